This is an optimization exercise on Yosys and OpenROAD, whose aim is small area, a short achievable clock period and few clock cycles, not a production implementation.
Where RTL was checked, it was by simulation tests only, not by an equivalence proof against the original.
Runs are listed by start time; runs that overlapped did not see each other's results, and the first one shown may already differ from the original design.
Some runs may be left out. An edit can pass the tests and still lose a function that they never use.
Only the layout flow was run in runs 2 to 6, 11 and 12; the RTL was not checked for function there.
No activity file was given, so power comes from the tool's default toggle rates.

<file path="flow/config.mk">
export PLATFORM = sky130hd
export DESIGN_NAME = upb
export DESIGN_NICKNAME = upb
export VERILOG_FILES = /design/flow/design.v
export SDC_FILE = /design/flow/constraint.sdc
export NUM_CORES = 4
export LEC_CHECK = 0
export CAP_MARGIN = 20
export CORE_MARGIN = 2
export CORE_UTILIZATION = 30
export SLEW_MARGIN = 20
</file>
<file path="flow/constraint.sdc">
create_clock -name core_clock -period 12.0 [get_ports {clk}]
set_input_delay 2.4000 -clock core_clock [delete_from_list [all_inputs] [get_ports {clk}]]
set_output_delay 2.4000 -clock core_clock [all_outputs]
set_load 0.01 [all_outputs]
</file>
<file path="flow/design.v">
module upb (
    input  wire        clk,
    input  wire        rst,           
    input  wire        cmd_valid,
    output wire        cmd_ready,
    input  wire [39:0] cmd,
    output wire [31:0] res,
    output wire [3:0]  flt,
    output wire [1:0]  st,
    output reg         tx_valid,
    output reg  [7:0]  tx_data,
    input  wire        rx_valid,
    output wire        rx_ready,
    input  wire [7:0]  rx_data,
    output reg  [23:0] mem_addr,
    input  wire [7:0]  mem_rdata
);
    localparam [24:0] IMEM_SIZE = 25'd65536;
    localparam [7:0] OP_NOP     = 8'h00, OP_RESET   = 8'h01, OP_RDR     = 8'h02,
                     OP_RXFLUSH = 8'h03, OP_TXRAW   = 8'h04, OP_RXGET   = 8'h05,
                     OP_LSEED   = 8'h10, OP_LSTEP   = 8'h11, OP_LTX     = 8'h12,
                     OP_LCHK    = 8'h13, OP_SCLR    = 8'h20, OP_SADD    = 8'h21,
                     OP_SIMG    = 8'h22, OP_SMARK   = 8'h23, OP_STEST   = 8'h24,
                     OP_LRCCLR  = 8'h28, OP_LRCXOR  = 8'h29, OP_ENCWORD = 8'h30,
                     OP_ENCMEM  = 8'h31, OP_FSYNC   = 8'h40, OP_FBYTE   = 8'h41,
                     OP_FFIELD  = 8'h42, OP_PCLR    = 8'h50, OP_PPTR    = 8'h51,
                     OP_PLEN    = 8'h52, OP_PDEL    = 8'h53, OP_SSTART  = 8'h58;
    localparam [1:0] ST_IDLE = 2'd0, ST_RUN = 2'd1, ST_SUCCESS = 2'd2, ST_ABORTED = 2'd3;
    localparam [2:0] PH_NONE = 3'd0, PH_SSYNC = 3'd1, PH_CSYNC = 3'd2, PH_HDR = 3'd3,
                     PH_PAY = 3'd4, PH_ACK = 3'd5, PH_NEXT = 3'd6;
    localparam [2:0] R_NONE = 3'd0, R_MISSSYNC = 3'd1, R_COGMIS = 3'd2, R_CKSUM = 3'd3;
    localparam [1:0] H_IDLE = 2'd0, H_EMIT = 2'd1, H_SUM = 2'd2, H_ENCRD = 2'd3;
    localparam [2:0] K_RAW = 3'd0, K_SYNC = 3'd1, K_BYTE = 3'd2, K_FIELD = 3'd3, K_ENC = 3'd4;
    reg [7:0]   lfsr;
    reg [7:0]   sum;
    reg [7:0]   lrc;
    reg [31:0]  res_q;
    reg [3:0]   flt_q;
    reg [7:0]   plan_valid;           
    reg [191:0] plan_ptr;             
    reg [191:0] plan_len;
    reg [1:0]   st_q;
    reg [2:0]   ph;
    reg [2:0]   reason;
    reg [3:0]   n_q;
    reg [3:0]   cog;
    reg [3:0]   scan;
    reg         mk;
    reg [31:0]  base;
    reg [23:0]  off;
    reg [9:0]   chunk;
    reg [9:0]   idx;
    reg [1:0]   flags;
    reg [7:0]   ackb0, ackb1, ackb2;
    reg [1:0]   ackn;
    reg         sq_sub;               
    reg         sq_stuff;             
    reg [7:0]   rxq [0:3];
    reg [1:0]   rx_rd, rx_wr;
    reg [2:0]   rx_cnt;
    reg [1:0]   hs;
    reg [2:0]   ekind;
    reg [31:0]  ew;
    reg [3:0]   ek;
    reg         estuff;
    reg [23:0]  maddr;
    reg [23:0]  mcnt;
    reg         msub;
    assign cmd_ready = (hs == H_IDLE);
    assign res       = res_q;
    assign flt       = flt_q;
    assign st        = st_q;
    assign rx_ready  = (rx_cnt != 3'd4);
    function [7:0] lfsr_next(input [7:0] s);
        lfsr_next = {s[6:0], s[7] ^ s[5] ^ s[4] ^ s[1]};
    endfunction
    function [7:0] enc_d(input [2:0] g);
        enc_d = 8'h92 | {1'b0, g[2], 2'b00, g[1], 2'b00, g[0]};
    endfunction
    function [7:0] enc_f(input [1:0] g);
        enc_f = 8'hF2 | {4'b0000, g[1], 2'b00, g[0]};
    endfunction
    function [2:0] ci(input [3:0] c);
        ci = c[2:0] - 3'd1;
    endfunction
    function [23:0] ptr_of(input [3:0] c);
        ptr_of = plan_ptr[ci(c) * 24 +: 24];
    endfunction
    function [23:0] len_of(input [3:0] c);
        len_of = plan_len[ci(c) * 24 +: 24];
    endfunction
    function valid_of(input [3:0] c);
        valid_of = plan_valid[ci(c)];
    endfunction
    function [3:0] next_valid(input [3:0] k);
        integer i;
        begin
            next_valid = 4'd0;
            for (i = 8; i >= 1; i = i - 1)
                if (i >= k && plan_valid[i-1])
                    next_valid = i[3:0];
        end
    endfunction
    wire [7:0]  op  = cmd[39:32];
    wire [31:0] arg = cmd[31:0];
    wire [3:0]  c_lo = arg[3:0];      
    wire [3:0]  c_p  = arg[27:24];    
    reg known, resv_ok, allowed_run, range_bad;
    always @* begin
        known   = 1'b1;
        resv_ok = 1'b1;
        case (op)
            OP_NOP, OP_RESET, OP_RXFLUSH, OP_RXGET, OP_LSTEP, OP_LTX, OP_LCHK,
            OP_SCLR, OP_STEST, OP_LRCCLR, OP_PCLR:
                resv_ok = (arg == 32'd0);
            OP_RDR, OP_TXRAW, OP_LSEED, OP_SADD, OP_LRCXOR, OP_FSYNC, OP_FBYTE:
                resv_ok = (arg[31:8] == 24'd0);
            OP_SIMG, OP_PDEL:
                resv_ok = (arg[31:4] == 28'd0);
            OP_SMARK:
                resv_ok = (arg[31:1] == 31'd0);
            OP_SSTART:
                resv_ok = (arg[31:2] == 30'd0);
            OP_ENCWORD, OP_FFIELD:
                resv_ok = 1'b1;
            OP_ENCMEM:
                resv_ok = (arg[31:24] == 8'd0);
            OP_PPTR, OP_PLEN:
                resv_ok = (arg[31:28] == 4'd0);
            default:
                known = 1'b0;
        endcase
        allowed_run = (op == OP_NOP) || (op == OP_RESET) || (op == OP_RDR);
    end
    reg        rdr_ok;
    reg [31:0] rdr_val;
    always @* begin
        rdr_ok  = 1'b1;
        rdr_val = 32'd0;
        case (arg[7:0])
            8'h00: rdr_val = {9'd0, flags, mk, scan, n_q, cog, reason, ph, st_q};
            8'h01: rdr_val = {28'd0, flt_q};
            8'h02: rdr_val = {24'd0, lfsr};
            8'h03: rdr_val = {24'd0, sum};
            8'h04: rdr_val = {24'd0, lrc};
            8'h06: rdr_val = base;
            8'h07: rdr_val = {8'd0, off};
            8'h08: rdr_val = {22'd0, chunk};
            8'h09: rdr_val = {22'd0, idx};
            8'h0A: rdr_val = {6'd0, ackn, ackb2, ackb1, ackb0};
            8'h11, 8'h12, 8'h13, 8'h14, 8'h15, 8'h16, 8'h17, 8'h18:
                rdr_val = {8'd0, ptr_of(arg[3:0])};
            8'h21, 8'h22, 8'h23, 8'h24, 8'h25, 8'h26, 8'h27, 8'h28:
                rdr_val = {valid_of(arg[3:0]), 7'd0, len_of(arg[3:0])};
            default: rdr_ok = 1'b0;
        endcase
    end
    wire c_lo_ok = (c_lo >= 4'd1) && (c_lo <= 4'd8);
    wire c_p_ok  = (c_p  >= 4'd1) && (c_p  <= 4'd8);
    reg       plan_oob;        
    reg [3:0] plan_n;
    integer   j;
    always @* begin
        plan_oob = 1'b0;
        plan_n   = 4'd0;
        for (j = 0; j < 8; j = j + 1) begin
            if (plan_valid[j]) begin
                plan_n = plan_n + 4'd1;
                if ({1'b0, plan_ptr[j*24 +: 24]} + {1'b0, plan_len[j*24 +: 24]} > IMEM_SIZE)
                    plan_oob = 1'b1;
            end
        end
    end
    wire simg_oob = ({1'b0, ptr_of(c_lo)} + {1'b0, len_of(c_lo)}) > IMEM_SIZE;
    always @* begin
        range_bad = 1'b0;
        case (op)
            OP_RDR:    range_bad = !rdr_ok;
            OP_SIMG:   range_bad = !c_lo_ok || !valid_of(c_lo) || simg_oob;
            OP_ENCMEM: range_bad = (arg[1:0] != 2'b00) || ({1'b0, arg[23:0]} + 25'd4 > IMEM_SIZE);
            OP_PPTR:   range_bad = !c_p_ok;
            OP_PLEN:   range_bad = !c_p_ok || (arg[1:0] != 2'b00);
            OP_PDEL:   range_bad = !c_lo_ok;
            OP_SSTART: range_bad = (plan_valid == 8'd0) || plan_oob;
            default:   range_bad = 1'b0;
        endcase
    end
    wire accept   = cmd_valid && cmd_ready;
    wire f_ill    = !known || !resv_ok;
    wire f_busy   = !f_ill && (st_q == ST_RUN) && !allowed_run;
    wire f_range  = !f_ill && !f_busy && range_bad;
    wire exec     = accept && !f_ill && !f_busy && !f_range;
    wire do_reset = rst || (exec && op == OP_RESET);
    reg [7:0] e_byte;
    reg       e_stuffed;
    reg       e_last;
    always @* begin
        e_byte    = ew[7:0];
        e_stuffed = 1'b0;
        e_last    = 1'b1;
        case (ekind)
            K_RAW:   begin e_byte = ew[7:0]; end
            K_SYNC:  begin e_byte = (ek == 4'd0) ? 8'hFF : ew[7:0]; e_last = (ek == 4'd1); end
            K_BYTE:  begin e_byte = ew[7:0]; e_stuffed = 1'b1; end
            K_FIELD: begin e_byte = ew[31:24]; e_stuffed = 1'b1; e_last = (ek == 4'd3); end
            K_ENC:   begin
                         e_byte = (ek == 4'd10) ? enc_f(ew[1:0]) : enc_d(ew[2:0]);
                         e_last = (ek == 4'd10);
                     end
            default: ;
        endcase
    end
    wire [23:0] cur_ptr = ptr_of(cog);
    wire [23:0] cur_len = len_of(cog);
    wire [31:0] hdr_w   = {4'd0, cog, (mk ? 24'hFFFFFE : base[23:0] + off)};
    reg  [7:0]  hdr_b;
    always @* begin
        case (idx[2:0])
            3'd0: hdr_b = hdr_w[31:24];
            3'd1: hdr_b = hdr_w[23:16];
            3'd2: hdr_b = hdr_w[15:8];
            3'd3: hdr_b = hdr_w[7:0];
            3'd4: hdr_b = 8'd0;
            3'd5: hdr_b = 8'd0;
            3'd6: hdr_b = {6'd0, chunk[9:8]};
            default: hdr_b = chunk[7:0];
        endcase
    end
    wire [3:0]  nv_scan = next_valid(scan);
    wire [3:0]  nv_after = (cog == 4'd8) ? 4'd0 : next_valid(cog + 4'd1);
    wire        seq_run = (st_q == ST_RUN);
    always @* begin
        if (hs == H_SUM || hs == H_ENCRD)
            mem_addr = maddr;
        else
            mem_addr = cur_ptr + off + {14'd0, idx};
    end
    wire        rx_have = (rx_cnt != 3'd0);
    wire [7:0]  rx_head = rxq[rx_rd];
    wire        rx_push = rx_valid && rx_ready;
    wire        rx_pop  = rx_have && ((exec && (op == OP_RXGET || op == OP_LCHK)) ||
                                      (seq_run && ph == PH_ACK));
    function [9:0] chunk_for(input [23:0] o, input [23:0] l);
        chunk_for = (l - o > 24'd512) ? 10'd512 : (l[9:0] - o[9:0]);
    endfunction
    reg [23:0] o_next;
    always @(posedge clk) begin
        tx_valid <= 1'b0;
        tx_data  <= 8'h00;
        if (do_reset) begin
            lfsr       <= 8'h50;
            sum        <= 8'd0;
            lrc        <= 8'd0;
            res_q      <= 32'd0;
            flt_q      <= 4'd0;
            plan_valid <= 8'd0;
            plan_ptr   <= 192'd0;
            plan_len   <= 192'd0;
            st_q       <= ST_IDLE;
            ph         <= PH_NONE;
            reason     <= R_NONE;
            n_q        <= 4'd0;
            cog        <= 4'd0;
            scan       <= 4'd0;
            mk         <= 1'b0;
            base       <= 32'd0;
            off        <= 24'd0;
            chunk      <= 10'd0;
            idx        <= 10'd0;
            flags      <= 2'd0;
            ackb0      <= 8'd0;
            ackb1      <= 8'd0;
            ackb2      <= 8'd0;
            ackn       <= 2'd0;
            sq_sub     <= 1'b0;
            sq_stuff   <= 1'b0;
            rx_rd      <= 2'd0;
            rx_wr      <= 2'd0;
            rx_cnt     <= 3'd0;
            hs         <= H_IDLE;
            ekind      <= K_RAW;
            ew         <= 32'd0;
            ek         <= 4'd0;
            estuff     <= 1'b0;
            maddr      <= 24'd0;
            mcnt       <= 24'd0;
            msub       <= 1'b0;
        end else begin
            if (accept) begin
                if (f_ill)
                    flt_q[0] <= 1'b1;
                else if (f_busy)
                    flt_q[1] <= 1'b1;
                else if (f_range)
                    flt_q[2] <= 1'b1;
            end
            if (exec) begin
                case (op)
                    OP_RDR:     res_q <= rdr_val;
                    OP_RXFLUSH: begin
                                    rx_rd  <= 2'd0;
                                    rx_wr  <= 2'd0;
                                end
                    OP_TXRAW:   begin hs <= H_EMIT; ekind <= K_RAW; ew <= arg; ek <= 4'd0; estuff <= 1'b0; end
                    OP_RXGET:   begin
                                    if (rx_have) begin
                                        res_q  <= {24'd0, rx_head};
                                    end else
                                        res_q <= 32'h100;
                                end
                    OP_LSEED:   lfsr <= arg[7:0];
                    OP_LSTEP:   begin res_q <= {31'd0, lfsr[0]}; lfsr <= lfsr_next(lfsr); end
                    OP_LTX:     begin
                                    hs <= H_EMIT; ekind <= K_RAW; ew <= {24'd0, 7'h7F, lfsr[0]};
                                    ek <= 4'd0; estuff <= 1'b0;
                                    lfsr <= lfsr_next(lfsr);
                                end
                    OP_LCHK:    begin
                                    if (!rx_have)
                                        res_q <= 32'd2;
                                    else begin
                                        if (rx_head[7:1] == 7'h7F && rx_head[0] == lfsr[0]) begin
                                            res_q <= 32'd1;
                                            lfsr  <= lfsr_next(lfsr);
                                        end else begin
                                            res_q    <= 32'd0;
                                            flt_q[3] <= 1'b1;
                                        end
                                    end
                                end
                    OP_SCLR:    sum <= 8'd0;
                    OP_SADD:    sum <= sum + arg[7:0];
                    OP_SIMG:    begin
                                    if (len_of(c_lo) != 24'd0) begin
                                        hs    <= H_SUM;
                                        maddr <= ptr_of(c_lo);
                                        mcnt  <= len_of(c_lo);
                                        msub  <= 1'b0;
                                    end
                                end
                    OP_SMARK:   sum <= sum + (arg[0] ? 8'hD8 : 8'hEC);
                    OP_STEST:   res_q <= {31'd0, (sum == 8'd0)};
                    OP_LRCCLR:  lrc <= 8'd0;
                    OP_LRCXOR:  lrc <= lrc ^ arg[7:0];
                    OP_ENCWORD: begin hs <= H_EMIT; ekind <= K_ENC; ew <= arg; ek <= 4'd0; estuff <= 1'b0; end
                    OP_ENCMEM:  begin
                                    hs    <= H_ENCRD;
                                    maddr <= arg[23:0];
                                    mcnt  <= 24'd4;
                                    msub  <= 1'b0;
                                    ew    <= 32'd0;
                                end
                    OP_FSYNC:   begin hs <= H_EMIT; ekind <= K_SYNC;  ew <= arg; ek <= 4'd0; estuff <= 1'b0; end
                    OP_FBYTE:   begin hs <= H_EMIT; ekind <= K_BYTE;  ew <= arg; ek <= 4'd0; estuff <= 1'b0; end
                    OP_FFIELD:  begin hs <= H_EMIT; ekind <= K_FIELD; ew <= arg; ek <= 4'd0; estuff <= 1'b0; end
                    OP_PCLR:    begin
                                    plan_valid <= 8'd0;
                                    plan_ptr   <= 192'd0;
                                    plan_len   <= 192'd0;
                                end
                    OP_PPTR:    plan_ptr[ci(c_p) * 24 +: 24] <= arg[23:0];
                    OP_PLEN:    begin
                                    plan_len[ci(c_p) * 24 +: 24] <= arg[23:0];
                                    plan_valid[ci(c_p)] <= 1'b1;
                                end
                    OP_PDEL:    plan_valid[ci(c_lo)] <= 1'b0;
                    OP_SSTART:  begin
                                    st_q   <= ST_RUN;
                                    ph     <= PH_SSYNC;
                                    reason <= R_NONE;
                                    n_q    <= plan_n;
                                    cog    <= 4'd0;
                                    scan   <= 4'd1;
                                    mk     <= 1'b0;
                                    base   <= 32'd0;
                                    off    <= 24'd0;
                                    chunk  <= 10'd0;
                                    idx    <= 10'd0;
                                    ackn   <= 2'd0;
                                    ackb0  <= 8'd0;
                                    ackb1  <= 8'd0;
                                    ackb2  <= 8'd0;
                                    lrc    <= 8'd0;
                                    flags  <= arg[1:0];
                                    sq_sub   <= 1'b0;
                                    sq_stuff <= 1'b0;
                                end
                    default: ;
                endcase
            end
            case (hs)
                H_EMIT: begin
                    tx_valid <= 1'b1;
                    if (estuff) begin
                        tx_data <= 8'h00;
                        estuff  <= 1'b0;
                        if (e_last) hs <= H_IDLE;
                        else begin
                            ek <= ek + 4'd1;
                            ew <= (ekind == K_ENC) ? (ew >> 3) : (ew << 8);
                        end
                    end else begin
                        tx_data <= e_byte;
                        if (e_stuffed && e_byte == 8'hFF)
                            estuff <= 1'b1;
                        else if (e_last)
                            hs <= H_IDLE;
                        else begin
                            ek <= ek + 4'd1;
                            if (ekind == K_ENC)        ew <= ew >> 3;
                            else if (ekind == K_FIELD) ew <= ew << 8;
                        end
                    end
                end
                H_SUM: begin
                    if (!msub)
                        msub <= 1'b1;
                    else begin
                        msub  <= 1'b0;
                        sum   <= sum + mem_rdata;
                        maddr <= maddr + 24'd1;
                        mcnt  <= mcnt - 24'd1;
                        if (mcnt == 24'd1) hs <= H_IDLE;
                    end
                end
                H_ENCRD: begin
                    if (!msub)
                        msub <= 1'b1;
                    else begin
                        msub  <= 1'b0;
                        ew    <= {mem_rdata, ew[31:8]};
                        maddr <= maddr + 24'd1;
                        mcnt  <= mcnt - 24'd1;
                        if (mcnt == 24'd1) begin
                            hs     <= H_EMIT;
                            ekind  <= K_ENC;
                            ek     <= 4'd0;
                            estuff <= 1'b0;
                        end
                    end
                end
                default: ;
            endcase
            if (seq_run) begin
                case (ph)
                    PH_SSYNC: begin
                        tx_valid <= 1'b1;
                        if (!sq_sub) begin
                            tx_data <= 8'hFF;
                            sq_sub  <= 1'b1;
                        end else begin
                            tx_data <= {4'd0, n_q};
                            sq_sub  <= 1'b0;
                            ph      <= PH_CSYNC;
                        end
                    end
                    PH_CSYNC: begin
                        tx_valid <= 1'b1;
                        if (!sq_sub) begin
                            tx_data <= 8'hFF;
                            cog     <= nv_scan;
                            sq_sub  <= 1'b1;
                        end else begin
                            tx_data <= {4'd0, cog};
                            sq_sub  <= 1'b0;
                            off     <= 24'd0;
                            if (cur_len != 24'd0) begin
                                mk    <= 1'b0;
                                chunk <= chunk_for(24'd0, cur_len);
                            end else begin
                                mk    <= 1'b1;
                                chunk <= 10'd0;
                            end
                            idx <= 10'd0;
                            lrc <= 8'd0;
                            ph  <= PH_HDR;
                        end
                    end
                    PH_HDR: begin
                        tx_valid <= 1'b1;
                        if (sq_stuff) begin
                            tx_data  <= 8'h00;
                            sq_stuff <= 1'b0;
                        end else begin
                            tx_data <= hdr_b;
                            if (hdr_b == 8'hFF)
                                sq_stuff <= 1'b1;
                        end
                        if (sq_stuff || hdr_b != 8'hFF) begin
                            if (idx == 10'd7) begin
                                idx  <= 10'd0;
                                ackn <= 2'd0;
                                ph   <= mk ? PH_ACK : PH_PAY;
                            end else
                                idx <= idx + 10'd1;
                        end
                    end
                    PH_PAY: begin
                        if (sq_stuff) begin
                            tx_valid <= 1'b1;
                            tx_data  <= 8'h00;
                            sq_stuff <= 1'b0;
                            if (idx == chunk - 10'd1) begin
                                idx <= 10'd0;
                                ph  <= PH_ACK;
                            end else
                                idx <= idx + 10'd1;
                        end else if (!sq_sub) begin
                            sq_sub <= 1'b1;
                        end else begin
                            sq_sub   <= 1'b0;
                            tx_valid <= 1'b1;
                            tx_data  <= mem_rdata;
                            lrc      <= lrc ^ mem_rdata;
                            if (mem_rdata == 8'hFF)
                                sq_stuff <= 1'b1;
                            else if (idx == chunk - 10'd1) begin
                                idx <= 10'd0;
                                ph  <= PH_ACK;
                            end else
                                idx <= idx + 10'd1;
                        end
                    end
                    PH_ACK: begin
                        if (rx_have) begin
                            case (ackn)
                                2'd0: ackb0 <= rx_head;
                                2'd1: ackb1 <= rx_head;
                                default: ackb2 <= rx_head;
                            endcase
                            ackn <= ackn + 2'd1;
                            if (!mk && ackn == 2'd2) begin
                                if (ackb0 != 8'hFF) begin
                                    st_q <= ST_ABORTED; ph <= PH_NONE; reason <= R_MISSSYNC;
                                end else if (ackb1 != {4'd0, cog}) begin
                                    st_q <= ST_ABORTED; ph <= PH_NONE; reason <= R_COGMIS;
                                end else if (rx_head != lrc) begin
                                    st_q <= ST_ABORTED; ph <= PH_NONE; reason <= R_CKSUM;
                                end else begin
                                    o_next = off + {14'd0, chunk};
                                    off <= o_next;
                                    if (o_next < cur_len) begin
                                        mk    <= 1'b0;
                                        chunk <= chunk_for(o_next, cur_len);
                                    end else begin
                                        mk    <= 1'b1;
                                        chunk <= 10'd0;
                                    end
                                    idx <= 10'd0;
                                    lrc <= 8'd0;
                                    ph  <= PH_HDR;
                                end
                            end else if (mk && ackn == 2'd1) begin
                                if (ackb0 != 8'hFF) begin
                                    st_q <= ST_ABORTED; ph <= PH_NONE; reason <= R_MISSSYNC;
                                end else if (rx_head != {4'd0, cog}) begin
                                    st_q <= ST_ABORTED; ph <= PH_NONE; reason <= R_COGMIS;
                                end else
                                    ph <= PH_NEXT;
                            end
                        end
                    end
                    PH_NEXT: begin
                        base <= base + {8'd0, cur_len};
                        scan <= cog + 4'd1;
                        mk   <= 1'b0;
                        if (nv_after != 4'd0)
                            ph <= PH_CSYNC;
                        else begin
                            st_q <= ST_SUCCESS;
                            ph   <= PH_NONE;
                        end
                    end
                    default: ;
                endcase
            end
            if (exec && op == OP_RXFLUSH) begin
                rx_cnt <= 3'd0;
                if (rx_push) begin
                    rxq[0] <= rx_data;
                    rx_wr  <= 2'd1;
                    rx_cnt <= 3'd1;
                end
            end else begin
                if (rx_push) begin
                    rxq[rx_wr] <= rx_data;
                    rx_wr      <= rx_wr + 2'd1;
                end
                if (rx_pop)
                    rx_rd <= rx_rd + 2'd1;
                rx_cnt <= rx_cnt + {2'd0, rx_push} - {2'd0, rx_pop};
            end
        end
    end
endmodule
</file>
<file path="flow/run.sh">
#!/bin/bash
# synth_recipe.tcl (not shown) runs the flow's synth.tcl, then flattens the netlist and writes it again
# the make line also repeats each setting of config.mk as NAME=value (left out here)
make -C /OpenROAD-flow-scripts/flow DESIGN_CONFIG=/design/flow/config.mk WORK_HOME=/design/flow/orfs CLKGATE_MAP_FILE= SYNTH_SCRIPT=/design/flow/synth_recipe.tcl finish
</file>
==> summary.md, run 1 <==
| Metric | Value |
|---|---|
| Data required time of the worst path | `9600 ps` |
| Die area | `~210000 um^2` |
| Placed instance area | `approximately 66000 um^2` |
| PD cells | `slightly below 90 nW/um^2` |
| Clk slew on worst S/H paths | `around 60 ps` |
| Routability-driven placement congestion ratio | `roughly 1.1` |
| DRT Pass-1 Iters | `9` |
| DR WL/cell | `around 33 um` |
| Setup TNS Final | `0 ps` |
| Crit-path max FO | `32` |
| CP startpoint | `cog[0]` |
| Initial detailed-routing violation count | `10200` |
| Reg-to-reg slack, setup | `4190 ps` |
| Critical path's largest stage delay | `roughly 950 ps` |
| # rows | `between 150 and 200` |
| H-tree depth | `3` |
| Synth area leader | `dfxtp_1` |
| Final slew viol count | `0` |
| Die H | `456 um` |
| Leak | `0.0254 uW` |
| Worst relative slew slack | `between 10% and 20%` |
| Post-CTS Setup Bufs | `0` |
| Min-delay worst type | `flop to flop` |
| Period utilization | `between 90% and 100%` |
| CP Class | `flop to output pin` |
| Yosys warns | `1` |
| Design Area, Final | `around 69000 um^2` |
| Via density | `6.51` |
| Core ar. | `203000 um^2` |
| Io pins | `roughly 130` |
| Worst skew pair latency | `770 ps` |
| Worst r2r src | `cog[0]` |
| CTS tree | `built` |
| Global-route usage over all layers | `a little under a third` |
| Root Buffer | `clkbuf_16` |
| Syn avg cell area | `just over 8 um^2` |
| CTS max path bufs | `3` |
| Distinct cells, synth | `105` |
| Post-Syn Area | `61200 um^2` |
| Worst Tran Pin Value | `between 1000 and 1500 ps` |
| Hold_buf cts | `0` |
| Leading post-synthesis cells by cell area | `dfxtp_1, ha_1, mux4_2` |
| Grt total ovfl | `0` |
| Clock skew | `98.8 ps` |
| Synth top area share | `22.4%` |
| Die Wd | `around 460 um` |
| IO Port Bufs | `roughly 130` |
| Routed vias | `between 60000 and 70000` |
| Post-route ant nets | `0` |
| Number of buffers created by CTS | `88` |
| Hpwl dp | `between 200 and 300 mm` |
| Final setup viols | `0` |
| Peak supply drop | `0.000100 V` |
| Hold Crit Start | `res_q[0]` |
| DRT Wirelength | `342 mm` |
| NumNets Final | `roughly 8000` |
| Vias in the first global route | `between 60000 and 70000` |
| CTS sink cnt | `approximately 700` |
| Status | `finished clean` |
| Synth async-reset ratio | `0%` |
| Fin Hold WS | `between 400 and 500 ps` |
| Cell Chain, Critical Path | `inv_1, ha_4, mux4_2, mux2_2, fa_1, ha_1, inv_1, fa_1, nor2b_1, o21ai_0, a21boi_0, o21ai_0, a21boi_0, o21ai_0, a21boi_0, o21ai_0, a211oi_1, buf_4, a41oi_1, a21oi_1, a311oi_1, o311ai_1, clkdlybuf4s50_1` |
| Cell count after synthesis | `7536` |
| Pin count of the biggest net entering global routing | `~100` |
| RSZ-0062 raised after global routing | `no` |
| Crit path launch type | `flop` |
| Crit path DAT | `8750 ps` |
| Global-route wire length before repair | `472 mm` |
| #FFs+latches synth | `718` |
| Synth-to-layout area growth | `12.6%` |
| Effective utilization at floorplan | `a little under a third` |
| DR DRC count | `0` |
| Post-synth EDFFs | `32` |
| Register area share after synthesis | `between 20% and 30%` |
| Main synth FF type | `dfxtp_1` |
| Fraction of layout cells with a size suffix above 1 | `10.2%` |
| Slowest cell on crit path | `clkdlybuf4s50_1` |
| Most Frequent Cell on Critical Path | `o21ai_0` |
| Min Tclk post-route | `11150 ps` |
| Total of max-cap violations | `0` |
| Power, Total | `approximately 6100 uW` |
| Final hold violations | `0` |
| Initial antenna violation count | `23` |
| Crit end category | `output pin` |
| Fmax | `89.7 MHz` |
| Post-CTS resize count | `0` |
worst max-delay path, delay by kind of cell (launching register included):
family	cells	cell delay [ps]
AO/OA/AOI/OAI	12	2990
adder cells (fa/ha/maj)	4	1800
buffers and inverters	4	1460
flip-flops	1	740
multiplexers	2	820
AND/OR/NAND/NOR	1	120
area by class of cell:
class | instances | area [um^2]
Timing Repair Buffer | 323 | 2830
Inverter | 269 | 1010
Antenna cell | 15 | 37.5
Multi-Input combinational cell | 6078 | 43800
Clock buffer | 120 | 2460
Sequential cell | 718 | 14700
Fill cell | 20900 | 134000
Clock inverter | 43 | 757
Tap cell | 2672 | 3340
kinds of logic after synthesis:
kind of cell	count (synthesis)	share of synthesized area (%)
mux	435	11.5
xor+xnor	265	3.79
flops	718	24.0
fa+ha+maj	422	8.97
compound gates	2503	27.8
simple gates	2453	19.2
buf+inv	740	4.79
synthesized netlist by cell type, types with 48 or more instances:
library cell,count
nand2_1,644
a31oi_1,82
nand4_1,71
o22ai_1,132
o21ai_0,416
dfxtp_1,686
nor4_1,63
o211ai_1,59
a221oi_1,65
or3_1,48
xnor2_1,158
mux2i_1,119
nand3_1,303
a21o_1,120
clkbuf_1,337
a211oi_1,104
nor3_1,149
ha_1,394
nor2_1,705
nor2b_1,63
mux2_2,114
nand2b_1,96
o2bb2ai_1,156
and3_1,79
a22oi_1,235
buf_2,83
mux4_2,202
inv_1,266
xor2_1,107
a21oi_1,582
registers in the layout (all words and copies together) (netlist names), 10 cells and up:
name / count
off: 24
maddr: 24
chunk: 10
idx: 10
rxq: 32
plan_len: 192
mcnt: 24
ew: 32
plan_ptr: 192
base: 32
res_q: 32
report_power, final:
part / total, uW / leakage (uW) / internal (uW) / switching [uW]
Clock: 3040 / 0.00156 / 1780 / 1250
Sequential: 2420 / 0.00581 / 2410 / 6.04
Combinational: 663 / 0.0180 / 156 / 507
through the flow:
stage	util, %	instances	worst slack, ps
floorplan	-	7536	95.8
global placement	32.4	10100	1230
detailed placement	32.4	10100	1360
CTS	34.0	10200	958
global route	34.0	10200	439
finish	34.0	10200	852
per-layer routing:
metal	routed length, um	GRT usage [%]	vias up
met5	70	0	-
met4	21600	16.7	10
met3	43800	9.67	800
met2	138000	44.2	4485
met1	139000	42.5	32800
li1	-	-	28600
cells in the final DEF (no fill, tap or decap), drive strengths merged, types with 192 or more instances in the layout:
cell type,n
a21oi,583
dfxtp,686
nand2,647
ha,394
mux4,202
buf,192
a22oi,235
nor2,706
inv,272
o21ai,447
nand3,305
path summary, 6_finish.rpt:
path | cells after the start | end
setup reg to reg | 20 | chunk[8]
setup / recovery | 23 | mem_addr[23]
hold reg to reg | 2 | res_q[0]
hold / removal | 2 | res_q[0]
Testbench counts, summed over its fixed seeds: cycles 126,474.
==> run 2: changes to the inputs <==
==> flow/design.v (replaced) <==
module upb (
    input  wire        clk,
    input  wire        rst,           
    input  wire        cmd_valid,
    output wire        cmd_ready,
    input  wire [39:0] cmd,
    output wire [31:0] res,
    output wire [3:0]  flt,
    output wire [1:0]  st,
    output wire        tx_valid,
    output wire [7:0]  tx_data,
    input  wire        rx_valid,
    output wire        rx_ready,
    input  wire [7:0]  rx_data,
    output wire [23:0] mem_addr,
    input  wire [7:0]  mem_rdata
);
    localparam [7:0] OP_NOP     = 8'h00, OP_RESET   = 8'h01, OP_RDR     = 8'h02,
                     OP_RXFLUSH = 8'h03, OP_TXRAW   = 8'h04, OP_RXGET   = 8'h05,
                     OP_LSEED   = 8'h10, OP_LSTEP   = 8'h11, OP_LTX     = 8'h12,
                     OP_LCHK    = 8'h13, OP_SCLR    = 8'h20, OP_SADD    = 8'h21,
                     OP_SIMG    = 8'h22, OP_SMARK   = 8'h23, OP_STEST   = 8'h24,
                     OP_LRCCLR  = 8'h28, OP_LRCXOR  = 8'h29, OP_ENCWORD = 8'h30,
                     OP_ENCMEM  = 8'h31, OP_FSYNC   = 8'h40, OP_FBYTE   = 8'h41,
                     OP_FFIELD  = 8'h42, OP_PCLR    = 8'h50, OP_PPTR    = 8'h51,
                     OP_PLEN    = 8'h52, OP_PDEL    = 8'h53, OP_SSTART  = 8'h58;
    localparam [1:0] ST_IDLE = 2'd0, ST_RUN = 2'd1, ST_SUCCESS = 2'd2, ST_ABORTED = 2'd3;
    localparam [2:0] PH_NONE = 3'd0, PH_SSYNC = 3'd1, PH_CSYNC = 3'd2, PH_HDR = 3'd3,
                     PH_PAY = 3'd4, PH_ACK = 3'd5, PH_NEXT = 3'd6;
    localparam [2:0] R_NONE = 3'd0, R_MISSSYNC = 3'd1, R_COGMIS = 3'd2, R_CKSUM = 3'd3;
    reg         rst_q;
    reg         rdy;                  
    reg         cv;                   
    reg         xg;                   
    reg  [39:0] cq;                   
    reg  [1:0]  xsub;                 
    reg  [3:0]  hk;                   
    reg  [2:0]  ld;                   
    reg         rx_e0;                
    reg         oacc;                 
    reg  [31:0] res_q;
    reg  [3:0]  flt_q;
    reg  [1:0]  st_q;
    reg  [7:0]  lfsr, sum, lrc;
    reg  [191:0] rptr;                
    reg  [175:0] rlen;                
    reg  [2:0]  rp;                   
    reg  [3:0]  clr;                  
    reg  [7:0]  pv;                   
    reg  [2:0]  sq;                   
    reg         sf;                   
    reg  [3:0]  ek;                   
    reg  [2:0]  reason;
    reg  [3:0]  n_q, cog, scan;
    reg         mk;
    reg  [19:0] base;
    reg  [16:0] off;
    reg  [9:0]  chunk;
    reg  [1:0]  flags;
    reg  [7:0]  ackb0, ackb1, ackb2;
    reg  [1:0]  ackn;
    reg  [15:0] paddr;                
    reg         p16, phi;             
    reg  [16:0] rdcnt;                
    reg         v1, v2;               
    reg  [7:0]  f0, f1;               
    reg  [1:0]  fo;                   
    reg         stf;                  
    reg         txv;
    reg  [7:0]  txd;
    reg  [31:0] rxq;
    reg  [1:0]  rx_rd, rx_wr;
    reg  [2:0]  rx_cnt;
    reg         rxr;
    assign cmd_ready = rdy;
    assign res       = res_q;
    assign flt       = flt_q;
    assign st        = st_q;
    assign tx_valid  = txv;
    assign tx_data   = txd;
    assign rx_ready  = rxr;
    assign mem_addr  = {8'd0, paddr};
    function [7:0] lfsr_next(input [7:0] s);
        lfsr_next = {s[6:0], s[7] ^ s[5] ^ s[4] ^ s[1]};
    endfunction
    function [7:0] enc_d(input [2:0] g);
        enc_d = 8'h92 | {1'b0, g[2], 2'b00, g[1], 2'b00, g[0]};
    endfunction
    function [7:0] enc_f(input [1:0] g);
        enc_f = 8'hF2 | {4'b0000, g[1], 2'b00, g[0]};
    endfunction
    function [3:0] next_valid(input [3:0] k, input [7:0] v);
        integer i;
        begin
            next_valid = 4'd0;
            for (i = 8; i >= 1; i = i - 1)
                if (i >= k && v[i-1])
                    next_valid = i[3:0];
        end
    endfunction
    wire [7:0]  op   = cq[39:32];
    wire [31:0] arg  = cq[31:0];
    wire [3:0]  c_lo = arg[3:0];
    wire [3:0]  c_p  = arg[27:24];
    wire [2:0]  e_lo = c_lo[2:0] - 3'd1;
    wire [2:0]  e_p  = c_p[2:0] - 3'd1;
    wire is_reset  = (op == OP_RESET);
    wire is_rdr    = (op == OP_RDR);
    wire is_flush  = (op == OP_RXFLUSH);
    wire is_txraw  = (op == OP_TXRAW);
    wire is_rxget  = (op == OP_RXGET);
    wire is_lseed  = (op == OP_LSEED);
    wire is_lstep  = (op == OP_LSTEP);
    wire is_ltx    = (op == OP_LTX);
    wire is_lchk   = (op == OP_LCHK);
    wire is_sclr   = (op == OP_SCLR);
    wire is_sadd   = (op == OP_SADD);
    wire is_simg   = (op == OP_SIMG);
    wire is_smark  = (op == OP_SMARK);
    wire is_stest  = (op == OP_STEST);
    wire is_lrcclr = (op == OP_LRCCLR);
    wire is_lrcxor = (op == OP_LRCXOR);
    wire is_encw   = (op == OP_ENCWORD);
    wire is_encm   = (op == OP_ENCMEM);
    wire is_fsync  = (op == OP_FSYNC);
    wire is_fbyte  = (op == OP_FBYTE);
    wire is_ffield = (op == OP_FFIELD);
    wire is_pclr   = (op == OP_PCLR);
    wire is_pptr   = (op == OP_PPTR);
    wire is_plen   = (op == OP_PLEN);
    wire is_pdel   = (op == OP_PDEL);
    wire is_sstart = (op == OP_SSTART);
    wire is_enc    = is_encw | is_encm;
    wire z31_8 = (arg[31:8] == 24'd0);
    wire z7_4  = (arg[7:4] == 4'd0);
    wire z3_2  = (arg[3:2] == 2'd0);
    wire z31_0 = z31_8 && z7_4 && z3_2 && (arg[1:0] == 2'd0);
    reg known, resv_ok;
    always @* begin
        known   = 1'b1;
        resv_ok = 1'b1;
        case (op)
            OP_NOP, OP_RESET, OP_RXFLUSH, OP_RXGET, OP_LSTEP, OP_LTX, OP_LCHK,
            OP_SCLR, OP_STEST, OP_LRCCLR, OP_PCLR:
                resv_ok = z31_0;
            OP_RDR, OP_TXRAW, OP_LSEED, OP_SADD, OP_LRCXOR, OP_FSYNC, OP_FBYTE:
                resv_ok = z31_8;
            OP_SIMG, OP_PDEL:
                resv_ok = z31_8 && z7_4;
            OP_SMARK:
                resv_ok = z31_8 && z7_4 && z3_2 && !arg[1];
            OP_SSTART:
                resv_ok = z31_8 && z7_4 && z3_2;
            OP_ENCWORD, OP_FFIELD:
                resv_ok = 1'b1;
            OP_ENCMEM:
                resv_ok = (arg[31:24] == 8'd0);
            OP_PPTR, OP_PLEN:
                resv_ok = (arg[31:28] == 4'd0);
            default:
                known = 1'b0;
        endcase
    end
    wire allowed_run = (op == OP_NOP) || is_reset || is_rdr;
    wire [7:0] ra = arg[7:0];
    wire ra_ptr = (ra[7:4] == 4'h1) && (ra[3:0] >= 4'd1) && (ra[3:0] <= 4'd8);
    wire ra_len = (ra[7:4] == 4'h2) && (ra[3:0] >= 4'd1) && (ra[3:0] <= 4'd8);
    wire ra_reg = (ra[7:4] == 4'h0) && (ra[3:0] <= 4'hA) && (ra[3:0] != 4'h5);
    wire rdr_ok = ra_ptr | ra_len | ra_reg;
    wire c_lo_ok = (c_lo >= 4'd1) && (c_lo <= 4'd8);
    wire c_p_ok  = (c_p  >= 4'd1) && (c_p  <= 4'd8);
    reg range_early;
    always @* begin
        case (op)
            OP_RDR:    range_early = !rdr_ok;
            OP_SIMG:   range_early = !c_lo_ok || !pv[e_lo];
            OP_ENCMEM: range_early = (arg[1:0] != 2'b00) || (arg[23:16] != 8'd0);
            OP_PPTR:   range_early = !c_p_ok;
            OP_PLEN:   range_early = !c_p_ok || (arg[1:0] != 2'b00);
            OP_PDEL:   range_early = !c_lo_ok;
            OP_SSTART: range_early = (pv == 8'd0);
            default:   range_early = 1'b0;
        endcase
    end
    wire seq_run = (st_q == ST_RUN);
    wire f_ill   = !known || !resv_ok;
    wire f_busy  = !f_ill && seq_run && !allowed_run;
    wire f_range = !f_ill && !f_busy && range_early;
    wire first   = cv && !xg;
    wire go      = cv && (xg || (!f_ill && !f_busy && !range_early));
    wire go1     = first && !f_ill && !f_busy && !range_early;
    wire [23:0] hp = rptr[23:0];      
    wire [21:0] hl = rlen[21:0];      
    wire        rclr   = (clr != 4'd0);
    wire [2:0]  rp_l   = rp - 3'd2;   
    wire        at_plo = !rclr && (rp == e_lo);
    wire        at_llo = !rclr && (rp_l == e_lo);
    wire        at_pp  = !rclr && (rp == e_p);
    wire        at_lp  = !rclr && (rp_l == e_p);
    wire [17:0] oob_s = {1'b0, p16, paddr} + {1'b0, hl[14:0], 2'b00};
    wire        oob   = phi || (hl[21:15] != 7'd0) || oob_s[17] || (oob_s[16] && (oob_s[15:0] != 16'd0));
    wire [16:0] hlen  = {hl[14:0], 2'b00};
    wire [2:0]  e_cog    = cog[2:0] - 3'd1;
    wire [3:0]  nv_scan  = next_valid(scan, pv);
    wire [3:0]  nv_after = (cog == 4'd8) ? 4'd0 : next_valid(cog + 4'd1, pv);
    wire [19:0] haddr    = base + {3'd0, off};
    reg  [7:0]  hdr_b;
    always @* begin
        case (ek[2:0])
            3'd0: hdr_b = {4'd0, cog};
            3'd1: hdr_b = mk ? 8'hFF : {4'd0, haddr[19:16]};
            3'd2: hdr_b = mk ? 8'hFF : haddr[15:8];
            3'd3: hdr_b = mk ? 8'hFE : haddr[7:0];
            3'd4: hdr_b = 8'd0;
            3'd5: hdr_b = 8'd0;
            3'd6: hdr_b = {6'd0, chunk[9:8]};
            default: hdr_b = chunk[7:0];
        endcase
    end
    wire       rx_have = (rx_cnt != 3'd0);
    reg  [7:0] rx_head;
    always @* begin
        case (rx_rd)
            2'd0: rx_head = rxq[7:0];
            2'd1: rx_head = rxq[15:8];
            2'd2: rx_head = rxq[23:16];
            default: rx_head = rxq[31:24];
        endcase
    end
    wire rx_push = rx_valid && rxr;
    wire s_emit = seq_run && !sf && (sq == PH_SSYNC || sq == PH_CSYNC || sq == PH_HDR || sq == PH_PAY);
    wire s_pay  = seq_run && !sf && (sq == PH_PAY);
    reg  [3:0] h_n;                   
    reg        h_s;                   
    reg  [7:0] h_b;
    always @* begin
        h_n = 4'd0;
        h_s = 1'b0;
        h_b = arg[7:0];
        if (is_txraw) h_n = 4'd1;
        if (is_ltx)   begin h_n = 4'd1; h_b = {7'h7F, lfsr[0]}; end
        if (is_fsync) begin h_n = 4'd2; h_b = (hk[0] == 1'b0) ? 8'hFF : arg[7:0]; end
        if (is_fbyte) begin h_n = 4'd1; h_s = 1'b1; end
        if (is_ffield) begin
            h_n = 4'd4; h_s = 1'b1;
            case (hk[1:0])
                2'd0: h_b = arg[31:24];
                2'd1: h_b = arg[23:16];
                2'd2: h_b = arg[15:8];
                default: h_b = arg[7:0];
            endcase
        end
        if (is_enc) begin
            h_n = 4'd11;
            case (hk)
                4'd0:  h_b = enc_d(arg[2:0]);
                4'd1:  h_b = enc_d(arg[5:3]);
                4'd2:  h_b = enc_d(arg[8:6]);
                4'd3:  h_b = enc_d(arg[11:9]);
                4'd4:  h_b = enc_d(arg[14:12]);
                4'd5:  h_b = enc_d(arg[17:15]);
                4'd6:  h_b = enc_d(arg[20:18]);
                4'd7:  h_b = enc_d(arg[23:21]);
                4'd8:  h_b = enc_d(arg[26:24]);
                4'd9:  h_b = enc_d(arg[29:27]);
                default: h_b = enc_f(arg[31:30]);
            endcase
        end
    end
    reg [2:0] enc_need;
    always @* begin
        case (hk)
            4'd0, 4'd1:       enc_need = 3'd1;
            4'd2, 4'd3, 4'd4: enc_need = 3'd2;
            4'd5, 4'd6, 4'd7: enc_need = 3'd3;
            default:          enc_need = 3'd4;
        endcase
    end
    wire h_avail = !is_encm || (ld >= enc_need);
    wire h_emit  = go && (h_n != 4'd0) && (hk != h_n) && h_avail && !seq_run;
    wire        m_sum  = cv && is_simg && (xsub == 2'd3);
    wire        m_enc  = cv && xg && is_encm;
    wire        m_mode = m_sum || m_enc || s_pay;
    wire        pop    = (fo != 2'd0) && (m_sum || m_enc || (s_pay && !stf));
    wire        popff  = s_pay && pop && (f0 == 8'hFF);
    reg         e_v;
    reg         e_s;
    reg  [7:0]  e_b;
    always @* begin
        e_v = 1'b0;
        e_s = 1'b0;
        e_b = h_b;
        if (s_emit) begin
            e_s = (sq == PH_HDR) || (sq == PH_PAY);
            case (sq)
                PH_SSYNC: begin e_v = 1'b1; e_b = ek[0] ? {4'd0, n_q} : 8'hFF; end
                PH_CSYNC: begin e_v = 1'b1; e_b = ek[0] ? {4'd0, cog} : 8'hFF; end
                PH_HDR:   begin e_v = 1'b1; e_b = hdr_b; end
                default:  begin e_v = (fo != 2'd0); e_b = f0; end
            endcase
        end else if (h_emit) begin
            e_v = 1'b1;
            e_s = h_s;
        end
    end
    wire e_acc = e_v && !stf;                  
    wire e_ff  = e_acc && e_s && (e_b == 8'hFF);
    wire [2:0] m_tot  = {1'b0, fo} - {2'd0, pop} + {2'd0, v2} + {2'd0, v1};
    wire       issue  = (rdcnt != 17'd0) && !popff && (m_tot < (m_mode ? 3'd3 : 3'd2));
    wire       drain  = (rdcnt == 17'd0) && !v1 && !v2 && ((fo == 2'd0) || (fo == 2'd1 && pop));
    wire h_last  = (hk == h_n - 4'd1);
    wire h_done  = (h_emit && e_acc && h_last && !e_ff) || (cv && (h_n != 4'd0) && stf && (hk == h_n) && !seq_run);
    reg done;
    always @* begin
        done = 1'b0;
        if (first && (f_ill || f_busy || range_early))
            done = 1'b1;
        else if (go) begin
            if (h_n != 4'd0)
                done = h_done;
            else if (is_rdr)
                done = ra_ptr ? at_plo : (ra_len ? at_llo : 1'b1);
            else if (is_pptr)
                done = at_pp;
            else if (is_plen)
                done = at_lp;
            else if (is_simg)
                done = (xsub == 2'd2 && (oob || hlen == 17'd0)) || (xsub == 2'd3 && drain);
            else if (is_sstart)
                done = (xsub == 2'd2) && (hk == 4'd7);
            else
                done = 1'b1;
        end
    end
    wire do_reset = rst_q || (go && is_reset);
    wire flush    = do_reset || (go && is_flush);
    wire x_pop    = go1 && (is_rxget || is_lchk) && !rx_e0;
    wire lchk_ok  = (rx_head[7:1] == 7'h7F) && (rx_head[0] == lfsr[0]);
    reg [31:0] rdr_val;
    always @* begin
        rdr_val = 32'd0;
        if (ra_ptr)
            rdr_val = {8'd0, hp};
        else if (ra_len)
            rdr_val = {pv[e_lo], 7'd0, hl, 2'b00};
        else case (ra[3:0])
            4'h0: rdr_val = {9'd0, flags, mk, scan, n_q, cog, reason, (seq_run ? sq : PH_NONE), st_q};
            4'h1: rdr_val = {28'd0, flt_q};
            4'h2: rdr_val = {24'd0, lfsr};
            4'h3: rdr_val = {24'd0, sum};
            4'h4: rdr_val = {24'd0, lrc};
            4'h6: rdr_val = {12'd0, base};
            4'h7: rdr_val = {15'd0, off};
            4'h8: rdr_val = {22'd0, chunk};
            4'hA: rdr_val = {6'd0, ackn, ackb2, ackb1, ackb0};
            default: rdr_val = 32'd0;
        endcase
    end
    wire [7:0] sum_op = m_sum ? f0 : (is_smark ? (arg[0] ? 8'hD8 : 8'hEC) : arg[7:0]);
    wire [7:0] sum_nx = sum + sum_op;
    wire [7:0] off_hi1  = off[16:9] + 8'd1;
    wire       len_more = (hlen[16:9] > off[16:9]) || ((hlen[16:9] == off[16:9]) && (hlen[8:0] != 9'd0));
    wire [9:0] len_chk  = (hlen[16:9] == off[16:9]) ? {1'b0, hlen[8:0]} : 10'd512;
    wire [9:0] chunk0   = (hlen[16:9] == 8'd0) ? {1'b0, hlen[8:0]} : 10'd512;
    always @(posedge clk) begin
        rst_q <= rst;
        if (rdy) begin
            cq    <= cmd;
            rx_e0 <= !rx_have;
            xsub  <= 2'd0;
            hk    <= 4'd0;
            ld    <= 3'd0;
            oacc  <= 1'b0;
        end
        if (rst) begin
            rdy <= 1'b0;
            cv  <= 1'b0;
            xg  <= 1'b0;
        end else if (rst_q) begin
            rdy <= 1'b1;
            cv  <= 1'b0;
            xg  <= 1'b0;
        end else if (rdy) begin
            if (cmd_valid) begin
                rdy <= 1'b0;
                cv  <= 1'b1;
            end
        end else if (cv) begin
            xg <= 1'b1;
            if (done) begin
                rdy <= 1'b1;
                cv  <= 1'b0;
                xg  <= 1'b0;
            end
        end
        txv <= !rst && !do_reset && (stf || e_acc);
        txd <= stf ? 8'h00 : e_b;
        stf <= !do_reset && e_ff;
        rp <= do_reset ? 3'd0 : rp + 3'd5;
        rptr <= {(rclr ? 24'd0 : ((go && is_pptr && at_pp) ? arg[23:0] : hp)), rptr[191:24]};
        rlen <= {(rclr ? 22'd0 : ((go && is_plen && at_lp) ? arg[23:2] : hl)), rlen[175:22]};
        if (do_reset || (go && is_pclr))
            clr <= 4'd8;
        else if (rclr)
            clr <= clr - 4'd1;
        v2 <= !do_reset && v1;
        if (v1) paddr <= paddr + 16'd1;
        if (issue) rdcnt <= rdcnt - 17'd1;
        v1 <= !do_reset && issue;
        if (pop) begin
            if (fo == 2'd2) begin
                f0 <= f1;
                if (v2) f1 <= mem_rdata;
            end else if (v2)
                f0 <= mem_rdata;
        end else if (v2) begin
            if (fo == 2'd0) f0 <= mem_rdata;
            else            f1 <= mem_rdata;
        end
        fo <= do_reset ? 2'd0 : fo - {1'b0, pop} + {1'b0, v2};
        if (rxr) begin
            case (flush ? 2'd0 : rx_wr)
                2'd0: rxq[7:0]   <= rx_data;
                2'd1: rxq[15:8]  <= rx_data;
                2'd2: rxq[23:16] <= rx_data;
                default: rxq[31:24] <= rx_data;
            endcase
        end
        begin : rxq_ctl
            reg       rpop;
            reg [2:0] ncnt;
            rpop = x_pop || (seq_run && !sf && sq == PH_ACK && rx_have);
            if (flush) begin
                rx_rd <= 2'd0;
                rx_wr <= {1'b0, rx_push};
                ncnt  = {2'd0, rx_push};
            end else begin
                rx_rd <= rx_rd + {1'b0, rpop};
                rx_wr <= rx_wr + {1'b0, rx_push};
                ncnt  = rx_cnt + {2'd0, rx_push} - {2'd0, rpop};
            end
            rx_cnt <= ncnt;
            rxr    <= rst || (ncnt != 3'd4);
        end
        if (do_reset) begin
            lfsr   <= 8'h50;
            sum    <= 8'd0;
            lrc    <= 8'd0;
            res_q  <= 32'd0;
            flt_q  <= 4'd0;
            pv     <= 8'd0;
            st_q   <= ST_IDLE;
            sq     <= PH_NONE;
            sf     <= 1'b0;
            reason <= R_NONE;
            n_q    <= 4'd0;
            cog    <= 4'd0;
            scan   <= 4'd0;
            mk     <= 1'b0;
            base   <= 20'd0;
            off    <= 17'd0;
            chunk  <= 10'd0;
            flags  <= 2'd0;
            ackb0  <= 8'd0;
            ackb1  <= 8'd0;
            ackb2  <= 8'd0;
            ackn   <= 2'd0;
            rdcnt  <= 17'd0;
        end else begin
            if (first) begin
                if (f_ill)        flt_q[0] <= 1'b1;
                else if (f_busy)  flt_q[1] <= 1'b1;
                else if (f_range) flt_q[2] <= 1'b1;
            end
            if (go1) begin
                if (is_rxget) res_q <= rx_e0 ? 32'h100 : {24'd0, rx_head};
                if (is_lseed) lfsr <= arg[7:0];
                if (is_lstep) begin res_q <= {31'd0, lfsr[0]}; lfsr <= lfsr_next(lfsr); end
                if (is_ltx)   lfsr <= lfsr_next(lfsr);
                if (is_lchk) begin
                    if (rx_e0)
                        res_q <= 32'd2;
                    else if (lchk_ok) begin
                        res_q <= 32'd1;
                        lfsr  <= lfsr_next(lfsr);
                    end else begin
                        res_q    <= 32'd0;
                        flt_q[3] <= 1'b1;
                    end
                end
                if (is_sclr)   sum <= 8'd0;
                if (is_sadd || is_smark) sum <= sum_nx;
                if (is_stest)  res_q <= {31'd0, (sum == 8'd0)};
                if (is_lrcclr) lrc <= 8'd0;
                if (is_lrcxor) lrc <= lrc ^ arg[7:0];
                if (is_pclr)   pv <= 8'd0;
                if (is_pdel)   pv[e_lo] <= 1'b0;
                if (is_encm) begin
                    paddr <= arg[15:0];
                    rdcnt <= 17'd3;
                    v1    <= 1'b1;
                end
            end
            if (go && is_rdr && done)
                res_q <= rdr_val;
            if (go && is_plen && at_lp)
                pv[e_p] <= 1'b1;
            if (h_emit && e_acc)
                hk <= hk + 4'd1;
            if (m_enc && pop) begin
                case (ld[1:0])
                    2'd0: cq[7:0]   <= f0;
                    2'd1: cq[15:8]  <= f0;
                    2'd2: cq[23:16] <= f0;
                    default: cq[31:24] <= f0;
                endcase
                ld <= ld + 3'd1;
            end
            if (go && is_simg) begin
                case (xsub)
                    2'd0: if (at_plo) begin
                              paddr <= hp[15:0]; p16 <= hp[16]; phi <= (hp[23:17] != 7'd0);
                              xsub  <= 2'd1;
                          end
                    2'd1: xsub <= 2'd2;
                    2'd2: begin
                              if (oob) flt_q[2] <= 1'b1;
                              else if (hlen != 17'd0) begin
                                  rdcnt <= hlen;
                                  xsub  <= 2'd3;
                              end
                          end
                    default: if (pop) sum <= sum_nx;
                endcase
            end
            if (go && is_sstart) begin
                case (xsub)
                    2'd0: if (!rclr) begin
                              paddr <= hp[15:0]; p16 <= hp[16]; phi <= (hp[23:17] != 7'd0);
                              xsub  <= 2'd1;
                          end
                    2'd1: xsub <= 2'd2;
                    default: begin
                        xsub <= 2'd0;
                        hk   <= hk + 4'd1;
                        oacc <= oacc || (pv[rp_l] && oob);
                        if (hk == 4'd7) begin
                            if (oacc || (pv[rp_l] && oob))
                                flt_q[2] <= 1'b1;
                            else begin
                                st_q   <= ST_RUN;
                                sq     <= PH_SSYNC;
                                sf     <= 1'b0;
                                ek     <= 4'd0;
                                reason <= R_NONE;
                                n_q    <= {3'd0, pv[0]} + {3'd0, pv[1]} + {3'd0, pv[2]} + {3'd0, pv[3]} +
                                          {3'd0, pv[4]} + {3'd0, pv[5]} + {3'd0, pv[6]} + {3'd0, pv[7]};
                                cog    <= 4'd0;
                                scan   <= 4'd1;
                                mk     <= 1'b0;
                                base   <= 20'd0;
                                off    <= 17'd0;
                                chunk  <= 10'd0;
                                ackn   <= 2'd0;
                                ackb0  <= 8'd0;
                                ackb1  <= 8'd0;
                                ackb2  <= 8'd0;
                                lrc    <= 8'd0;
                                flags  <= arg[1:0];
                            end
                        end
                    end
                endcase
            end
            if (seq_run) begin
                if (sf) begin
                    if (sq == PH_CSYNC) begin
                        case (ek[1:0])
                            2'd0: if (rp == e_cog) begin
                                      paddr <= hp[15:0];
                                      ek    <= 4'd1;
                                  end
                            2'd1: ek <= 4'd2;
                            default: begin
                                off   <= 17'd0;
                                mk    <= (hlen == 17'd0);
                                chunk <= chunk0;
                                rdcnt <= {7'd0, chunk0};
                                lrc   <= 8'd0;
                                sq    <= PH_HDR;
                                sf    <= 1'b0;
                                ek    <= 4'd0;
                            end
                        endcase
                    end else begin
                        if (rp_l == e_cog) begin
                            mk    <= !len_more;
                            chunk <= len_more ? len_chk : 10'd0;
                            rdcnt <= len_more ? {7'd0, len_chk} : 17'd0;
                            lrc   <= 8'd0;
                            sq    <= PH_HDR;
                            sf    <= 1'b0;
                            ek    <= 4'd0;
                        end
                    end
                end else begin
                    case (sq)
                        PH_SSYNC: if (e_acc) begin
                            if (ek[0]) begin sq <= PH_CSYNC; ek <= 4'd0; end
                            else ek <= 4'd1;
                        end
                        PH_CSYNC: if (e_acc) begin
                            if (ek[0]) begin sf <= 1'b1; ek <= 4'd0; end
                            else begin cog <= nv_scan; ek <= 4'd1; end
                        end
                        PH_HDR: begin
                            if ((e_acc && ek == 4'd7 && !e_ff) || (stf && ek == 4'd8)) begin
                                ackn <= 2'd0;
                                ek   <= 4'd0;
                                sq   <= mk ? PH_ACK : PH_PAY;
                            end else if (e_acc)
                                ek <= ek + 4'd1;
                        end
                        PH_PAY: begin
                            if (pop) lrc <= lrc ^ f0;
                            if (drain && !popff)
                                sq <= PH_ACK;
                        end
                        PH_ACK: if (rx_have) begin
                            case (ackn)
                                2'd0: ackb0 <= rx_head;
                                2'd1: ackb1 <= rx_head;
                                default: ackb2 <= rx_head;
                            endcase
                            ackn <= ackn + 2'd1;
                            if (!mk && ackn == 2'd2) begin
                                if (ackb0 != 8'hFF) begin
                                    st_q <= ST_ABORTED; sq <= PH_NONE; reason <= R_MISSSYNC;
                                end else if (ackb1 != {4'd0, cog}) begin
                                    st_q <= ST_ABORTED; sq <= PH_NONE; reason <= R_COGMIS;
                                end else if (rx_head != lrc) begin
                                    st_q <= ST_ABORTED; sq <= PH_NONE; reason <= R_CKSUM;
                                end else if (chunk[9]) begin
                                    off <= {off_hi1, 9'd0};
                                    sf  <= 1'b1;
                                end else begin
                                    off   <= {off[16:9], chunk[8:0]};
                                    mk    <= 1'b1;
                                    chunk <= 10'd0;
                                    lrc   <= 8'd0;
                                    sq    <= PH_HDR;
                                    ek    <= 4'd0;
                                end
                            end else if (mk && ackn == 2'd1) begin
                                if (ackb0 != 8'hFF) begin
                                    st_q <= ST_ABORTED; sq <= PH_NONE; reason <= R_MISSSYNC;
                                end else if (rx_head != {4'd0, cog}) begin
                                    st_q <= ST_ABORTED; sq <= PH_NONE; reason <= R_COGMIS;
                                end else
                                    sq <= PH_NEXT;
                            end
                        end
                        PH_NEXT: begin
                            base <= haddr;
                            scan <= cog + 4'd1;
                            mk   <= 1'b0;
                            ek   <= 4'd0;
                            if (nv_after != 4'd0)
                                sq <= PH_CSYNC;
                            else begin
                                st_q <= ST_SUCCESS;
                                sq   <= PH_NONE;
                            end
                        end
                        default: ;
                    endcase
                end
            end
        end
    end
endmodule
--- a/flow/config.mk
+++ b/flow/config.mk
@@ -7,5 +7,7 @@
 export LEC_CHECK = 0
+export ABC_CLOCK_PERIOD_IN_PS = 3000
 export CAP_MARGIN = 20
 export CORE_MARGIN = 2
-export CORE_UTILIZATION = 30
+export CORE_UTILIZATION = 45
+export SETUP_SLACK_MARGIN = 5
 export SLEW_MARGIN = 20
==> summary.md, run 2 <==
| Metric | Value |
|---|---|
| Grt total ovfl | `0 (unchanged)` |
| Pre-CTS setup slack | `6200 ps (was 1360 ps)` |
| Biggest register | `rptr` |
| Worst relative slew slack | `23.4% (was 15.4%)` |
| Initial detailed-routing violation count | `3667 (was 10200)` |
| Placed Instances | `4297 (was 10100)` |
| Routability-driven placement congestion ratio | `1.13 (was 1.09)` |
| Data required time of the worst path | `12560 ps (was 9600 ps)` |
| Final hold violations | `0 (unchanged)` |
| Design Area, Final | `35800 um^2 (was 68900 um^2)` |
| Worst skew pair latency | `650 ps (was 770 ps)` |
| Commonest cells post-synth | `dfxtp_1, nand2_1, a21oi_1 (was nor2_1, dfxtp_1, nand2_1)` |
| IO Port Bufs | `119 (was 132)` |
| Routed vias | `27900 (was 66700)` |
| DR DRC count | `0 (unchanged)` |
| Post-Syn Area | `31400 um^2 (was 61200 um^2)` |
| DRT Wirelength | `124 mm (was 342 mm)` |
| GR peak layer | `met2 (unchanged)` |
| Main synth FF type | `dfxtp_1 (unchanged)` |
| Commonest non-fill, non-tap cells in the layout | `dfxtp_1, nand2_1, a21oi_1 (was nor2_1, dfxtp_1, nand2_1)` |
| Final setup viols | `0 (unchanged)` |
| Final slew viol count | `0 (unchanged)` |
| Min-delay worst type | `flop to flop (unchanged)` |
| Met1 global-route usage | `47.5% (was 42.5%)` |
| Period utilization | `49.1% (was 92.9%)` |
| Number of buffers created by CTS | `76 (was 88)` |
| PD cells | `166 nW/um^2 (was 88.7 nW/um^2)` |
| Fill count | `6375 (was 20900)` |
| DR WL/cell | `28.0 um (was 33.4 um)` |
| Die area | `71800 um^2 (was 208000 um^2)` |
| Multi-input logic area | `15400 um^2 (was 43800 um^2)` |
| CTS max path bufs | `3 (unchanged)` |
| Die H | `268 um (was 456 um)` |
| Effective utilization at floorplan | `45.6% (was 30.2%)` |
| Cell count after synthesis | `3412 (was 7536)` |
| Crit end category | `flop (was output pin)` |
| Commonest non-fill, non-tap cell in the layout | `dfxtp_1 (was nor2_1)` |
| Post-CTS resize count | `0 (unchanged)` |
| Pin count of the biggest net entering global routing | `80 (was 103)` |
| Total of max-cap violations | `0 (unchanged)` |
| Clock skew | `34.7 ps (was 98.8 ps)` |
| Most frequent cell after synthesis | `dfxtp_1 (was nor2_1)` |
| CTS tree | `built (unchanged)` |
| Yosys warns | `1 (unchanged)` |
| Distinct cells, synth | `115 (was 105)` |
| CTS sink cnt | `701 (was 718)` |
| Vias in the first global route | `25800 (was 60100)` |
| # rows | `96 (was 165)` |
| Met2 usage | `50.3% (was 44.2%)` |
| Fmax | `170 MHz (was 89.7 MHz)` |
| Root Buffer | `clkbuf_16 (unchanged)` |
| Initial antenna violation count | `3 (was 23)` |
| Peak supply drop | `0.000125 V (was 0.000100 V)` |
| Synth area leader | `dfxtp_1 (unchanged)` |
| Post-CTS Setup Bufs | `0 (unchanged)` |
| Crit path DAT | `6460 ps (was 8750 ps)` |
| Synth async-reset ratio | `0% (unchanged)` |
| Met3 Track Usage GR | `6.93% (was 9.67%)` |
| Min Tclk post-route | `5900 ps (was 11150 ps)` |
| H-tree depth | `3 (unchanged)` |
| Power, Total | `5970 uW (was 6110 uW)` |
| Synth top area share | `40.7% (was 22.4%)` |
| Fraction of layout cells with a size suffix above 1 | `8.42% (was 10.2%)` |
| Die Wd | `268 um (was 456 um)` |
| Crit path launch type | `flop (unchanged)` |
| Global-route usage over all layers | `34.1% (was 31.4%)` |
| DRT Pass-1 Iters | `9 (unchanged)` |
| Global-route wire length before repair | `179 mm (was 472 mm)` |
| Synth-to-layout area growth | `14.3% (was 12.6%)` |
| Syn avg cell area | `9.19 um^2 (was 8.12 um^2)` |
| Status | `finished clean (unchanged)` |
| Hpwl dp | `92.1 mm (was 272 mm)` |
| Max FFs per register | `between 150 and 200` |
| CP startpoint | `cq[0] (was cog[0])` |
| Clk slew on worst S/H paths | `60 ps (about the same)` |
| Via density | `6.29 (was 6.51)` |
| RSZ-0062 raised after global routing | `no (unchanged)` |
| Post-synth EDFFs | `63 (was 32)` |
| Final cell count without fillers | `4437 (was 10200)` |
| Post-route ant nets | `0 (unchanged)` |
| Io pins | `133 (unchanged)` |
| #FFs+latches synth | `701 (was 718)` |
| Leading post-synthesis cells by cell area | `dfxtp_1, edfxtp_1, a21oi_1 (was dfxtp_1, ha_1, mux4_2)` |
| Setup TNS Final | `0 ps (unchanged)` |
| Core ar. | `68800 um^2 (was 203000 um^2)` |
| CP Class | `flop to flop (was flop to output pin)` |
| Hold_buf cts | `0 (unchanged)` |
| NumNets Final | `3618 (was 7960)` |
| Register area share after synthesis | `46.8% (was 24.0%)` |
| Crit-path max FO | `60 (was 32)` |
| Placed instance area | `33200 um^2 (was 65700 um^2)` |
| Final worst setup slack | `6100 ps (was 852 ps)` |
| Worst r2r src | `cq[0] (was cog[0])` |
| Leak | `0.0131 uW (was 0.0254 uW)` |
| Worst Tran Pin Value | `1140 ps (was 1270 ps)` |
| Hold Crit Start | `rptr[27] (was res_q[0])` |
| Biggest registers after layout | `rptr (192), rlen (176), cq (40) (was plan_len (192), plan_ptr (192))` |
| Storage element area | `14700 um^2 (about the same)` |
[run 2: layer usage]
layer,routed length (um),vias to the layer above
met4,6570,2
met2,52400,1562
met3,12000,297
met5,11,-
met1,53100,13600
li1,-,12400
[run 2: layout make-up]
type | instances | share of cell area, %
Clock inverter | 34 | 1.30
Clock buffer | 105 | 6.01
Inverter | 89 | 0.932
Sequential cell | 701 | 40.9
Antenna cell | 1 | 0.00698
Multi-Input combinational cell | 2396 | 43.0
Timing Repair Buffer | 180 | 4.60
Tap cell | 931 | 3.25
[run 2: worst paths after layout]
check	endpoint	slack [ps]	cells after the start
setup / recovery	rdcnt[5]	6100	15
hold / removal	rptr[3]	300	0
hold reg to reg	rptr[3]	300	0
setup reg to reg	rdcnt[5]	6100	15
[run 2: power breakdown]
part           switching [uW]  internal, uW  leakage (uW)
Clock                    1020          1410       0.00127
Combinational             565           353       0.00611
Sequential                155          2460       0.00575
[run 2: through the flow]
step                hold WS, ps  utilization, %
finish                      301            52.1
global placement            310            48.2
global route                315            52.1
floorplan                   310               -
detailed placement          312            48.2
CTS                         309            52.1
[run 2: critical path, cell delays in order, from the launching register on]
cell,delay [ps]
dfxtp_1,310
buf_4,290
inv_1,220
ha_1,480
mux4_2,520
mux2_2,340
o211ai_1,270
nor3_4,150
o211a_4,200
o21ai_2,690
o21bai_4,130
inv_2,240
buf_4,690
nand2_1,470
or3_1,560
o2bb2ai_1,180
[run 2: cells by family (layout without fill, tap and decap cells)]
group / Yosys count / after routing / synth area share (%)
AND/OR/NAND/NOR: 1140 / 1140 / 18.1
AO/OA/AOI/OAI: 936 / 936 / 19.6
flip-flops: 701 / 701 / 46.8
buffers and inverters: 327 / 408 / 4.46
XOR/XNOR: 118 / 118 / 3.30
adder cells (fa/ha/maj): 114 / 114 / 4.79
multiplexers: 75 / 75 / 2.95
other: 1 / 14 / 0.0120
==> run 3: changes to the inputs <==
--- a/flow/design.v
+++ b/flow/design.v
@@ -30,8 +30,12 @@
     localparam [2:0] R_NONE = 3'd0, R_MISSSYNC = 3'd1, R_COGMIS = 3'd2, R_CKSUM = 3'd3;
-    reg         rst_q;
+    reg         rs_q;                 
     reg         rdy;                  
-    reg         cv;                   
-    reg         xg;                   
+    reg         gq;                   
+    reg         fst;                  
+    reg  [7:0]  kq;                   
+    reg         ar;                   
+    reg  [1:0]  rq2;                  
     reg  [39:0] cq;                   
-    reg  [1:0]  xsub;                 
+    reg  [2:0]  xsub;                 
+    reg         oq, hz;               
     reg  [3:0]  hk;                   
@@ -47,2 +51,3 @@
     reg  [2:0]  rp;                   
+    reg  [2:0]  rq;                   
     reg  [3:0]  clr;                  
@@ -51,2 +56,3 @@
     reg         sf;                   
+    reg         sp;                   
     reg  [3:0]  ek;                   
@@ -64,2 +70,3 @@
     reg  [16:0] rdcnt;                
+    reg         rdz;                  
     reg         v1, v2;               
@@ -67,2 +74,3 @@
     reg  [1:0]  fo;                   
+    reg         pm;                   
     reg         stf;                  
@@ -72,3 +80,3 @@
     reg  [1:0]  rx_rd, rx_wr;
-    reg  [2:0]  rx_cnt;
+    reg  [3:0]  rx_t;                 
     reg         rxr;
@@ -100,9 +108,45 @@
     endfunction
+    wire [7:0]  i_op  = cmd[39:32];
+    wire [31:0] i_arg = cmd[31:0];
+    wire        iz31_8 = (i_arg[31:8] == 24'd0);
+    wire        iz7_4  = (i_arg[7:4] == 4'd0);
+    wire        iz3_2  = (i_arg[3:2] == 2'd0);
+    wire        iz31_0 = iz31_8 && iz7_4 && iz3_2 && (i_arg[1:0] == 2'd0);
+    wire [3:0]  i_clo  = i_arg[3:0];
+    wire [3:0]  i_cp   = i_arg[27:24];
+    wire        i_clo_ok = (i_clo >= 4'd1) && (i_clo <= 4'd8);
+    wire        i_cp_ok  = (i_cp  >= 4'd1) && (i_cp  <= 4'd8);
+    wire [7:0]  i_ra = i_arg[7:0];
+    wire        i_rdr_ok = ((i_ra[7:4] == 4'h1) && i_clo_ok) || ((i_ra[7:4] == 4'h2) && i_clo_ok) ||
+                           ((i_ra[7:4] == 4'h0) && (i_ra[3:0] <= 4'hA) && (i_ra[3:0] != 4'h5));
+    wire i_cA = (i_op == OP_NOP) || (i_op == OP_RESET) || (i_op == OP_RXFLUSH) || (i_op == OP_RXGET) ||
+                (i_op == OP_LSTEP) || (i_op == OP_LTX) || (i_op == OP_LCHK) || (i_op == OP_SCLR) ||
+                (i_op == OP_STEST) || (i_op == OP_LRCCLR) || (i_op == OP_PCLR);
+    wire i_cB = (i_op == OP_RDR) || (i_op == OP_TXRAW) || (i_op == OP_LSEED) || (i_op == OP_SADD) ||
+                (i_op == OP_LRCXOR) || (i_op == OP_FSYNC) || (i_op == OP_FBYTE);
+    wire i_cC = (i_op == OP_SIMG) || (i_op == OP_PDEL);
+    wire i_cF = (i_op == OP_ENCWORD) || (i_op == OP_FFIELD);
+    wire i_cH = (i_op == OP_PPTR) || (i_op == OP_PLEN);
+    wire [7:0] i_kq = {i_cH && (i_arg[31:28] == 4'd0),
+                       (i_op == OP_ENCMEM) && (i_arg[31:24] == 8'd0),
+                       i_cF,
+                       (i_op == OP_SSTART) && iz31_8 && iz7_4 && iz3_2,
+                       (i_op == OP_SMARK) && iz31_8 && iz7_4 && iz3_2 && !i_arg[1],
+                       i_cC && iz31_8 && iz7_4,
+                       i_cB && iz31_8,
+                       i_cA && iz31_0};
+    wire [7:0] i_pvr = {pv[6:0], pv[7]};
+    wire i_rg1 = ((i_op == OP_RDR) && !i_rdr_ok) ||
+                 ((i_op == OP_SIMG) && (!i_clo_ok || !i_pvr[i_clo[2:0]])) ||
+                 ((i_op == OP_PDEL) && !i_clo_ok);
+    wire i_rg2 = ((i_op == OP_ENCMEM) && ((i_arg[1:0] != 2'b00) || (i_arg[23:16] != 8'd0))) ||
+                 ((i_op == OP_PPTR) && !i_cp_ok) ||
+                 ((i_op == OP_PLEN) && (!i_cp_ok || (i_arg[1:0] != 2'b00))) ||
+                 ((i_op == OP_SSTART) && (pv == 8'd0));
+    wire i_arun  = (i_op == OP_NOP) || (i_op == OP_RESET) || (i_op == OP_RDR);
+    wire i_reset = (i_op == OP_RESET) && iz31_0;
     wire [7:0]  op   = cq[39:32];
     wire [31:0] arg  = cq[31:0];
-    wire [3:0]  c_lo = arg[3:0];
-    wire [3:0]  c_p  = arg[27:24];
-    wire [2:0]  e_lo = c_lo[2:0] - 3'd1;
-    wire [2:0]  e_p  = c_p[2:0] - 3'd1;
-    wire is_reset  = (op == OP_RESET);
+    wire [2:0]  c_lo = arg[2:0];      
+    wire [2:0]  c_p  = arg[26:24];
     wire is_rdr    = (op == OP_RDR);
@@ -133,60 +177,11 @@
     wire is_enc    = is_encw | is_encm;
-    wire z31_8 = (arg[31:8] == 24'd0);
-    wire z7_4  = (arg[7:4] == 4'd0);
-    wire z3_2  = (arg[3:2] == 2'd0);
-    wire z31_0 = z31_8 && z7_4 && z3_2 && (arg[1:0] == 2'd0);
-    reg known, resv_ok;
-    always @* begin
-        known   = 1'b1;
-        resv_ok = 1'b1;
-        case (op)
-            OP_NOP, OP_RESET, OP_RXFLUSH, OP_RXGET, OP_LSTEP, OP_LTX, OP_LCHK,
-            OP_SCLR, OP_STEST, OP_LRCCLR, OP_PCLR:
-                resv_ok = z31_0;
-            OP_RDR, OP_TXRAW, OP_LSEED, OP_SADD, OP_LRCXOR, OP_FSYNC, OP_FBYTE:
-                resv_ok = z31_8;
-            OP_SIMG, OP_PDEL:
-                resv_ok = z31_8 && z7_4;
-            OP_SMARK:
-                resv_ok = z31_8 && z7_4 && z3_2 && !arg[1];
-            OP_SSTART:
-                resv_ok = z31_8 && z7_4 && z3_2;
-            OP_ENCWORD, OP_FFIELD:
-                resv_ok = 1'b1;
-            OP_ENCMEM:
-                resv_ok = (arg[31:24] == 8'd0);
-            OP_PPTR, OP_PLEN:
-                resv_ok = (arg[31:28] == 4'd0);
-            default:
-                known = 1'b0;
-        endcase
-    end
-    wire allowed_run = (op == OP_NOP) || is_reset || is_rdr;
     wire [7:0] ra = arg[7:0];
-    wire ra_ptr = (ra[7:4] == 4'h1) && (ra[3:0] >= 4'd1) && (ra[3:0] <= 4'd8);
-    wire ra_len = (ra[7:4] == 4'h2) && (ra[3:0] >= 4'd1) && (ra[3:0] <= 4'd8);
-    wire ra_reg = (ra[7:4] == 4'h0) && (ra[3:0] <= 4'hA) && (ra[3:0] != 4'h5);
-    wire rdr_ok = ra_ptr | ra_len | ra_reg;
-    wire c_lo_ok = (c_lo >= 4'd1) && (c_lo <= 4'd8);
-    wire c_p_ok  = (c_p  >= 4'd1) && (c_p  <= 4'd8);
-    reg range_early;
-    always @* begin
-        case (op)
-            OP_RDR:    range_early = !rdr_ok;
-            OP_SIMG:   range_early = !c_lo_ok || !pv[e_lo];
-            OP_ENCMEM: range_early = (arg[1:0] != 2'b00) || (arg[23:16] != 8'd0);
-            OP_PPTR:   range_early = !c_p_ok;
-            OP_PLEN:   range_early = !c_p_ok || (arg[1:0] != 2'b00);
-            OP_PDEL:   range_early = !c_lo_ok;
-            OP_SSTART: range_early = (pv == 8'd0);
-            default:   range_early = 1'b0;
-        endcase
-    end
-    wire seq_run = (st_q == ST_RUN);
-    wire f_ill   = !known || !resv_ok;
-    wire f_busy  = !f_ill && seq_run && !allowed_run;
-    wire f_range = !f_ill && !f_busy && range_early;
-    wire first   = cv && !xg;
-    wire go      = cv && (xg || (!f_ill && !f_busy && !range_early));
-    wire go1     = first && !f_ill && !f_busy && !range_early;
+    wire ra_ptr = (ra[7:4] == 4'h1);
+    wire ra_len = (ra[7:4] == 4'h2);
+    wire kr     = (kq != 8'd0);
+    wire f_busy = kr && (st_q == ST_RUN) && !ar;
+    wire fault  = !kr || f_busy || (rq2 != 2'd0);
+    wire fq     = gq && fst && fault;
+    wire go     = gq && !(fst && fault);
+    wire first  = go && fst;
     wire [23:0] hp = rptr[23:0];      
@@ -194,7 +189,6 @@
     wire        rclr   = (clr != 4'd0);
-    wire [2:0]  rp_l   = rp - 3'd2;   
-    wire        at_plo = !rclr && (rp == e_lo);
-    wire        at_llo = !rclr && (rp_l == e_lo);
-    wire        at_pp  = !rclr && (rp == e_p);
-    wire        at_lp  = !rclr && (rp_l == e_p);
+    wire        at_plo = !rclr && (rp == c_lo);
+    wire        at_llo = !rclr && (rq == c_lo);
+    wire        at_pp  = !rclr && (rp == c_p);
+    wire        at_lp  = !rclr && (rq == c_p);
     wire [17:0] oob_s = {1'b0, p16, paddr} + {1'b0, hl[14:0], 2'b00};
@@ -202,6 +196,8 @@
     wire [16:0] hlen  = {hl[14:0], 2'b00};
-    wire [2:0]  e_cog    = cog[2:0] - 3'd1;
+    wire        hlz   = (hl[14:0] == 15'd0);
+    wire        seq_run  = (st_q == ST_RUN);
     wire [3:0]  nv_scan  = next_valid(scan, pv);
     wire [3:0]  nv_after = (cog == 4'd8) ? 4'd0 : next_valid(cog + 4'd1, pv);
-    wire [19:0] haddr    = base + {3'd0, off};
+    wire [10:0] hadd_hi  = base[19:9] + {3'd0, off[16:9]};
+    wire [19:0] haddr    = {hadd_hi, base[8:0]};
     reg  [7:0]  hdr_b;
@@ -219,3 +215,3 @@
     end
-    wire       rx_have = (rx_cnt != 3'd0);
+    wire       rx_have = rx_t[0];
     reg  [7:0] rx_head;
@@ -230,11 +226,10 @@
     wire rx_push = rx_valid && rxr;
-    wire s_emit = seq_run && !sf && (sq == PH_SSYNC || sq == PH_CSYNC || sq == PH_HDR || sq == PH_PAY);
-    wire s_pay  = seq_run && !sf && (sq == PH_PAY);
+    wire s_emit = seq_run && !sf && (sq == PH_SSYNC || sq == PH_CSYNC || sq == PH_HDR);
     reg  [3:0] h_n;                   
-    reg        h_s;                   
     reg  [7:0] h_b;
+    reg        h_ff;                  
     always @* begin
-        h_n = 4'd0;
-        h_s = 1'b0;
-        h_b = arg[7:0];
+        h_n  = 4'd0;
+        h_b  = arg[7:0];
+        h_ff = 1'b0;
         if (is_txraw) h_n = 4'd1;
@@ -242,5 +237,5 @@
         if (is_fsync) begin h_n = 4'd2; h_b = (hk[0] == 1'b0) ? 8'hFF : arg[7:0]; end
-        if (is_fbyte) begin h_n = 4'd1; h_s = 1'b1; end
+        if (is_fbyte) begin h_n = 4'd1; h_ff = (arg[7:0] == 8'hFF); end
         if (is_ffield) begin
-            h_n = 4'd4; h_s = 1'b1;
+            h_n = 4'd4;
             case (hk[1:0])
@@ -251,2 +246,3 @@
             endcase
+            h_ff = (h_b == 8'hFF);
         end
@@ -279,22 +275,29 @@
     wire h_avail = !is_encm || (ld >= enc_need);
-    wire h_emit  = go && (h_n != 4'd0) && (hk != h_n) && h_avail && !seq_run;
-    wire        m_sum  = cv && is_simg && (xsub == 2'd3);
-    wire        m_enc  = cv && xg && is_encm;
-    wire        m_mode = m_sum || m_enc || s_pay;
-    wire        pop    = (fo != 2'd0) && (m_sum || m_enc || (s_pay && !stf));
-    wire        popff  = s_pay && pop && (f0 == 8'hFF);
+    wire h_emit  = go && (h_n != 4'd0) && (hk != h_n) && h_avail;
+    wire        pop    = (fo != 2'd0) && (pm || (sp && !stf));
+    wire        f0ff   = (f0 == 8'hFF);
+    wire        popff  = sp && pop && f0ff;
+    wire [2:0]  m_now  = {1'b0, fo} + {2'd0, v2} + {2'd0, v1};
+    wire        m_mode = pm || sp;
+    wire        m_room = m_mode ? ((m_now < 3'd3) || ((m_now == 3'd3) && pop))
+                                : ((m_now < 3'd2) || ((m_now == 3'd2) && pop));
+    wire        issue  = !rdz && !popff && m_room;
+    wire        drain  = rdz && !v1 && !v2 && ((fo == 2'd0) || (fo == 2'd1 && pop));
     reg         e_v;
-    reg         e_s;
     reg  [7:0]  e_b;
+    reg         e_f;                  
     always @* begin
         e_v = 1'b0;
-        e_s = 1'b0;
         e_b = h_b;
-        if (s_emit) begin
-            e_s = (sq == PH_HDR) || (sq == PH_PAY);
+        e_f = 1'b0;
+        if (sp) begin
+            e_v = (fo != 2'd0);
+            e_b = f0;
+            e_f = f0ff;
+        end else if (s_emit) begin
+            e_v = 1'b1;
             case (sq)
-                PH_SSYNC: begin e_v = 1'b1; e_b = ek[0] ? {4'd0, n_q} : 8'hFF; end
-                PH_CSYNC: begin e_v = 1'b1; e_b = ek[0] ? {4'd0, cog} : 8'hFF; end
-                PH_HDR:   begin e_v = 1'b1; e_b = hdr_b; end
-                default:  begin e_v = (fo != 2'd0); e_b = f0; end
+                PH_SSYNC: e_b = ek[0] ? {4'd0, n_q} : 8'hFF;
+                PH_CSYNC: e_b = ek[0] ? {4'd0, cog} : 8'hFF;
+                default:  begin e_b = hdr_b; e_f = (hdr_b == 8'hFF); end
             endcase
@@ -302,3 +305,3 @@
             e_v = 1'b1;
-            e_s = h_s;
+            e_f = h_ff;
         end
@@ -306,8 +309,7 @@
     wire e_acc = e_v && !stf;                  
-    wire e_ff  = e_acc && e_s && (e_b == 8'hFF);
-    wire [2:0] m_tot  = {1'b0, fo} - {2'd0, pop} + {2'd0, v2} + {2'd0, v1};
-    wire       issue  = (rdcnt != 17'd0) && !popff && (m_tot < (m_mode ? 3'd3 : 3'd2));
-    wire       drain  = (rdcnt == 17'd0) && !v1 && !v2 && ((fo == 2'd0) || (fo == 2'd1 && pop));
+    wire e_ff  = e_acc && e_f;
     wire h_last  = (hk == h_n - 4'd1);
-    wire h_done  = (h_emit && e_acc && h_last && !e_ff) || (cv && (h_n != 4'd0) && stf && (hk == h_n) && !seq_run);
+    wire h_done  = (h_emit && e_acc && h_last && !e_f) || ((h_n != 4'd0) && stf && (hk == h_n));
+    wire rdr_done = ra_ptr ? at_plo : (ra_len ? at_llo : 1'b1);
+    wire [7:0] pvr = {pv[6:0], pv[7]};    
     reg done;
@@ -315,3 +317,3 @@
         done = 1'b0;
-        if (first && (f_ill || f_busy || range_early))
+        if (fq)
             done = 1'b1;
@@ -321,3 +323,3 @@
             else if (is_rdr)
-                done = ra_ptr ? at_plo : (ra_len ? at_llo : 1'b1);
+                done = rdr_done;
             else if (is_pptr)
@@ -327,5 +329,5 @@
             else if (is_simg)
-                done = (xsub == 2'd2 && (oob || hlen == 17'd0)) || (xsub == 2'd3 && drain);
+                done = (xsub == 3'd3 && (oq || hz)) || (xsub == 3'd4 && drain);
             else if (is_sstart)
-                done = (xsub == 2'd2) && (hk == 4'd7);
+                done = (xsub == 3'd3);
             else
@@ -334,5 +336,5 @@
     end
-    wire do_reset = rst_q || (go && is_reset);
-    wire flush    = do_reset || (go && is_flush);
-    wire x_pop    = go1 && (is_rxget || is_lchk) && !rx_e0;
+    wire do_reset = rs_q;
+    wire flush    = rs_q || (first && is_flush);
+    wire x_pop    = first && (is_rxget || is_lchk) && !rx_e0;
     wire lchk_ok  = (rx_head[7:1] == 7'h7F) && (rx_head[0] == lfsr[0]);
@@ -344,5 +346,5 @@
         else if (ra_len)
-            rdr_val = {pv[e_lo], 7'd0, hl, 2'b00};
+            rdr_val = {pvr[c_lo], 7'd0, hl, 2'b00};
         else case (ra[3:0])
-            4'h0: rdr_val = {9'd0, flags, mk, scan, n_q, cog, reason, (seq_run ? sq : PH_NONE), st_q};
+            4'h0: rdr_val = {9'd0, flags, mk, scan, n_q, cog, reason, sq, st_q};
             4'h1: rdr_val = {28'd0, flt_q};
@@ -358,3 +360,3 @@
     end
-    wire [7:0] sum_op = m_sum ? f0 : (is_smark ? (arg[0] ? 8'hD8 : 8'hEC) : arg[7:0]);
+    wire [7:0] sum_op = pm ? f0 : (is_smark ? (arg[0] ? 8'hD8 : 8'hEC) : arg[7:0]);
     wire [7:0] sum_nx = sum + sum_op;
@@ -365,3 +367,3 @@
     always @(posedge clk) begin
-        rst_q <= rst;
+        rs_q <= rst || (rdy && cmd_valid && i_reset);
         if (rdy) begin
@@ -369,3 +371,3 @@
             rx_e0 <= !rx_have;
-            xsub  <= 2'd0;
+            xsub  <= 3'd0;
             hk    <= 4'd0;
@@ -373,23 +375,19 @@
             oacc  <= 1'b0;
+            kq    <= i_kq;
+            ar    <= i_arun;
+            rq2   <= {i_rg2, i_rg1};
         end
+        fst <= rdy;
         if (rst) begin
             rdy <= 1'b0;
-            cv  <= 1'b0;
-            xg  <= 1'b0;
-        end else if (rst_q) begin
+            gq  <= 1'b0;
+        end else if (rs_q) begin
             rdy <= 1'b1;
-            cv  <= 1'b0;
-            xg  <= 1'b0;
+            gq  <= 1'b0;
         end else if (rdy) begin
-            if (cmd_valid) begin
-                rdy <= 1'b0;
-                cv  <= 1'b1;
-            end
-        end else if (cv) begin
-            xg <= 1'b1;
-            if (done) begin
-                rdy <= 1'b1;
-                cv  <= 1'b0;
-                xg  <= 1'b0;
-            end
+            rdy <= !cmd_valid;
+            gq  <= cmd_valid;
+        end else if (done) begin
+            rdy <= 1'b1;
+            gq  <= 1'b0;
         end
@@ -398,6 +396,7 @@
         stf <= !do_reset && e_ff;
-        rp <= do_reset ? 3'd0 : rp + 3'd5;
+        rp <= do_reset ? 3'd1 : rp + 3'd5;
+        rq <= do_reset ? 3'd7 : rq + 3'd5;
         rptr <= {(rclr ? 24'd0 : ((go && is_pptr && at_pp) ? arg[23:0] : hp)), rptr[191:24]};
         rlen <= {(rclr ? 22'd0 : ((go && is_plen && at_lp) ? arg[23:2] : hl)), rlen[175:22]};
-        if (do_reset || (go && is_pclr))
+        if (do_reset || (first && is_pclr))
             clr <= 4'd8;
@@ -407,3 +406,6 @@
         if (v1) paddr <= paddr + 16'd1;
-        if (issue) rdcnt <= rdcnt - 17'd1;
+        if (issue) begin
+            rdcnt <= rdcnt - 17'd1;
+            rdz   <= (rdcnt == 17'd1);
+        end
         v1 <= !do_reset && issue;
@@ -433,12 +435,12 @@
             if (flush) begin
-                rx_rd <= 2'd0;
-                rx_wr <= {1'b0, rx_push};
-                ncnt  = {2'd0, rx_push};
+                rx_rd  <= 2'd0;
+                rx_wr  <= {1'b0, rx_push};
+                rx_t   <= {3'd0, rx_push};
             end else begin
-                rx_rd <= rx_rd + {1'b0, rpop};
-                rx_wr <= rx_wr + {1'b0, rx_push};
-                ncnt  = rx_cnt + {2'd0, rx_push} - {2'd0, rpop};
+                if (rpop) rx_rd <= rx_rd + 2'd1;
+                if (rx_push) rx_wr <= rx_wr + 2'd1;
+                if (rx_push && !rpop) rx_t <= {rx_t[2:0], 1'b1};
+                else if (rpop && !rx_push) rx_t <= {1'b0, rx_t[3:1]};
             end
-            rx_cnt <= ncnt;
-            rxr    <= rst || (ncnt != 3'd4);
+            rxr <= rst || flush || !(!rpop && (rx_t[3] || (rx_t[2] && rx_push)));
         end
@@ -454,2 +456,4 @@
             sf     <= 1'b0;
+            sp     <= 1'b0;
+            pm     <= 1'b0;
             reason <= R_NONE;
@@ -467,10 +471,10 @@
             ackn   <= 2'd0;
-            rdcnt  <= 17'd0;
+            rdz    <= 1'b1;
         end else begin
-            if (first) begin
-                if (f_ill)        flt_q[0] <= 1'b1;
-                else if (f_busy)  flt_q[1] <= 1'b1;
-                else if (f_range) flt_q[2] <= 1'b1;
+            if (fq) begin
+                if (!kr)         flt_q[0] <= 1'b1;
+                else if (f_busy) flt_q[1] <= 1'b1;
+                else            flt_q[2] <= 1'b1;
             end
-            if (go1) begin
+            if (first) begin
                 if (is_rxget) res_q <= rx_e0 ? 32'h100 : {24'd0, rx_head};
@@ -496,3 +500,3 @@
                 if (is_pclr)   pv <= 8'd0;
-                if (is_pdel)   pv[e_lo] <= 1'b0;
+                if (is_pdel)   pv[c_lo - 3'd1] <= 1'b0;
                 if (is_encm) begin
@@ -500,12 +504,14 @@
                     rdcnt <= 17'd3;
+                    rdz   <= 1'b0;
                     v1    <= 1'b1;
+                    pm    <= 1'b1;
                 end
             end
-            if (go && is_rdr && done)
+            if (go && is_rdr && rdr_done)
                 res_q <= rdr_val;
             if (go && is_plen && at_lp)
-                pv[e_p] <= 1'b1;
+                pv[c_p - 3'd1] <= 1'b1;
             if (h_emit && e_acc)
                 hk <= hk + 4'd1;
-            if (m_enc && pop) begin
+            if (pm && is_encm && pop) begin
                 case (ld[1:0])
@@ -518,14 +524,23 @@
             end
+            if (pm && done)
+                pm <= 1'b0;
             if (go && is_simg) begin
                 case (xsub)
-                    2'd0: if (at_plo) begin
+                    3'd0: if (at_plo) begin
                               paddr <= hp[15:0]; p16 <= hp[16]; phi <= (hp[23:17] != 7'd0);
-                              xsub  <= 2'd1;
+                              xsub  <= 3'd1;
                           end
-                    2'd1: xsub <= 2'd2;
-                    2'd2: begin
-                              if (oob) flt_q[2] <= 1'b1;
-                              else if (hlen != 17'd0) begin
-                                  rdcnt <= hlen;
-                                  xsub  <= 2'd3;
+                    3'd1: xsub <= 3'd2;
+                    3'd2: begin
+                              oq    <= oob;
+                              hz    <= hlz;
+                              rdcnt <= hlen;
+                              xsub  <= 3'd3;
+                          end
+                    3'd3: begin
+                              if (oq) flt_q[2] <= 1'b1;
+                              else if (!hz) begin
+                                  rdz   <= 1'b0;
+                                  pm    <= 1'b1;
+                                  xsub  <= 3'd4;
                               end
@@ -537,13 +552,14 @@
                 case (xsub)
-                    2'd0: if (!rclr) begin
+                    3'd0: if (!rclr) begin
                               paddr <= hp[15:0]; p16 <= hp[16]; phi <= (hp[23:17] != 7'd0);
-                              xsub  <= 2'd1;
+                              xsub  <= 3'd1;
                           end
-                    2'd1: xsub <= 2'd2;
-                    default: begin
-                        xsub <= 2'd0;
+                    3'd1: xsub <= 3'd2;
+                    3'd2: begin
+                        xsub <= (hk == 4'd7) ? 3'd3 : 3'd0;
                         hk   <= hk + 4'd1;
-                        oacc <= oacc || (pv[rp_l] && oob);
-                        if (hk == 4'd7) begin
-                            if (oacc || (pv[rp_l] && oob))
+                        oacc <= oacc || (pvr[rq] && oob);
+                    end
+                    default: begin
+                            if (oacc)
                                 flt_q[2] <= 1'b1;
@@ -570,3 +586,2 @@
                             end
-                        end
                     end
@@ -578,3 +593,3 @@
                         case (ek[1:0])
-                            2'd0: if (rp == e_cog) begin
+                            2'd0: if (rp == cog[2:0]) begin
                                       paddr <= hp[15:0];
@@ -585,5 +600,6 @@
                                 off   <= 17'd0;
-                                mk    <= (hlen == 17'd0);
+                                mk    <= hlz;
                                 chunk <= chunk0;
                                 rdcnt <= {7'd0, chunk0};
+                                rdz   <= hlz;
                                 lrc   <= 8'd0;
@@ -595,6 +611,7 @@
                     end else begin
-                        if (rp_l == e_cog) begin
+                        if (rq == cog[2:0]) begin
                             mk    <= !len_more;
                             chunk <= len_more ? len_chk : 10'd0;
-                            rdcnt <= len_more ? {7'd0, len_chk} : 17'd0;
+                            rdcnt <= {7'd0, len_chk};
+                            rdz   <= !len_more;
                             lrc   <= 8'd0;
@@ -616,3 +633,3 @@
                         PH_HDR: begin
-                            if ((e_acc && ek == 4'd7 && !e_ff) || (stf && ek == 4'd8)) begin
+                            if ((e_acc && ek == 4'd7 && !e_f) || (stf && ek == 4'd8)) begin
                                 ackn <= 2'd0;
@@ -620,2 +637,3 @@
                                 sq   <= mk ? PH_ACK : PH_PAY;
+                                sp   <= !mk;
                             end else if (e_acc)
@@ -625,4 +643,6 @@
                             if (pop) lrc <= lrc ^ f0;
-                            if (drain && !popff)
+                            if (drain && !popff) begin
                                 sq <= PH_ACK;
+                                sp <= 1'b0;
+                            end
                         end
@@ -663,3 +683,3 @@
                         PH_NEXT: begin
-                            base <= haddr;
+                            base <= base + {3'd0, off};
                             scan <= cog + 4'd1;
==> summary.md, run 3 <==
| Metric | Value |
|---|---|
| Syn avg cell area | `9.19 um^2 (about the same)` |
| Post-route ant nets | `0 (unchanged)` |
| Leading post-synthesis cells by cell area | `dfxtp_1, edfxtp_1, a21oi_1 (unchanged)` |
| #FFs+latches synth | `722 (was 701)` |
| Logic pwr share | `8.2% (was 15.4%)` |
| DRT Pass-1 Iters | `6 (was 9)` |
| Post-CTS Setup Bufs | `0 (unchanged)` |
| Number of buffers created by CTS | `78 (was 76)` |
| Peak supply drop | `0.000145 V (was 0.000125 V)` |
| Final slew viol count | `0 (unchanged)` |
| Commonest cells post-synth | `dfxtp_1, nor2_1, a21oi_1 (was dfxtp_1, nand2_1, a21oi_1)` |
| DR WL/cell | `26.6 um (was 28.0 um)` |
| Switching Share | `26.1% (was 29.2%)` |
| Cell Chain, Critical Path | `nor4_1, a2111oi_4, o21ai_2, nor2_1, a21oi_1, nor2_1, a31oi_2, nand2_1, o22ai_1, a21oi_1 (was buf_4, inv_1, ha_1, mux4_2, mux2_2, o211ai_1, nor3_4, o211a_4, o21ai_2, o21bai_4, inv_2, buf_4, nand2_1, or3_1, o2bb2ai_1)` |
| Leak | `0.0132 uW (was 0.0131 uW)` |
| CTS sink cnt | `722 (was 701)` |
| Core ar. | `68900 um^2 (was 68800 um^2)` |
| Hold Crit Start | `rptr[160] (was rptr[27])` |
| Global-route wire length before repair | `171 mm (was 179 mm)` |
| Vias in the first global route | `25600 (was 25800)` |
| Biggest register | `rptr (unchanged)` |
| Fill count | `6467 (was 6375)` |
| Die area | `72100 um^2 (was 71800 um^2)` |
| Synth async-reset ratio | `0% (unchanged)` |
| CP delay by family, top | `compound AO/OA/AOI/OAI gates (unchanged)` |
| Reg power frac | `46.9% (was 43.8%)` |
| Routability-driven placement congestion ratio | `1.00 (was 1.13)` |
| Setup TNS Final | `0 ps (unchanged)` |
| Worst relative slew slack | `16.9% (was 23.4%)` |
| CTS tree | `built (unchanged)` |
| Psw | `1430 uW (was 1740 uW)` |
| Die H | `269 um (was 268 um)` |
| Post-Syn Area | `31500 um^2 (was 31400 um^2)` |
| Min Tclk post-route | `4340 ps (was 5900 ps)` |
| Slowest cell on crit path | `a31oi_2 (was o21ai_2)` |
| Register area share after synthesis | `48.4% (was 46.8%)` |
| CP Class | `flop to flop (unchanged)` |
| Hold depth | `0 (unchanged)` |
| Post-CTS resize count | `0 (unchanged)` |
| Synth top area share | `40.9% (was 40.7%)` |
| Yosys warns | `1 (unchanged)` |
| Critical path's largest stage delay | `800 ps (was 690 ps)` |
| Distinct cells, synth | `115 (unchanged)` |
| Clock skew | `43.8 ps (was 34.7 ps)` |
| Worst r2r src | `kq[4] (was cq[0])` |
| Synth area leader | `dfxtp_1 (unchanged)` |
| PD cells | `153 nW/um^2 (was 166 nW/um^2)` |
| Total of max-cap violations | `0 (unchanged)` |
| Commonest non-fill, non-tap cell in the layout | `dfxtp_1 (unchanged)` |
| CTS max path bufs | `3 (unchanged)` |
| DRT Wirelength | `119 mm (was 124 mm)` |
| Cell count after synthesis | `3428 (was 3412)` |
| Data required time of the worst path | `12500 ps (was 12560 ps)` |
| Worst Tran Pin Value | `1240 ps (was 1140 ps)` |
| Max FFs per register | `192 (unchanged)` |
| H-tree depth | `3 (unchanged)` |
| Status | `finished clean (unchanged)` |
| Hpwl dp | `87.1 mm (was 92.1 mm)` |
| Final hold violations | `0 (unchanged)` |
| # rows | `96 (unchanged)` |
| Initial antenna violation count | `0 (was 3)` |
| RSZ-0062 raised after global routing | `no (unchanged)` |
| Pin count of the biggest net entering global routing | `154 (was 80)` |
| Final setup viols | `0 (unchanged)` |
| Biggest registers after layout | `rptr (192), rlen (176), cq (40) (unchanged)` |
| Crit path launch type | `flop (unchanged)` |
| Routed vias | `27100 (was 27900)` |
| Initial detailed-routing violation count | `3255 (was 3667)` |
| Via density | `6.09 (was 6.29)` |
| Hold_buf cts | `0 (unchanged)` |
| Synth-to-layout area growth | `14.3% (about the same)` |
| Fmax | `230 MHz (was 170 MHz)` |
| Crit-path max FO | `18 (was 60)` |
| Global-route usage over all layers | `32.4% (was 34.1%)` |
| Clk slew on worst S/H paths | `60 ps (about the same)` |
| NumNets Final | `3635 (was 3618)` |
| Fraction of layout cells with a size suffix above 1 | `7.97% (was 8.42%)` |
| IO Port Bufs | `119 (unchanged)` |
| Crit end category | `flop (unchanged)` |
| Final Util | `52.2% (was 52.1%)` |
| FF-to-FF path depth | `10 (was 15)` |
| Reg-to-reg slack, setup | `7660 ps (was 6100 ps)` |
| Min-delay worst type | `flop to flop (unchanged)` |
| Clk pwr share | `45.0% (was 40.8%)` |
| Io pins | `133 (unchanged)` |
| Grt total ovfl | `0 (unchanged)` |
| Die Wd | `269 um (was 268 um)` |
| CP bufs+invs | `0 (was 4)` |
| Internal power | `4060 uW (was 4220 uW)` |
| N_diodes | `0 (was 1)` |
| Main synth FF type | `dfxtp_1 (unchanged)` |
| CP startpoint | `kq[4] (was cq[0])` |
| Crit path DAT | `4840 ps (was 6460 ps)` |
| Most frequent cell after synthesis | `dfxtp_1 (unchanged)` |
| Root Buffer | `clkbuf_16 (unchanged)` |
| Period utilization | `36.2% (was 49.1%)` |
| WHS Endpoint | `rptr[136] (was rptr[3])` |
| Worst skew pair latency | `650 ps (about the same)` |
| DR DRC count | `0 (unchanged)` |
| Commonest non-fill, non-tap cells in the layout | `dfxtp_1, nor2_1, a21oi_1 (was dfxtp_1, nand2_1, a21oi_1)` |
| Effective utilization at floorplan | `45.7% (was 45.6%)` |
| Post-synth EDFFs | `78 (was 63)` |
| FF-to-FF End | `paddr[1] (was rdcnt[5])` |
[run 3: metal layers]
layer  track usage (%)  wire length [um]  up-vias
li1                  -                 -    12400
met1              43.4             50600    13200
met2              50.5             52500     1295
met3              6.69             10000      285
met4              14.3              5600        0
met5                 0                 0        -
[run 3: kinds of logic after synthesis]
group | count (synthesis) | share of synthesized area, %
AOI/OAI and AO/OA | 964 | 19.7
and+or+nand+nor | 1094 | 16.7
xor gates and xnor gates | 128 | 3.56
buffers and inverters | 340 | 4.56
DFF | 722 | 48.4
adders and majority gates | 114 | 4.74
muxes | 65 | 2.37
other | 1 | 0.0119
[run 3: cell type report]
cell class	instances	area [um^2]	share of cell area, %
clock buffer	106	2230	6.21
clock inverter	37	468	1.30
inverter	109	409	1.14
multi-input combinational	2378	14900	41.4
sequential	722	15200	42.3
tap	931	1160	3.23
timing repair buffer	172	1600	4.44
[run 3: how the worst max path moves through the flow]
stage,endpoint,slack (ps),depth (start not counted)
floorplan,kq[3],8120,5
global placement,kq[3],7400,6
detailed placement,kq[0],7360,7
CTS,paddr[7],7720,10
global route,paddr[10],7480,10
finish,paddr[1],7660,10
[run 3: through the flow]
step / hold slack, ps / cell area (um^2) / total power, uW / std cells / setup slack (ps)
after floorplan: 310 / 31500 / 2850 / 3440 / 8120
after global placement: 310 / 33300 / 3060 / 4311 / 7400
after detailed placement: 312 / 33300 / 3060 / 4311 / 7360
after CTS: 318 / 36000 / 5520 / 4454 / 7720
after global routing: 319 / 36000 / 5660 / 4455 / 7480
final: 314 / 36000 / 5500 / 4455 / 7660
[run 3: power groups by stage]
stage               Sequential (uW)  Clock, uW  Combinational (uW)
floorplan                      2580          0                 274
global placement               2630          0                 433
detailed placement             2630          0                 438
CTS                            2570       2510                 440
global route                   2580       2610                 475
finish                         2580       2470                 448
==> run 4: changes to the inputs <==
==> flow/flow/run.sh (new file) <==
#!/bin/bash
set -euo pipefail
bash standard.sh SETUP_SLACK_MARGIN=8.6 finish > standard_make.log 2>&1
==> flow/standard.sh (new file) <==
#!/bin/bash
# synth_recipe.tcl (not shown) runs the flow's synth.tcl, then flattens the netlist and writes it again
# the make line also repeats each setting of config.mk as NAME=value (left out here)
make -C /OpenROAD-flow-scripts/flow DESIGN_CONFIG=/design/flow/config.mk WORK_HOME=/design/flow/orfs CLKGATE_MAP_FILE= SYNTH_SCRIPT=/design/flow/synth_recipe.tcl "${@:-finish}"
--- a/flow/config.mk
+++ b/flow/config.mk
@@ -11,3 +11,2 @@
 export CORE_UTILIZATION = 45
-export SETUP_SLACK_MARGIN = 5
 export SLEW_MARGIN = 20
removed: flow/run.sh
==> summary.md, run 4 <==
| Metric | Value |
|---|---|
| DRT Wirelength | `122 mm (was 119 mm)` |
| Reg-to-reg slack, setup | `8580 ps (was 7660 ps)` |
| DRT Pass-1 Iters | `6 (unchanged)` |
| Setup TNS Final | `0 ps (unchanged)` |
| Yosys warns | `1 (unchanged)` |
| Synth async-reset ratio | `0% (unchanged)` |
| Io pins | `133 (unchanged)` |
| CTS tree | `built (unchanged)` |
| Crit path DAT | `1170 ps (was 4840 ps)` |
| Status | `finished clean (unchanged)` |
| Hold depth | `0 (unchanged)` |
| Fraction of layout cells with a size suffix above 1 | `18.2% (was 7.97%)` |
| Period utilization | `29.7% (was 36.2%)` |
| Final slew viol count | `0 (unchanged)` |
| Worst r2r src | `st_q[1] (was kq[4])` |
| Global-route wire length before repair | `176 mm (was 171 mm)` |
| Post-route ant nets | `0 (unchanged)` |
| Register area share after synthesis | `48.4% (unchanged)` |
| CTS sink cnt | `722 (unchanged)` |
| Final cell count without fillers | `4594 (was 4455)` |
| Worst relative slew slack | `24.6% (was 16.9%)` |
| Cell Chain, Critical Path | `buf_6 (was nor4_1, a2111oi_4, o21ai_2, nor2_1, a21oi_1, nor2_1, a31oi_2, nand2_1, o22ai_1, a21oi_1)` |
| Final hold violations | `0 (unchanged)` |
| Synth area leader | `dfxtp_1 (unchanged)` |
| Commonest non-fill, non-tap cell in the layout | `dfxtp_1 (unchanged)` |
| Critical path depth in cells | `1 (was 10)` |
| CTS max path bufs | `3 (unchanged)` |
| Biggest register | `rptr (unchanged)` |
| Critical path's largest stage delay | `370 ps (was 800 ps)` |
| FF-to-FF End | `txd[0] (was paddr[1])` |
| Final setup viols | `0 (unchanged)` |
| Most frequent cell after synthesis | `dfxtp_1 (unchanged)` |
| Distinct cells, synth | `115 (unchanged)` |
| RSZ-0062 raised after global routing | `yes (was no)` |
| Grt total ovfl | `0 (unchanged)` |
| CP bufs+invs | `1 (was 0)` |
| Reg power frac | `46.2% (was 46.9%)` |
| Total of max-cap violations | `0 (unchanged)` |
| Clk pwr share | `44.8% (was 45.0%)` |
| Switching Share | `26.1% (about the same)` |
| Leading post-synthesis cells by cell area | `dfxtp_1, edfxtp_1, a21oi_1 (unchanged)` |
| Worst skew pair latency | `680 ps (was 650 ps)` |
| Crit end category | `output pin (was flop)` |
| Main synth FF type | `dfxtp_1 (unchanged)` |
| Routed vias | `28100 (was 27100)` |
| CP delay by family, top | `flip-flops (was compound AO/OA/AOI/OAI gates)` |
| Commonest cells post-synth | `dfxtp_1, nor2_1, a21oi_1 (unchanged)` |
| Effective utilization at floorplan | `45.7% (unchanged)` |
| IO Port Bufs | `119 (unchanged)` |
| Crit path launch type | `flop (unchanged)` |
| Hpwl dp | `86.9 mm (was 87.1 mm)` |
| Worst Tran Pin Value | `1120 ps (was 1240 ps)` |
| Max FFs per register | `192 (unchanged)` |
| Hold Crit Start | `rlen[159] (was rptr[160])` |
| DR DRC count | `0 (unchanged)` |
| Clk slew on worst S/H paths | `60 ps (about the same)` |
| NumNets Final | `3779 (was 3635)` |
| Design Area, Final | `38200 um^2 (was 36000 um^2)` |
| Crit-path max FO | `2 (was 18)` |
| Data required time of the worst path | `9600 ps (was 12500 ps)` |
| Leak | `0.0143 uW (was 0.0132 uW)` |
| Slowest cell on crit path | `dfxtp_4 (was a31oi_2)` |
| Psw | `1450 uW (was 1430 uW)` |
| Placed Instances | `4315 (was 4311)` |
| Routability-driven placement congestion ratio | `0.989 (was 1.00)` |
| Root Buffer | `clkbuf_16 (unchanged)` |
| Die Wd | `269 um (unchanged)` |
| Multi-input logic area | `15700 um^2 (was 14900 um^2)` |
| # rows | `96 (unchanged)` |
| Cell count after synthesis | `3428 (unchanged)` |
| FF-to-FF path depth | `11 (was 10)` |
| Biggest registers after layout | `rptr (192), rlen (176), cq (40) (unchanged)` |
| Hold_buf cts | `0 (unchanged)` |
| Peak supply drop | `0.000125 V (was 0.000145 V)` |
| Commonest non-fill, non-tap cells in the layout | `dfxtp_1, nor2_1, a21oi_1 (unchanged)` |
| Fmax | `280 MHz (was 230 MHz)` |
| Clock skew | `54.0 ps (was 43.8 ps)` |
| Internal power | `4100 uW (was 4060 uW)` |
| Core ar. | `68900 um^2 (unchanged)` |
| Min Tclk post-route | `3570 ps (was 4340 ps)` |
| Placed instance area | `33400 um^2 (was 33300 um^2)` |
| #FFs+latches synth | `722 (unchanged)` |
| Post-synth EDFFs | `78 (unchanged)` |
| Initial antenna violation count | `1 (was 0)` |
| PD cells | `145 nW/um^2 (was 153 nW/um^2)` |
| Die H | `269 um (unchanged)` |
| Pin count of the biggest net entering global routing | `68 (was 154)` |
| Via density | `6.11 (was 6.09)` |
| Initial detailed-routing violation count | `3056 (was 3255)` |
| CP Class | `flop to output pin (was flop to flop)` |
| Storage element area | `15400 um^2 (was 15200 um^2)` |
| Logic pwr share | `9.0% (was 8.2%)` |
| Global-route usage over all layers | `33.2% (was 32.4%)` |
| Die area | `72100 um^2 (unchanged)` |
| Post-Syn Area | `31500 um^2 (unchanged)` |
| Vias in the first global route | `26600 (was 25600)` |
| Synth-to-layout area growth | `21.3% (was 14.3%)` |
| DR WL/cell | `26.5 um (was 26.6 um)` |
| H-tree depth | `3 (unchanged)` |
| Fill count | `6188 (was 6467)` |
| Syn avg cell area | `9.19 um^2 (unchanged)` |
| Synth top area share | `40.9% (unchanged)` |
| Number of buffers created by CTS | `76 (was 78)` |
| WHS Endpoint | `rlen[137] (was rptr[136])` |
| Min-delay worst type | `flop to flop (unchanged)` |
-- run 4: cell counts after synthesis --
No cell type changed its count.
-- run 4: worst max path at each step --
stage                         from          end  slack, ps
after floorplan            cmd[30]        kq[3]       8240
final                     paddr[4]  mem_addr[4]       8430
after global placement     cmd[22]        kq[3]       7560
after global routing      paddr[4]  mem_addr[4]       8410
after CTS                  st_q[1]        st[1]       8350
after detailed placement   cmd[22]        kq[3]       7510
-- run 4: logic make-up after synthesis --
kind of cell	share of synthesized area, %
xor+xnor	3.56
flops	48.4
buf+inv	4.56
fa+ha+maj	4.74
mux	2.37
other cells	0.0119
compound gates	19.7
simple gates	16.7
-- run 4: metal layers --
metal  global-route usage (%)  part of all wire [%]  vias to the layer above  routed length (um)
li1                         -                     -                    12700                   -
met1                     43.9                    42                    13700               50800
met2                     50.7                    44                     1378               53400
met3                     6.83                   8.7                      336               10600
met4                     18.3                   5.8                        0                7010
met5                        0                     0                        -                   0
-- run 4: through the flow --
step | total power, uW | hold slack, ps | setup slack [ps] | util [%]
detailed placement | 3070 | 312 | 7510 | 48.4
global route | 5710 | 299 | 8410 | 55.4
CTS | 5550 | 300 | 8350 | 54.3
floorplan | 2850 | 310 | 8240 | -
global placement | 3060 | 310 | 7560 | 48.4
finish | 5550 | 299 | 8430 | 55.4
-- run 4: area by class of cell --
class	instances	area share [%]
clock inverters	37	1.47
clock buffers	98	5.54
well taps	931	3.05
multi-input cells	2379	41.2
repair buffers	317	7.28
diodes	1	0.00655
inverters	109	1.08
flip-flops and latches	722	40.3
-- run 4: power by group through the flow --
stage	sequential, uW	combinational (uW)	clock, uW
after global placement	2620	438	0
after floorplan	2580	275	0
after detailed placement	2620	443	0
final	2560	500	2490
after global routing	2560	526	2620
after CTS	2560	472	2520
-- run 4: what timing repair did --
action	in CTS	in global routing
gates resized for setup	526	115
gates cloned	1	0
setup endpoints to repair	273	220
setup buffers	99	43
pin swaps	38	38
==> run 5: changes to the inputs <==
==> flow/flow/run.sh (replaced) <==
#!/bin/bash
set -euo pipefail
bash standard.sh SETUP_SLACK_MARGIN=8.45 finish > standard_make.log 2>&1
==> summary.md, run 5 <==
| Metric | Value |
|---|---|
| Status | `finished clean (unchanged)` |
| CTS max path bufs | `3 (unchanged)` |
| Io pins | `133 (unchanged)` |
| FF-to-FF path depth | `13 (was 11)` |
| Synth async-reset ratio | `0% (unchanged)` |
| Crit-path max FO | `2 (unchanged)` |
| Worst skew pair latency | `670 ps (was 680 ps)` |
| Min Tclk post-route | `3600 ps (was 3570 ps)` |
| Initial antenna violation count | `0 (was 1)` |
| Pre-CTS setup slack | `7520 ps (was 7510 ps)` |
| Worst r2r src | `cq[35] (was st_q[1])` |
| DR DRC count | `0 (unchanged)` |
| Leading post-synthesis cells by cell area | `dfxtp_1, edfxtp_1, a21oi_1 (unchanged)` |
| Synth top area share | `40.9% (unchanged)` |
| Commonest non-fill, non-tap cells in the layout | `dfxtp_1, nor2_1, a21oi_1 (unchanged)` |
| Biggest registers after layout | `rptr (192), rlen (176), cq (40) (unchanged)` |
| Leak | `0.0141 uW (was 0.0143 uW)` |
| Via density | `6.14 (was 6.11)` |
| Routed vias | `28000 (was 28100)` |
| Synth area leader | `dfxtp_1 (unchanged)` |
| Post-route ant nets | `0 (unchanged)` |
| Crit end category | `output pin (unchanged)` |
| Distinct cells, synth | `115 (unchanged)` |
| Effective utilization at floorplan | `45.7% (unchanged)` |
| Multi-input logic area | `15500 um^2 (was 15700 um^2)` |
| NumNets Final | `3737 (was 3779)` |
| Period utilization | `30.0% (was 29.7%)` |
| Hold depth | `0 (unchanged)` |
| Yosys warns | `1 (unchanged)` |
| Most frequent cell after synthesis | `dfxtp_1 (unchanged)` |
| Main synth FF type | `dfxtp_1 (unchanged)` |
| Commonest non-fill, non-tap cell in the layout | `dfxtp_1 (unchanged)` |
| Root Buffer | `clkbuf_16 (unchanged)` |
| CTS tree | `built (unchanged)` |
| Hpwl dp | `86.4 mm (was 86.9 mm)` |
| Cell count after synthesis | `3428 (unchanged)` |
| H-tree depth | `3 (unchanged)` |
| Grt total ovfl | `0 (unchanged)` |
| Final setup viols | `0 (unchanged)` |
| RSZ-0062 raised after global routing | `yes (unchanged)` |
| FF-to-FF End | `ek[3] (was txd[0])` |
| Data required time of the worst path | `9600 ps (about the same)` |
| Storage element area | `15400 um^2 (about the same)` |
| CP Class | `flop to output pin (unchanged)` |
| Commonest cells post-synth | `dfxtp_1, nor2_1, a21oi_1 (unchanged)` |
| Initial detailed-routing violation count | `3235 (was 3056)` |
| Total of max-cap violations | `0 (unchanged)` |
| Worst relative slew slack | `25.3% (was 24.6%)` |
| DRT Wirelength | `121 mm (was 122 mm)` |
| Core ar. | `68900 um^2 (unchanged)` |
| Fill count | `6224 (was 6188)` |
| DRT Pass-1 Iters | `7 (was 6)` |
| Pin count of the biggest net entering global routing | `68 (unchanged)` |
| Crit path DAT | `1200 ps (was 1170 ps)` |
| Global-route usage over all layers | `32.8% (was 33.2%)` |
| # rows | `96 (unchanged)` |
| Max FFs per register | `192 (unchanged)` |
| Die Wd | `269 um (unchanged)` |
| Post-Syn Area | `31500 um^2 (unchanged)` |
| Routability-driven placement congestion ratio | `1.04 (was 0.989)` |
| Die H | `269 um (unchanged)` |
| Final hold violations | `0 (unchanged)` |
| Power, Total | `5530 uW (was 5550 uW)` |
| Min-delay worst type | `flop to flop (unchanged)` |
| Synth-to-layout area growth | `19.3% (was 21.3%)` |
| Peak supply drop | `0.000146 V (was 0.000125 V)` |
| Hold Crit Start | `rlen[95] (was rlen[159])` |
| CP startpoint | `st_q[1] (was paddr[4])` |
| Cell Chain, Critical Path | `buf_12, buf_6 (was buf_6)` |
| CP delay by family, top | `flip-flops (unchanged)` |
| Vias in the first global route | `26200 (was 26600)` |
| Clock skew | `64.3 ps (was 54.0 ps)` |
| Setup TNS Final | `0 ps (unchanged)` |
| Clk slew on worst S/H paths | `60 ps (about the same)` |
| IO Port Bufs | `119 (unchanged)` |
| CTS sink cnt | `722 (unchanged)` |
| Biggest register | `rptr (unchanged)` |
| Fraction of layout cells with a size suffix above 1 | `16.3% (was 18.2%)` |
| Die area | `72100 um^2 (unchanged)` |
| Critical path's largest stage delay | `350 ps (was 370 ps)` |
| Syn avg cell area | `9.19 um^2 (unchanged)` |
| Final worst setup slack | `8400 ps (was 8430 ps)` |
| PD cells | `147 nW/um^2 (was 145 nW/um^2)` |
| Crit path launch type | `flop (unchanged)` |
| Register area share after synthesis | `48.4% (unchanged)` |
| Worst Tran Pin Value | `1110 ps (was 1120 ps)` |
| Final slew viol count | `0 (unchanged)` |
| #FFs+latches synth | `722 (unchanged)` |
| CP bufs+invs | `2 (was 1)` |
| Post-synth EDFFs | `78 (unchanged)` |
| Slowest cell on crit path | `dfxtp_4 (unchanged)` |
| DR WL/cell | `26.6 um (was 26.5 um)` |
| Number of buffers created by CTS | `76 (unchanged)` |
| Hold_buf cts | `0 (unchanged)` |
| Global-route wire length before repair | `174 mm (was 176 mm)` |
| WHS Endpoint | `rlen[73] (was rlen[137])` |
| Reg-to-reg slack, setup | `8490 ps (was 8580 ps)` |
| Fmax | `278 MHz (was 280 MHz)` |
| N_diodes | `0 (was 1)` |
| Final Util | `54.5% (was 55.4%)` |
[run 5: cell counts after synthesis]
No cell type changed its count.
[run 5: logic make-up (layout without fill, tap and decap cells)]
kind of cell / after synthesis / after routing / synth area share (%)
buf+inv: 340 / 524 / 4.56
simple gates: 1094 / 1095 / 16.7
xor+xnor: 128 / 128 / 3.56
compound gates: 964 / 964 / 19.7
mux: 65 / 65 / 2.37
fa+ha+maj: 114 / 114 / 4.74
other cells: 1 / 13 / 0.0119
flops: 722 / 722 / 48.4
[run 5: per-layer routing]
layer,GRT usage (%),vias to the layer above,share of wire (%)
met1,45.7,13600,44
li1,-,12600,-
met2,49.3,1411,43
met5,0,-,0
met4,15.7,0,5.1
met3,5.64,330,8.2
[run 5: cell type report]
cell class                 count  area share, %
sequential                   722           41.0
clock buffer                  97           5.65
tap                          931           3.10
timing repair buffer         275           6.36
inverter                     109           1.09
multi-input combinational   2379           41.3
clock inverter                43           1.48
[run 5: worst max path at each step]
stage	endpoint	slack, ps	cells past startpoint
floorplan	kq[3]	8240	5
global placement	kq[3]	7600	6
detailed placement	kq[3]	7520	6
CTS	st[1]	8320	1
global route	ek[3]	8370	12
finish	st[1]	8400	2
[run 5: worst reg2reg max path: cells and delay by family (launching register included)]
| kind | cells | cell delay, ps |
|---|---|---|
| AO/OA/AOI/OAI | 3 | 990 |
| XOR/XNOR | 1 | 130 |
| buffers and inverters | 3 | 560 |
| flip-flops | 1 | 380 |
| AND/OR/NAND/NOR | 6 | 1220 |
[run 5: timing repair]
action / in CTS / in global routing
hold endpoints to repair: 0 / 0
resized for setup: 424 / 99
pin swaps: 21 / 31
setup endpoints to repair: 272 / 158
setup buffers: 64 / 40
gates cloned: 0 / 1
[run 5: power by group]
part           switching (uW)  internal (uW)
Sequential               82.2           2480
Clock                    1060           1420
Combinational             314            169
Total                    1460           4070
[run 5: through the flow]
step	hold WS (ps)	cells	area, um^2
final	309	4556	37600
after global routing	314	4556	37600
after CTS	307	4515	36900
after detailed placement	312	4311	33300
after global placement	310	4311	33300
after floorplan	310	3440	31600
==> run 6: changes to the inputs <==
==> flow/flow/run.sh (replaced) <==
#!/bin/bash
set -euo pipefail
bash standard.sh SETUP_SLACK_MARGIN=8.6 finish > standard_make.log 2>&1
--- a/flow/config.mk
+++ b/flow/config.mk
@@ -10,3 +10,3 @@
 export CORE_MARGIN = 2
-export CORE_UTILIZATION = 45
+export CORE_UTILIZATION = 60
 export SLEW_MARGIN = 20
==> summary.md, run 6 <==
| Metric | Value |
|---|---|
| Status | `finished clean (unchanged)` |
| Grt total ovfl | `0 (unchanged)` |
| Leak | `0.0143 uW (was 0.0141 uW)` |
| CTS sink cnt | `722 (unchanged)` |
| Fmax | `282 MHz (was 278 MHz)` |
| RSZ-0062 raised after global routing | `yes (unchanged)` |
| Psw | `1480 uW (was 1460 uW)` |
| Synth area leader | `dfxtp_1 (unchanged)` |
| Leading post-synthesis cells by cell area | `dfxtp_1, edfxtp_1, a21oi_1 (unchanged)` |
| DR DRC count | `0 (unchanged)` |
| Cell count after synthesis | `3428 (unchanged)` |
| Total of max-cap violations | `0 (unchanged)` |
| CTS tree | `built (unchanged)` |
| Period utilization | `29.5% (was 30.0%)` |
| H-tree depth | `3 (unchanged)` |
| Vias in the first global route | `28100 (was 26200)` |
| Crit path launch type | `flop (unchanged)` |
| Commonest cells post-synth | `dfxtp_1, nor2_1, a21oi_1 (unchanged)` |
| Die H | `233 um (was 269 um)` |
| Global-route usage over all layers | `44.2% (was 32.8%)` |
| Worst skew pair latency | `650 ps (was 670 ps)` |
| Synth async-reset ratio | `0% (unchanged)` |
| Commonest non-fill, non-tap cells in the layout | `dfxtp_1, nor2_1, a21oi_1 (unchanged)` |
| Logic pwr share | `9.0% (was 8.7%)` |
| CP Class | `flop to output pin (unchanged)` |
| Peak supply drop | `0.000219 V (was 0.000146 V)` |
| Clock skew | `33.6 ps (was 64.3 ps)` |
| Crit path DAT | `1140 ps (was 1200 ps)` |
| Reg power frac | `46.1% (was 46.4%)` |
| Routability-driven placement congestion ratio | `1.03 (was 1.04)` |
| Via density | `6.88 (was 6.14)` |
| Internal power | `4090 uW (was 4070 uW)` |
| Wire length on met3 | `14.3 mm (was 9.94 mm)` |
| CP bufs+invs | `1 (was 2)` |
| Core ar. | `51600 um^2 (was 68900 um^2)` |
| Crit end category | `output pin (unchanged)` |
| Clk slew on worst S/H paths | `70 ps (was 60 ps)` |
| Initial antenna violation count | `3 (was 0)` |
| Root Buffer | `clkbuf_16 (unchanged)` |
| #FFs+latches synth | `722 (unchanged)` |
| Worst relative slew slack | `26.3% (was 25.3%)` |
| Fraction of layout cells with a size suffix above 1 | `18.4% (was 16.3%)` |
| Min-delay worst type | `flop to flop (unchanged)` |
| # rows | `83 (was 96)` |
| Most frequent cell after synthesis | `dfxtp_1 (unchanged)` |
| CP delay by family, top | `flip-flops (unchanged)` |
| Switching Share | `26.5% (was 26.4%)` |
| Post-synth EDFFs | `78 (unchanged)` |
| Crit-path max FO | `2 (unchanged)` |
| Min Tclk post-route | `3540 ps (was 3600 ps)` |
| Register area share after synthesis | `48.4% (unchanged)` |
| Initial detailed-routing violation count | `4419 (was 3235)` |
| Biggest register | `rptr (unchanged)` |
| Met2 Wirelength | `53.0 mm (was 52.2 mm)` |
| Effective utilization at floorplan | `61.0% (was 45.7%)` |
| Commonest non-fill, non-tap cell in the layout | `dfxtp_1 (unchanged)` |
| DRT Wirelength | `123 mm (was 121 mm)` |
| Setup TNS Final | `0 ps (unchanged)` |
| Post-Syn Area | `31500 um^2 (unchanged)` |
| Yosys warns | `1 (unchanged)` |
| Routed vias | `29700 (was 28000)` |
| Post-route ant nets | `0 (unchanged)` |
| Top sig layer | `met5 (was met4)` |
| Hpwl dp | `82.1 mm (was 86.4 mm)` |
| Number of buffers created by CTS | `72 (was 76)` |
| Pin count of the biggest net entering global routing | `68 (unchanged)` |
| Die area | `54300 um^2 (was 72100 um^2)` |
| Cell Chain, Critical Path | `buf_6 (was buf_12, buf_6)` |
| NumNets Final | `3763 (was 3737)` |
| PD cells | `147 nW/um^2 (about the same)` |
| Slowest cell on crit path | `dfxtp_4 (unchanged)` |
| Worst Tran Pin Value | `1100 ps (was 1110 ps)` |
| Final slew viol count | `0 (unchanged)` |
| Final hold violations | `0 (unchanged)` |
| Data required time of the worst path | `9600 ps (about the same)` |
| DR WL/cell | `28.4 um (was 26.6 um)` |
| Max FFs per register | `192 (unchanged)` |
| Biggest registers after layout | `rptr (192), rlen (176), cq (40) (unchanged)` |
| Clk pwr share | `44.9% (about the same)` |
| Synth top area share | `40.9% (unchanged)` |
| DRT Pass-1 Iters | `9 (was 7)` |
| Distinct cells, synth | `115 (unchanged)` |
| Global-route wire length before repair | `179 mm (was 174 mm)` |
| CTS max path bufs | `3 (unchanged)` |
| Critical path's largest stage delay | `370 ps (was 350 ps)` |
| Die Wd | `233 um (was 269 um)` |
| Final cell count without fillers | `4326 (was 4556)` |
| Main synth FF type | `dfxtp_1 (unchanged)` |
| Final setup viols | `0 (unchanged)` |
| Hold_buf cts | `0 (unchanged)` |
| Synth-to-layout area growth | `20.1% (was 19.3%)` |
| IO Port Bufs | `119 (unchanged)` |
| Syn avg cell area | `9.19 um^2 (unchanged)` |
| Io pins | `133 (unchanged)` |
| Met1 WL | `45.4 mm (was 52.7 mm)` |
| Placed Instances | `4064 (was 4311)` |
==> run 6: cell counts after synthesis <==
Identical to the previous run, type by type.
==> run 6: final cells by class <==
class                      instances  area (um^2)
multi-input combinational       2379        15800
sequential                       722        15400
fill                            3510        13800
timing repair buffer             305         2710
clock buffer                      99         2080
tap                              680          851
clock inverter                    30          569
inverter                         109          409
antenna                            2         5.00
==> run 6: through the flow <==
stage	hold slack (ps)	total power (uW)	utilization (%)	area [um^2]	worst slack, ps
after global routing	310	5670	73.3	37800	8440
after floorplan	310	2850	-	31600	8240
after global placement	310	3040	64.0	33100	7600
after CTS	303	5510	71.8	37100	8460
after detailed placement	312	3050	64.0	33100	7560
final	303	5570	73.3	37800	8460
==> run 6: logic make-up after synthesis <==
kind of cell,Yosys count,share of synthesized area (%)
simple gates,1094,16.7
compound gates,964,19.7
flops,722,48.4
buf+inv,340,4.56
xor+xnor,128,3.56
fa+ha+maj,114,4.74
mux,65,2.37
other cells,1,0.0119
==> run 6: power groups by stage <==
stage / registers [uW] / clock network [uW] / logic [uW]
detailed placement: 2620 / 0 / 429
finish: 2570 / 2500 / 502
CTS: 2560 / 2490 / 461
global route: 2570 / 2590 / 517
floorplan: 2580 / 0 / 275
global placement: 2620 / 0 / 420
==> run 6: per-layer routing <==
| layer | global-route usage [%] | up-vias |
|---|---|---|
| li1 | - | 12600 |
| met1 | 55.4 | 14200 |
| met2 | 67.0 | 2281 |
| met3 | 11.0 | 633 |
| met4 | 30.8 | 2 |
| met5 | 0 | - |
==> run 6: what timing repair did <==
item	in CTS	in global routing
resized for setup	526	127
cloned	1	0
pin swaps	40	44
setup buffers	95	34
setup endpoints to repair	220	239
==> run 6: path summary, 6_finish.rpt <==
path / start / endpoint / slack (ps) / cells past startpoint
setup / recovery: paddr[3] / mem_addr[3] / 8460 / 1
hold / removal: rlen[34] / rlen[12] / 300 / 0
setup reg to reg: cq[37] / sum[7] / 8580 / 16
hold reg to reg: rlen[34] / rlen[12] / 300 / 0
==> run 7: changes to the inputs <==
--- a/flow/design.v
+++ b/flow/design.v
@@ -31,2 +31,3 @@
     reg         rs_q;                 
+    reg         rc_q;                 
     reg         rdy;                  
@@ -191,4 +192,2 @@
     wire        at_llo = !rclr && (rq == c_lo);
-    wire        at_pp  = !rclr && (rp == c_p);
-    wire        at_lp  = !rclr && (rq == c_p);
     wire [17:0] oob_s = {1'b0, p16, paddr} + {1'b0, hl[14:0], 2'b00};
@@ -325,5 +324,5 @@
             else if (is_pptr)
-                done = at_pp;
+                done = (rp == c_p);
             else if (is_plen)
-                done = at_lp;
+                done = (rq == c_p);
             else if (is_simg)
@@ -336,4 +335,4 @@
     end
-    wire do_reset = rs_q;
-    wire flush    = rs_q || (first && is_flush);
+    wire do_reset = rs_q || rc_q;
+    wire flush    = do_reset || (first && is_flush);
     wire x_pop    = first && (is_rxget || is_lchk) && !rx_e0;
@@ -367,3 +366,4 @@
     always @(posedge clk) begin
-        rs_q <= rst || (rdy && cmd_valid && i_reset);
+        rs_q <= rst;
+        rc_q <= rdy && cmd_valid && i_reset;
         if (rdy) begin
@@ -383,3 +383,3 @@
             gq  <= 1'b0;
-        end else if (rs_q) begin
+        end else if (do_reset) begin
             rdy <= 1'b1;
@@ -398,4 +398,4 @@
         rq <= do_reset ? 3'd7 : rq + 3'd5;
-        rptr <= {(rclr ? 24'd0 : ((go && is_pptr && at_pp) ? arg[23:0] : hp)), rptr[191:24]};
-        rlen <= {(rclr ? 22'd0 : ((go && is_plen && at_lp) ? arg[23:2] : hl)), rlen[175:22]};
+        rptr <= {((go && is_pptr && rp == c_p) ? arg[23:0] : (rclr ? 24'd0 : hp)), rptr[191:24]};
+        rlen <= {((go && is_plen && rq == c_p) ? arg[23:2] : (rclr ? 22'd0 : hl)), rlen[175:22]};
         if (do_reset || (first && is_pclr))
@@ -511,3 +511,3 @@
                 res_q <= rdr_val;
-            if (go && is_plen && at_lp)
+            if (go && is_plen && rq == c_p)
                 pv[c_p - 3'd1] <= 1'b1;
==> flow/flow/run.sh (replaced) <==
#!/bin/bash
set -euo pipefail
bash standard.sh SETUP_SLACK_MARGIN=8.5 finish > standard_make.log 2>&1
--- a/flow/config.mk
+++ b/flow/config.mk
@@ -10,3 +10,3 @@
 export CORE_MARGIN = 2
-export CORE_UTILIZATION = 60
+export CORE_UTILIZATION = 45
 export SLEW_MARGIN = 20
==> summary.md, run 7 <==
| Metric | Value |
|---|---|
| Status | `finished clean (unchanged)` |
| Placed instance area | `33400 um^2 (was 33100 um^2)` |
| Fmax | `276 MHz (was 282 MHz)` |
| IO Port Bufs | `119 (unchanged)` |
| Vias in the first global route | `26100 (was 28100)` |
| Commonest cells post-synth | `dfxtp_1, nand2_1, nor2_1 (was dfxtp_1, nor2_1, a21oi_1)` |
| Logic pwr share | `9.2% (was 9.0%)` |
| Global-route wire length before repair | `174 mm (was 179 mm)` |
| Total of max-cap violations | `0 (unchanged)` |
| Clk slew on worst S/H paths | `60 ps (was 70 ps)` |
| Crit path launch type | `flop (unchanged)` |
| Initial antenna violation count | `0 (was 3)` |
| Core ar. | `68700 um^2 (was 51600 um^2)` |
| Register area share after synthesis | `48.8% (was 48.4%)` |
| Final setup viols | `0 (unchanged)` |
| Initial detailed-routing violation count | `3082 (was 4419)` |
| Fill count | `6098 (was 3510)` |
| #FFs+latches synth | `723 (was 722)` |
| Hpwl dp | `86.0 mm (was 82.1 mm)` |
| Setup TNS Final | `0 ps (unchanged)` |
| Switching Share | `26.0% (was 26.5%)` |
| Pin count of the biggest net entering global routing | `58 (was 68)` |
| Post-route ant nets | `0 (unchanged)` |
| Synth top area share | `41.3% (was 40.9%)` |
| Syn avg cell area | `9.24 um^2 (was 9.19 um^2)` |
| DRT Wirelength | `120 mm (was 123 mm)` |
| Worst relative slew slack | `20.0% (was 26.3%)` |
| Final slew viol count | `0 (unchanged)` |
| NumNets Final | `3747 (was 3763)` |
| DRT Pass-1 Iters | `8 (was 9)` |
| Root Buffer | `clkbuf_16 (unchanged)` |
| Synth-to-layout area growth | `22.0% (was 20.1%)` |
| Synth async-reset ratio | `0% (unchanged)` |
| DR DRC count | `0 (unchanged)` |
| PD cells | `148 nW/um^2 (was 147 nW/um^2)` |
| Routability-driven placement congestion ratio | `1.01 (was 1.03)` |
| Number of buffers created by CTS | `77 (was 72)` |
| Final Util | `55.5% (was 73.3%)` |
| Max FFs per register | `192 (unchanged)` |
| CTS max path bufs | `3 (unchanged)` |
| Routed vias | `27800 (was 29700)` |
| Via density | `6.10 (was 6.88)` |
| Post-synth EDFFs | `78 (unchanged)` |
| Worst Tran Pin Value | `1190 ps (was 1100 ps)` |
| Pre-CTS setup slack | `7180 ps (was 7560 ps)` |
| Min Tclk post-route | `3620 ps (was 3540 ps)` |
| Psw | `1460 uW (was 1480 uW)` |
| Cell Chain, Critical Path | `buf_6, or4b_4, nor2_4, buf_6, or4_4, a2111oi_4, nor3_4, buf_6, a31oi_4, o41ai_4, buf_6, o21ai_4, o221ai_2, a31o_1 (was buf_6)` |
| Fraction of layout cells with a size suffix above 1 | `18.9% (was 18.4%)` |
| Grt total ovfl | `0 (unchanged)` |
| CTS sink cnt | `723 (was 722)` |
| Main synth FF type | `dfxtp_1 (unchanged)` |
| Commonest non-fill, non-tap cell in the layout | `dfxtp_1 (unchanged)` |
| # rows | `96 (was 83)` |
| Leak | `0.0148 uW (was 0.0143 uW)` |
| Leading post-synthesis cells by cell area | `dfxtp_1, edfxtp_1, a21oi_1 (unchanged)` |
| Placed Instances | `4291 (was 4064)` |
| Yosys warns | `1 (unchanged)` |
| Most Frequent Cell on Critical Path | `buf_6` |
| Die area | `71600 um^2 (was 54300 um^2)` |
| Final hold violations | `0 (unchanged)` |
| Io pins | `133 (unchanged)` |
| Biggest register | `rptr (unchanged)` |
| Slowest cell on crit path | `or4_4 (was dfxtp_4)` |
| Die H | `268 um (was 233 um)` |
| Internal power | `4180 uW (was 4090 uW)` |
| Clk pwr share | `45.4% (was 44.9%)` |
| Distinct cells, synth | `106 (was 115)` |
| Design Area, Final | `38200 um^2 (was 37800 um^2)` |
| Most frequent cell after synthesis | `dfxtp_1 (unchanged)` |
| Final worst setup slack | `8380 ps (was 8460 ps)` |
| Global-route usage over all layers | `32.8% (was 44.2%)` |
| Commonest non-fill, non-tap cells in the layout | `dfxtp_1, nand2_1, nor2_1 (was dfxtp_1, nor2_1, a21oi_1)` |
| Crit-path max FO | `8 (was 2)` |
| Min-delay worst type | `flop to flop (unchanged)` |
| Synth area leader | `dfxtp_1 (unchanged)` |
| Reg power frac | `45.4% (was 46.1%)` |
| CP Class | `flop to flop (was flop to output pin)` |
| Crit path DAT | `4150 ps (was 1140 ps)` |
| Crit end category | `flop (was output pin)` |
| Critical path's largest stage delay | `530 ps (was 370 ps)` |
| Die Wd | `268 um (was 233 um)` |
| Worst skew pair latency | `650 ps (about the same)` |
| Data required time of the worst path | `12540 ps (was 9600 ps)` |
| Post-Syn Area | `31300 um^2 (was 31500 um^2)` |
| Biggest registers after layout | `rptr (192), rlen (176), cq (40) (unchanged)` |
| Cell count after synthesis | `3386 (was 3428)` |
| RSZ-0062 raised after global routing | `yes (unchanged)` |
| Effective utilization at floorplan | `45.5% (was 61.0%)` |
| Peak supply drop | `0.000148 V (was 0.000219 V)` |
| DR WL/cell | `26.3 um (was 28.4 um)` |
| N_diodes | `0 (was 2)` |
| Clock skew | `31.3 ps (was 33.6 ps)` |
| CTS tree | `built (unchanged)` |
| H-tree depth | `3 (unchanged)` |
| Final cell count without fillers | `4566 (was 4326)` |
| Period utilization | `30.1% (was 29.5%)` |
run 7: cell count changes in the layout (fill, tap and decap cells not counted), sizes merged, moves of 14 or more:
| cell | change |
|---|---|
| nand2b | +14 |
| a21oi | -55 |
| buf | +22 |
| nor2 | -32 |
| nand2 | +16 |
| nand3 | +21 |
| a31oi | -21 |
run 7: cells by family after synthesis:
group                    share of synthesized area, %
buffers and inverters                            4.13
multiplexers                                     2.74
AO/OA/AOI/OAI                                    18.6
AND/OR/NAND/NOR                                  17.4
other                                          0.0120
XOR/XNOR                                         3.58
adder cells (fa/ha/maj)                          4.78
flip-flops                                       48.8
run 7: power groups by stage:
stage | combinational [uW] | sequential [uW] | clock [uW]
finish | 517 | 2560 | 2560
global route | 540 | 2560 | 2700
CTS | 480 | 2560 | 2600
detailed placement | 458 | 2620 | 0
global placement | 452 | 2620 | 0
floorplan | 279 | 2580 | 0
run 7: area by class of cell:
cell class / count / area [um^2] / area share (%)
Clock inverter: 41 / 621 / 1.63
Sequential cell: 723 / 15400 / 40.4
Timing Repair Buffer: 311 / 2710 / 7.10
Inverter: 103 / 389 / 1.02
Clock buffer: 100 / 2160 / 5.66
Multi-Input combinational cell: 2357 / 15700 / 41.2
Tap cell: 931 / 1160 / 3.05
run 7: final timing paths:
| path | start | to | slack (ps) | cells after the start |
|---|---|---|---|---|
| hold reg to reg | rptr[96] | rptr[72] | 310 | 0 |
| hold / removal | rptr[96] | rptr[72] | 310 | 0 |
| setup / recovery | cq[36] | sp | 8380 | 14 |
| setup reg to reg | cq[36] | sp | 8380 | 14 |
run 7: worst max-delay path: cells and delay by family (launching register included):
family / cells / cell delay (ps)
compound gates: 6 / 1570
simple gates: 4 / 950
buf+inv: 4 / 570
flops: 1 / 450
run 7: timing repair:
action | CTS | global route
endpoints found under the hold margin | 0 | 0
setup buffers | 85 | 49
pin swaps | 41 | 47
hold buffers | 0 | 0
resized for setup | 563 | 162
endpoints found under the setup margin | 297 | 207
run 7: layer usage:
| layer | routed length [um] | global-route usage (%) | vias to the layer above |
|---|---|---|---|
| li1 | - | - | 12600 |
| met3 | 10800 | 6.28 | 312 |
| met2 | 52200 | 49.9 | 1484 |
| met4 | 6600 | 16.5 | 0 |
| met1 | 50500 | 44.5 | 13500 |
| met5 | 0 | 0 | - |
run 7: stage by stage:
step | power, uW | hold slack (ps)
floorplan | 2850 | 310
CTS | 5640 | 310
detailed placement | 3080 | 312
finish | 5640 | 310
global route | 5800 | 308
global placement | 3070 | 310
Testbench counts for the RTL of run 7, summed over its fixed seeds: cycles 72,056.
==> run 8: changes to the inputs <==
--- a/flow/config.mk
+++ b/flow/config.mk
@@ -11,2 +11,4 @@
 export CORE_UTILIZATION = 45
+export CTS_CLUSTER_DIAMETER = 100
+export CTS_CLUSTER_SIZE = 30
 export SLEW_MARGIN = 20
==> summary.md, run 8 <==
| Metric | Value |
|---|---|
| Cell count after synthesis | `3386 (unchanged)` |
| Max FFs per register | `192 (unchanged)` |
| DRT Pass-1 Iters | `6 (was 8)` |
| Min Tclk post-route | `3660 ps (was 3620 ps)` |
| Wire length on met3 | `10.1 mm (was 10.8 mm)` |
| Logic pwr share | `11.8% (was 9.2%)` |
| Routability-driven placement congestion ratio | `1.01 (unchanged)` |
| Leading post-synthesis cells by cell area | `dfxtp_1, edfxtp_1, a21oi_1 (unchanged)` |
| Die Wd | `268 um (unchanged)` |
| Top sig layer | `met4 (unchanged)` |
| Hold_buf cts | `0 (unchanged)` |
| Worst Tran Pin Value | `1180 ps (was 1190 ps)` |
| Most frequent cell after synthesis | `dfxtp_1 (unchanged)` |
| Multi-input logic area | `15700 um^2 (about the same)` |
| Met1 WL | `50.4 mm (was 50.5 mm)` |
| RSZ-0062 raised after global routing | `yes (unchanged)` |
| CTS sink cnt | `723 (unchanged)` |
| Setup TNS Final | `0 ps (unchanged)` |
| Final setup viols | `0 (unchanged)` |
| Effective utilization at floorplan | `45.5% (unchanged)` |
| Syn avg cell area | `9.24 um^2 (unchanged)` |
| Fin Hold WS | `319 ps (was 310 ps)` |
| Clk slew on worst S/H paths | `120 ps (was 60 ps)` |
| Commonest non-fill, non-tap cells in the layout | `dfxtp_1, nand2_1, nor2_1 (unchanged)` |
| Clock skew | `27.7 ps (was 31.3 ps)` |
| Crit path launch type | `primary input (was flop)` |
| Commonest non-fill, non-tap cell in the layout | `dfxtp_1 (unchanged)` |
| Global-route usage over all layers | `32.1% (was 32.8%)` |
| Commonest cells post-synth | `dfxtp_1, nand2_1, nor2_1 (unchanged)` |
| # rows | `96 (unchanged)` |
| Data required time of the worst path | `12510 ps (was 12540 ps)` |
| Initial antenna violation count | `0 (unchanged)` |
| Clk pwr share | `29.9% (was 45.4%)` |
| Pin count of the biggest net entering global routing | `58 (unchanged)` |
| Post-route ant nets | `0 (unchanged)` |
| Reg power frac | `58.3% (was 45.4%)` |
| Final slew viol count | `0 (unchanged)` |
| CTS max path bufs | `3 (unchanged)` |
| Synth area leader | `dfxtp_1 (unchanged)` |
| Distinct cells, synth | `106 (unchanged)` |
| Crit-path max FO | `2 (was 8)` |
| #FFs+latches synth | `723 (unchanged)` |
| DRT Wirelength | `118 mm (was 120 mm)` |
| Global-route wire length before repair | `171 mm (was 174 mm)` |
| Crit path DAT | `4160 ps (was 4150 ps)` |
| Biggest registers after layout | `rptr (192), rlen (176), cq (40) (unchanged)` |
| Synth top area share | `41.3% (unchanged)` |
| Synth async-reset ratio | `0% (unchanged)` |
| Crit end category | `flop (unchanged)` |
| DR DRC count | `0 (unchanged)` |
| Psw | `1220 uW (was 1460 uW)` |
| Period utilization | `30.5% (was 30.1%)` |
| H-tree depth | `1 (was 3)` |
| Fmax | `274 MHz (was 276 MHz)` |
| Internal power | `3170 uW (was 4180 uW)` |
| Worst relative slew slack | `21.0% (was 20.0%)` |
| Total of max-cap violations | `0 (unchanged)` |
| Grt total ovfl | `0 (unchanged)` |
| Via density | `6.11 (was 6.10)` |
| Number of buffers created by CTS | `31 (was 77)` |
| Synth-to-layout area growth | `16.3% (was 22.0%)` |
| Initial detailed-routing violation count | `3283 (was 3082)` |
| IO Port Bufs | `119 (unchanged)` |
| Leak | `0.0139 uW (was 0.0148 uW)` |
| Post-synth EDFFs | `78 (unchanged)` |
| Met2 Wirelength | `51.9 mm (was 52.2 mm)` |
| Post-Syn Area | `31300 um^2 (unchanged)` |
| Min-delay worst type | `flop to flop (unchanged)` |
| Core ar. | `68700 um^2 (unchanged)` |
| NumNets Final | `3699 (was 3747)` |
| Io pins | `133 (unchanged)` |
| Die area | `71600 um^2 (unchanged)` |
| Root Buffer | `clkbuf_16 (unchanged)` |
| Register area share after synthesis | `48.8% (unchanged)` |
| Switching Share | `27.8% (was 26.0%)` |
| Peak supply drop | `0.000189 V (was 0.000148 V)` |
| Routed vias | `27300 (was 27800)` |
| Hpwl dp | `86.0 mm (unchanged)` |
| Storage element area | `15400 um^2 (about the same)` |
| Status | `finished clean (unchanged)` |
| DR WL/cell | `26.4 um (was 26.3 um)` |
| Yosys warns | `1 (unchanged)` |
| Vias in the first global route | `25600 (was 26100)` |
| Worst skew pair latency | `660 ps (was 650 ps)` |
| Fraction of layout cells with a size suffix above 1 | `17.0% (was 18.9%)` |
| Biggest register | `rptr (unchanged)` |
| Fill count | `6272 (was 6098)` |
| CP Class | `primary input to flop (was flop to flop)` |
| Main synth FF type | `dfxtp_1 (unchanged)` |
| CTS tree | `built (unchanged)` |
| PD cells | `121 nW/um^2 (was 148 nW/um^2)` |
| Final hold violations | `0 (unchanged)` |
| Die H | `268 um (unchanged)` |
## run 8: cell counts after synthesis
Identical to the previous run, type by type.
## run 8: stage by stage
step           total power, uW  cells  cell area (um^2)  setup slack, ps  util, %
2_1_floorplan             2850   3398             31400             8020        -
5_1_grt                   4530   4471             36400             8310     52.9
4_1_cts                   4380   4430             35500             8360     51.6
3_3_place_gp              3070   4291             33400             7020     48.5
6_report                  4390   4472             36400             8340     52.9
3_5_place_dp              3080   4291             33400             7180     48.5
## run 8: worst max-delay path, cell delays in order
cell,delay (ps)
buf_8,100
nor4_4,270
nand2_2,130
nor3_2,250
nand2_1,130
or3_4,400
or3_4,360
nor3_4,120
## run 8: area by class of cell
class                           count  share of cell area (%)
Clock inverter                     12                   0.416
Inverter                          103                    1.07
Sequential cell                   723                    42.4
Timing Repair Buffer              309                    7.50
Antenna cell                        1                 0.00688
Multi-Input combinational cell   2357                    43.2
Tap cell                          931                    3.20
Clock buffer                       36                    2.24
## run 8: logic make-up (layout without fill, tap and decap cells)
logic type | after synthesis | after routing | share of synthesized area (%)
xor+xnor | 128 | 128 | 3.58
flops | 723 | 723 | 48.8
simple gates | 1130 | 1130 | 17.4
other cells | 1 | 14 | 0.0120
buf+inv | 318 | 460 | 4.13
mux | 76 | 76 | 2.74
compound gates | 896 | 896 | 18.6
fa+ha+maj | 114 | 114 | 4.78
## run 8: path summary, 6_finish.rpt
check                           cells past startpoint        to  slack (ps)     start
worst max-delay path                                8     kq[0]        8340    cmd[8]
worst min-delay path                                0  rlen[30]         320  rlen[52]
worst max register to register                     11  res_q[3]        8460     cq[0]
worst min register to register                      0  rlen[30]         320  rlen[52]
## run 8: per-layer routing
metal  vias to the layer above  global-route usage, %
met4                         0                   13.3
met5                         -                      0
met3                       250                   5.20
met2                      1434                   49.8
met1                     13200                   44.5
li1                      12400                      -
## run 8: timing repair
item                       4_1_cts  5_1_grt
setup endpoints to repair      305      220
pin swaps                       35       50
setup buffers                   91       41
hold endpoints to repair         0        0
gates resized for setup        575      148
## run 8: power groups by stage
| stage | clock network, uW | registers, uW | logic (uW) |
|---|---|---|---|
| floorplan | 0 | 2580 | 279 |
| global placement | 0 | 2620 | 452 |
| detailed placement | 0 | 2620 | 458 |
| CTS | 1340 | 2560 | 485 |
| global route | 1420 | 2560 | 544 |
| finish | 1310 | 2560 | 520 |
==> run 9: changes to the inputs <==
--- a/flow/design.v
+++ b/flow/design.v
@@ -33,2 +33,5 @@
     reg         rdy;                  
+    reg         pre;                  
+    reg         db;                   
+    reg         pb;                   
     reg         gq;                   
@@ -109,4 +112,4 @@
     endfunction
-    wire [7:0]  i_op  = cmd[39:32];
-    wire [31:0] i_arg = cmd[31:0];
+    wire [7:0]  i_op  = cq[39:32];
+    wire [31:0] i_arg = cq[31:0];
     wire        iz31_8 = (i_arg[31:8] == 24'd0);
@@ -284,29 +287,27 @@
     wire        drain  = rdz && !v1 && !v2 && ((fo == 2'd0) || (fo == 2'd1 && pop));
-    reg         e_v;
-    reg  [7:0]  e_b;
-    reg         e_f;                  
+    reg         s_v;
+    reg  [7:0]  s_b;
+    reg         s_f;                  
     always @* begin
-        e_v = 1'b0;
-        e_b = h_b;
-        e_f = 1'b0;
+        s_v = 1'b0;
+        s_b = f0;
+        s_f = 1'b0;
         if (sp) begin
-            e_v = (fo != 2'd0);
-            e_b = f0;
-            e_f = f0ff;
+            s_v = (fo != 2'd0);
+            s_f = f0ff;
         end else if (s_emit) begin
-            e_v = 1'b1;
+            s_v = 1'b1;
             case (sq)
-                PH_SSYNC: e_b = ek[0] ? {4'd0, n_q} : 8'hFF;
-                PH_CSYNC: e_b = ek[0] ? {4'd0, cog} : 8'hFF;
-                default:  begin e_b = hdr_b; e_f = (hdr_b == 8'hFF); end
+                PH_SSYNC: s_b = ek[0] ? {4'd0, n_q} : 8'hFF;
+                PH_CSYNC: s_b = ek[0] ? {4'd0, cog} : 8'hFF;
+                default:  begin s_b = hdr_b; s_f = (hdr_b == 8'hFF); end
             endcase
-        end else if (h_emit) begin
-            e_v = 1'b1;
-            e_f = h_ff;
         end
     end
-    wire e_acc = e_v && !stf;                  
-    wire e_ff  = e_acc && e_f;
+    wire s_acc = s_v && !stf;                  
+    wire h_acc = h_emit && !stf;               
+    wire e_acc = s_acc || h_acc;
+    wire e_ff  = (s_acc && s_f) || (h_acc && h_ff);
     wire h_last  = (hk == h_n - 4'd1);
-    wire h_done  = (h_emit && e_acc && h_last && !e_f) || ((h_n != 4'd0) && stf && (hk == h_n));
+    wire h_done  = (h_acc && h_last && !h_ff) || ((h_n != 4'd0) && stf && (hk == h_n));
     wire rdr_done = ra_ptr ? at_plo : (ra_len ? at_llo : 1'b1);
@@ -367,5 +368,12 @@
         rs_q <= rst;
-        rc_q <= rdy && cmd_valid && i_reset;
+        rc_q <= ((rdy && cmd_valid && pre) || db) && i_reset;
+        if (rdy || done || do_reset)
+            cq <= cmd;
+        pre <= cmd_valid && (done || do_reset || (rdy && !cmd_valid));
+        if (rdy || db) begin
+            kq    <= i_kq;
+            ar    <= i_arun;
+            rq2   <= {i_rg2, i_rg1};
+        end
         if (rdy) begin
-            cq    <= cmd;
             rx_e0 <= !rx_have;
@@ -375,7 +383,4 @@
             oacc  <= 1'b0;
-            kq    <= i_kq;
-            ar    <= i_arun;
-            rq2   <= {i_rg2, i_rg1};
         end
-        fst <= rdy;
+        fst <= rdy || db;
         if (rst) begin
@@ -383,2 +388,3 @@
             gq  <= 1'b0;
+            db  <= 1'b0;
         end else if (do_reset) begin
@@ -386,5 +392,10 @@
             gq  <= 1'b0;
+            db  <= 1'b0;
         end else if (rdy) begin
             rdy <= !cmd_valid;
-            gq  <= cmd_valid;
+            gq  <= cmd_valid && pre;
+            db  <= cmd_valid && !pre;
+        end else if (db) begin
+            db  <= 1'b0;
+            gq  <= 1'b1;
         end else if (done) begin
@@ -394,3 +405,3 @@
         txv <= !rst && !do_reset && (stf || e_acc);
-        txd <= stf ? 8'h00 : e_b;
+        txd <= stf ? 8'h00 : (seq_run ? s_b : h_b);
         stf <= !do_reset && e_ff;
@@ -422,4 +433,5 @@
         fo <= do_reset ? 2'd0 : fo - {1'b0, pop} + {1'b0, v2};
+        pb <= db && rx_push;
         if (rxr) begin
-            case (flush ? 2'd0 : rx_wr)
+            case (rx_wr)
                 2'd0: rxq[7:0]   <= rx_data;
@@ -435,5 +447,5 @@
             if (flush) begin
-                rx_rd  <= 2'd0;
-                rx_wr  <= {1'b0, rx_push};
-                rx_t   <= {3'd0, rx_push};
+                rx_rd  <= rx_wr - {1'b0, pb};
+                if (rx_push) rx_wr <= rx_wr + 2'd1;
+                rx_t   <= {2'd0, pb && rx_push, pb || rx_push};
             end else begin
@@ -513,3 +525,3 @@
                 pv[c_p - 3'd1] <= 1'b1;
-            if (h_emit && e_acc)
+            if (h_acc)
                 hk <= hk + 4'd1;
@@ -624,3 +636,3 @@
                     case (sq)
-                        PH_SSYNC: if (e_acc) begin
+                        PH_SSYNC: if (s_acc) begin
                             if (ek[0]) begin sq <= PH_CSYNC; ek <= 4'd0; end
@@ -628,3 +640,3 @@
                         end
-                        PH_CSYNC: if (e_acc) begin
+                        PH_CSYNC: if (s_acc) begin
                             if (ek[0]) begin sf <= 1'b1; ek <= 4'd0; end
@@ -633,3 +645,3 @@
                         PH_HDR: begin
-                            if ((e_acc && ek == 4'd7 && !e_f) || (stf && ek == 4'd8)) begin
+                            if ((s_acc && ek == 4'd7 && !s_f) || (stf && ek == 4'd8)) begin
                                 ackn <= 2'd0;
@@ -638,3 +650,3 @@
                                 sp   <= !mk;
-                            end else if (e_acc)
+                            end else if (s_acc)
                                 ek <= ek + 4'd1;
==> summary.md, run 9 <==
| Metric | Value |
|---|---|
| Switching Share | `27.2% (was 27.8%)` |
| Clk pwr share | `32.9% (was 29.9%)` |
| Reg-to-reg slack, setup | `8500 ps (was 8460 ps)` |
| #FFs+latches synth | `726 (was 723)` |
| Post-synthesis mux area share | `2.75% (was 2.74%)` |
| RSZ-0062 raised after global routing | `yes (unchanged)` |
| Die Wd | `268 um (about the same)` |
| Min Tclk post-route | `3600 ps (was 3660 ps)` |
| Final Util | `52.5% (was 52.9%)` |
| Post-route ant nets | `0 (unchanged)` |
| Crit path DAT | `1200 ps (was 4160 ps)` |
| Fill count | `6353 (was 6272)` |
| Vias in the first global route | `25800 (was 25600)` |
| CTS sink cnt | `726 (was 723)` |
| Effective utilization at floorplan | `45.5% (about the same)` |
| Biggest registers after layout | `rptr (192), rlen (176), cq (40) (unchanged)` |
| DRT Pass-1 Iters | `8 (was 6)` |
| Syn avg cell area | `9.25 um^2 (was 9.24 um^2)` |
| Crit path launch type | `flop (was primary input)` |
| Leading post-synthesis cells by cell area | `dfxtp_1, edfxtp_1, nand2_1 (was dfxtp_1, edfxtp_1, a21oi_1)` |
| Routed vias | `27700 (was 27300)` |
| Reg power frac | `57.1% (was 58.3%)` |
| Peak supply drop | `0.000138 V (was 0.000189 V)` |
| Worst setup endpoint | `cmd_ready (was kq[0])` |
| Io pins | `133 (unchanged)` |
| Min-delay worst type | `flop to flop (unchanged)` |
| Status | `finished clean (unchanged)` |
| Commonest cells post-synth | `dfxtp_1, nand2_1, nor2_1 (unchanged)` |
| Simple-Gate Fraction of Synth Area | `16.7% (was 17.4%)` |
| Leak | `0.0136 uW (was 0.0139 uW)` |
| Biggest register | `rptr (unchanged)` |
| Fraction of layout cells with a size suffix above 1 | `14.2% (was 17.0%)` |
| Yosys warns | `1 (unchanged)` |
| Worst r2r src | `off[9] (was cq[0])` |
| Clock skew | `30.2 ps (was 27.7 ps)` |
| Crit-path max FO | `2 (unchanged)` |
| Register area share after synthesis | `49.0% (was 48.8%)` |
| Synth-to-layout area growth | `15.4% (was 16.3%)` |
| DR DRC count | `0 (unchanged)` |
| Synth area leader | `dfxtp_1 (unchanged)` |
| Setup TNS Final | `0 ps (unchanged)` |
| # rows | `96 (unchanged)` |
| NumNets Final | `3682 (was 3699)` |
| Commonest non-fill, non-tap cells in the layout | `dfxtp_1, nand2_1, nor2_1 (unchanged)` |
| H-tree depth | `2 (was 1)` |
| Logic pwr share | `10.0% (was 11.8%)` |
| DRT Wirelength | `118 mm (about the same)` |
| Initial detailed-routing violation count | `3465 (was 3283)` |
| Internal power | `3260 uW (was 3170 uW)` |
| Power, Total | `4480 uW (was 4390 uW)` |
| CTS max path bufs | `3 (unchanged)` |
| DR WL/cell | `26.4 um (about the same)` |
| Period utilization | `30.0% (was 30.5%)` |
| Most frequent cell after synthesis | `dfxtp_1 (unchanged)` |
| Pin count of the biggest net entering global routing | `81 (was 58)` |
| Worst relative slew slack | `31.8% (was 21.0%)` |
| IO Port Bufs | `119 (unchanged)` |
| Total of max-cap violations | `0 (unchanged)` |
| Via density | `6.21 (was 6.11)` |
| CP Class | `flop to output pin (was primary input to flop)` |
| Max FFs per register | `192 (unchanged)` |
| N_diodes | `0 (was 1)` |
| Final setup viols | `0 (unchanged)` |
| Fmax | `277 MHz (was 274 MHz)` |
| Cell Chain, Critical Path | `buf_12, buf_6 (was buf_8, nor4_4, nand2_2, nor3_2, nand2_1, or3_4, or3_4, nor3_4)` |
| FF-to-FF End | `txd[3] (was res_q[3])` |
| Adder-Cell Fraction of Synth Area | `4.93% (was 4.78%)` |
| PD cells | `124 nW/um^2 (was 121 nW/um^2)` |
| CTS tree | `built (unchanged)` |
| Psw | `1220 uW (about the same)` |
| Compound-gate portion of the synthesized area | `19.0% (was 18.6%)` |
| Post-synth EDFFs | `82 (was 78)` |
| Initial antenna violation count | `4 (was 0)` |
| Number of buffers created by CTS | `35 (was 31)` |
| Core ar. | `68800 um^2 (was 68700 um^2)` |
| FF-to-FF path depth | `10 (was 11)` |
| Die area | `71800 um^2 (was 71600 um^2)` |
| Final slew viol count | `0 (unchanged)` |
| Worst Tran Pin Value | `1020 ps (was 1180 ps)` |
| Critical path depth in cells | `2 (was 8)` |
| Post-Syn Area | `31300 um^2 (about the same)` |
| Synth top area share | `41.1% (was 41.3%)` |
| Grt total ovfl | `0 (unchanged)` |
| Distinct cells, synth | `94 (was 106)` |
| Clk slew on worst S/H paths | `120 ps (about the same)` |
| CP delay by family, top | `flip-flops (was simple AND/OR/NAND/NOR gates)` |
| CP bufs+invs | `2 (was 1)` |
| Root Buffer | `clkbuf_16 (unchanged)` |
| Global-route wire length before repair | `171 mm (about the same)` |
| Commonest non-fill, non-tap cell in the layout | `dfxtp_1 (unchanged)` |
| CP startpoint | `rdy (was cmd[8])` |
| Main synth FF type | `dfxtp_1 (unchanged)` |
| Final hold violations | `0 (unchanged)` |
| Global-route usage over all layers | `32.1% (about the same)` |
| Hpwl dp | `82.0 mm (was 86.0 mm)` |
| Post-synthesis xor/xnor area fraction | `3.20% (was 3.58%)` |
| Data required time of the worst path | `9600 ps (was 12510 ps)` |
| Slowest cell on crit path | `dfxtp_4 (was or3_4)` |
| Worst skew pair latency | `630 ps (was 660 ps)` |
| Critical path's largest stage delay | `360 ps (was 400 ps)` |
| Fin Hold WS | `322 ps (was 319 ps)` |
| Routability-driven placement congestion ratio | `0.984 (was 1.01)` |
| Die H | `268 um (about the same)` |
| Largest family of logic cells by synthesized area | `compound AO/OA/AOI/OAI gates (unchanged)` |
| Synth async-reset ratio | `0% (unchanged)` |
| Crit end category | `output pin (was flop)` |
| Cell count after synthesis | `3390 (was 3386)` |
## run 9: worst min path at each step
| stage | from | end | slack (ps) | depth (start not counted) |
|---|---|---|---|---|
| 3_5_place_dp | rptr[175] | rptr[151] | 310 | 0 |
| 2_1_floorplan | rlen[22] | rlen[0] | 310 | 0 |
| 5_1_grt | rptr[74] | rptr[50] | 330 | 0 |
| 3_3_place_gp | rlen[48] | rlen[26] | 310 | 0 |
| 6_report | rptr[147] | rptr[123] | 320 | 0 |
| 4_1_cts | rptr[147] | rptr[123] | 330 | 0 |
## run 9: repair_timing
| item | in CTS | in global routing |
|---|---|---|
| setup buffers | 77 | 42 |
| pin swaps | 17 | 35 |
| resized for setup | 452 | 93 |
| endpoints found under the hold margin | 0 | 0 |
| gates cloned | 8 | 0 |
| hold buffers | 0 | 0 |
| endpoints found under the setup margin | 241 | 224 |
## run 9: through the flow
stage	area, um^2	cells	worst slack (ps)
finish	36200	4454	8400
global route	36200	4454	8360
CTS	35500	4412	8370
detailed placement	33200	4271	7070
global placement	33200	4271	7190
floorplan	31400	3402	8520
## run 9: metal layers
layer | part of all wire (%) | GRT usage [%]
met5 | 0.035 | 0
met4 | 4.3 | 12.3
met3 | 10 | 6.74
met2 | 44 | 49.3
met1 | 42 | 44.3
## run 9: cell families after synthesis
kind of cell	Yosys count
and+or+nand+nor	1095
buffers and inverters	331
DFF	726
muxes	78
xor gates and xnor gates	113
adders and majority gates	118
AOI/OAI and AO/OA	928
other	1
## run 9: area by class of cell
cell class,instances,area (um^2),area share (%)
Clock inverter,17,282,0.779
Tap cell,931,1160,3.22
Clock buffer,39,891,2.46
Timing Repair Buffer,289,2620,7.24
Sequential cell,726,15500,42.9
Inverter,100,375,1.04
Multi-Input combinational cell,2352,15300,42.3
## run 9: power by group through the flow
stage | Clock, uW | Combinational, uW | Sequential [uW]
after floorplan | 0 | 242 | 2580
after global placement | 0 | 362 | 2620
after detailed placement | 0 | 369 | 2620
after CTS | 1500 | 413 | 2560
after global routing | 1580 | 469 | 2560
final | 1480 | 448 | 2560
## run 9: worst register-to-register path: stages (launching register included)
cell and delay, ps:
dfxtp_1 410, ha_2 260, fa_1 450, a21o_1 240
a221oi_4 330, a211oi_1 140, xor2_1 210, a21oi_1 150
a221oi_2 620, a211oi_1 130, nor3_1 420
Testbench counts for the RTL of run 9, summed over its fixed seeds: cycles 72,184.
==> run 10: changes to the inputs <==
--- a/flow/config.mk
+++ b/flow/config.mk
@@ -11,4 +11,4 @@
 export CORE_UTILIZATION = 45
-export CTS_CLUSTER_DIAMETER = 100
-export CTS_CLUSTER_SIZE = 30
+export CTS_CLUSTER_DIAMETER = 90
+export CTS_CLUSTER_SIZE = 24
 export SLEW_MARGIN = 20
==> summary.md, run 10 <==
| Metric | Value |
|---|---|
| Initial antenna violation count | `6 (was 4)` |
| Min Tclk post-route | `3620 ps (was 3600 ps)` |
| H-tree depth | `2 (unchanged)` |
| Final slew viol count | `0 (unchanged)` |
| IO Port Bufs | `119 (unchanged)` |
| Synth area leader | `dfxtp_1 (unchanged)` |
| Final hold violations | `0 (unchanged)` |
| Root Buffer | `clkbuf_16 (unchanged)` |
| Synth async-reset ratio | `0% (unchanged)` |
| Core ar. | `68800 um^2 (unchanged)` |
| Final setup viols | `0 (unchanged)` |
| Period utilization | `30.2% (was 30.0%)` |
| Hpwl dp | `82.0 mm (unchanged)` |
| Commonest non-fill, non-tap cells in the layout | `dfxtp_1, nand2_1, nor2_1 (unchanged)` |
| Vias in the first global route | `25900 (was 25800)` |
| Io pins | `133 (unchanged)` |
| Grt total ovfl | `0 (unchanged)` |
| Status | `finished clean (unchanged)` |
| Cell count after synthesis | `3390 (unchanged)` |
| CTS sink cnt | `726 (unchanged)` |
| Via density | `6.21 (about the same)` |
| Final Util | `53.0% (was 52.5%)` |
| PD cells | `128 nW/um^2 (was 124 nW/um^2)` |
| Final cell count without fillers | `4461 (was 4454)` |
| Placed instance area | `33200 um^2 (unchanged)` |
| DRT Pass-1 Iters | `9 (was 8)` |
| DRT Wirelength | `118 mm (about the same)` |
| Leading post-synthesis cells by cell area | `dfxtp_1, edfxtp_1, nand2_1 (unchanged)` |
| Worst Tran Pin Value | `1030 ps (was 1020 ps)` |
| Clock skew | `48.6 ps (was 30.2 ps)` |
| Crit path launch type | `flop (unchanged)` |
| Global-route wire length before repair | `171 mm (about the same)` |
| Number of buffers created by CTS | `42 (was 35)` |
| Min-delay worst type | `flop to flop (unchanged)` |
| RSZ-0062 raised after global routing | `yes (unchanged)` |
| DR WL/cell | `26.4 um (about the same)` |
| Die H | `268 um (unchanged)` |
| Setup TNS Final | `0 ps (unchanged)` |
| Register area share after synthesis | `49.0% (unchanged)` |
| Peak supply drop | `0.000132 V (was 0.000138 V)` |
| Final worst setup slack | `8380 ps (was 8400 ps)` |
| DR DRC count | `0 (unchanged)` |
| CTS tree | `built (unchanged)` |
| Most frequent cell after synthesis | `dfxtp_1 (unchanged)` |
| Crit-path max FO | `2 (unchanged)` |
| Max FFs per register | `192 (unchanged)` |
| Crit end category | `output pin (unchanged)` |
| Placed Instances | `4271 (unchanged)` |
| Synth top area share | `41.1% (unchanged)` |
| CTS max path bufs | `3 (unchanged)` |
| Pin count of the biggest net entering global routing | `81 (unchanged)` |
| Worst relative slew slack | `30.8% (was 31.8%)` |
| Initial detailed-routing violation count | `3485 (was 3465)` |
| Post-route ant nets | `0 (unchanged)` |
| Main synth FF type | `dfxtp_1 (unchanged)` |
| Leak | `0.0137 uW (was 0.0136 uW)` |
| Effective utilization at floorplan | `45.5% (unchanged)` |
| N_diodes | `0 (unchanged)` |
| Worst skew pair latency | `650 ps (was 630 ps)` |
| #FFs+latches synth | `726 (unchanged)` |
| Hold_buf cts | `0 (unchanged)` |
| Die Wd | `268 um (unchanged)` |
| Post-Syn Area | `31300 um^2 (unchanged)` |
| NumNets Final | `3686 (was 3682)` |
| Clk slew on worst S/H paths | `100 ps (was 120 ps)` |
| Design Area, Final | `36500 um^2 (was 36200 um^2)` |
| Commonest cells post-synth | `dfxtp_1, nand2_1, nor2_1 (unchanged)` |
| Die area | `71800 um^2 (unchanged)` |
| Biggest register | `rptr (unchanged)` |
| Crit path DAT | `1220 ps (was 1200 ps)` |
| Routability-driven placement congestion ratio | `0.984 (unchanged)` |
| Total of max-cap violations | `0 (unchanged)` |
| Synth-to-layout area growth | `16.4% (was 15.4%)` |
| Routed vias | `27700 (about the same)` |
| Fraction of layout cells with a size suffix above 1 | `14.4% (was 14.2%)` |
| Post-synth EDFFs | `82 (unchanged)` |
| Commonest non-fill, non-tap cell in the layout | `dfxtp_1 (unchanged)` |
| Fill count | `6274 (was 6353)` |
| Data required time of the worst path | `9600 ps (about the same)` |
| Distinct cells, synth | `94 (unchanged)` |
| Biggest registers after layout | `rptr (192), rlen (176), cq (40) (unchanged)` |
| # rows | `96 (unchanged)` |
| Fmax | `276 MHz (was 277 MHz)` |
| Syn avg cell area | `9.25 um^2 (unchanged)` |
| Pre-CTS setup slack | `7070 ps (unchanged)` |
| CP Class | `flop to output pin (unchanged)` |
| Global-route usage over all layers | `32.1% (about the same)` |
| Yosys warns | `1 (unchanged)` |
[run 10: changes by cell type in the layout (fill, tap and decap cells not counted), moves of 3 or more]
cell	change
clkbuf_16	+8
buf_4	-4
clkinv_8	-3
nor4_1	-3
nor4_2	+3
[run 10: where the power goes]
group          internal, uW  total (uW)  switching, uW  leakage (uW)
logic                   168         452            284       0.00703
clock network           765        1670            900      0.000692
registers              2490        2560           67.9       0.00601
total                  3420        4670           1250        0.0137
[run 10: cell families after synthesis]
group / after synthesis / share of synthesized area [%]
DFF: 726 / 49.0
buffers and inverters: 331 / 4.44
muxes: 78 / 2.75
xor gates and xnor gates: 113 / 3.20
other: 1 / 0.0120
and+or+nand+nor: 1095 / 16.7
adders and majority gates: 118 / 4.93
AOI/OAI and AO/OA: 928 / 19.0
[run 10: worst max-delay path, cell delays in order (launching register included)]
cell and delay (ps):
dfxtp_4 360, buf_12 120, buf_6 110
[run 10: stage by stage]
| stage | power, uW | hold WS, ps |
|---|---|---|
| after global placement | 2980 | 310 |
| after global routing | 4810 | 326 |
| final | 4670 | 318 |
| after floorplan | 2820 | 310 |
| after detailed placement | 2990 | 312 |
| after CTS | 4660 | 318 |
[run 10: layout make-up]
class | count | area [um^2] | share of cell area (%)
inverters | 100 | 375 | 1.03
clock inverters | 17 | 335 | 0.919
well taps | 931 | 1160 | 3.19
clock buffers | 49 | 1100 | 3.01
repair buffers | 286 | 2610 | 7.16
multi-input cells | 2352 | 15400 | 42.1
flip-flops and latches | 726 | 15500 | 42.6
[run 10: metal layers]
layer  part of all wire (%)  vias to the layer above  GRT usage [%]
met1                     42                    13400           44.4
met4                    4.6                       10           12.4
li1                       -                    12400              -
met5                  0.056                        -              0
met3                    9.7                      302           6.38
met2                     44                     1526           49.6
[run 10: worst paths after layout]
check | from | cells after the start | to | slack [ps]
max | rdy | 2 | cmd_ready | 8380
min | rptr[48] | 0 | rptr[24] | 320
max reg2reg | off[9] | 10 | txd[3] | 8510
min reg2reg | rptr[48] | 0 | rptr[24] | 320
[run 10: repair_timing]
item / CTS / global route
setup buffers: 79 / 37
gates cloned: 7 / 1
resized for setup: 449 / 105
pin swaps: 17 / 37
setup endpoints to repair: 242 / 221
==> run 11: changes to the inputs <==
--- a/flow/design.v
+++ b/flow/design.v
@@ -38,5 +38,5 @@
     reg         fst;                  
-    reg  [7:0]  kq;                   
+    reg         kr;                   
     reg         ar;                   
-    reg  [1:0]  rq2;                  
+    reg         rg;                   
     reg  [39:0] cq;                   
@@ -65,5 +65,8 @@
     reg         mk;
-    reg  [19:0] base;
-    reg  [16:0] off;
-    reg  [9:0]  chunk;
+    reg  [19:2] base_q;               
+    reg  [16:2] off_q;
+    reg  [9:2]  chunk_q;
+    wire [19:0] base  = {base_q, 2'b00};
+    wire [16:0] off   = {off_q, 2'b00};
+    wire [9:0]  chunk = {chunk_q, 2'b00};
     reg  [1:0]  flags;
@@ -184,5 +187,4 @@
     wire ra_len = (ra[7:4] == 4'h2);
-    wire kr     = (kq != 8'd0);
     wire f_busy = kr && (st_q == ST_RUN) && !ar;
-    wire fault  = !kr || f_busy || (rq2 != 2'd0);
+    wire fault  = !kr || f_busy || rg;
     wire fq     = gq && fst && fault;
@@ -373,5 +375,5 @@
         if (rdy || db) begin
-            kq    <= i_kq;
+            kr    <= (i_kq != 8'd0);
             ar    <= i_arun;
-            rq2   <= {i_rg2, i_rg1};
+            rg    <= i_rg1 || i_rg2;
         end
@@ -475,5 +477,5 @@
             mk     <= 1'b0;
-            base   <= 20'd0;
-            off    <= 17'd0;
-            chunk  <= 10'd0;
+            base_q  <= 18'd0;
+            off_q   <= 15'd0;
+            chunk_q <= 8'd0;
             flags  <= 2'd0;
@@ -588,5 +590,5 @@
                                 mk     <= 1'b0;
-                                base   <= 20'd0;
-                                off    <= 17'd0;
-                                chunk  <= 10'd0;
+                                base_q  <= 18'd0;
+                                off_q   <= 15'd0;
+                                chunk_q <= 8'd0;
                                 ackn   <= 2'd0;
@@ -611,5 +613,5 @@
                             default: begin
-                                off   <= 17'd0;
+                                off_q <= 15'd0;
                                 mk    <= hlz;
-                                chunk <= chunk0;
+                                chunk_q <= chunk0[9:2];
                                 rdcnt <= {7'd0, chunk0};
@@ -625,3 +627,3 @@
                             mk    <= !len_more;
-                            chunk <= len_more ? len_chk : 10'd0;
+                            chunk_q <= len_more ? len_chk[9:2] : 8'd0;
                             rdcnt <= {7'd0, len_chk};
@@ -675,8 +677,8 @@
                                 end else if (chunk[9]) begin
-                                    off <= {off_hi1, 9'd0};
+                                    off_q <= {off_hi1, 7'd0};
                                     sf  <= 1'b1;
                                 end else begin
-                                    off   <= {off[16:9], chunk[8:0]};
+                                    off_q <= {off_q[16:9], chunk_q[8:2]};
                                     mk    <= 1'b1;
-                                    chunk <= 10'd0;
+                                    chunk_q <= 8'd0;
                                     lrc   <= 8'd0;
@@ -695,3 +697,3 @@
                         PH_NEXT: begin
-                            base <= base + {3'd0, off};
+                            base_q <= base_q + {3'd0, off_q};
                             scan <= cog + 4'd1;
==> summary.md, run 11 <==
| Metric | Value |
|---|---|
| Status | `finished clean (unchanged)` |
| Min Tclk post-route | `3590 ps (was 3620 ps)` |
| Hold Crit Start | `rptr[45] (was rptr[48])` |
| Final hold violations | `0 (unchanged)` |
| Routability-driven placement congestion ratio | `1.05 (was 0.984)` |
| CTS sink cnt | `712 (was 726)` |
| Worst skew pair latency | `650 ps (about the same)` |
| Setup TNS Final | `0 ps (unchanged)` |
| Critical path depth in cells | `1 (was 2)` |
| Synth async-reset ratio | `0% (unchanged)` |
| Post-synth EDFFs | `74 (was 82)` |
| Vias in the first global route | `25600 (was 25900)` |
| Final Util | `52.7% (was 53.0%)` |
| Core ar. | `67500 um^2 (was 68800 um^2)` |
| DR WL/cell | `26.8 um (was 26.4 um)` |
| Peak supply drop | `0.000141 V (was 0.000132 V)` |
| Leading post-synthesis cells by cell area | `dfxtp_1, edfxtp_1, nand2_1 (unchanged)` |
| Max FFs per register | `192 (unchanged)` |
| Crit path DAT | `1190 ps (was 1220 ps)` |
| Die area | `70700 um^2 (was 71800 um^2)` |
| Data required time of the worst path | `9600 ps (about the same)` |
| Commonest non-fill, non-tap cells in the layout | `dfxtp_1, nand2_1, nor2_1 (unchanged)` |
| Total of max-cap violations | `0 (unchanged)` |
| CP Class | `flop to output pin (unchanged)` |
| Io pins | `133 (unchanged)` |
| Grt total ovfl | `0 (unchanged)` |
| Biggest register | `rptr (unchanged)` |
| Routed vias | `27300 (was 27700)` |
| Fmax | `279 MHz (was 276 MHz)` |
| Initial detailed-routing violation count | `3173 (was 3485)` |
| Post-Syn Area | `30800 um^2 (was 31300 um^2)` |
| Crit path launch type | `flop (unchanged)` |
| Global-route usage over all layers | `32.3% (was 32.1%)` |
| #FFs+latches synth | `712 (was 726)` |
| Initial antenna violation count | `2 (was 6)` |
| Worst r2r src | `cq[39] (was off[9])` |
| Synth-to-layout area growth | `15.4% (was 16.4%)` |
| Effective utilization at floorplan | `45.7% (was 45.5%)` |
| Fraction of layout cells with a size suffix above 1 | `13.9% (was 14.4%)` |
| PD cells | `126 nW/um^2 (was 128 nW/um^2)` |
| FF-to-FF path depth | `14 (was 10)` |
| Cell count after synthesis | `3383 (was 3390)` |
| WHS Endpoint | `rptr[21] (was rptr[24])` |
| Via density | `6.23 (was 6.21)` |
| Crit end category | `output pin (unchanged)` |
| Worst relative slew slack | `27.1% (was 30.8%)` |
| DRT Wirelength | `118 mm (about the same)` |
| IO Port Bufs | `119 (unchanged)` |
| Post-route ant nets | `0 (unchanged)` |
| Most frequent cell after synthesis | `dfxtp_1 (unchanged)` |
| Pin count of the biggest net entering global routing | `50 (was 81)` |
| CTS tree | `built (unchanged)` |
| Commonest non-fill, non-tap cell in the layout | `dfxtp_1 (unchanged)` |
| Hpwl dp | `84.8 mm (was 82.0 mm)` |
| RSZ-0062 raised after global routing | `yes (unchanged)` |
| Critical path's largest stage delay | `420 ps (was 360 ps)` |
| Global-route wire length before repair | `170 mm (was 171 mm)` |
| Cell Chain, Critical Path | `buf_6 (was buf_12, buf_6)` |
| Biggest registers after layout | `rptr (192), rlen (176), cq (40) (unchanged)` |
| Hold depth | `0 (unchanged)` |
| Commonest cells post-synth | `dfxtp_1, nand2_1, nor2_1 (unchanged)` |
| Min-delay worst type | `flop to flop (unchanged)` |
| Synth area leader | `dfxtp_1 (unchanged)` |
| Largest family of logic cells by synthesized area | `compound AO/OA/AOI/OAI gates (unchanged)` |
| NumNets Final | `3667 (was 3686)` |
| DRT Pass-1 Iters | `10 (was 9)` |
| Simple-Gate Fraction of Synth Area | `16.6% (was 16.7%)` |
| Synth top area share | `41.4% (was 41.1%)` |
| Distinct cells, synth | `91 (was 94)` |
| Die Wd | `266 um (was 268 um)` |
| Post-synthesis mux area share | `2.79% (was 2.75%)` |
| Yosys warns | `1 (unchanged)` |
| CTS max path bufs | `3 (unchanged)` |
| Worst Tran Pin Value | `1080 ps (was 1030 ps)` |
| Main synth FF type | `dfxtp_1 (unchanged)` |
| H-tree depth | `2 (unchanged)` |
| Final setup viols | `0 (unchanged)` |
| Crit-path max FO | `2 (unchanged)` |
| DR DRC count | `0 (unchanged)` |
| Adder-Cell Fraction of Synth Area | `4.92% (was 4.93%)` |
| Die H | `266 um (was 268 um)` |
| Leak | `0.0133 uW (was 0.0137 uW)` |
| Clock skew | `44.3 ps (was 48.6 ps)` |
| Period utilization | `29.9% (was 30.2%)` |
| Clk slew on worst S/H paths | `110 ps (was 100 ps)` |
| CP delay by family, top | `flip-flops (unchanged)` |
| Compound-gate portion of the synthesized area | `19.4% (was 19.0%)` |
| Syn avg cell area | `9.12 um^2 (was 9.25 um^2)` |
| Fill count | `6230 (was 6274)` |
| Post-synthesis xor/xnor area fraction | `3.21% (was 3.20%)` |
| Reg-to-reg slack, setup | `8510 ps (about the same)` |
| Register area share after synthesis | `48.6% (was 49.0%)` |
| Root Buffer | `clkbuf_16 (unchanged)` |
| Slowest cell on crit path | `dfxtp_4 (unchanged)` |
| CP bufs+invs | `1 (was 2)` |
| Number of buffers created by CTS | `40 (was 42)` |
| # rows | `95 (was 96)` |
| Final slew viol count | `0 (unchanged)` |
| FF-to-FF End | `sum[7] (was txd[3])` |
==> run 11: worst max path at each step <==
| stage | endpoint | from | slack (ps) |
|---|---|---|---|
| global placement | cq[32] | cq[33] | 7720 |
| finish | res[0] | res_q[0] | 8410 |
| detailed placement | cq[32] | cq[33] | 7660 |
| CTS | st[0] | st_q[0] | 8390 |
| floorplan | rx_t[0] | rx_valid | 8520 |
| global route | cq[39] | cq[36] | 8380 |
==> run 11: through the flow <==
step	total power, uW	cell area (um^2)	hold WS, ps	worst slack [ps]	cells
2_1_floorplan	2770	30900	310	8520	3395
3_3_place_gp	2940	32700	310	7720	4216
3_5_place_dp	2950	32700	312	7660	4216
4_1_cts	4480	35000	326	8390	4343
5_1_grt	4630	35600	330	8380	4383
6_report	4490	35600	305	8410	4385
==> run 11: layout make-up <==
type | count | area (um^2) | area share (%)
Multi-Input combinational cell | 2340 | 15100 | 42.4
Tap cell | 873 | 1090 | 3.07
Antenna cell | 2 | 5.00 | 0.0141
Clock buffer | 44 | 1030 | 2.88
Timing Repair Buffer | 279 | 2480 | 6.96
Inverter | 118 | 457 | 1.28
Clock inverter | 17 | 274 | 0.770
Sequential cell | 712 | 15200 | 42.6
==> run 11: kinds of logic after synthesis <==
logic type,Yosys count
DFF,712
other,1
AOI/OAI and AO/OA,935
xor gates and xnor gates,113
buffers and inverters,344
adders and majority gates,116
and+or+nand+nor,1084
muxes,78
==> run 11: repair_timing <==
action	CTS	global route
endpoints found under the setup margin	253	201
hold endpoints to repair	0	0
gates resized for setup	448	83
setup buffers	65	38
pin swaps	12	19
cloned	1	2
hold buffers	0	0
==> run 11: layer usage <==
| layer | GRT usage (%) | part of all wire, % | vias up |
|---|---|---|---|
| met5 | 0 | 0 | - |
| met4 | 12.9 | 4.8 | 0 |
| met3 | 5.39 | 8.6 | 273 |
| met2 | 49.9 | 44 | 1409 |
| met1 | 45.1 | 43 | 13300 |
| li1 | - | - | 12300 |
==> run 11: where the power goes <==
| part | leakage (uW) | internal, uW | switching [uW] |
|---|---|---|---|
| combinational | 0.00675 | 158 | 275 |
| clock | 0.000619 | 673 | 880 |
| sequential | 0.00590 | 2440 | 73.5 |
| total | 0.0133 | 3270 | 1230 |
==> run 12: changes to the inputs <==
--- a/flow/design.v
+++ b/flow/design.v
@@ -44,4 +44,2 @@
     reg         oq, hz;               
-    reg  [3:0]  hk;                   
-    reg  [2:0]  ld;                   
     reg         rx_e0;                
@@ -202,3 +200,2 @@
     wire        seq_run  = (st_q == ST_RUN);
-    wire [3:0]  nv_scan  = next_valid(scan, pv);
     wire [3:0]  nv_after = (cog == 4'd8) ? 4'd0 : next_valid(cog + 4'd1, pv);
@@ -240,3 +237,3 @@
         if (is_ltx)   begin h_n = 4'd1; h_b = {7'h7F, lfsr[0]}; end
-        if (is_fsync) begin h_n = 4'd2; h_b = (hk[0] == 1'b0) ? 8'hFF : arg[7:0]; end
+        if (is_fsync) begin h_n = 4'd2; h_b = (ek[0] == 1'b0) ? 8'hFF : arg[7:0]; end
         if (is_fbyte) begin h_n = 4'd1; h_ff = (arg[7:0] == 8'hFF); end
@@ -244,3 +241,3 @@
             h_n = 4'd4;
-            case (hk[1:0])
+            case (ek[1:0])
                 2'd0: h_b = arg[31:24];
@@ -254,3 +251,3 @@
             h_n = 4'd11;
-            case (hk)
+            case (ek)
                 4'd0:  h_b = enc_d(arg[2:0]);
@@ -271,3 +268,3 @@
     always @* begin
-        case (hk)
+        case (ek)
             4'd0, 4'd1:       enc_need = 3'd1;
@@ -278,4 +275,4 @@
     end
-    wire h_avail = !is_encm || (ld >= enc_need);
-    wire h_emit  = go && (h_n != 4'd0) && (hk != h_n) && h_avail;
+    wire h_avail = !is_encm || (xsub >= enc_need);
+    wire h_emit  = go && (h_n != 4'd0) && (ek != h_n) && h_avail;
     wire        pop    = (fo != 2'd0) && (pm || (sp && !stf));
@@ -312,4 +309,4 @@
     wire e_ff  = (s_acc && s_f) || (h_acc && h_ff);
-    wire h_last  = (hk == h_n - 4'd1);
-    wire h_done  = (h_acc && h_last && !h_ff) || ((h_n != 4'd0) && stf && (hk == h_n));
+    wire h_last  = (ek == h_n - 4'd1);
+    wire h_done  = (h_acc && h_last && !h_ff) || ((h_n != 4'd0) && stf && (ek == h_n));
     wire rdr_done = ra_ptr ? at_plo : (ra_len ? at_llo : 1'b1);
@@ -382,4 +379,3 @@
             xsub  <= 3'd0;
-            hk    <= 4'd0;
-            ld    <= 3'd0;
+            if (!seq_run) ek <= 4'd0;
             oacc  <= 1'b0;
@@ -528,5 +524,5 @@
             if (h_acc)
-                hk <= hk + 4'd1;
+                ek <= ek + 4'd1;
             if (pm && is_encm && pop) begin
-                case (ld[1:0])
+                case (xsub[1:0])
                     2'd0: cq[7:0]   <= f0;
@@ -536,3 +532,3 @@
                 endcase
-                ld <= ld + 3'd1;
+                xsub <= xsub + 3'd1;
             end
@@ -572,4 +568,4 @@
                     3'd2: begin
-                        xsub <= (hk == 4'd7) ? 3'd3 : 3'd0;
-                        hk   <= hk + 4'd1;
+                        xsub <= (ek == 4'd7) ? 3'd3 : 3'd0;
+                        ek   <= ek + 4'd1;
                         oacc <= oacc || (pvr[rq] && oob);
@@ -639,3 +635,3 @@
                         PH_SSYNC: if (s_acc) begin
-                            if (ek[0]) begin sq <= PH_CSYNC; ek <= 4'd0; end
+                            if (ek[0]) begin sq <= PH_CSYNC; ek <= 4'd0; cog <= nv_after; end
                             else ek <= 4'd1;
@@ -644,3 +640,3 @@
                             if (ek[0]) begin sf <= 1'b1; ek <= 4'd0; end
-                            else begin cog <= nv_scan; ek <= 4'd1; end
+                            else ek <= 4'd1;
                         end
@@ -701,4 +697,6 @@
                             ek   <= 4'd0;
-                            if (nv_after != 4'd0)
-                                sq <= PH_CSYNC;
+                            if (nv_after != 4'd0) begin
+                                sq  <= PH_CSYNC;
+                                cog <= nv_after;
+                            end
                             else begin
==> summary.md, run 12 <==
| Metric | Value |
|---|---|
| Initial antenna violation count | `4 (was 2)` |
| Main synth FF type | `dfxtp_1 (unchanged)` |
| Leak | `0.0136 uW (was 0.0133 uW)` |
| Core ar. | `67200 um^2 (was 67500 um^2)` |
| DR DRC count | `0 (unchanged)` |
| Io pins | `133 (unchanged)` |
| Min-delay worst type | `flop to flop (unchanged)` |
| Worst skew pair latency | `630 ps (was 650 ps)` |
| Via density | `6.30 (was 6.23)` |
| #FFs+latches synth | `705 (was 712)` |
| Synth async-reset ratio | `0% (unchanged)` |
| Clock skew | `31.7 ps (was 44.3 ps)` |
| Commonest cells post-synth | `dfxtp_1, nand2_1, nor2_1 (unchanged)` |
| Die area | `70000 um^2 (was 70700 um^2)` |
| Hpwl dp | `91.1 mm (was 84.8 mm)` |
| Commonest non-fill, non-tap cells in the layout | `dfxtp_1, nand2_1, nor2_1 (unchanged)` |
| Final setup viols | `0 (unchanged)` |
| CTS tree | `built (unchanged)` |
| Pin count of the biggest net entering global routing | `64 (was 50)` |
| NumNets Final | `3666 (was 3667)` |
| Post-synth EDFFs | `70 (was 74)` |
| Register area share after synthesis | `48.5% (was 48.6%)` |
| Total of max-cap violations | `0 (unchanged)` |
| Cell count after synthesis | `3323 (was 3383)` |
| Clk slew on worst S/H paths | `100 ps (was 110 ps)` |
| Post-Syn Area | `30600 um^2 (was 30800 um^2)` |
| CTS max path bufs | `3 (unchanged)` |
| # rows | `95 (unchanged)` |
| Effective utilization at floorplan | `45.5% (was 45.7%)` |
| DRT Wirelength | `127 mm (was 118 mm)` |
| Most frequent cell after synthesis | `dfxtp_1 (unchanged)` |
| Die Wd | `265 um (was 266 um)` |
| Worst Tran Pin Value | `1180 ps (was 1080 ps)` |
| Crit path DAT | `4340 ps (was 1190 ps)` |
| Final cell count without fillers | `4384 (was 4385)` |
| Biggest registers after layout | `rptr (192), rlen (176), cq (40) (unchanged)` |
| Leading post-synthesis cells by cell area | `dfxtp_1, edfxtp_1, nand2_1 (unchanged)` |
| CTS sink cnt | `705 (was 712)` |
| Commonest non-fill, non-tap cell in the layout | `dfxtp_1 (unchanged)` |
| DR WL/cell | `29.0 um (was 26.8 um)` |
| Post-route ant nets | `0 (unchanged)` |
| Crit path launch type | `flop (unchanged)` |
| Placed Instances | `4179 (was 4216)` |
| Initial detailed-routing violation count | `3136 (was 3173)` |
| Global-route wire length before repair | `181 mm (was 170 mm)` |
| Period utilization | `32.1% (was 29.9%)` |
| Synth-to-layout area growth | `18.0% (was 15.4%)` |
| Final slew viol count | `0 (unchanged)` |
| Yosys warns | `1 (unchanged)` |
| Distinct cells, synth | `99 (was 91)` |
| Final hold violations | `0 (unchanged)` |
| N_diodes | `0 (was 2)` |
| H-tree depth | `2 (unchanged)` |
| CP Class | `flop to flop (was flop to output pin)` |
| Fin Hold WS | `323 ps (was 305 ps)` |
| Final Util | `53.7% (was 52.7%)` |
| Worst relative slew slack | `21.1% (was 27.1%)` |
| RSZ-0062 raised after global routing | `yes (unchanged)` |
| Vias in the first global route | `26100 (was 25600)` |
| Status | `finished clean (unchanged)` |
| Peak supply drop | `0.000129 V (was 0.000141 V)` |
| Syn avg cell area | `9.20 um^2 (was 9.12 um^2)` |
| Global-route usage over all layers | `35.2% (was 32.3%)` |
| Fraction of layout cells with a size suffix above 1 | `17.3% (was 13.9%)` |
| Grt total ovfl | `0 (unchanged)` |
| Biggest register | `rptr (unchanged)` |
| Crit-path max FO | `8 (was 2)` |
| Hold_buf cts | `0 (unchanged)` |
| Routability-driven placement congestion ratio | `0.991 (was 1.05)` |
| Fmax | `260 MHz (was 279 MHz)` |
| IO Port Bufs | `119 (unchanged)` |
| Min Tclk post-route | `3850 ps (was 3590 ps)` |
| Root Buffer | `clkbuf_16 (unchanged)` |
| Data required time of the worst path | `12490 ps (was 9600 ps)` |
| Routed vias | `27600 (was 27300)` |
| Number of buffers created by CTS | `40 (unchanged)` |
| DRT Pass-1 Iters | `10 (unchanged)` |
| Max FFs per register | `192 (unchanged)` |
| Synth area leader | `dfxtp_1 (unchanged)` |
| Die H | `265 um (was 266 um)` |
| PD cells | `125 nW/um^2 (was 126 nW/um^2)` |
| Crit end category | `flop (was output pin)` |
| Synth top area share | `41.6% (was 41.4%)` |
| Setup TNS Final | `0 ps (unchanged)` |
-- run 12: cells by family after synthesis --
logic type / count (synthesis) / share of synthesized area (%)
compound gates: 908 / 19.4
xor+xnor: 117 / 3.35
buf+inv: 326 / 4.34
fa+ha+maj: 114 / 4.89
other cells: 1 / 0.0123
mux: 76 / 2.71
flops: 705 / 48.5
simple gates: 1076 / 16.8
-- run 12: timing repair --
action,4_1_cts,5_1_grt
setup buffers,103,38
pin swaps,32,42
resized for setup,453,146
cloned,2,1
endpoints found under the setup margin,246,229
-- run 12: report_power, final --
part | total (uW) | internal [uW] | switching, uW | leakage [uW]
Combinational | 483 | 176 | 306 | 0.00716
Sequential | 2470 | 2410 | 60.0 | 0.00583
Clock | 1540 | 684 | 854 | 0.000622
Total | 4490 | 3270 | 1220 | 0.0136
-- run 12: final timing paths --
path,end,slack (ps),cells past startpoint,from
max,cq[12],8150,12,rdz
min,rptr[146],320,0,rptr[170]
max reg2reg,cq[12],8150,12,rdz
min reg2reg,rptr[146],320,0,rptr[170]
-- run 12: area by class of cell --
cell class                 count  area [um^2]
sequential                   705        15000
multi-input combinational   2304        15300
tap                          873         1090
fill                        6182        31100
timing repair buffer         337         2930
inverter                     104          420
clock inverter                15          235
clock buffer                  46         1050
-- run 12: through the flow --
stage	total power (uW)	worst slack, ps	cell area [um^2]
floorplan	2740	8200	30700
global placement	2930	7140	32600
detailed placement	2940	7010	32600
CTS	4480	8150	35200
global route	4610	8070	36100
finish	4490	8150	36100
-- run 12: metal layers --
layer | share of wire (%) | GRT usage (%) | up-vias
met1 | 42 | 47.7 | 13500
li1 | - | - | 12300
met4 | 6.4 | 18.5 | 2
met3 | 8.7 | 5.68 | 331
met5 | 0.010 | 0 | -
met2 | 43 | 54.1 | 1515
-- run 12: critical path, stage by stage, from the launching register on --
cell	delay [ps]
dfxtp_1	560
or4b_2	670
a311oi_1	750
o22ai_1	310
nand3_1	140
a21oi_1	110
and2_1	210
o21a_4	240
nor2_8	130
nor3_4	100
clkbuf_16	250
mux2i_1	160
o21ai_1	90
==> run 13: changes to the inputs <==
--- a/flow/design.v
+++ b/flow/design.v
@@ -228,3 +228,2 @@
     wire s_emit = seq_run && !sf && (sq == PH_SSYNC || sq == PH_CSYNC || sq == PH_HDR);
-    reg  [3:0] h_n;                   
     reg  [7:0] h_b;
@@ -232,11 +231,8 @@
     always @* begin
-        h_n  = 4'd0;
         h_b  = arg[7:0];
         h_ff = 1'b0;
-        if (is_txraw) h_n = 4'd1;
-        if (is_ltx)   begin h_n = 4'd1; h_b = {7'h7F, lfsr[0]}; end
-        if (is_fsync) begin h_n = 4'd2; h_b = (ek[0] == 1'b0) ? 8'hFF : arg[7:0]; end
-        if (is_fbyte) begin h_n = 4'd1; h_ff = (arg[7:0] == 8'hFF); end
+        if (is_ltx)   h_b = {7'h7F, lfsr[0]};
+        if (is_fsync) h_b = (ek[0] == 1'b0) ? 8'hFF : arg[7:0];
+        if (is_fbyte) h_ff = (arg[7:0] == 8'hFF);
         if (is_ffield) begin
-            h_n = 4'd4;
             case (ek[1:0])
@@ -250,3 +246,2 @@
         if (is_enc) begin
-            h_n = 4'd11;
             case (ek)
@@ -276,3 +271,5 @@
     wire h_avail = !is_encm || (xsub >= enc_need);
-    wire h_emit  = go && (h_n != 4'd0) && (ek != h_n) && h_avail;
+    wire h_cmd   = is_txraw || is_ltx || is_fsync || is_fbyte || is_ffield || is_enc;    
+    wire h_end   = (is_fbyte && ek == 4'd1) || (is_ffield && ek == 4'd4);
+    wire h_emit  = go && h_cmd && !h_end && h_avail;
     wire        pop    = (fo != 2'd0) && (pm || (sp && !stf));
@@ -309,4 +306,5 @@
     wire e_ff  = (s_acc && s_f) || (h_acc && h_ff);
-    wire h_last  = (ek == h_n - 4'd1);
-    wire h_done  = (h_acc && h_last && !h_ff) || ((h_n != 4'd0) && stf && (ek == h_n));
+    wire h_last  = ((is_txraw || is_ltx || is_fbyte) && ek == 4'd0) || (is_fsync && ek == 4'd1) ||
+                   (is_ffield && ek == 4'd3) || (is_enc && ek == 4'd10);
+    wire h_done  = (h_acc && h_last && !h_ff) || (h_end && stf);
     wire rdr_done = ra_ptr ? at_plo : (ra_len ? at_llo : 1'b1);
@@ -319,3 +317,3 @@
         else if (go) begin
-            if (h_n != 4'd0)
+            if (h_cmd)
                 done = h_done;
==> summary.md, run 13 <==
| Metric | Value |
|---|---|
| Status | `finished clean (unchanged)` |
| Worst r2r src | `cq[0] (was rdz)` |
| RSZ-0062 raised after global routing | `yes (unchanged)` |
| PD cells | `129 nW/um^2 (was 125 nW/um^2)` |
| FF-to-FF End | `res_q[4] (was cq[12])` |
| Min-delay worst type | `flop to flop (unchanged)` |
| Min Tclk post-route | `3580 ps (was 3850 ps)` |
| NumNets Final | `3638 (was 3666)` |
| Via density | `6.33 (was 6.30)` |
| Crit path DAT | `1180 ps (was 4340 ps)` |
| Yosys warns | `1 (unchanged)` |
| Commonest non-fill, non-tap cells in the layout | `dfxtp_1, nand2_1, nor2_1 (unchanged)` |
| Initial antenna violation count | `5 (was 4)` |
| Commonest non-fill, non-tap cell in the layout | `dfxtp_1 (unchanged)` |
| DRT Pass-1 Iters | `8 (was 10)` |
| Data required time of the worst path | `9600 ps (was 12490 ps)` |
| Final Util | `53.1% (was 53.7%)` |
| Synth top area share | `41.5% (was 41.6%)` |
| Crit-path max FO | `2 (was 8)` |
| Cell Chain, Critical Path | `buf_12, buf_6 (was or4b_2, a311oi_1, o22ai_1, nand3_1, a21oi_1, and2_1, o21a_4, nor2_8, nor3_4, clkbuf_16, mux2i_1, o21ai_1)` |
| Simple-Gate Fraction of Synth Area | `17.0% (was 16.8%)` |
| Biggest registers after layout | `rptr (192), rlen (176), cq (40) (unchanged)` |
| CTS sink cnt | `705 (unchanged)` |
| Core ar. | `67300 um^2 (was 67200 um^2)` |
| Clock skew | `43.6 ps (was 31.7 ps)` |
| Final slew viol count | `0 (unchanged)` |
| Max FFs per register | `192 (unchanged)` |
| Crit end category | `output pin (was flop)` |
| Final setup viols | `0 (unchanged)` |
| Cell count after synthesis | `3356 (was 3323)` |
| Synth-to-layout area growth | `16.6% (was 18.0%)` |
| Setup TNS Final | `0 ps (unchanged)` |
| Main synth FF type | `dfxtp_1 (unchanged)` |
| Routability-driven placement congestion ratio | `1.01 (was 0.991)` |
| Hpwl dp | `91.6 mm (was 91.1 mm)` |
| Fraction of layout cells with a size suffix above 1 | `15.5% (was 17.3%)` |
| Total of max-cap violations | `0 (unchanged)` |
| Critical path's largest stage delay | `340 ps (was 750 ps)` |
| Post-Syn Area | `30600 um^2 (about the same)` |
| Number of buffers created by CTS | `42 (was 40)` |
| Global-route wire length before repair | `180 mm (was 181 mm)` |
| Worst Tran Pin Value | `1220 ps (was 1180 ps)` |
| Fmax | `279 MHz (was 260 MHz)` |
| Final hold violations | `0 (unchanged)` |
| DRT Wirelength | `126 mm (was 127 mm)` |
| CTS tree | `built (unchanged)` |
| Routed vias | `27600 (about the same)` |
| Period utilization | `29.9% (was 32.1%)` |
| CTS max path bufs | `3 (unchanged)` |
| Adder-Cell Fraction of Synth Area | `4.79% (was 4.89%)` |
| Crit path launch type | `flop (unchanged)` |
| Register area share after synthesis | `48.3% (was 48.5%)` |
| CP delay by family, top | `flip-flops (was compound AO/OA/AOI/OAI gates)` |
| Distinct cells, synth | `105 (was 99)` |
| Die area | `70200 um^2 (was 70000 um^2)` |
| Hold Crit Start | `rptr[54] (was rptr[170])` |
| Post-synth EDFFs | `70 (unchanged)` |
| Compound-gate portion of the synthesized area | `19.7% (was 19.4%)` |
| Grt total ovfl | `0 (unchanged)` |
| Initial detailed-routing violation count | `3647 (was 3136)` |
| Root Buffer | `clkbuf_16 (unchanged)` |
| FF-to-FF path depth | `13 (was 12)` |
| #FFs+latches synth | `705 (unchanged)` |
| Biggest register | `rptr (unchanged)` |
| Pin count of the biggest net entering global routing | `55 (was 64)` |
| Hold depth | `0 (unchanged)` |
| H-tree depth | `2 (unchanged)` |
| Vias in the first global route | `25600 (was 26100)` |
| Io pins | `133 (unchanged)` |
| Slowest cell on crit path | `dfxtp_2 (was a311oi_1)` |
| Commonest cells post-synth | `dfxtp_1, nand2_1, nor2_1 (unchanged)` |
| IO Port Bufs | `119 (unchanged)` |
| Worst skew pair latency | `640 ps (was 630 ps)` |
| Die H | `265 um (about the same)` |
| DR WL/cell | `28.8 um (was 29.0 um)` |
| DR DRC count | `0 (unchanged)` |
| Most frequent cell after synthesis | `dfxtp_1 (unchanged)` |
| CP Class | `flop to output pin (was flop to flop)` |
| Fill count | `6171 (was 6182)` |
| WHS Endpoint | `rptr[30] (was rptr[146])` |
| Largest family of logic cells by synthesized area | `compound AO/OA/AOI/OAI gates (unchanged)` |
| Synth area leader | `dfxtp_1 (unchanged)` |
| Leading post-synthesis cells by cell area | `dfxtp_1, edfxtp_1, nand2_1 (unchanged)` |
| Effective utilization at floorplan | `45.6% (was 45.5%)` |
| Global-route usage over all layers | `34.8% (was 35.2%)` |
| Reg-to-reg slack, setup | `8500 ps (was 8150 ps)` |
| Synth async-reset ratio | `0% (unchanged)` |
| Post-route ant nets | `0 (unchanged)` |
| Post-synthesis mux area share | `2.36% (was 2.71%)` |
| Syn avg cell area | `9.13 um^2 (was 9.20 um^2)` |
| Die Wd | `265 um (about the same)` |
| Leak | `0.0137 uW (was 0.0136 uW)` |
| Peak supply drop | `0.000127 V (was 0.000129 V)` |
| # rows | `95 (unchanged)` |
| CP bufs+invs | `2 (was 1)` |
| Worst relative slew slack | `18.4% (was 21.1%)` |
| Clk slew on worst S/H paths | `90 ps (was 100 ps)` |
| Post-synthesis xor/xnor area fraction | `3.43% (was 3.35%)` |
[run 13: how the worst max path moves through the flow]
stage / cells past startpoint / to / slack [ps] / start
final: 2 / cmd_ready / 8420 / rdy
after CTS: 13 / flop / 8380 / ek[0]
after global placement: 11 / res_q[4] / 7230 / cq[0]
after floorplan: 4 / rx_t[0] / 8520 / rx_valid
after global routing: 2 / cmd_ready / 8390 / rdy
after detailed placement: 11 / res_q[4] / 7240 / cq[0]
[run 13: cell families after synthesis]
kind of cell | Yosys count
and+or+nand+nor | 1104
AOI/OAI and AO/OA | 926
xor gates and xnor gates | 119
adders and majority gates | 112
DFF | 705
buffers and inverters | 324
muxes | 65
other | 1
[run 13: routing by layer]
layer	share of wire, %	track usage (%)	vias up
met5	0.018	0	-
met2	43	52.6	1532
li1	-	-	12200
met4	5.5	15.8	4
met1	43	48.6	13500
met3	9.1	5.85	307
[run 13: report_power, final]
group / internal [uW] / total (uW) / leakage [uW] / switching, uW
logic: 190 / 523 / 0.00717 / 333
clock network: 687 / 1590 / 0.000652 / 900
registers: 2410 / 2490 / 0.00584 / 75.3
[run 13: area by class of cell]
cell class,instances,area [um^2],area share [%]
Antenna cell,2,5.00,0.0140
Clock buffer,45,1060,2.97
Clock inverter,19,288,0.805
Inverter,99,390,1.09
Multi-Input combinational cell,2340,15400,43.0
Sequential cell,705,15000,42.0
Tap cell,873,1090,3.06
Timing Repair Buffer,278,2530,7.08
[run 13: stage by stage]
step	hold slack (ps)	power (uW)	std cells	setup slack (ps)	area, um^2
after CTS	329	4570	4323	8380	34900
after detailed placement	312	2990	4193	7240	32500
after global routing	328	4730	4359	8390	35700
final	325	4600	4361	8420	35700
after floorplan	310	2780	3368	8520	30700
after global placement	309	2980	4193	7230	32500
[run 13: timing repair]
action | in CTS | in global routing
gates cloned | 1 | 0
hold buffers | 0 | 0
resized for setup | 482 | 110
setup buffers | 65 | 36
pin swaps | 19 | 23
endpoints found under the setup margin | 233 | 193
Testbench counts for the RTL of run 13, summed over its fixed seeds: cycles 72,184.
==> run 14: changes to the inputs <==
--- a/flow/config.mk
+++ b/flow/config.mk
@@ -8,3 +8,3 @@
 export ABC_CLOCK_PERIOD_IN_PS = 3000
-export CAP_MARGIN = 20
+export CAP_MARGIN = 5
 export CORE_MARGIN = 2
@@ -13,2 +13,2 @@
 export CTS_CLUSTER_SIZE = 24
-export SLEW_MARGIN = 20
+export SLEW_MARGIN = 5
==> summary.md, run 14 <==
| Metric | Value |
|---|---|
| Status | `finished clean (unchanged)` |
| IO Port Bufs | `119 (unchanged)` |
| Commonest non-fill, non-tap cells in the layout | `dfxtp_1, nand2_1, nor2_1 (unchanged)` |
| CTS max path bufs | `3 (unchanged)` |
| Hpwl dp | `91.6 mm (about the same)` |
| Most frequent cell after synthesis | `dfxtp_1 (unchanged)` |
| Syn avg cell area | `9.13 um^2 (unchanged)` |
| Distinct cells, synth | `105 (unchanged)` |
| Post-route ant nets | `0 (unchanged)` |
| #FFs+latches synth | `705 (unchanged)` |
| Crit-path max FO | `48 (was 2)` |
| Biggest registers after layout | `rptr (192), rlen (176), cq (40) (unchanged)` |
| CP Class | `flop to flop (was flop to output pin)` |
| Worst skew pair latency | `640 ps (about the same)` |
| Commonest non-fill, non-tap cell in the layout | `dfxtp_1 (unchanged)` |
| Internal power | `3330 uW (was 3290 uW)` |
| Synth top area share | `41.5% (unchanged)` |
| Data required time of the worst path | `12540 ps (was 9600 ps)` |
| Hold depth | `0 (unchanged)` |
| Die H | `265 um (unchanged)` |
| Final setup viols | `0 (unchanged)` |
| Initial detailed-routing violation count | `3155 (was 3647)` |
| Min-delay worst type | `flop to flop (unchanged)` |
| Core ar. | `67300 um^2 (unchanged)` |
| Fraction of layout cells with a size suffix above 1 | `15.6% (was 15.5%)` |
| Cell count after synthesis | `3356 (unchanged)` |
| Io pins | `133 (unchanged)` |
| Routed vias | `27500 (was 27600)` |
| Final worst setup slack | `8310 ps (was 8420 ps)` |
| Register area share after synthesis | `48.3% (unchanged)` |
| Die Wd | `265 um (unchanged)` |
| Leading post-synthesis cells by cell area | `dfxtp_1, edfxtp_1, nand2_1 (unchanged)` |
| Final slew viol count | `0 (unchanged)` |
| Final hold violations | `0 (unchanged)` |
| Met2 Wirelength | `54.1 mm (was 53.8 mm)` |
| Leak | `0.0138 uW (was 0.0137 uW)` |
| DR DRC count | `0 (unchanged)` |
| Min Tclk post-route | `3690 ps (was 3580 ps)` |
| Met1 WL | `54.3 mm (was 53.5 mm)` |
| Post-Syn Area | `30600 um^2 (unchanged)` |
| Biggest register | `rptr (unchanged)` |
| NumNets Final | `3648 (was 3638)` |
| Synth area leader | `dfxtp_1 (unchanged)` |
| Grt total ovfl | `0 (unchanged)` |
| FF-to-FF path depth | `8 (was 13)` |
| Total of max-cap violations | `0 (unchanged)` |
| Synth-to-layout area growth | `16.9% (was 16.6%)` |
| Crit end category | `flop (was output pin)` |
| Cell Chain, Critical Path | `buf_4, xnor2_1, nand4_1, a221oi_2, nand2_4, o21ai_2, o21ai_1, o211a_1 (was buf_12, buf_6)` |
| Root Buffer | `clkbuf_16 (unchanged)` |
| Psw | `1300 uW (was 1310 uW)` |
| Crit path launch type | `flop (unchanged)` |
| Routability-driven placement congestion ratio | `1.01 (unchanged)` |
| Setup TNS Final | `0 ps (unchanged)` |
| Worst Tran Pin Value | `1340 ps (was 1220 ps)` |
| PD cells | `129 nW/um^2 (about the same)` |
| Initial antenna violation count | `3 (was 5)` |
| RSZ-0062 raised after global routing | `yes (unchanged)` |
| Vias in the first global route | `25600 (about the same)` |
| Global-route usage over all layers | `34.8% (about the same)` |
| Peak supply drop | `0.000126 V (was 0.000127 V)` |
| Fmax | `271 MHz (was 279 MHz)` |
| Number of buffers created by CTS | `42 (unchanged)` |
| Reg power frac | `53.7% (was 54.1%)` |
| Top sig layer | `met5 (unchanged)` |
| H-tree depth | `2 (unchanged)` |
| Max FFs per register | `192 (unchanged)` |
| Clock skew | `27.9 ps (was 43.6 ps)` |
| Wire length on met3 | `10.7 mm (was 11.5 mm)` |
| Synth async-reset ratio | `0% (unchanged)` |
| Via density | `6.29 (was 6.33)` |
| Commonest cells post-synth | `dfxtp_1, nand2_1, nor2_1 (unchanged)` |
| Slowest cell on crit path | `a221oi_2 (was dfxtp_2)` |
| Post-synth EDFFs | `70 (unchanged)` |
| Logic pwr share | `11.2% (was 11.4%)` |
| Switching Share | `28.0% (was 28.5%)` |
| CTS tree | `built (unchanged)` |
| DR WL/cell | `28.8 um (about the same)` |
| Worst relative slew slack | `10.3% (was 18.4%)` |
| # rows | `95 (unchanged)` |
| Global-route wire length before repair | `180 mm (about the same)` |
| DRT Wirelength | `126 mm (about the same)` |
| Clk pwr share | `35.1% (was 34.5%)` |
| Period utilization | `30.7% (was 29.9%)` |
| Clk slew on worst S/H paths | `90 ps (about the same)` |
| Yosys warns | `1 (unchanged)` |
| Pre-CTS setup slack | `7250 ps (was 7240 ps)` |
| Crit path DAT | `4220 ps (was 1180 ps)` |
| Critical path's largest stage delay | `600 ps (was 340 ps)` |
| CTS sink cnt | `705 (unchanged)` |
| DRT Pass-1 Iters | `9 (was 8)` |
| Main synth FF type | `dfxtp_1 (unchanged)` |
| Pin count of the biggest net entering global routing | `55 (unchanged)` |
| Effective utilization at floorplan | `45.6% (unchanged)` |
| Die area | `70200 um^2 (unchanged)` |
[run 14: cell counts after synthesis]
Identical to the previous run, type by type.
[run 14: cell type report]
cell class                      instances  area, um^2
Tap cell                              873        1090
Timing Repair Buffer                  288        2630
Antenna cell                            1        2.50
Sequential cell                       705       15000
Clock buffer                           46        1070
Fill cell                            6245       31400
Clock inverter                         18         335
Multi-Input combinational cell       2340       15300
Inverter                               99         387
[run 14: logic make-up (layout without fill, tap and decap cells)]
group	after synthesis	after routing	synth area share, %
AO/OA/AOI/OAI	926	926	19.7
XOR/XNOR	119	119	3.43
adder cells (fa/ha/maj)	112	112	4.79
buffers and inverters	324	451	4.38
flip-flops	705	705	48.3
multiplexers	65	65	2.36
other	1	14	0.0122
AND/OR/NAND/NOR	1104	1105	17.0
[run 14: path summary, 6_finish.rpt]
check / endpoint / from / slack, ps
setup / recovery: res_q[4] / cq[2] / 8310
hold reg to reg: rlen[14] / rlen[36] / 330
setup reg to reg: res_q[4] / cq[2] / 8310
hold / removal: rlen[14] / rlen[36] / 330
[run 14: metrics by stage]
stage               utilization, %  instance area [um^2]  total power, uW  hold slack [ps]  instances
finish                        53.3                 35800             4630              327       4370
global route                  53.3                 35800             4770              330       4369
global placement              48.3                 32500             2980              309       4193
detailed placement            48.3                 32500             2990              312       4193
floorplan                        -                 30700             2780              310       3368
CTS                           52.1                 35000             4610              326       4330
[run 14: what timing repair did]
action                                  4_1_cts  5_1_grt
pin swaps                                    20       33
gates cloned                                  1        0
setup buffers                                72       39
hold buffers                                  0        0
gates resized for setup                     475      108
endpoints found under the setup margin      231      174
[run 14: worst max-delay path, delay by kind of cell, from the launching register on]
family / cells / cell delay (ps)
buffers and inverters: 1 / 490
flip-flops: 1 / 530
XOR/XNOR: 1 / 180
AND/OR/NAND/NOR: 2 / 760
AO/OA/AOI/OAI: 4 / 1590
[run 14: power groups by stage]
stage	Combinational, uW	Clock, uW	Sequential (uW)
final	518	1620	2490
after global routing	541	1740	2490
after CTS	477	1650	2480
after detailed placement	438	0	2550
after global placement	433	0	2550
after floorplan	281	0	2500
[run 14: routing by layer]
layer / vias to the layer above / GRT usage, %
met5: - / 0
met4: 4 / 15.4
met3: 295 / 5.72
met2: 1496 / 52.5
met1: 13400 / 49.1
li1: 12300 / -
==> run 15: changes to the inputs <==
==> flow/flow/run.sh (replaced) <==
#!/bin/bash
set -euo pipefail
bash standard.sh SETUP_SLACK_MARGIN=8.4 finish > standard_make.log 2>&1
--- a/flow/config.mk
+++ b/flow/config.mk
@@ -8,7 +8,7 @@
 export ABC_CLOCK_PERIOD_IN_PS = 3000
-export CAP_MARGIN = 5
+export CAP_MARGIN = 20
 export CORE_MARGIN = 2
 export CORE_UTILIZATION = 45
-export CTS_CLUSTER_DIAMETER = 90
-export CTS_CLUSTER_SIZE = 24
-export SLEW_MARGIN = 5
+export CTS_CLUSTER_DIAMETER = 95
+export CTS_CLUSTER_SIZE = 27
+export SLEW_MARGIN = 20
==> summary.md, run 15 <==
| Metric | Value |
|---|---|
| Distinct cells, synth | `105 (unchanged)` |
| Met2 usage | `52.1% (was 52.5%)` |
| Fmax | `278 MHz (was 271 MHz)` |
| Pin count of the biggest net entering global routing | `55 (unchanged)` |
| DRT Wirelength | `125 mm (was 126 mm)` |
| Yosys warns | `1 (unchanged)` |
| Min Tclk post-route | `3600 ps (was 3690 ps)` |
| Die area | `70200 um^2 (unchanged)` |
| Crit-path max FO | `2 (was 48)` |
| Met1 global-route usage | `48.2% (was 49.1%)` |
| Global-route usage over all layers | `34.7% (was 34.8%)` |
| CTS tree | `built (unchanged)` |
| Cell Chain, Critical Path | `buf_12, buf_6 (was buf_4, xnor2_1, nand4_1, a221oi_2, nand2_4, o21ai_2, o21ai_1, o211a_1)` |
| Die H | `265 um (unchanged)` |
| FF-to-FF path depth | `12 (was 8)` |
| Slowest cell on crit path | `dfxtp_2 (was a221oi_2)` |
| Power, Total | `4510 uW (was 4630 uW)` |
| GR peak layer | `met2 (unchanged)` |
| Post-route ant nets | `0 (unchanged)` |
| Period utilization | `30.0% (was 30.7%)` |
| CP delay by family, top | `flip-flops (was compound AO/OA/AOI/OAI gates)` |
| Critical path's largest stage delay | `340 ps (was 600 ps)` |
| Min-delay worst type | `flop to flop (unchanged)` |
| Initial detailed-routing violation count | `3130 (was 3155)` |
| Worst Tran Pin Value | `1160 ps (was 1340 ps)` |
| CP Class | `flop to output pin (was flop to flop)` |
| Commonest non-fill, non-tap cell in the layout | `dfxtp_1 (unchanged)` |
| IO Port Bufs | `119 (unchanged)` |
| Synth top area share | `41.5% (unchanged)` |
| Commonest non-fill, non-tap cells in the layout | `dfxtp_1, nand2_1, nor2_1 (unchanged)` |
| CP startpoint | `rdy (was cq[2])` |
| Most frequent cell after synthesis | `dfxtp_1 (unchanged)` |
| Biggest registers after layout | `rptr (192), rlen (176), cq (40) (unchanged)` |
| Crit path launch type | `flop (unchanged)` |
| # rows | `95 (unchanged)` |
| Worst setup endpoint | `cmd_ready (was res_q[4])` |
| Routability-driven placement congestion ratio | `1.01 (unchanged)` |
| Leading post-synthesis cells by cell area | `dfxtp_1, edfxtp_1, nand2_1 (unchanged)` |
| Biggest register | `rptr (unchanged)` |
| Final hold violations | `0 (unchanged)` |
| Initial antenna violation count | `9 (was 3)` |
| Fraction of layout cells with a size suffix above 1 | `14.2% (was 15.6%)` |
| Root Buffer | `clkbuf_16 (unchanged)` |
| Max FFs per register | `192 (unchanged)` |
| Core ar. | `67300 um^2 (unchanged)` |
| Worst relative slew slack | `22.8% (was 10.3%)` |
| Crit path DAT | `1200 ps (was 4220 ps)` |
| CP bufs+invs | `2 (was 1)` |
| RSZ-0062 raised after global routing | `yes (unchanged)` |
| Met3 Track Usage GR | `5.97% (was 5.72%)` |
| Effective utilization at floorplan | `45.6% (unchanged)` |
| Die Wd | `265 um (unchanged)` |
| Multi-input logic area | `15100 um^2 (was 15300 um^2)` |
| Io pins | `133 (unchanged)` |
| Post-synth EDFFs | `70 (unchanged)` |
| DRT Pass-1 Iters | `9 (unchanged)` |
| #FFs+latches synth | `705 (unchanged)` |
| Vias in the first global route | `25500 (was 25600)` |
| Setup TNS Final | `0 ps (unchanged)` |
| Peak supply drop | `0.000131 V (was 0.000126 V)` |
| Via density | `6.31 (was 6.29)` |
| Number of buffers created by CTS | `38 (was 42)` |
| Hpwl dp | `91.6 mm (about the same)` |
| Main synth FF type | `dfxtp_1 (unchanged)` |
| Crit end category | `output pin (was flop)` |
| Leak | `0.0135 uW (was 0.0138 uW)` |
| Commonest cells post-synth | `dfxtp_1, nand2_1, nor2_1 (unchanged)` |
| NumNets Final | `3624 (was 3648)` |
| CTS sink cnt | `705 (unchanged)` |
| Total of max-cap violations | `0 (unchanged)` |
| DR DRC count | `0 (unchanged)` |
| Clock skew | `28.5 ps (was 27.9 ps)` |
| Storage element area | `15000 um^2 (about the same)` |
| Register area share after synthesis | `48.3% (unchanged)` |
| DR WL/cell | `28.8 um (about the same)` |
| Synth area leader | `dfxtp_1 (unchanged)` |
| Clk slew on worst S/H paths | `100 ps (was 90 ps)` |
| Final slew viol count | `0 (unchanged)` |
| Critical path depth in cells | `2 (was 8)` |
| Data required time of the worst path | `9600 ps (was 12540 ps)` |
| CTS max path bufs | `3 (unchanged)` |
| Reg-to-reg slack, setup | `8430 ps (was 8310 ps)` |
| Status | `finished clean (unchanged)` |
| Syn avg cell area | `9.13 um^2 (unchanged)` |
| Routed vias | `27400 (was 27500)` |
| Worst r2r src | `off_q[9] (was cq[2])` |
| Synth-to-layout area growth | `14.3% (was 16.9%)` |
| Grt total ovfl | `0 (unchanged)` |
| Cell count after synthesis | `3356 (unchanged)` |
| Global-route wire length before repair | `179 mm (was 180 mm)` |
| Final setup viols | `0 (unchanged)` |
| Synth async-reset ratio | `0% (unchanged)` |
| Fill count | `6229 (was 6245)` |
| Post-Syn Area | `30600 um^2 (unchanged)` |
| PD cells | `129 nW/um^2 (about the same)` |
| Worst skew pair latency | `630 ps (was 640 ps)` |
| H-tree depth | `2 (unchanged)` |
==> run 15: changes by cell type in the layout (fill, tap and decap cells not counted), sizes merged <==
cell / delta
clkdlybuf4s15: +4
inv: -6
clkinv: +6
clkbuf: -4
bufinv: -2
diode: +4
clkinvlp: +1
buf: -25
==> run 15: per-stage QoR <==
stage	util (%)	cells	worst slack, ps	instance area (um^2)	hold slack (ps)
2_1_floorplan	-	3368	8520	30700	310
3_3_place_gp	48.3	4193	7230	32500	309
3_5_place_dp	48.3	4193	7240	32500	312
4_1_cts	51.2	4310	8320	34400	319
5_1_grt	52.1	4343	8320	35000	327
6_report	52.1	4348	8400	35000	323
==> run 15: cell type report <==
type | instances | share of cell area [%]
Timing Repair Buffer | 268 | 6.10
Inverter | 99 | 1.10
Clock inverter | 17 | 0.832
Multi-Input combinational cell | 2340 | 43.2
Tap cell | 873 | 3.12
Clock buffer | 41 | 2.84
Sequential cell | 705 | 42.8
Antenna cell | 5 | 0.0357
==> run 15: worst min path at each step <==
stage          startpoint  endpoint  cells past startpoint
2_1_floorplan    rlen[22]   rlen[0]                      0
6_report         rptr[31]   rptr[7]                      0
4_1_cts          rptr[31]   rptr[7]                      0
5_1_grt          rptr[31]   rptr[7]                      0
3_3_place_gp     rptr[71]  rptr[47]                      0
3_5_place_dp     rlen[22]   rlen[0]                      0
==> run 15: power breakdown <==
part           total [uW]  internal (uW)  leakage [uW]  switching (uW)
registers            2490           2410       0.00584            74.4
logic                 508            179       0.00704             328
clock network        1520            646      0.000612             876
total                4510           3240        0.0135            1280
==> run 15: worst register-to-register path, cell delays in order, from the launching register on <==
cell and delay (ps):
dfxtp_4 410, ha_2 230, fa_2 480, a41o_1 240
a221oi_4 290, xnor2_2 210, o21ai_1 130, a221oi_1 320
nand4_1 130, buf_4 190, a31o_2 270, o31ai_4 200
mux2_2 370
==> run 15: cell families (layout without fill, tap and decap cells) <==
group | after synthesis | in the layout | share of synthesized area, %
other cells | 1 | 18 | 0.0122
compound gates | 926 | 926 | 19.7
flops | 705 | 705 | 48.3
simple gates | 1104 | 1105 | 17.0
xor+xnor | 119 | 119 | 3.43
buf+inv | 324 | 425 | 4.38
fa+ha+maj | 112 | 112 | 4.79
mux | 65 | 65 | 2.36
==> run 15: metal layers <==
layer	vias to the layer above	share of wire, %
met4	4	5.3
met1	13500	43
met5	-	0.022
met2	1499	43
li1	12200	-
met3	279	8.7
==> run 15: timing repair <==
action | in CTS | in global routing
setup endpoints to repair | 214 | 147
pin swaps | 13 | 14
cloned | 1 | 0
setup buffers | 58 | 33
gates resized for setup | 374 | 98
hold buffers | 0 | 0
==> run 16: changes to the inputs <==
==> flow/flow/run.sh (replaced) <==
#!/bin/bash
set -euo pipefail
bash standard.sh SETUP_SLACK_MARGIN=8.55 finish > standard_make.log 2>&1
==> summary.md, run 16 <==
| Metric | Value |
|---|---|
| Status | `finished clean (unchanged)` |
| NumNets Final | `3642 (was 3624)` |
| Hpwl dp | `87.6 mm (was 91.6 mm)` |
| Initial antenna violation count | `5 (was 9)` |
| Fraction of layout cells with a size suffix above 1 | `15.7% (was 14.2%)` |
| Biggest register | `rptr (unchanged)` |
| IO Port Bufs | `119 (unchanged)` |
| Total of max-cap violations | `0 (unchanged)` |
| CTS max path bufs | `3 (unchanged)` |
| Adder-Cell Fraction of Synth Area | `4.79% (unchanged)` |
| Final worst setup slack | `8410 ps (was 8400 ps)` |
| Biggest registers after layout | `rptr (192), rlen (176), cq (40) (unchanged)` |
| Min-delay worst type | `flop to flop (unchanged)` |
| Clk slew on worst S/H paths | `100 ps (about the same)` |
| PD cells | `126 nW/um^2 (was 129 nW/um^2)` |
| Post-synth EDFFs | `70 (unchanged)` |
| Period utilization | `30.0% (about the same)` |
| Worst Tran Pin Value | `1140 ps (was 1160 ps)` |
| Final setup viols | `0 (unchanged)` |
| Die H | `265 um (unchanged)` |
| Final slew viol count | `0 (unchanged)` |
| Worst relative slew slack | `23.4% (was 22.8%)` |
| Global-route wire length before repair | `175 mm (was 179 mm)` |
| Most frequent cell after synthesis | `dfxtp_1 (unchanged)` |
| CP Class | `flop to output pin (unchanged)` |
| Cell Chain, Critical Path | `buf_12, buf_6 (unchanged)` |
| Leading post-synthesis cells by cell area | `dfxtp_1, edfxtp_1, nand2_1 (unchanged)` |
| Post-Syn Area | `30600 um^2 (unchanged)` |
| Post-synthesis xor/xnor area fraction | `3.43% (unchanged)` |
| Clock skew | `49.5 ps (was 28.5 ps)` |
| Pin count of the biggest net entering global routing | `57 (was 55)` |
| Yosys warns | `1 (unchanged)` |
| Critical path's largest stage delay | `340 ps (about the same)` |
| Fill count | `6133 (was 6229)` |
| Via density | `6.25 (was 6.31)` |
| Largest family of logic cells by synthesized area | `compound AO/OA/AOI/OAI gates (unchanged)` |
| Crit path launch type | `flop (unchanged)` |
| Slowest cell on crit path | `dfxtp_2 (unchanged)` |
| Vias in the first global route | `25500 (about the same)` |
| Placed instance area | `32500 um^2 (about the same)` |
| Hold_buf cts | `0 (unchanged)` |
| Number of buffers created by CTS | `38 (unchanged)` |
| CTS tree | `built (unchanged)` |
| Fmax | `278 MHz (about the same)` |
| Commonest non-fill, non-tap cells in the layout | `dfxtp_1, nand2_1, nor2_1 (unchanged)` |
| Leak | `0.0137 uW (was 0.0135 uW)` |
| Routability-driven placement congestion ratio | `1.01 (about the same)` |
| Peak supply drop | `0.000130 V (was 0.000131 V)` |
| CP delay by family, top | `flip-flops (unchanged)` |
| # rows | `95 (unchanged)` |
| Post-route ant nets | `0 (unchanged)` |
| Commonest cells post-synth | `dfxtp_1, nand2_1, nor2_1 (unchanged)` |
| Die Wd | `265 um (unchanged)` |
| Synth-to-layout area growth | `16.8% (was 14.3%)` |
| Root Buffer | `clkbuf_16 (unchanged)` |
| Distinct cells, synth | `105 (unchanged)` |
| Syn avg cell area | `9.13 um^2 (unchanged)` |
| Pre-CTS setup slack | `7260 ps (was 7240 ps)` |
| Cell count after synthesis | `3356 (unchanged)` |
| Io pins | `133 (unchanged)` |
| Die area | `70200 um^2 (unchanged)` |
| Compound-gate portion of the synthesized area | `19.7% (unchanged)` |
| Crit end category | `output pin (unchanged)` |
| Min Tclk post-route | `3590 ps (was 3600 ps)` |
| Crit path DAT | `1190 ps (was 1200 ps)` |
| DR DRC count | `0 (unchanged)` |
| Grt total ovfl | `0 (unchanged)` |
| Core ar. | `67300 um^2 (unchanged)` |
| Post-synthesis mux area share | `2.36% (unchanged)` |
| RSZ-0062 raised after global routing | `yes (unchanged)` |
| Final Util | `53.2% (was 52.1%)` |
| Design Area, Final | `35800 um^2 (was 35000 um^2)` |
| Synth top area share | `41.5% (unchanged)` |
| Worst skew pair latency | `640 ps (was 630 ps)` |
| Final hold violations | `0 (unchanged)` |
| Global-route usage over all layers | `33.6% (was 34.7%)` |
| Simple-Gate Fraction of Synth Area | `17.0% (unchanged)` |
| Main synth FF type | `dfxtp_1 (unchanged)` |
| #FFs+latches synth | `705 (unchanged)` |
| DRT Wirelength | `121 mm (was 125 mm)` |
| Synth area leader | `dfxtp_1 (unchanged)` |
| Data required time of the worst path | `9600 ps (about the same)` |
| Routed vias | `27300 (was 27400)` |
| H-tree depth | `2 (unchanged)` |
| Commonest non-fill, non-tap cell in the layout | `dfxtp_1 (unchanged)` |
| Synth async-reset ratio | `0% (unchanged)` |
| Effective utilization at floorplan | `45.6% (unchanged)` |
| Setup TNS Final | `0 ps (unchanged)` |
| CTS sink cnt | `705 (unchanged)` |
| Initial detailed-routing violation count | `3284 (was 3130)` |
| Register area share after synthesis | `48.3% (unchanged)` |
| CP bufs+invs | `2 (unchanged)` |
| DR WL/cell | `27.8 um (was 28.8 um)` |
| Crit-path max FO | `2 (unchanged)` |
| Max FFs per register | `192 (unchanged)` |
| DRT Pass-1 Iters | `8 (was 9)` |
[run 16: final cells by class]
class	count	area, um^2	share of cell area, %
Clock buffer	41	962	2.69
Tap cell	873	1090	3.05
Inverter	99	387	1.08
Antenna cell	1	2.50	0.00699
Sequential cell	705	15000	41.9
Multi-Input combinational cell	2340	15400	43.1
Timing Repair Buffer	286	2640	7.38
Clock inverter	18	283	0.790
[run 16: path summary, 6_finish.rpt]
| path | start | endpoint | slack, ps | cells past startpoint |
|---|---|---|---|---|
| worst max-delay path | rdy | cmd_ready | 8410 | 2 |
| worst min-delay path | rptr[74] | rptr[50] | 310 | 0 |
| worst max register to register | paddr[4] | oq | 8490 | 12 |
| worst min register to register | rptr[74] | rptr[50] | 310 | 0 |
[run 16: repair_timing]
action,CTS,global route
pin swaps,23,26
setup buffers,80,32
gates resized for setup,485,99
gates cloned,1,0
endpoints found under the setup margin,236,203
[run 16: kinds of logic (layout without fill, tap and decap cells)]
family / count (synthesis) / count (layout)
compound gates: 926 / 926
xor+xnor: 119 / 119
fa+ha+maj: 112 / 112
buf+inv: 324 / 444
flops: 705 / 705
mux: 65 / 65
other cells: 1 / 14
simple gates: 1104 / 1105
[run 16: routing by layer]
metal	routed length (um)	global-route usage, %	share of wire (%)
met1	52000	46.7	43
met2	52300	50.5	43
met3	11100	6.73	9.2
met4	5990	15.0	4.9
met5	21	0	0.017
[run 16: metrics by stage]
stage	hold slack, ps	total power, uW	instances
floorplan	310	2780	3368
global placement	309	2980	4190
detailed placement	312	2990	4190
CTS	312	4500	4330
global route	326	4650	4362
finish	312	4520	4363
[run 16: worst register-to-register path, stage by stage (launching register included)]
cell	delay, ps
dfxtp_4	370
buf_4	160
ha_1	360
nor2b_2	190
o31a_1	340
o31ai_4	320
a31oi_1	140
xnor2_1	230
o2111ai_1	210
a2111oi_4	400
o21ai_1	130
a21o_2	300
buf_12	160
[run 16: power by group]
| group | switching (uW) | total [uW] | internal [uW] |
|---|---|---|---|
| clock | 872 | 1500 | 630 |
| sequential | 73.4 | 2480 | 2410 |
| combinational | 341 | 536 | 194 |
==> run 17: changes to the inputs <==
==> flow/flow/run.sh (replaced) <==
#!/bin/bash
set -euo pipefail
bash standard.sh SETUP_SLACK_MARGIN=8.45 finish > standard_make.log 2>&1
--- a/flow/config.mk
+++ b/flow/config.mk
@@ -10,3 +10,3 @@
 export CORE_MARGIN = 2
-export CORE_UTILIZATION = 45
+export CORE_UTILIZATION = 55
 export CTS_CLUSTER_DIAMETER = 95
==> summary.md, run 17 <==
| Metric | Value |
|---|---|
| # rows | `86 (was 95)` |
| PD cells | `127 nW/um^2 (was 126 nW/um^2)` |
| Synth-to-layout area growth | `13.0% (was 16.8%)` |
| Logic pwr share | `11.1% (was 11.8%)` |
| Storage element area | `15000 um^2 (about the same)` |
| Hpwl dp | `81.9 mm (was 87.6 mm)` |
| Max FFs per register | `192 (unchanged)` |
| Leak | `0.0134 uW (was 0.0137 uW)` |
| Multi-input logic area | `15100 um^2 (was 15400 um^2)` |
| Die area | `57600 um^2 (was 70200 um^2)` |
| Distinct cells, synth | `105 (unchanged)` |
| Final hold violations | `0 (unchanged)` |
| Min Tclk post-route | `3580 ps (was 3590 ps)` |
| Internal power | `3180 uW (was 3240 uW)` |
| Core ar. | `55100 um^2 (was 67300 um^2)` |
| Vias in the first global route | `25500 (about the same)` |
| Final slew viol count | `0 (unchanged)` |
| Crit path DAT | `4050 ps (was 1190 ps)` |
| Post-route ant nets | `0 (unchanged)` |
| Syn avg cell area | `9.13 um^2 (unchanged)` |
| IO Port Bufs | `119 (unchanged)` |
| Biggest register | `rptr (unchanged)` |
| Crit-path max FO | `11 (was 2)` |
| Initial antenna violation count | `2 (was 5)` |
| Global-route wire length before repair | `164 mm (was 175 mm)` |
| Status | `finished clean (unchanged)` |
| Main synth FF type | `dfxtp_1 (unchanged)` |
| Commonest cells post-synth | `dfxtp_1, nand2_1, nor2_1 (unchanged)` |
| Period utilization | `29.8% (was 30.0%)` |
| H-tree depth | `2 (unchanged)` |
| Design Area, Final | `34600 um^2 (was 35800 um^2)` |
| Setup TNS Final | `0 ps (unchanged)` |
| Post-Syn Area | `30600 um^2 (unchanged)` |
| Die H | `240 um (was 265 um)` |
| Initial detailed-routing violation count | `3983 (was 3284)` |
| Slowest cell on crit path | `a221oi_1 (was dfxtp_2)` |
| NumNets Final | `3624 (was 3642)` |
| Biggest registers after layout | `rptr (192), rlen (176), cq (40) (unchanged)` |
| N_diodes | `0 (was 1)` |
| Synth async-reset ratio | `0% (unchanged)` |
| Pin count of the biggest net entering global routing | `60 (was 57)` |
| Effective utilization at floorplan | `55.6% (was 45.6%)` |
| Clk pwr share | `32.2% (was 33.2%)` |
| Reg power frac | `56.6% (was 55.0%)` |
| Number of buffers created by CTS | `36 (was 38)` |
| Leading post-synthesis cells by cell area | `dfxtp_1, edfxtp_1, nand2_1 (unchanged)` |
| Most frequent cell after synthesis | `dfxtp_1 (unchanged)` |
| Fmax | `280 MHz (was 278 MHz)` |
| DRT Wirelength | `114 mm (was 121 mm)` |
| Crit path launch type | `flop (unchanged)` |
| CTS max path bufs | `3 (unchanged)` |
| Io pins | `133 (unchanged)` |
| Global-route usage over all layers | `38.4% (was 33.6%)` |
| Cell count after synthesis | `3356 (unchanged)` |
| Register area share after synthesis | `48.3% (unchanged)` |
| Routed vias | `27500 (was 27300)` |
| Total of max-cap violations | `0 (unchanged)` |
| Die Wd | `240 um (was 265 um)` |
| Worst r2r src | `cq[1] (was paddr[4])` |
| CTS tree | `built (unchanged)` |
| Psw | `1210 uW (was 1290 uW)` |
| Commonest non-fill, non-tap cells in the layout | `dfxtp_1, nand2_1, nor2_1 (unchanged)` |
| Fill count | `4691 (was 6133)` |
| Crit end category | `flop (was output pin)` |
| Root Buffer | `clkbuf_16 (unchanged)` |
| Synth area leader | `dfxtp_1 (unchanged)` |
| Via density | `6.53 (was 6.25)` |
| Data required time of the worst path | `12470 ps (was 9600 ps)` |
| Fraction of layout cells with a size suffix above 1 | `13.6% (was 15.7%)` |
| Commonest non-fill, non-tap cell in the layout | `dfxtp_1 (unchanged)` |
| Hold Crit Start | `rptr[135] (was rptr[74])` |
| DRT Pass-1 Iters | `10 (was 8)` |
| #FFs+latches synth | `705 (unchanged)` |
| CTS sink cnt | `705 (unchanged)` |
| Placed Instances | `4063 (was 4190)` |
| Clk slew on worst S/H paths | `100 ps (about the same)` |
| Peak supply drop | `0.000141 V (was 0.000130 V)` |
| Final setup viols | `0 (unchanged)` |
| CP Class | `flop to flop (was flop to output pin)` |
| CP startpoint | `cq[1] (was rdy)` |
| Worst skew pair latency | `620 ps (was 640 ps)` |
| Critical path's largest stage delay | `760 ps (was 340 ps)` |
| Placed instance area | `32300 um^2 (was 32500 um^2)` |
| Min-delay worst type | `flop to flop (unchanged)` |
| Worst Tran Pin Value | `1220 ps (was 1140 ps)` |
| Synth top area share | `41.5% (unchanged)` |
| DR WL/cell | `27.0 um (was 27.8 um)` |
| Routability-driven placement congestion ratio | `1.04 (was 1.01)` |
| Post-synth EDFFs | `70 (unchanged)` |
| Worst relative slew slack | `18.2% (was 23.4%)` |
| DR DRC count | `0 (unchanged)` |
| Yosys warns | `1 (unchanged)` |
| Final cell count without fillers | `4215 (was 4363)` |
| Cell Chain, Critical Path | `buf_4, inv_1, ha_1, a221oi_1, a211oi_1, a2111oi_2, a211o_1, a21oi_1, a21oi_1, a211oi_1 (was buf_12, buf_6)` |
| RSZ-0062 raised after global routing | `yes (unchanged)` |
| Grt total ovfl | `0 (unchanged)` |
| Switching Share | `27.6% (was 28.5%)` |
| Clock skew | `41.2 ps (was 49.5 ps)` |
[run 17: cell types whose count changed in the layout (fill, tap and decap cells not counted), moves of 5 or more]
cell,previous run,this run
ha_4,11,6
a22oi_2,8,1
buf_2,4,56
dfxtp_1,564,572
dfxtp_4,37,31
buf_6,63,7
a22oi_1,69,76
buf_4,150,142
[run 17: cell families after synthesis]
group | count (synthesis) | share of synthesized area (%)
buffers and inverters | 324 | 4.38
adder cells (fa/ha/maj) | 112 | 4.79
flip-flops | 705 | 48.3
XOR/XNOR | 119 | 3.43
other | 1 | 0.0122
AO/OA/AOI/OAI | 926 | 19.7
AND/OR/NAND/NOR | 1104 | 17.0
multiplexers | 65 | 2.36
[run 17: stage by stage]
stage	util, %	power (uW)	hold slack [ps]	worst slack (ps)
final	62.9	4390	325	8420
after detailed placement	58.6	2970	312	7380
after CTS	61.7	4360	324	8420
after global routing	62.9	4510	333	8370
after global placement	58.6	2960	310	7520
after floorplan	-	2780	310	8520
[run 17: final cells by class]
class | count | share of cell area [%]
multi-input combinational | 2340 | 43.6
sequential | 705 | 43.2
timing repair buffer | 270 | 6.15
tap | 748 | 2.70
clock buffer | 40 | 2.67
inverter | 99 | 1.09
clock inverter | 13 | 0.596
[run 17: path summary, 6_finish.rpt]
check | end | slack, ps | cells after the start
hold / removal | rptr[111] | 320 | 0
setup reg to reg | res_q[3] | 8420 | 10
setup / recovery | res_q[3] | 8420 | 10
hold reg to reg | rptr[111] | 320 | 0
[run 17: layer usage]
| layer | wire length, um | track usage [%] |
|---|---|---|
| met1 | 44900 | 51.2 |
| met2 | 48800 | 58.2 |
| met3 | 12500 | 7.99 |
| met4 | 7690 | 21.6 |
| met5 | 12 | 0 |
[run 17: worst max-delay path, delay by kind of cell, from the launching register on]
family / cells / cell delay (ps)
buffers and inverters: 2 / 530
flip-flops: 1 / 490
adder cells (fa/ha/maj): 1 / 440
AO/OA/AOI/OAI: 7 / 1970
[run 17: repair_timing]
action	CTS	global route
hold buffers	0	0
gates resized for setup	382	66
cloned	1	0
setup buffers	61	37
pin swaps	11	15
setup endpoints to repair	224	142
[run 17: power by group through the flow]
stage | clock network, uW | registers (uW) | logic (uW)
2_1_floorplan | 0 | 2500 | 281
3_3_place_gp | 0 | 2550 | 412
3_5_place_dp | 0 | 2550 | 419
4_1_cts | 1420 | 2490 | 446
5_1_grt | 1510 | 2490 | 511
6_report | 1420 | 2490 | 488

==> afterwards: timing with drivers on the ports <==
How much do the figures lean on ideal ports? The routed layouts below were timed once more, with nothing changed but the port constraints.
Step 1 sets driving cells, clkbuf_16 on the clock port and buf_2 on the other inputs (assumed; they add their load-dependent delay and slew).
Step 2 times the ports against the registers' clock, not the clock port: input delays grow and output delays shrink by t, the midpoint of the rising clock arrivals with the driver on.
Slacks: no drivers / after step 1 / after step 2; pairs: no drivers / after step 1.
run	shift t [ns]	setup WS [ns]	worst data-port slew with drivers (ns)
run 1	0.810	0.852 / 0.764 / 1.072	0.06
run 2	0.704	6.105 / 6.105 / 6.105	0.06
run 3	0.698	7.660 / 7.660 / 7.356	0.12
run 4	0.719	8.434 / 8.369 / 7.922	0.10
run 5	0.709	8.402 / 8.334 / 7.829	0.11
run 6	0.701	8.457 / 8.392 / 7.975	0.04
run 7	0.695	8.383 / 8.373 / 7.737	0.06
run 8	0.707	8.345 / 8.355 / 7.661	0.06
run 9	0.677	8.396 / 8.331 / 7.964	0.06
run 10	0.689	8.376 / 8.312 / 7.931	0.06
run 11	0.693	8.412 / 8.348 / 7.985	0.07
run 12	0.675	8.149 / 8.149 / 8.056	0.07
run 13	0.689	8.417 / 8.349 / 7.966	0.06
run 14	0.693	8.313 / 8.313 / 7.988	0.06
run 15	0.681	8.403 / 8.337 / 7.953	0.05
run 16	0.685	8.406 / 8.339 / 7.991	0.05
run 17	0.661	8.423 / 8.367 / 7.986	0.05
After both steps setup and hold are still met in every run listed. The setup slack of run 8, which loses most, moves by +0.010 ns with the drivers and by -0.684 ns with both steps.
